Background: an optimization exercise with open tools, aiming at small area. Do not read the settings as production practice. In this exercise RTL edits were held to simulation tests only and were not proved equivalent to the original. Order is by start time. A run may have started before the one above it ended, and the first run may already hold edits. Some runs may be left out. An edit can pass the tests and still lose a function that they never use.

[flow/design.v]
module lsc_i2c #(
    parameter integer P_SCL_HALF           = 5,
    parameter integer P_BUS_TIMEOUT_CYCLES = 100
) (
    input  wire        clk,
    input  wire        rst_n,
    input  wire        req,         
    input  wire        rd,          
    input  wire [6:0]  addr,
    input  wire [2:0]  nbytes,      
    input  wire [23:0] wdata,       
    output reg         done,        
    output reg  [1:0]  result,
    output reg  [31:0] rdata,       
    input  wire        scl_i,
    input  wire        sda_i,
    output reg         scl_oe,
    output reg         sda_oe
);
    localparam [3:0] I_IDLE    = 4'd0,
                     I_START_A = 4'd1,
                     I_START_B = 4'd2,
                     I_START_C = 4'd3,
                     I_LOW     = 4'd4,
                     I_RISE    = 4'd5,
                     I_HIGH    = 4'd6,
                     I_STOP_A  = 4'd7,
                     I_STOP_B  = 4'd8,
                     I_STOP_C  = 4'd9,
                     I_STOP_D  = 4'd10;
    reg [3:0]  st;
    reg [15:0] hcnt;        
    reg [15:0] tcnt;        
    reg        rd_q;
    reg [6:0]  addr_q;
    reg [2:0]  nbytes_q;
    reg [23:0] wdata_q;
    reg [2:0]  byte_idx;    
    reg [3:0]  bit_idx;     
    reg [7:0]  sh;
    reg [1:0]  res_q;
    wire last_byte = (byte_idx == nbytes_q);
    reg tx_bit;
    always @(*) begin
        if (bit_idx == 4'd8)
            tx_bit = (rd_q && byte_idx != 3'd0) ? last_byte : 1'b1;
        else if (rd_q && byte_idx != 3'd0)
            tx_bit = 1'b1;
        else
            tx_bit = sh[7];
    end
    wire [7:0] next_wbyte = (byte_idx == 3'd0) ? wdata_q[7:0] :
                            (byte_idx == 3'd1) ? wdata_q[15:8] : wdata_q[23:16];
    always @(posedge clk or negedge rst_n) begin
        if (!rst_n) begin
            st     <= I_IDLE;
            done   <= 1'b0;
            result <= 2'd0;
            rdata  <= 32'd0;
            scl_oe <= 1'b0;
            sda_oe <= 1'b0;
            hcnt   <= 16'd0;
            tcnt   <= 16'd0;
            rd_q     <= 1'b0;
            addr_q   <= 7'd0;
            nbytes_q <= 3'd0;
            wdata_q  <= 24'd0;
            byte_idx <= 3'd0;
            bit_idx  <= 4'd0;
            sh       <= 8'd0;
            res_q    <= 2'd0;
        end else begin
            done <= 1'b0;
            case (st)
                I_IDLE: begin
                    scl_oe <= 1'b0;
                    sda_oe <= 1'b0;
                    if (req) begin
                        rd_q     <= rd;
                        addr_q   <= addr;
                        nbytes_q <= nbytes;
                        wdata_q  <= wdata;
                        rdata    <= 32'd0;
                        hcnt     <= P_SCL_HALF - 1;
                        st       <= I_START_A;
                    end
                end
                I_START_A: begin                     
                    if (hcnt == 0) begin
                        sda_oe <= 1'b1;              
                        hcnt   <= P_SCL_HALF - 1;
                        st     <= I_START_B;
                    end else hcnt <= hcnt - 1;
                end
                I_START_B: begin
                    if (hcnt == 0) begin
                        scl_oe   <= 1'b1;
                        hcnt     <= P_SCL_HALF - 1;
                        st       <= I_START_C;
                    end else hcnt <= hcnt - 1;
                end
                I_START_C: begin
                    if (hcnt == 0) begin
                        byte_idx <= 3'd0;
                        bit_idx  <= 4'd0;
                        sh       <= {addr_q, rd_q};
                        hcnt     <= P_SCL_HALF - 1;
                        st       <= I_LOW;
                    end else hcnt <= hcnt - 1;
                end
                I_LOW: begin                         
                    scl_oe <= 1'b1;
                    sda_oe <= ~tx_bit;
                    if (hcnt == 0) begin
                        scl_oe <= 1'b0;
                        tcnt   <= 16'd0;
                        st     <= I_RISE;
                    end else hcnt <= hcnt - 1;
                end
                I_RISE: begin                        
                    if (scl_i) begin
                        hcnt <= P_SCL_HALF - 1;
                        st   <= I_HIGH;
                    end else if (tcnt == P_BUS_TIMEOUT_CYCLES) begin
                        scl_oe <= 1'b0;
                        sda_oe <= 1'b0;
                        result <= 2'd3;
                        done   <= 1'b1;
                        st     <= I_IDLE;
                    end else tcnt <= tcnt + 1;
                end
                I_HIGH: begin
                    if (hcnt == 0) begin
                        scl_oe <= 1'b1;
                        hcnt   <= P_SCL_HALF - 1;
                        if (bit_idx != 4'd8) begin
                            sh      <= {sh[6:0], sda_i};
                            bit_idx <= bit_idx + 4'd1;
                            st      <= I_LOW;
                        end else begin
                            bit_idx <= 4'd0;
                            if (byte_idx == 3'd0) begin
                                if (sda_i) begin
                                    res_q <= 2'd1;
                                    st    <= I_STOP_A;
                                end else begin
                                    byte_idx <= 3'd1;
                                    sh       <= rd_q ? 8'hFF : next_wbyte;
                                    st       <= I_LOW;
                                end
                            end else if (!rd_q && sda_i) begin
                                res_q <= 2'd2;
                                st    <= I_STOP_A;
                            end else begin
                                if (rd_q)
                                    rdata[8*(byte_idx-1) +: 8] <= sh;
                                if (last_byte) begin
                                    res_q <= 2'd0;
                                    st    <= I_STOP_A;
                                end else begin
                                    byte_idx <= byte_idx + 3'd1;
                                    sh       <= rd_q ? 8'hFF : next_wbyte;
                                    st       <= I_LOW;
                                end
                            end
                        end
                    end else hcnt <= hcnt - 1;
                end
                I_STOP_A: begin                      
                    scl_oe <= 1'b1;
                    sda_oe <= 1'b1;
                    if (hcnt == 0) begin
                        scl_oe <= 1'b0;
                        tcnt   <= 16'd0;
                        st     <= I_STOP_B;
                    end else hcnt <= hcnt - 1;
                end
                I_STOP_B: begin                      
                    if (scl_i) begin
                        hcnt <= P_SCL_HALF - 1;
                        st   <= I_STOP_C;
                    end else if (tcnt == P_BUS_TIMEOUT_CYCLES) begin
                        scl_oe <= 1'b0;
                        sda_oe <= 1'b0;
                        result <= 2'd3;
                        done   <= 1'b1;
                        st     <= I_IDLE;
                    end else tcnt <= tcnt + 1;
                end
                I_STOP_C: begin
                    if (hcnt == 0) begin
                        sda_oe <= 1'b0;              
                        hcnt   <= P_SCL_HALF - 1;
                        st     <= I_STOP_D;
                    end else hcnt <= hcnt - 1;
                end
                I_STOP_D: begin
                    if (hcnt == 0) begin
                        result <= res_q;
                        done   <= 1'b1;
                        st     <= I_IDLE;
                    end else hcnt <= hcnt - 1;
                end
                default: st <= I_IDLE;
            endcase
        end
    end
endmodule
module lsc_map (
    input  wire        clk,
    input  wire        rst_n,
    input  wire        in_valid,
    output wire        in_ready,
    input  wire        in_imm,
    input  wire        in_mtrunc,
    input  wire [15:0] in_value,
    input  wire [15:0] in_rmin,
    input  wire [15:0] in_rmax,
    output wire        out_valid,
    input  wire        out_ready,
    output reg  [7:0]  out_angle,
    output reg  [31:0] out_lux
);
    localparam [2:0] S_IDLE  = 3'd0,
                     S_PREP1 = 3'd1,
                     S_PREP2 = 3'd2,
                     S_DIV   = 3'd3,
                     S_DONE  = 3'd4;
    localparam NUM_W = 27;    
    localparam DEN_W = 19;    
    reg [2:0]  state;
    reg        imm_q;
    reg        mtrunc_q;
    reg [15:0] value_q;
    reg [15:0] rmin_q;
    reg [15:0] rmax_q;
    reg [18:0] p_q;
    reg [18:0] lo_q;
    reg [18:0] hi_q;
    reg [NUM_W-1:0] quo_q;      
    reg [DEN_W-1:0] rem_q;
    reg [DEN_W-1:0] den_q;
    reg [4:0]       count_q;
    assign in_ready  = (state == S_IDLE);
    assign out_valid = (state == S_DONE);
    wire [33:0] lux_full  = ({18'd0, value_q} * 34'd163840) / 34'd3;
    wire [18:0] five_raw  = {3'd0, value_q} * 19'd5;
    wire [18:0] trunc_lux = five_raw / 19'd6;
    reg [18:0] p_d, lo_d, hi_d;
    always @(*) begin
        if (imm_q) begin
            p_d  = {3'd0, value_q};
            lo_d = {3'd0, rmin_q};
            hi_d = {3'd0, rmax_q};
        end else if (mtrunc_q) begin
            p_d  = trunc_lux;
            lo_d = {3'd0, rmin_q};
            hi_d = {3'd0, rmax_q};
        end else begin
            p_d  = five_raw;
            lo_d = {3'd0, rmin_q} * 19'd6;
            hi_d = {3'd0, rmax_q} * 19'd6;
        end
    end
    wire [NUM_W-1:0] num_d = {8'd0, p_q - lo_q} * 27'd180;
    wire [DEN_W-1:0] den_d = hi_q - lo_q;
    wire [DEN_W:0]   rem_sh  = {rem_q, quo_q[NUM_W-1]};
    wire             q_bit   = (rem_sh >= {1'b0, den_q});
    wire [DEN_W:0]   rem_sub = rem_sh - {1'b0, den_q};
    wire [DEN_W-1:0] rem_nx  = q_bit ? rem_sub[DEN_W-1:0] : rem_sh[DEN_W-1:0];
    always @(posedge clk or negedge rst_n) begin
        if (!rst_n) begin
            state     <= S_IDLE;
            imm_q     <= 1'b0;
            mtrunc_q  <= 1'b0;
            value_q   <= 16'd0;
            rmin_q    <= 16'd0;
            rmax_q    <= 16'd0;
            p_q       <= 19'd0;
            lo_q      <= 19'd0;
            hi_q      <= 19'd0;
            quo_q     <= {NUM_W{1'b0}};
            rem_q     <= {DEN_W{1'b0}};
            den_q     <= {DEN_W{1'b0}};
            count_q   <= 5'd0;
            out_angle <= 8'd0;
            out_lux   <= 32'd0;
        end else begin
            case (state)
                S_IDLE: begin
                    if (in_valid) begin
                        imm_q    <= in_imm;
                        mtrunc_q <= in_mtrunc;
                        value_q  <= in_value;
                        rmin_q   <= in_rmin;
                        rmax_q   <= in_rmax;
                        state    <= S_PREP1;
                    end
                end
                S_PREP1: begin
                    p_q     <= p_d;
                    lo_q    <= lo_d;
                    hi_q    <= hi_d;
                    out_lux <= lux_full[31:0];
                    state   <= S_PREP2;
                end
                S_PREP2: begin
                    if (p_q < lo_q) begin
                        out_angle <= 8'd0;
                        state     <= S_DONE;
                    end else if (p_q > hi_q) begin
                        out_angle <= 8'd180;
                        state     <= S_DONE;
                    end else begin
                        quo_q   <= num_d;
                        rem_q   <= {DEN_W{1'b0}};
                        den_q   <= den_d;
                        count_q <= 5'd0;
                        state   <= S_DIV;
                    end
                end
                S_DIV: begin
                    rem_q   <= rem_nx;
                    quo_q   <= {quo_q[NUM_W-2:0], q_bit};
                    count_q <= count_q + 5'd1;
                    if (count_q == NUM_W - 1) begin
                        out_angle <= {quo_q[6:0], q_bit};
                        state     <= S_DONE;
                    end
                end
                S_DONE: begin
                    if (out_ready)
                        state <= S_IDLE;
                end
                default: state <= S_IDLE;
            endcase
        end
    end
endmodule
module lsc #(
    parameter integer P_TICK_CYCLES        = 1000,   
    parameter integer P_SCL_HALF           = 5,      
    parameter integer P_BUS_TIMEOUT_CYCLES = 100
) (
    input  wire        clk,
    input  wire        rst_n,
    input  wire        psel,
    input  wire        penable,
    input  wire        pwrite,
    input  wire [7:0]  paddr,
    input  wire [31:0] pwdata,
    output reg  [31:0] prdata,
    output wire        pready,
    output wire        pslverr,
    input  wire        scl_i,
    input  wire        sda_i,
    output wire        scl_oe,
    output wire        sda_oe,
    output wire [7:0]  angle_o,
    output reg         angle_stb
);
    assign pready  = 1'b1;
    assign pslverr = 1'b0;
    reg        mtrunc;
    reg [1:0]  mode;           
    reg        ready;
    reg        rawv;
    reg        done_f;
    reg [3:0]  errcode;
    reg [2:0]  haltr;
    reg [10:1] errs;
    reg [6:0]  addr_a;
    reg [31:0] rxdata;
    reg [15:0] raw;
    reg [31:0] lux;
    reg [7:0]  angle;
    reg [15:0] rmin, rmax;
    reg [15:0] dly_pon, dly_conv, dly_poll;
    reg [3:0]  pc;
    reg [31:0] seq [0:15];
    reg        stop_req;
    reg [31:0] cur;
    assign angle_o = angle;
    wire       hwr  = psel & penable & pwrite;
    wire [5:0] widx = paddr[7:2];
    wire       busy = (mode != 2'd0);
    wire       w_cfg = (widx == 6'h04) || (widx >= 6'h09 && widx <= 6'h0D) ||
                       (widx >= 6'h10 && widx <= 6'h1F);
    wire [31:0] status = {14'd0, mode, 1'b0, haltr, errcode, 3'd0, done_f,
                          (errcode != 4'd0), rawv, ready, busy};
    always @(*) begin
        case (widx)
            6'h00: prdata = {30'd0, mtrunc, (mode == 2'd1)};
            6'h01: prdata = status;
            6'h02: prdata = {21'd0, errs, 1'b0};
            6'h04: prdata = {25'd0, addr_a};
            6'h05: prdata = rxdata;
            6'h06: prdata = {16'd0, raw};
            6'h07: prdata = lux;
            6'h08: prdata = {24'd0, angle};
            6'h09: prdata = {rmax, rmin};
            6'h0A: prdata = {16'd0, dly_pon};
            6'h0B: prdata = {16'd0, dly_conv};
            6'h0C: prdata = {16'd0, dly_poll};
            6'h0D: prdata = {28'd0, pc};
            default: prdata = (widx >= 6'h10 && widx <= 6'h1F) ? seq[widx[3:0]] : 32'd0;
        endcase
    end
    function automatic legal(input [31:0] w);
        begin
            case (w[31:28])
                4'h0, 4'h1, 4'h2, 4'h5: legal = (w[27:0] == 28'd0);
                4'h3: legal = (w[27:26] == 2'd0) &&
                              ((w[25:24] == 2'd0 && w[23:8] == 16'd0) ||
                               (w[25:24] == 2'd1 && w[23:16] == 8'd0) ||
                               (w[25:24] == 2'd2));
                4'h4: legal = (w[27:26] == 2'd0) && (w[23:0] == 24'd0);
                4'h6: legal = (w[27:25] == 3'd0) && (w[23:16] == 8'd0) &&
                              (w[24] || w[15:0] == 16'd0);
                4'h7: legal = (w[27:26] == 2'd0) && (w[23:16] == 8'd0) &&
                              (w[25:24] == 2'd0 || w[15:0] == 16'd0);
                4'h8, 4'h9: legal = (w[27:4] == 24'd0);
                default: legal = 1'b0;
            endcase
        end
    endfunction
    wire [31:0] fetch_w = (mode == 2'd1) ? seq[pc] : cur;
    wire [3:0]  op      = cur[31:28];
    localparam [3:0] S_IDLE    = 4'd0,
                     S_FETCH   = 4'd1,
                     S_WAIT    = 4'd2,
                     S_MAP     = 4'd3,
                     S_BUS     = 4'd4,
                     S_INIT_CK = 4'd5,
                     S_INIT_W1 = 4'd6,
                     S_INIT_D1 = 4'd7,
                     S_INIT_W2 = 4'd8,
                     S_INIT_D2 = 4'd9,
                     S_COMMIT  = 4'd10;
    reg [3:0]  st;
    reg [15:0] ticks_left;
    reg [15:0] pre;
    reg [3:0]  cm_err;        
    reg        cm_ec;         
    reg        cm_hard;
    reg        cm_halt;
    reg [3:0]  cm_next;
    reg         bus_req;
    reg         bus_rd;
    reg  [2:0]  bus_n;
    reg  [23:0] bus_wdata;
    wire        bus_done;
    wire [1:0]  bus_res;
    wire [31:0] bus_rdata;
    lsc_i2c #(
        .P_SCL_HALF(P_SCL_HALF),
        .P_BUS_TIMEOUT_CYCLES(P_BUS_TIMEOUT_CYCLES)
    ) u_i2c (
        .clk(clk), .rst_n(rst_n),
        .req(bus_req), .rd(bus_rd), .addr(addr_a), .nbytes(bus_n), .wdata(bus_wdata),
        .done(bus_done), .result(bus_res), .rdata(bus_rdata),
        .scl_i(scl_i), .sda_i(sda_i), .scl_oe(scl_oe), .sda_oe(sda_oe)
    );
    reg         map_req;
    wire        map_valid;
    wire [7:0]  map_angle;
    wire [31:0] map_lux;
    wire        map_in_ready;
    lsc_map u_map (
        .clk(clk), .rst_n(rst_n),
        .in_valid(map_req), .in_ready(map_in_ready),
        .in_imm(cur[24]), .in_mtrunc(mtrunc),
        .in_value(cur[24] ? cur[15:0] : raw),
        .in_rmin(rmin), .in_rmax(rmax),
        .out_valid(map_valid), .out_ready(1'b1),
        .out_angle(map_angle), .out_lux(map_lux)
    );
    wire [15:0] meas_raw = {bus_rdata[7:0], bus_rdata[15:8]};
    wire [33:0] meas_lux = ({18'd0, meas_raw} * 34'd163840) / 34'd3;
    reg [10:1] errs_set;
    reg [10:1] errs_clr;
    integer i;
    always @(posedge clk or negedge rst_n) begin
        if (!rst_n) begin
            mtrunc     <= 1'b0;
            mode       <= 2'd0;
            ready      <= 1'b0;
            rawv       <= 1'b0;
            done_f     <= 1'b0;
            errcode    <= 4'd0;
            haltr      <= 3'd0;
            errs       <= 10'd0;
            addr_a     <= 7'h23;
            rxdata     <= 32'd0;
            raw        <= 16'd0;
            lux        <= 32'd0;
            angle      <= 8'd0;
            angle_stb  <= 1'b0;
            rmin       <= 16'd50;
            rmax       <= 16'd1000;
            dly_pon    <= 16'd10;
            dly_conv   <= 16'd180;
            dly_poll   <= 16'd200;
            pc         <= 4'd0;
            seq[0]     <= 32'h2000_0000;
            seq[1]     <= 32'h5000_0000;
            seq[2]     <= 32'h9000_0004;
            seq[3]     <= 32'h6000_0000;
            seq[4]     <= 32'h7300_0000;
            seq[5]     <= 32'h8000_0001;
            for (i = 6; i < 16; i = i + 1) seq[i] <= 32'd0;
            stop_req   <= 1'b0;
            cur        <= 32'd0;
            st         <= S_IDLE;
            ticks_left <= 16'd0;
            pre        <= 16'd0;
            cm_err     <= 4'd0;
            cm_ec      <= 1'b0;
            cm_hard    <= 1'b0;
            cm_halt    <= 1'b0;
            cm_next    <= 4'd0;
            bus_req    <= 1'b0;
            bus_rd     <= 1'b0;
            bus_n      <= 3'd1;
            bus_wdata  <= 24'd0;
            map_req    <= 1'b0;
        end else begin
            errs_set = 10'd0;
            errs_clr = 10'd0;
            bus_req   <= 1'b0;
            map_req   <= 1'b0;
            angle_stb <= 1'b0;
            if (hwr) begin
                if (w_cfg && busy) begin
                    errs_set[9] = 1'b1;                          
                end else begin
                    case (widx)
                        6'h00: begin
                            if (mode == 2'd0) begin
                                mtrunc <= pwdata[1];
                                if (pwdata[0]) begin                
                                    mode     <= 2'd1;
                                    done_f   <= 1'b0;
                                    haltr    <= 3'd0;
                                    stop_req <= 1'b0;
                                    st       <= S_FETCH;
                                end
                            end else if (mode == 2'd1 && !pwdata[0]) begin
                                stop_req <= 1'b1;
                            end
                        end
                        6'h02: errs_clr = pwdata[10:1];
                        6'h03: begin
                            if (busy) errs_set[10] = 1'b1;          
                            else begin
                                mode   <= 2'd2;
                                done_f <= 1'b0;
                                haltr  <= 3'd0;
                                cur    <= pwdata;
                                st     <= S_FETCH;
                            end
                        end
                        6'h04: addr_a <= pwdata[6:0];
                        6'h09: begin
                            if (pwdata[15:0] < pwdata[31:16]) begin
                                rmin <= pwdata[15:0];
                                rmax <= pwdata[31:16];
                            end else errs_set[8] = 1'b1;            
                        end
                        6'h0A: dly_pon  <= (pwdata[15:0] < 16'd10)  ? 16'd10  : pwdata[15:0];
                        6'h0B: dly_conv <= (pwdata[15:0] < 16'd180) ? 16'd180 : pwdata[15:0];
                        6'h0C: dly_poll <= pwdata[15:0];
                        6'h0D: pc <= pwdata[3:0];
                        default: begin
                            if (widx >= 6'h10 && widx <= 6'h1F)
                                seq[widx[3:0]] <= pwdata;
                        end
                    endcase
                end
            end
            case (st)
                S_IDLE: ;
                S_FETCH: begin
                    cm_err  <= 4'd0;
                    cm_ec   <= 1'b0;
                    cm_hard <= 1'b0;
                    cm_halt <= 1'b0;
                    cm_next <= pc + 4'd1;
                    if (mode == 2'd1 && stop_req) begin
                        mode     <= 2'd0;                         
                        done_f   <= 1'b1;
                        haltr    <= 3'd3;
                        stop_req <= 1'b0;
                        st       <= S_IDLE;
                    end else begin
                        cur <= fetch_w;
                        if (!legal(fetch_w)) begin
                            cm_err  <= 4'd6;                      
                            cm_ec   <= 1'b1;
                            cm_hard <= 1'b1;
                            st      <= S_COMMIT;
                        end else begin
                            case (fetch_w[31:28])
                                4'h0: begin cm_halt <= 1'b1; st <= S_COMMIT; end
                                4'h1: st <= S_COMMIT;
                                4'h2: begin                       
                                    ready <= 1'b0;
                                    rawv  <= 1'b0;
                                    cm_ec <= 1'b1;
                                    st    <= S_INIT_CK;
                                end
                                4'h3: begin                       
                                    cm_ec     <= 1'b1;
                                    bus_req   <= 1'b1;
                                    bus_rd    <= 1'b0;
                                    bus_n     <= {1'b0, fetch_w[25:24]} + 3'd1;
                                    bus_wdata <= fetch_w[23:0];
                                    st        <= S_BUS;
                                end
                                4'h4: begin                       
                                    cm_ec   <= 1'b1;
                                    bus_req <= 1'b1;
                                    bus_rd  <= 1'b1;
                                    bus_n   <= {1'b0, fetch_w[25:24]} + 3'd1;
                                    st      <= S_BUS;
                                end
                                4'h5: begin                       
                                    cm_ec <= 1'b1;
                                    if (!ready) begin
                                        cm_err  <= 4'd4;          
                                        cm_hard <= 1'b1;
                                        st      <= S_COMMIT;
                                    end else begin
                                        bus_req <= 1'b1;
                                        bus_rd  <= 1'b1;
                                        bus_n   <= 3'd2;
                                        st      <= S_BUS;
                                    end
                                end
                                4'h6: begin                       
                                    cm_ec <= 1'b1;
                                    if (!fetch_w[24] && !rawv) begin
                                        cm_err <= 4'd5;           
                                        st     <= S_COMMIT;
                                    end else begin
                                        map_req <= 1'b1;
                                        st      <= S_MAP;
                                    end
                                end
                                4'h7: begin                       
                                    case (fetch_w[25:24])
                                        2'd0: ticks_left <= fetch_w[15:0];
                                        2'd1: ticks_left <= dly_pon;
                                        2'd2: ticks_left <= dly_conv;
                                        default: ticks_left <= dly_poll;
                                    endcase
                                    pre <= 16'd0;
                                    st  <= S_WAIT;
                                end
                                4'h8: begin
                                    cm_next <= fetch_w[3:0];
                                    st      <= S_COMMIT;
                                end
                                default: begin                    
                                    if (errcode != 4'd0) cm_next <= fetch_w[3:0];
                                    st <= S_COMMIT;
                                end
                            endcase
                        end
                    end
                end
                S_WAIT: begin
                    if (ticks_left == 16'd0) st <= S_COMMIT;
                    else if (pre == P_TICK_CYCLES - 1) begin
                        pre        <= 16'd0;
                        ticks_left <= ticks_left - 16'd1;
                    end else pre <= pre + 16'd1;
                end
                S_MAP: begin
                    if (map_valid) st <= S_COMMIT;
                end
                S_BUS: begin
                    if (bus_done) begin
                        if (bus_res != 2'd0) cm_err <= {2'd0, bus_res};
                        st <= S_COMMIT;
                    end
                end
                S_INIT_CK: begin
                    if (!(scl_i && sda_i)) begin
                        cm_err  <= 4'd7;                          
                        cm_hard <= 1'b1;
                        st      <= S_COMMIT;
                    end else begin
                        bus_req   <= 1'b1;
                        bus_rd    <= 1'b0;
                        bus_n     <= 3'd1;
                        bus_wdata <= 24'h000001;
                        st        <= S_INIT_W1;
                    end
                end
                S_INIT_W1, S_INIT_W2: begin
                    if (bus_done) begin
                        if (bus_res != 2'd0) begin
                            cm_err <= {2'd0, bus_res};
                            st     <= S_COMMIT;
                        end else begin
                            ticks_left <= (st == S_INIT_W1) ? dly_pon : dly_conv;
                            pre        <= 16'd0;
                            st         <= (st == S_INIT_W1) ? S_INIT_D1 : S_INIT_D2;
                        end
                    end
                end
                S_INIT_D1, S_INIT_D2: begin
                    if (ticks_left == 16'd0) begin
                        if (st == S_INIT_D1) begin
                            bus_req   <= 1'b1;
                            bus_rd    <= 1'b0;
                            bus_n     <= 3'd1;
                            bus_wdata <= 24'h000010;
                            st        <= S_INIT_W2;
                        end else st <= S_COMMIT;
                    end else if (pre == P_TICK_CYCLES - 1) begin
                        pre        <= 16'd0;
                        ticks_left <= ticks_left - 16'd1;
                    end else pre <= pre + 16'd1;
                end
                S_COMMIT: begin
                    if (cm_err == 4'd0) begin
                        case (op)
                            4'h2: ready <= 1'b1;
                            4'h4: rxdata <= bus_rdata;
                            4'h5: begin
                                rxdata <= {16'd0, bus_rdata[15:0]};
                                raw    <= meas_raw;
                                lux    <= meas_lux[31:0];
                                rawv   <= 1'b1;
                            end
                            4'h6: begin
                                angle     <= map_angle;
                                angle_stb <= 1'b1;
                                if (!cur[24]) rawv <= 1'b0;
                            end
                            default: ;
                        endcase
                    end else if (op == 4'h5 && cm_err != 4'd4 && cm_err != 4'd6) begin
                        rawv <= 1'b0;                             
                    end
                    if (cm_ec) errcode <= cm_err;
                    if (cm_err != 4'd0) errs_set[cm_err] = 1'b1;
                    if (cm_hard) begin
                        mode     <= 2'd0;                         
                        done_f   <= 1'b1;
                        haltr    <= 3'd2;
                        stop_req <= 1'b0;
                        st       <= S_IDLE;
                    end else if (mode == 2'd2) begin
                        mode     <= 2'd0;                         
                        done_f   <= 1'b1;
                        haltr    <= 3'd4;
                        st       <= S_IDLE;
                    end else if (cm_halt) begin
                        pc       <= pc + 4'd1;                    
                        mode     <= 2'd0;
                        done_f   <= 1'b1;
                        haltr    <= 3'd1;
                        stop_req <= 1'b0;
                        st       <= S_IDLE;
                    end else begin
                        pc <= cm_next;
                        st <= S_FETCH;
                    end
                end
                default: st <= S_IDLE;
            endcase
            errs <= (errs & ~errs_clr) | errs_set;
        end
    end
endmodule
[flow/run.sh]
#!/bin/bash
# synth_recipe.tcl (not shown) runs the flow's synth.tcl, then flattens the netlist and writes it again
# the make line also repeats each setting of config.mk as NAME=value (left out here)
make -C /OpenROAD-flow-scripts/flow DESIGN_CONFIG=/design/flow/config.mk WORK_HOME=/design/flow/orfs CLKGATE_MAP_FILE= SYNTH_SCRIPT=/design/flow/synth_recipe.tcl finish
[flow/config.mk]
export PLATFORM = sky130hd
export DESIGN_NAME = lsc
export DESIGN_NICKNAME = lsc
export VERILOG_FILES = /design/flow/design.v
export SDC_FILE = /design/flow/constraint.sdc
export NUM_CORES = 4
export LEC_CHECK = 0
export CAP_MARGIN = 20
export CORE_MARGIN = 2
export CORE_UTILIZATION = 40
export SLEW_MARGIN = 20
[flow/constraint.sdc]
create_clock -name core_clock -period 30.0 [get_ports {clk}]
set_input_delay 6.0000 -clock core_clock [delete_from_list [all_inputs] [get_ports {clk}]]
set_output_delay 6.0000 -clock core_clock [all_outputs]
set_load 0.01 [all_outputs]
==> notes.md, run 1 <==
Outcome
The flow ran to the end and the layout has no timing, DRC or antenna violations.

Critical path
The highest net fanout along the worst path is 15. Data on the critical path is required at its endpoint by slightly above 30000 ps. The cell type with the highest occurrence count on the critical path is sky130_fd_sc_hd__ha_1.

The critical path in this run is classified as reg -> reg. In this design, the stage delay of the slowest critical-path cell is 690 ps. The setup slack on the worst flop-to-flop path is about 2000 ps. The worst setup path is captured at a flop. For this design, the slowest cell found on the critical path is sky130_fd_sc_hd__or4_4.

Data on the critical path arrives at its endpoint at roughly 29000 ps. The category of the worst setup path launch point is a flop.

Detailed routing
After detailed routing, the number of remaining DRC violations is 0. The number of vias per cell is ~6.3. Wires add up to about 260000 um.

For this run, the detailed router's first-pass iteration total came to 9. Detailed routing inserted a total of approximately 61000 vias. The number of design-rule violations left by the first detailed-router iteration is ~7400.

The routed wire length per instance is between 20 and 30 um. The final antenna-violating net count is 0.

Final layout
Relative to the synthesized area, the layout overhead comes to 12.04%. The top cell types in the final layout, fill and taps aside, are 1098 x sky130_fd_sc_hd__dfrtp_1, 820 x sky130_fd_sc_hd__nand2_1, 630 x sky130_fd_sc_hd__mux2_2, 461 x sky130_fd_sc_hd__a21oi_1, 454 x sky130_fd_sc_hd__nor2_1. The number of filler instances in the final layout is around 17000. Across the whole layout, storage elements account for about 28000 um^2.

The layout cell share with drive strength beyond 1 is 16.80%. The final layout net count is 7613. The library cell used most frequently in the layout, excluding fill and tap cells, is sky130_fd_sc_hd__dfrtp_1.

Summing all multi-input logic gate instances after layout gives roughly 40000 um^2.

Clocking
The longest clock path from root to sink contains 3 buffers. Clock latency on the worst-skew pair, taken at its later pin, is 830 ps. Counting the buffers created by CTS gives between 100 and 150. After clock tree synthesis, the clock-pin slew on the worst setup and hold paths is about 60 ps.

CTS saw between 1000 and 1500 sinks. TritonCTS built the clock tree. The maximum level of the CTS H-tree is 4. The root buffer cell chosen for the clock tree is sky130_fd_sc_hd__clkbuf_16. The number of buffers inserted by hold repair at cts is 0.

Timing
The final critical path takes up ~93% of the cycle. The post-route minimum period is around 28000 ps. After routing, the total negative slack on setup checks comes to 0 ps.

The clock tree skew after final layout is roughly 50 ps. The fmax is 0.03569 GHz. Setup violations remaining at the end of the flow were counted as 0.

The slew of the pin with the lowest slew margin is roughly 1300 ps. The worst pin sits at a relative slew slack of 13.23%. The final-layout worst hold slack is 468.1 ps. The final number of max-transition violations was 0. The final hold violation count is 0.

Logic synthesis
The cell area after synthesis is between 60000 and 70000 um^2. Ranked by total cell area, the synthesized netlist is headed by sky130_fd_sc_hd__dfrtp_1 39%, sky130_fd_sc_hd__mux2_2 10%, sky130_fd_sc_hd__ha_1 4.8%. The average cell area after synthesis is 9.523 um^2. The number of different library cells used by synthesis comes to roughly 130. The number of flops mapped to enable cells by yosys is 0. The share of synthesized flip-flops with an asynchronous set or reset is between 90% and 100%. The net count after synthesis is between 7000 and 8000. The cell type with the highest aggregate area in the netlist is sky130_fd_sc_hd__dfrtp_1. Counting every instance in the synthesized netlist gives between 7000 and 8000.

The synthesis-stage register bit count is 1136. The portion of synthesized cell area occupied by the leading cell type is 39.39%. After synthesis, flip-flops and latches occupy between 40% and 50% of the total area. During synthesis, Yosys emitted a total of 4 warnings. The prevailing post-synth register cell is sky130_fd_sc_hd__dfrtp_1.

Worst hold path
The min-delay analysis places its worst path in the category reg -> reg.

Floorplanning
Measured along the x axis, the die boundary spans about 420 um. between 90 and 100 I/O pins were placed. Once the floorplan was initialized, standard cells occupied 40.22% of the core. The standard cell core area is between 150000 and 200000 um^2. The die footprint is between 150000 and 200000 um^2. The site row count is 153.

The vertical extent of the die is ~420 um.

Job
Across the run, the number of max-cap violations was 0.

Placed design
The total of buffers placed on input and output ports is 87. The wire-length estimate of the detail-placed layout is about 170000 um. The placer congestion estimate is 0.9734.

GRT
The maximum number of pins on one net before global-route repair is approximately 180. The global-route wire length before repair is 388600 um. The initial antenna violation count was 14.

The aggregate global-route resource usage is just under 30%. The total congestion overflow is 0. The number of global-route vias before repair is 58790.
[per-stage QoR]
step           instance area [um^2]  worst slack (ps)  util [%]  instances
2_1_floorplan                 69830              4848         -       7332
3_3_place_gp                  73420              1028     42.29       9438
3_5_place_dp                  73420             622.6     42.29       9438
4_1_cts                       77970             440.1     44.90       9677
5_1_grt                       78230            -11.78     45.05       9689
6_report                      78240              1980     45.06       9693
[synth_stat cells (all sizes together) (59+ instances only)]
library cell	n
nand2b	66
ha	269
inv	271
nand3	154
nor3	117
clkbuf	409
a22oi	298
xnor2	139
a222oi	59
buf	65
o21ai	410
a21oi	465
a21o	99
nand2	830
a22o	109
nor2	477
xor2	78
nand4	113
dfrtp	1099
mux2	630
mux2i	92
a211oi	63
a221oi	146
[worst paths after layout]
check                                from  depth (start not counted)                end
max                        u_i2c.rdata[9]                        114             lux[0]
min                         bus_wdata[18]                          2  u_i2c.wdata_q[18]
max reg2reg                u_i2c.rdata[9]                        114             lux[0]
min reg2reg                 bus_wdata[18]                          2  u_i2c.wdata_q[18]
max in group asynchronous           rst_n                          6         seq[4][10]
min in group asynchronous           rst_n                          1    u_map.quo_q[18]
[registers in the layout, indices dropped and copies added (netlist names), 19 cells and up]
signal / cells
bus_wdata: 24
cur: 32
lux: 32
rxdata: 32
seq: 512
u_i2c.rdata: 32
u_i2c.wdata_q: 24
u_map.den_q: 19
u_map.hi_q: 19
u_map.lo_q: 19
u_map.p_q: 19
u_map.quo_q: 27
u_map.rem_q: 19
[critical path: cells and delay by family (launching register included)]
kind,cells,cell delay (ps)
muxes,1,290
DFF,1,520
xor gates and xnor gates,9,1740
buffers and inverters,13,2450
and+or+nand+nor,39,9630
AOI/OAI and AO/OA,34,7920
adders and majority gates,18,5270
[per-layer routing]
metal  track usage [%]  up-vias  part of all wire, %
met4             18.71        2                  7.4
met3             6.162      895                  9.4
met1             37.40    30100                   40
met2             43.47     3220                   43
met5            0.1613        -               0.0049
li1                  -    26960                    -
[cells by family (layout without fill, tap and decap cells)]
| family | count (synthesis) | after routing | synth area share [%] |
|---|---|---|---|
| DFF | 1136 | 1136 | 40.78 |
| xor gates and xnor gates | 218 | 218 | 2.765 |
| buffers and inverters | 749 | 778 | 4.096 |
| and+or+nand+nor | 2066 | 2066 | 13.74 |
| AOI/OAI and AO/OA | 2125 | 2126 | 21.11 |
| other | 2 | 8 | 0.01076 |
| muxes | 722 | 722 | 11.48 |
| adders and majority gates | 314 | 314 | 6.024 |
[area by class of cell]
class	count	share of cell area (%)
Sequential cell	1136	36.40
Clock inverter	37	0.7629
Tap cell	2325	3.718
Multi-Input combinational cell	5448	49.84
Antenna cell	6	0.01919
Inverter	275	1.329
Clock buffer	202	5.049
Timing Repair Buffer	264	2.880
[what timing repair did]
| item | in CTS | in global routing |
|---|---|---|
| setup endpoints to repair | 0 | 3 |
| setup buffers | 0 | 8 |
| endpoints found under the hold margin | 0 | 0 |
| gates resized for setup | 0 | 30 |
Power of run 1 is not shown: the default activity estimate is doubtful for this run.
==> run 2: changes to the inputs <==
==> flow/design.v (replaced) <==
module lsc_map (
    input  wire [15:0] raw,
    input  wire        imm,
    input  wire [15:0] value,
    input  wire        mtrunc,
    input  wire [15:0] rmin,
    input  wire [15:0] rmax,
    output wire [31:0] lux,
    output wire        below,
    output wire        above,
    output wire [15:0] a16,       
    output wire [7:0]  c30,       
    output wire [15:0] den
);
    wire [18:0] five = {1'b0, raw, 2'b00} + {3'b000, raw};
    reg [16:0] q3;
    reg [1:0]  r3;
    reg [2:0]  t;
    integer i;
    always @(*) begin
        r3 = 2'd0;
        q3 = 17'd0;
        for (i = 18; i >= 0; i = i - 1) begin
            t = {r3, five[i]};
            if (t >= 3'd3) begin
                if (i < 17) q3[i] = 1'b1;
                r3 = t[1:0] - 2'd3;
            end else begin
                r3 = t[1:0];
            end
        end
    end
    assign lux = {q3, (r3 == 2'd2) ? 15'h5555 : (r3 == 2'd1) ? 15'h2AAA : 15'h0000};
    wire        exact = !imm && !mtrunc;
    wire [15:0] p16   = imm ? value : q3[16:1];
    wire [2:0]  f     = {1'b0, r3} + (q3[0] ? 3'd3 : 3'd0);
    wire [16:0] d_lo = {1'b0, p16} - {1'b0, rmin};
    assign below = d_lo[16];
    assign a16   = d_lo[15:0];
    assign above = (p16 > rmax) || (exact && p16 == rmax && f != 3'd0);
    assign c30   = exact ? ({f, 5'd0} - {4'd0, f, 1'b0}) : 8'd0;
    assign den   = rmax - rmin;
endmodule
module lsc #(
    parameter integer P_TICK_CYCLES        = 1000,   
    parameter integer P_SCL_HALF           = 5,      
    parameter integer P_BUS_TIMEOUT_CYCLES = 100
) (
    input  wire        clk,
    input  wire        rst_n,
    input  wire        psel,
    input  wire        penable,
    input  wire        pwrite,
    input  wire [7:0]  paddr,
    input  wire [31:0] pwdata,
    output reg  [31:0] prdata,
    output wire        pready,
    output wire        pslverr,
    input  wire        scl_i,
    input  wire        sda_i,
    output reg         scl_oe,
    output reg         sda_oe,
    output wire [7:0]  angle_o,
    output reg         angle_stb
);
    assign pready  = 1'b1;
    assign pslverr = 1'b0;
    localparam [3:0] S_IDLE    = 4'd0,
                     S_FETCH   = 4'd1,
                     S_WAIT    = 4'd2,
                     S_MAP     = 4'd3,
                     S_BUS     = 4'd4,
                     S_INIT_CK = 4'd5,
                     S_INIT_W1 = 4'd6,
                     S_INIT_D1 = 4'd7,
                     S_INIT_W2 = 4'd8,
                     S_INIT_D2 = 4'd9,
                     S_COMMIT  = 4'd10;
    localparam [3:0] I_IDLE    = 4'd0,
                     I_START_A = 4'd1,
                     I_START_B = 4'd2,
                     I_START_C = 4'd3,
                     I_LOW     = 4'd4,
                     I_RISE    = 4'd5,
                     I_HIGH    = 4'd6,
                     I_STOP_A  = 4'd7,
                     I_STOP_B  = 4'd8,
                     I_STOP_C  = 4'd9,
                     I_STOP_D  = 4'd10,
                     I_DONE    = 4'd11;
    reg        mtrunc;
    reg [1:0]  mode;           
    reg        ready;
    reg        rawv;
    reg        done_f;
    reg [3:0]  errcode;
    reg [2:0]  haltr;
    reg [10:1] errs;
    reg [6:0]  addr_a;
    reg [7:0]  angle;
    reg [15:0] rmin, rmax;
    reg [15:0] dly_pon, dly_conv, dly_poll;
    reg [3:0]  pc;
    reg        stop_req;
    reg [3:0]  st;
    reg [3:0]  ist;
    reg [15:0] seq_v;          
    reg        rx_v;           
    reg        raw_w;          
    reg [511:0] seq;
    reg [31:0]  cur;           
    reg [31:0]  rxdata;
    reg [15:0]  raw;
    reg [31:0]  dp;            
    reg [9:0]   cnt;           
    reg [3:0]   bit_idx;
    reg [2:0]   byte_idx;
    reg [1:0]   res;           
    reg         cfgerr;        
    assign angle_o = angle;
    wire       hwr   = psel & penable & pwrite;
    wire [5:0] widx  = paddr[7:2];
    wire       busy  = (mode != 2'd0);
    wire       w_seq = (widx[5:4] == 2'b01);
    wire       w_cfg = (widx == 6'h04) || (widx >= 6'h09 && widx <= 6'h0D) || w_seq;
    function automatic [31:0] init_word(input [3:0] i);
        begin
            case (i)
                4'd0: init_word = 32'h2000_0000;
                4'd1: init_word = 32'h5000_0000;
                4'd2: init_word = 32'h9000_0004;
                4'd3: init_word = 32'h6000_0000;
                4'd4: init_word = 32'h7300_0000;
                4'd5: init_word = 32'h8000_0001;
                default: init_word = 32'd0;
            endcase
        end
    endfunction
    wire [31:0] seq_rd = seq_v[widx[3:0]] ? seq[widx[3:0]*32 +: 32] : init_word(widx[3:0]);
    wire [31:0] seq_f  = seq_v[pc] ? seq[pc*32 +: 32] : init_word(pc);
    wire [31:0] w  = (mode == 2'd1) ? seq_f : cur;
    wire [3:0]  op = w[31:28];
    function automatic legal(input [31:0] x);
        begin
            case (x[31:28])
                4'h0, 4'h1, 4'h2, 4'h5: legal = (x[27:0] == 28'd0);
                4'h3: legal = (x[27:26] == 2'd0) &&
                              ((x[25:24] == 2'd0 && x[23:8] == 16'd0) ||
                               (x[25:24] == 2'd1 && x[23:16] == 8'd0) ||
                               (x[25:24] == 2'd2));
                4'h4: legal = (x[27:26] == 2'd0) && (x[23:0] == 24'd0);
                4'h6: legal = (x[27:25] == 3'd0) && (x[23:16] == 8'd0) &&
                              (x[24] || x[15:0] == 16'd0);
                4'h7: legal = (x[27:26] == 2'd0) && (x[23:16] == 8'd0) &&
                              (x[25:24] == 2'd0 || x[15:0] == 16'd0);
                4'h8, 4'h9: legal = (x[27:4] == 24'd0);
                default: legal = 1'b0;
            endcase
        end
    endfunction
    wire lg = legal(w);
    wire [31:0] lux;
    wire        m_below, m_above;
    wire [15:0] m_a16;
    wire [7:0]  m_c30;
    wire [15:0] m_den;
    lsc_map u_map (
        .raw(raw), .imm(w[24]), .value(w[15:0]), .mtrunc(mtrunc),
        .rmin(rmin), .rmax(rmax),
        .lux(lux), .below(m_below), .above(m_above), .a16(m_a16), .c30(m_c30), .den(m_den)
    );
    wire [31:0] status = {14'd0, mode, 1'b0, haltr, errcode, 3'd0, done_f,
                          (errcode != 4'd0), rawv, ready, busy};
    always @(*) begin
        case (widx)
            6'h00: prdata = {30'd0, mtrunc, (mode == 2'd1)};
            6'h01: prdata = status;
            6'h02: prdata = {21'd0, errs, 1'b0};
            6'h04: prdata = {25'd0, addr_a};
            6'h05: prdata = rx_v ? rxdata : 32'd0;
            6'h06: prdata = raw_w ? {16'd0, raw} : 32'd0;
            6'h07: prdata = raw_w ? lux : 32'd0;
            6'h08: prdata = {24'd0, angle};
            6'h09: prdata = {rmax, rmin};
            6'h0A: prdata = {16'd0, dly_pon};
            6'h0B: prdata = {16'd0, dly_conv};
            6'h0C: prdata = {16'd0, dly_poll};
            6'h0D: prdata = {28'd0, pc};
            default: prdata = w_seq ? seq_rd : 32'd0;
        endcase
    end
    wire bus_st   = (st == S_BUS) || (st == S_INIT_W1) || (st == S_INIT_W2);
    wire timer_st = (st == S_WAIT) || (st == S_INIT_D1) || (st == S_INIT_D2);
    wire h_end    = (cnt == P_SCL_HALF - 1);
    wire t_end    = (cnt == P_BUS_TIMEOUT_CYCLES);
    wire rd_c     = (op == 4'h4) || (op == 4'h5);
    wire [2:0] nb = (op == 4'h5) ? 3'd2 : (op == 4'h2) ? 3'd1 : {1'b0, w[25:24]} + 3'd1;
    wire last_byte = (byte_idx == nb);
    wire [23:0] wd = (op == 4'h2) ? ((st == S_INIT_W1) ? 24'h000001 : 24'h000010) : w[23:0];
    wire [7:0]  wb = (byte_idx == 3'd0) ? wd[7:0] : (byte_idx == 3'd1) ? wd[15:8] : wd[23:16];
    reg tx_bit;
    always @(*) begin
        if (bit_idx == 4'd8)
            tx_bit = (rd_c && byte_idx != 3'd0) ? last_byte : 1'b1;
        else if (rd_c && byte_idx != 3'd0)
            tx_bit = 1'b1;
        else
            tx_bit = dp[31];
    end
    wire ack_end  = (ist == I_HIGH) && h_end && (bit_idx == 4'd8);
    wire ack_stop = (byte_idx == 3'd0) ? sda_i : ((!rd_c && sda_i) || last_byte);
    reg [3:0] ist_nx;
    always @(*) begin
        ist_nx = ist;
        case (ist)
            I_IDLE:    if (bus_st) ist_nx = I_START_A;
            I_START_A: if (h_end) ist_nx = I_START_B;
            I_START_B: if (h_end) ist_nx = I_START_C;
            I_START_C: if (h_end) ist_nx = I_LOW;
            I_LOW:     if (h_end) ist_nx = I_RISE;
            I_RISE:    if (scl_i) ist_nx = I_HIGH;
                       else if (t_end) ist_nx = I_DONE;
            I_HIGH:    if (h_end) ist_nx = (bit_idx == 4'd8 && ack_stop) ? I_STOP_A : I_LOW;
            I_STOP_A:  if (h_end) ist_nx = I_STOP_B;
            I_STOP_B:  if (scl_i) ist_nx = I_STOP_C;
                       else if (t_end) ist_nx = I_DONE;
            I_STOP_C:  if (h_end) ist_nx = I_STOP_D;
            I_STOP_D:  if (h_end) ist_nx = I_DONE;
            default:   ist_nx = I_IDLE;
        endcase
    end
    wire i_chg    = (ist_nx != ist);
    wire bus_done = (ist == I_DONE);
    wire byte_adv = (ack_end && !ack_stop) || (ist == I_STOP_A && byte_idx != 3'd4);
    wire bus_op = (op == 4'h2) || (op == 4'h3) || (op == 4'h4) || (op == 4'h5);
    reg  [3:0] cm_err;
    always @(*) begin
        if (!lg)                                   cm_err = 4'd6;
        else if (op == 4'h5 && !ready)             cm_err = 4'd4;
        else if (op == 4'h6 && !w[24] && !rawv)    cm_err = 4'd5;
        else if (op == 4'h2 && cfgerr)             cm_err = 4'd7;
        else if (bus_op)                           cm_err = {2'd0, res};
        else                                       cm_err = 4'd0;
    end
    wire cm_ec   = !lg || bus_op || (op == 4'h6);
    wire cm_hard = !lg || (op == 4'h5 && !ready) || (op == 4'h2 && cfgerr);
    wire [3:0] cm_next = (lg && (op == 4'h8 || (op == 4'h9 && errcode != 4'd0))) ?
                         w[3:0] : pc + 4'd1;
    wire commit_ok = (st == S_COMMIT) && (cm_err == 4'd0);
    reg [10:1] errs_set;
    reg [10:1] errs_clr;
    always @(posedge clk or negedge rst_n) begin
        if (!rst_n) begin
            mtrunc     <= 1'b0;
            mode       <= 2'd0;
            ready      <= 1'b0;
            rawv       <= 1'b0;
            done_f     <= 1'b0;
            errcode    <= 4'd0;
            haltr      <= 3'd0;
            errs       <= 10'd0;
            addr_a     <= 7'h23;
            angle      <= 8'd0;
            angle_stb  <= 1'b0;
            rmin       <= 16'd50;
            rmax       <= 16'd1000;
            dly_pon    <= 16'd10;
            dly_conv   <= 16'd180;
            dly_poll   <= 16'd200;
            pc         <= 4'd0;
            stop_req   <= 1'b0;
            st         <= S_IDLE;
            ist        <= I_IDLE;
            scl_oe     <= 1'b0;
            sda_oe     <= 1'b0;
            seq_v      <= 16'd0;
            rx_v       <= 1'b0;
            raw_w      <= 1'b0;
        end else begin
            errs_set = 10'd0;
            errs_clr = 10'd0;
            angle_stb <= 1'b0;
            ist <= ist_nx;
            if (hwr) begin
                if (w_cfg && busy) begin
                    errs_set[9] = 1'b1;                          
                end else begin
                    case (widx)
                        6'h00: begin
                            if (mode == 2'd0) begin
                                mtrunc <= pwdata[1];
                                if (pwdata[0]) begin                
                                    mode     <= 2'd1;
                                    done_f   <= 1'b0;
                                    haltr    <= 3'd0;
                                    stop_req <= 1'b0;
                                    st       <= S_FETCH;
                                end
                            end else if (mode == 2'd1 && !pwdata[0]) begin
                                stop_req <= 1'b1;
                            end
                        end
                        6'h02: errs_clr = pwdata[10:1];
                        6'h03: begin
                            if (busy) errs_set[10] = 1'b1;          
                            else begin
                                mode   <= 2'd2;
                                done_f <= 1'b0;
                                haltr  <= 3'd0;
                                st     <= S_FETCH;
                            end
                        end
                        6'h04: addr_a <= pwdata[6:0];
                        6'h09: begin
                            if (pwdata[15:0] < pwdata[31:16]) begin
                                rmin <= pwdata[15:0];
                                rmax <= pwdata[31:16];
                            end else errs_set[8] = 1'b1;            
                        end
                        6'h0A: dly_pon  <= (pwdata[15:0] < 16'd10)  ? 16'd10  : pwdata[15:0];
                        6'h0B: dly_conv <= (pwdata[15:0] < 16'd180) ? 16'd180 : pwdata[15:0];
                        6'h0C: dly_poll <= pwdata[15:0];
                        6'h0D: pc <= pwdata[3:0];
                        default: begin
                            if (w_seq) seq_v[widx[3:0]] <= 1'b1;
                        end
                    endcase
                end
            end
            case (ist)
                I_START_A: if (h_end) sda_oe <= 1'b1;
                I_START_B: if (h_end) scl_oe <= 1'b1;
                I_LOW: begin
                    scl_oe <= !h_end;
                    sda_oe <= ~tx_bit;
                end
                I_RISE, I_STOP_B: if (!scl_i && t_end) begin
                    scl_oe <= 1'b0;
                    sda_oe <= 1'b0;
                end
                I_HIGH: if (h_end) scl_oe <= 1'b1;
                I_STOP_A: begin
                    scl_oe <= !h_end;
                    sda_oe <= 1'b1;
                end
                I_STOP_C: if (h_end) sda_oe <= 1'b0;
                default: ;
            endcase
            case (st)
                S_IDLE: ;
                S_FETCH: begin
                    if (mode == 2'd1 && stop_req) begin
                        mode     <= 2'd0;                         
                        done_f   <= 1'b1;
                        haltr    <= 3'd3;
                        stop_req <= 1'b0;
                        st       <= S_IDLE;
                    end else if (!lg) begin
                        st <= S_COMMIT;
                    end else begin
                        case (op)
                            4'h2: begin                           
                                ready <= 1'b0;
                                rawv  <= 1'b0;
                                st    <= S_INIT_CK;
                            end
                            4'h3, 4'h4: st <= S_BUS;
                            4'h5: st <= ready ? S_BUS : S_COMMIT;
                            4'h6: st <= (!w[24] && !rawv) ? S_COMMIT : S_MAP;
                            4'h7: st <= S_WAIT;
                            default: st <= S_COMMIT;
                        endcase
                    end
                end
                S_WAIT, S_INIT_D1, S_INIT_D2: begin
                    if (dp[15:0] == 16'd0)
                        st <= (st == S_INIT_D1) ? S_INIT_W2 : S_COMMIT;
                end
                S_MAP: begin
                    if ((cnt == 10'd3 && (m_below || m_above)) || cnt == 10'd30)
                        st <= S_COMMIT;
                end
                S_BUS: if (bus_done) st <= S_COMMIT;
                S_INIT_CK: st <= (scl_i && sda_i) ? S_INIT_W1 : S_COMMIT;
                S_INIT_W1, S_INIT_W2: begin
                    if (bus_done) begin
                        if (res != 2'd0) st <= S_COMMIT;
                        else st <= (st == S_INIT_W1) ? S_INIT_D1 : S_INIT_D2;
                    end
                end
                S_COMMIT: begin
                    if (cm_err == 4'd0) begin
                        case (op)
                            4'h2: ready <= 1'b1;
                            4'h4: rx_v <= 1'b1;
                            4'h5: begin
                                rx_v  <= 1'b1;
                                raw_w <= 1'b1;
                                rawv  <= 1'b1;
                            end
                            4'h6: begin
                                angle     <= m_below ? 8'd0 : m_above ? 8'd180 : dp[7:0];
                                angle_stb <= 1'b1;
                                if (!w[24]) rawv <= 1'b0;
                            end
                            default: ;
                        endcase
                    end else if (op == 4'h5 && cm_err != 4'd4 && cm_err != 4'd6) begin
                        rawv <= 1'b0;                             
                    end
                    if (cm_ec) errcode <= cm_err;
                    if (cm_err != 4'd0) errs_set[cm_err] = 1'b1;
                    if (cm_hard) begin
                        mode     <= 2'd0;                         
                        done_f   <= 1'b1;
                        haltr    <= 3'd2;
                        stop_req <= 1'b0;
                        st       <= S_IDLE;
                    end else if (mode == 2'd2) begin
                        mode     <= 2'd0;                         
                        done_f   <= 1'b1;
                        haltr    <= 3'd4;
                        st       <= S_IDLE;
                    end else if (op == 4'h0) begin
                        pc       <= pc + 4'd1;                    
                        mode     <= 2'd0;
                        done_f   <= 1'b1;
                        haltr    <= 3'd1;
                        stop_req <= 1'b0;
                        st       <= S_IDLE;
                    end else begin
                        pc <= cm_next;
                        st <= S_FETCH;
                    end
                end
                default: st <= S_IDLE;
            endcase
            errs <= (errs & ~errs_clr) | errs_set;
        end
    end
    wire [15:0] wait_ticks = (w[25:24] == 2'd0) ? w[15:0] :
                             (w[25:24] == 2'd1) ? dly_pon :
                             (w[25:24] == 2'd2) ? dly_conv : dly_poll;
    localparam [7:0] K_MAP = 8'd180;
    wire        m_kbit = K_MAP[cnt[2:0] - 3'd1];
    wire [16:0] m_acc  = {1'b0, dp[23:8]} + (m_kbit ? {1'b0, m_a16} : 17'd0);
    wire [16:0] d_sh  = {dp[23:8], dp[7]};
    wire [17:0] d_sub = {1'b0, d_sh} - {2'd0, m_den};
    wire        d_q   = !d_sub[17];
    wire [15:0] d_rem = d_q ? d_sub[15:0] : d_sh[15:0];
    integer k;
    always @(posedge clk) begin
        for (k = 0; k < 16; k = k + 1)
            if (hwr && !busy && w_seq && widx[3:0] == k) seq[k*32 +: 32] <= pwdata;
        if (hwr && !busy && widx == 6'h03) cur <= pwdata;
        if (commit_ok && (op == 4'h4 || op == 4'h5)) rxdata <= dp;
        if (commit_ok && op == 4'h5) raw <= {dp[7:0], dp[15:8]};
        if (st == S_INIT_CK) cfgerr <= !(scl_i && sda_i);
        cnt <= (st == S_FETCH || i_chg || (timer_st && cnt == P_TICK_CYCLES - 1)) ?
               10'd0 : cnt + 10'd1;
        if (ist == I_START_C && h_end) begin
            byte_idx <= 3'd0;
            bit_idx  <= 4'd0;
        end
        if (ist == I_HIGH && h_end) bit_idx <= (bit_idx == 4'd8) ? 4'd0 : bit_idx + 4'd1;
        if (byte_adv) byte_idx <= byte_idx + 3'd1;
        if (ack_end && ack_stop)
            res <= (byte_idx == 3'd0) ? 2'd1 : (!rd_c && sda_i) ? 2'd2 : 2'd0;
        if ((ist == I_RISE || ist == I_STOP_B) && !scl_i && t_end) res <= 2'd3;
        if (st == S_FETCH) dp[15:0] <= wait_ticks;
        if (timer_st && cnt == P_TICK_CYCLES - 1 && dp[15:0] != 16'd0) dp[15:0] <= dp[15:0] - 16'd1;
        if (bus_done && st == S_INIT_W1) dp[15:0] <= dly_pon;
        if (bus_done && st == S_INIT_W2) dp[15:0] <= dly_conv;
        if (st == S_MAP) begin
            if (cnt == 10'd0) dp[23:0] <= {8'd0, m_c30, 8'd0};
            else if (cnt <= 10'd8) dp[23:0] <= {m_acc, dp[7:1]};
            else if (cnt <= 10'd16) dp[23:0] <= {d_rem, dp[6:0], d_q};
        end
        if (ist == I_START_C && h_end) dp[31:24] <= {addr_a, rd_c};
        if (ist == I_HIGH && h_end && bit_idx != 4'd8) dp[31:24] <= {dp[30:24], sda_i};
        if (byte_adv) dp <= {(ist == I_HIGH) ? wb : 8'd0, dp[31:8]};
    end
endmodule
==> run 2 against run 1 <==
Compared with the run above:
- still clean on timing, DRC and antenna
- flip-flop and latch count is 341 lower
- register-to-register slack better by 5600 ps
- via count is 46% lower
- global-route usage is 2.6 points lower
- non-clock buffer count is 65 lower
- core utilization is 0.51 points higher
- clock skew is 3.7 ps higher
- count of clock-buffer cells in the layout is 91 lower
- worst setup slack better by 820 ps
- sequential share of layout area is 8.1 points higher
- critical endpoint is now prdata[2]
==> notes.md, run 2 <==
Logic synthesis
By area the synthesized netlist is led by sky130_fd_sc_hd__edfxtp_1 41%, sky130_fd_sc_hd__mux4_2 16%, sky130_fd_sc_hd__dfrtp_1 7.1%. Ranked by instance count, the synthesized netlist is headed by 616 x sky130_fd_sc_hd__edfxtp_1, 320 x sky130_fd_sc_hd__mux4_2, 272 x sky130_fd_sc_hd__nand2_1. The number of unique standard cell types used by synthesis was 101 (-20%).

sky130_fd_sc_hd__edfxtp_1 is the most common cell in the netlist. In the synthesized netlist the dominant register cell turns out to be sky130_fd_sc_hd__edfxtp_1. The sequential-to-total area share from yosys stat was 50.12% (+9.3 points). The number of cells produced by synthesis is 3623 (-51%).

The number of flops mapped to enable cells by yosys is 616 (+616). The cell area after synthesis is 45620 um^2 (-35%). The share of synthesized flip-flops with an asynchronous set or reset is 18.99% (-81 points).

The synthesis-stage register bit count is 795 (-30%). Of all cell types, the one taking the most synthesized area is sky130_fd_sc_hd__edfxtp_1. The net count after synthesis is 3836 (-50%). The portion of synthesized cell area occupied by the leading cell type is 40.55% (+1.2 points).

The average cell area after synthesis is 12.59 um^2 (+32%). The count of synthesis-stage warnings from yosys is 2 (-2).

Final layout
The library cells used most frequently in the layout, excluding fill and tap cells, are 616 x sky130_fd_sc_hd__edfxtp_1, 320 x sky130_fd_sc_hd__mux4_2, 272 x sky130_fd_sc_hd__nand2_1, 252 x sky130_fd_sc_hd__nor2_1, 206 x sky130_fd_sc_hd__o21ai_0. The post-route cell area was 51400 um^2 (-34%). The flip-flop count of the largest register, all copies and words added is 512 (unchanged).

The final layout net count came to 3915 (-49%). The most frequent standard cell in the layout excluding fill and tap cells is sky130_fd_sc_hd__edfxtp_1. The layout cell share with drive strength beyond 1 was 18.83% (+2.0 points).

The number of antenna diodes was 0 (-6). Ranked by flip-flop count, first place goes to seq. The synthesis-to-finish area growth is 12.68%.

Clocking
The post-CTS setup buffer count is 0 (unchanged). The CTS tree is done. The maximum level of the CTS H-tree was 3 (-1). The worst-skew pair later-pin latency is 680 ps (-150 ps). The number of buffers between clock root and the deepest sink is 3 (unchanged). The number of buffers inserted by hold repair at cts was 0 (unchanged).

The number of buffers created by CTS came to 87 (-35%). The CTS clock-pin slew for the worst setup and hold paths is 60 ps (about the same). The clock sink count came to 795 (-30%). The count of instances resized after the clock tree is built is 0 (unchanged). The tree is rooted in a sky130_fd_sc_hd__clkbuf_16.

GRT
The maximum number of pins on one net before global-route repair is 94 (-49%). The number of global-route vias before repair is 32010 (-46%). The aggregate global-route resource usage is 26.28% (-2.6 points). The global-route wire length before repair is 223800 um (-42%).

The total congestion overflow is 0 (unchanged). The initial antenna violation count is 6 (-8).

Floorplanning
The effective utilization at floorplan was 40.44% (+0.22 points). The die footprint is 116800 um^2 (-34%). The standard cell core area was 112800 um^2 (-35%). The site row count is 123 (-20%).

The chip width came to 341.7 um (-19%). The vertical extent of the die was 341.7 um (-19%). The number of I/O pins is 92 (unchanged).

Timing
The post-route clock period utilization is 90.65% (-2.7 points). The post-route minimum period came to 27200 ps (-824.9 ps). The setup slack of the critical path after layout is 2805 ps (+824.9 ps).

The number of setup violations in the final report came to 0 (unchanged). The final number of max-transition violations is 0 (unchanged). The clock tree skew after final layout is 54.10 ps (+3.651 ps). The final setup TNS was 0 ps (unchanged). The final hold violation count is 0 (unchanged). The worst relative slew slack is 21.99% (+8.8 points). The slew of the pin with the lowest slew margin was 1158 ps (-134.3 ps).

The fmax is 0.03677 GHz (+3.0%). Setup repair after global routing left no endpoint under its margin.

Worst hold path
The worst hold path begins at seq_v[10]. In this run the worst hold path is classified as reg -> reg. The count of cells along the worst hold path is 1 (-1).

The worst min-delay path endpoint is seq_v[10].

Critical path
Among the stages of the critical path, the cell type that occurs most often is sky130_fd_sc_hd__ha_1. The launching point of the worst reg2reg path is raw[0]. STA classifies the critical path endpoint as an output port.

The required time at the endpoint of the critical path was 24000 ps (-6670 ps). The category of the worst setup path launch point is a flop. The highest net fanout along the worst path is 13 (-2). The critical path's slowest cell is sky130_fd_sc_hd__edfxtp_1. The critical path data arrival time is 21200 ps (-7490 ps). The highest cell delay on the worst timing path came to 660 ps (-30 ps). The terminus of the critical flop-to-flop path is dp[22]. The count of cells along the worst register-to-register path is 105 (-7.9%). The critical path depth is 89 (-22%).

The critical path is of the reg -> out type. The total buffers and inverters traversed by the critical path was 5 (-8). The setup slack on the worst flop-to-flop path is 7600 ps (+5620 ps). The cell class contributing the biggest share of worst-path delay is compound AO/OA/AOI/OAI gates.

Placed design
The total of buffers placed on input and output ports came to 87 (unchanged). The worst slack at placement is 3962 ps (+3339 ps). The post-placement cell area is 48600 um^2 (-34%).

The HPWL after detailed placement is 105600 um (-40%). The placer congestion estimate came to 0.9902 (+1.7%).

Detailed routing
The number of optimization iterations in the first detailed-route pass came to 13 (+4). The routed wire length per instance is 29.53 um (+8.2%). The routed length on met2 is 72970 um (-36%). The number of remaining DRC errors is 0 (unchanged). The overall routed net length is 155800 um (-41%).

The met1 layer wirelength in the final routing came to 61840 um (-42%). The number of vias per cell was 6.308 (about the same). The number of design-rule violations left by the first detailed-router iteration is 4374 (-41%). The via count was 33280 (-46%). The final antenna-violating net count is 0 (unchanged). The met3 layer wire length in the routed design is 14010 um (-44%). The uppermost layer routed is met5.

Job
The total of max-cap violations is 0 (unchanged).

Outcome
The run finished with no timing, DRC or antenna violations.
[run 2: cell count changes in the layout (fill, tap and decap cells not counted), sizes merged, moves of 91 or more]
cell and delta:
a21oi -269, mux4 +320, edfxtp +616, clkbuf -91, dfrtp -969, mux2 -581
ha -109, o21ai -196, a221oi -115, a22oi -274, nor2 -207, inv -132
nand2 -556
[run 2: kinds of logic after synthesis]
logic type / after synthesis / synth area share [%]
mux: 423 / 18.19
xor+xnor: 88 / 1.731
buf+inv: 351 / 2.918
simple gates: 950 / 9.781
fa+ha+maj: 166 / 4.652
flops: 795 / 50.12
other cells: 2 / 0.01646
compound gates: 848 / 12.59
[run 2: area by class of cell]
cell class / count / area, um^2
fillers: 10150 / 61410
flip-flops and latches: 795 / 22870
multi-input cells: 2477 / 21600
clock buffers: 111 / 2331
well taps: 1500 / 1877
repair buffers: 199 / 1728
inverters: 142 / 533.0
clock inverters: 52 / 461.7
[run 2: how the worst max path moves through the flow]
stage / from / end / slack (ps)
6_report: raw[0] / prdata[2] / 2800
2_1_floorplan: raw[0] / prdata[11] / 7530
3_3_place_gp: raw[0] / prdata[2] / 4020
5_1_grt: raw[0] / prdata[2] / 1300
3_5_place_dp: raw[0] / prdata[2] / 3960
4_1_cts: raw[0] / prdata[2] / 3170
[run 2: through the flow]
step                      hold slack (ps)  utilization (%)  instances
after floorplan                     423.7                -       3623
after global placement              453.7            43.08       5113
after detailed placement            459.1            43.08       5113
after CTS                           471.9            45.56       5276
after global routing                485.1            45.57       5276
final                               472.3            45.57       5276
[run 2: per-layer routing]
layer,global-route usage (%),vias to the layer above
met4,10.24,6
met3,4.506,308
met5,0,-
met1,35.53,16840
met2,42.32,1763
li1,-,14360
Power of run 2 is not shown: the default activity estimate is doubtful for this run.
==> run 3: changes to the inputs <==
--- a/flow/design.v
+++ b/flow/design.v
@@ -12,34 +12,63 @@
     output wire [7:0]  c30,       
     output wire [15:0] den
 );
-    wire [18:0] five = {1'b0, raw, 2'b00} + {3'b000, raw};
+    function automatic [19:0] add19(input [18:0] x, input [18:0] y, input ci);
+        reg c;
+        integer k;
+        begin
+            c = ci;
+            for (k = 0; k < 19; k = k + 1) begin
+                add19[k] = x[k] ^ y[k] ^ c;
+                c = (x[k] & y[k]) | (c & (x[k] ^ y[k]));
+            end
+            add19[19] = c;
+        end
+    endfunction
+    wire [19:0] five_s = add19({1'b0, raw, 2'b00}, {3'b000, raw}, 1'b0);
+    wire [18:0] five = five_s[18:0];
     reg [16:0] q3;
     reg [1:0]  r3;
-    reg [2:0]  t;
+    reg        qb;
     integer i;
     always @(*) begin
         r3 = 2'd0;
         q3 = 17'd0;
         for (i = 18; i >= 0; i = i - 1) begin
-            t = {r3, five[i]};
-            if (t >= 3'd3) begin
-                if (i < 17) q3[i] = 1'b1;
-                r3 = t[1:0] - 2'd3;
-            end else begin
-                r3 = t[1:0];
-            end
+            case ({r3, five[i]})
+                3'b000: begin qb = 1'b0; r3 = 2'd0; end
+                3'b001: begin qb = 1'b0; r3 = 2'd1; end
+                3'b010: begin qb = 1'b0; r3 = 2'd2; end
+                3'b011: begin qb = 1'b1; r3 = 2'd0; end
+                3'b100: begin qb = 1'b1; r3 = 2'd1; end
+                3'b101: begin qb = 1'b1; r3 = 2'd2; end
+                default: begin qb = 1'b1; r3 = 2'd2; end
+            endcase
+            if (i < 17) q3[i] = qb;
         end
     end
     assign lux = {q3, (r3 == 2'd2) ? 15'h5555 : (r3 == 2'd1) ? 15'h2AAA : 15'h0000};
     wire        exact = !imm && !mtrunc;
     wire [15:0] p16   = imm ? value : q3[16:1];
     wire [2:0]  f     = {1'b0, r3} + (q3[0] ? 3'd3 : 3'd0);
-    wire [16:0] d_lo = {1'b0, p16} - {1'b0, rmin};
-    assign below = d_lo[16];
+    wire [19:0] d_lo = add19({3'd0, p16}, {3'd0, ~rmin}, 1'b1);
+    assign below = !d_lo[16];
     assign a16   = d_lo[15:0];
-    assign above = (p16 > rmax) || (exact && p16 == rmax && f != 3'd0);
-    assign c30   = exact ? ({f, 5'd0} - {4'd0, f, 1'b0}) : 8'd0;
-    assign den   = rmax - rmin;
+    wire [19:0] d_hi = add19({3'd0, rmax}, {3'd0, ~p16}, !(exact && f != 3'd0));
+    assign above = !d_hi[16];
+    reg [7:0] c30_r;
+    always @(*) begin
+        case (f)
+            3'd1: c30_r = 8'd30;
+            3'd2: c30_r = 8'd60;
+            3'd3: c30_r = 8'd90;
+            3'd4: c30_r = 8'd120;
+            3'd5: c30_r = 8'd150;
+            default: c30_r = 8'd0;
+        endcase
+    end
+    assign c30   = exact ? c30_r : 8'd0;
+    wire [19:0] d_den = add19({3'd0, rmax}, {3'd0, ~rmin}, 1'b1);
+    assign den   = d_den[15:0];
 endmodule
 module lsc #(
     parameter integer P_TICK_CYCLES        = 1000,   
@@ -118,6 +147,18 @@
     reg [1:0]   res;           
     reg         cfgerr;        
     assign angle_o = angle;
+    function automatic [18:0] add18(input [17:0] x, input [17:0] y, input ci);
+        reg c;
+        integer j;
+        begin
+            c = ci;
+            for (j = 0; j < 18; j = j + 1) begin
+                add18[j] = x[j] ^ y[j] ^ c;
+                c = (x[j] & y[j]) | (c & (x[j] ^ y[j]));
+            end
+            add18[18] = c;
+        end
+    endfunction
     wire       hwr   = psel & penable & pwrite;
     wire [5:0] widx  = paddr[7:2];
     wire       busy  = (mode != 2'd0);
@@ -136,8 +177,18 @@
             endcase
         end
     endfunction
-    wire [31:0] seq_rd = seq_v[widx[3:0]] ? seq[widx[3:0]*32 +: 32] : init_word(widx[3:0]);
-    wire [31:0] seq_f  = seq_v[pc] ? seq[pc*32 +: 32] : init_word(pc);
+    reg [31:0] seq_rd, seq_f;
+    integer m;
+    always @(*) begin
+        seq_rd = 32'd0;
+        seq_f  = 32'd0;
+        for (m = 0; m < 16; m = m + 1) begin
+            if (widx[3:0] == m)
+                seq_rd = seq_rd | (seq_v[m] ? seq[m*32 +: 32] : init_word(m));
+            if (pc == m)
+                seq_f = seq_f | (seq_v[m] ? seq[m*32 +: 32] : init_word(m));
+        end
+    end
     wire [31:0] w  = (mode == 2'd1) ? seq_f : cur;
     wire [3:0]  op = w[31:28];
     function automatic legal(input [31:0] x);
@@ -194,7 +245,8 @@
     wire h_end    = (cnt == P_SCL_HALF - 1);
     wire t_end    = (cnt == P_BUS_TIMEOUT_CYCLES);
     wire rd_c     = (op == 4'h4) || (op == 4'h5);
-    wire [2:0] nb = (op == 4'h5) ? 3'd2 : (op == 4'h2) ? 3'd1 : {1'b0, w[25:24]} + 3'd1;
+    wire [2:0] nb = (op == 4'h5) ? 3'd2 : (op == 4'h2) ? 3'd1 :
+                    {w[25] & w[24], w[25] ^ w[24], ~w[24]};
     wire last_byte = (byte_idx == nb);
     wire [23:0] wd = (op == 4'h2) ? ((st == S_INIT_W1) ? 24'h000001 : 24'h000010) : w[23:0];
     wire [7:0]  wb = (byte_idx == 3'd0) ? wd[7:0] : (byte_idx == 3'd1) ? wd[15:8] : wd[23:16];
@@ -245,7 +297,12 @@
     wire cm_ec   = !lg || bus_op || (op == 4'h6);
     wire cm_hard = !lg || (op == 4'h5 && !ready) || (op == 4'h2 && cfgerr);
     wire [3:0] cm_next = (lg && (op == 4'h8 || (op == 4'h9 && errcode != 4'd0))) ?
-                         w[3:0] : pc + 4'd1;
+                         w[3:0] : pc_inc;
+    wire [18:0] pc_inc_s = add18({14'd0, pc}, 18'd0, 1'b1);
+    wire [3:0]  pc_inc   = pc_inc_s[3:0];
+    wire [18:0] rng_s  = add18({2'd0, pwdata[15:0]}, {2'd0, ~pwdata[31:16]}, 1'b1);
+    wire [18:0] pon_s  = add18({2'd0, pwdata[15:0]}, {2'd0, ~16'd10}, 1'b1);
+    wire [18:0] conv_s = add18({2'd0, pwdata[15:0]}, {2'd0, ~16'd180}, 1'b1);
     wire commit_ok = (st == S_COMMIT) && (cm_err == 4'd0);
     reg [10:1] errs_set;
     reg [10:1] errs_clr;
@@ -312,13 +369,13 @@
                         end
                         6'h04: addr_a <= pwdata[6:0];
                         6'h09: begin
-                            if (pwdata[15:0] < pwdata[31:16]) begin
+                            if (!rng_s[16]) begin
                                 rmin <= pwdata[15:0];
                                 rmax <= pwdata[31:16];
                             end else errs_set[8] = 1'b1;            
                         end
-                        6'h0A: dly_pon  <= (pwdata[15:0] < 16'd10)  ? 16'd10  : pwdata[15:0];
-                        6'h0B: dly_conv <= (pwdata[15:0] < 16'd180) ? 16'd180 : pwdata[15:0];
+                        6'h0A: dly_pon  <= !pon_s[16]  ? 16'd10  : pwdata[15:0];
+                        6'h0B: dly_conv <= !conv_s[16] ? 16'd180 : pwdata[15:0];
                         6'h0C: dly_poll <= pwdata[15:0];
                         6'h0D: pc <= pwdata[3:0];
                         default: begin
@@ -422,7 +479,7 @@
                         haltr    <= 3'd4;
                         st       <= S_IDLE;
                     end else if (op == 4'h0) begin
-                        pc       <= pc + 4'd1;                    
+                        pc       <= pc_inc;                       
                         mode     <= 2'd0;
                         done_f   <= 1'b1;
                         haltr    <= 3'd1;
@@ -441,13 +498,18 @@
     wire [15:0] wait_ticks = (w[25:24] == 2'd0) ? w[15:0] :
                              (w[25:24] == 2'd1) ? dly_pon :
                              (w[25:24] == 2'd2) ? dly_conv : dly_poll;
-    localparam [7:0] K_MAP = 8'd180;
-    wire        m_kbit = K_MAP[cnt[2:0] - 3'd1];
-    wire [16:0] m_acc  = {1'b0, dp[23:8]} + (m_kbit ? {1'b0, m_a16} : 17'd0);
+    localparam [7:0] K_ROT = {8'd180, 8'd180} >> 7;    
+    wire        m_kbit = K_ROT[cnt[2:0]];
+    wire [18:0] m_acc_s = add18({2'd0, dp[23:8]}, {2'd0, m_kbit ? m_a16 : 16'd0}, 1'b0);
+    wire [16:0] m_acc  = m_acc_s[16:0];
     wire [16:0] d_sh  = {dp[23:8], dp[7]};
-    wire [17:0] d_sub = {1'b0, d_sh} - {2'd0, m_den};
-    wire        d_q   = !d_sub[17];
+    wire [18:0] d_sub = add18({1'b0, d_sh}, {2'b11, ~m_den}, 1'b1);
+    wire        d_q   = d_sub[18];
     wire [15:0] d_rem = d_q ? d_sub[15:0] : d_sh[15:0];
+    wire [18:0] cnt_inc = add18({8'd0, cnt}, 18'd0, 1'b1);
+    wire [18:0] bit_inc = add18({14'd0, bit_idx}, 18'd0, 1'b1);
+    wire [18:0] byt_inc = add18({15'd0, byte_idx}, 18'd0, 1'b1);
+    wire [18:0] dp_dec  = add18({2'd0, dp[15:0]}, 18'h0ffff, 1'b0);
     integer k;
     always @(posedge clk) begin
         for (k = 0; k < 16; k = k + 1)
@@ -457,18 +519,18 @@
         if (commit_ok && op == 4'h5) raw <= {dp[7:0], dp[15:8]};
         if (st == S_INIT_CK) cfgerr <= !(scl_i && sda_i);
         cnt <= (st == S_FETCH || i_chg || (timer_st && cnt == P_TICK_CYCLES - 1)) ?
-               10'd0 : cnt + 10'd1;
+               10'd0 : cnt_inc[9:0];
         if (ist == I_START_C && h_end) begin
             byte_idx <= 3'd0;
             bit_idx  <= 4'd0;
         end
-        if (ist == I_HIGH && h_end) bit_idx <= (bit_idx == 4'd8) ? 4'd0 : bit_idx + 4'd1;
-        if (byte_adv) byte_idx <= byte_idx + 3'd1;
+        if (ist == I_HIGH && h_end) bit_idx <= (bit_idx == 4'd8) ? 4'd0 : bit_inc[3:0];
+        if (byte_adv) byte_idx <= byt_inc[2:0];
         if (ack_end && ack_stop)
             res <= (byte_idx == 3'd0) ? 2'd1 : (!rd_c && sda_i) ? 2'd2 : 2'd0;
         if ((ist == I_RISE || ist == I_STOP_B) && !scl_i && t_end) res <= 2'd3;
         if (st == S_FETCH) dp[15:0] <= wait_ticks;
-        if (timer_st && cnt == P_TICK_CYCLES - 1 && dp[15:0] != 16'd0) dp[15:0] <= dp[15:0] - 16'd1;
+        if (timer_st && cnt == P_TICK_CYCLES - 1 && dp[15:0] != 16'd0) dp[15:0] <= dp_dec[15:0];
         if (bus_done && st == S_INIT_W1) dp[15:0] <= dly_pon;
         if (bus_done && st == S_INIT_W2) dp[15:0] <= dly_conv;
         if (st == S_MAP) begin
--- a/flow/config.mk
+++ b/flow/config.mk
@@ -5,6 +5,7 @@
 export SDC_FILE = /design/flow/constraint.sdc
 export NUM_CORES = 4
 export LEC_CHECK = 0
+export ABC_AREA = 1
 export CAP_MARGIN = 20
 export CORE_MARGIN = 2
 export CORE_UTILIZATION = 40
==> run 3 against run 2 <==
Compared with the run above:
- cell area decreased by 4.8%
- sequential share of layout area up 2.3 points
- worst hold slack gained 9.6 ps
- critical path depth fell by 27
- critical endpoint is now prdata[1]
- register-to-register slack improved by 5000 ps
- routed wire length grew 30%
- count of clock-buffer cells in the layout down 1
- first-iteration DRC count is 60% higher
- via count increased by 21%
- core utilization up 0.85 points
- synthesized cell count is 25% higher
==> notes.md, run 3 <==
Placed design
The HPWL after detailed placement is 134900 um (+28%). The placer congestion estimate is 1.026 (+3.6%). The total of buffers placed on input and output ports is 87 (unchanged).

Logic synthesis
The count of synthesis-stage warnings from yosys came to 2 (unchanged). The net count after synthesis is 4744 (+24%). Ranked by total cell area, the synthesized netlist is headed by sky130_fd_sc_hd__edfxtp_1 43%, sky130_fd_sc_hd__nand2_1 8.4%, sky130_fd_sc_hd__dfrtp_1 7.6%.

The portion of synthesized cell area occupied by the leading cell type is 43.41% (+2.9 points). Yosys instantiated no cell more often than sky130_fd_sc_hd__nand2_1. The share of synthesized flip-flops with an asynchronous set or reset is 18.99% (unchanged).

The synthesis-stage register bit count was 795 (unchanged). The number of unique standard cell types used by synthesis is 65 (-36%). The sequential-to-total area share from yosys stat was 53.65% (+3.5 points). The number of cells produced by synthesis came to 4529 (+25%). After synthesis, the most frequently instantiated cells are 951 x sky130_fd_sc_hd__nand2_1, 616 x sky130_fd_sc_hd__edfxtp_1, 451 x sky130_fd_sc_hd__inv_1.

The cell area after synthesis is 42610 um^2 (-6.6%). The synthesized design spends more area on one cell type than any other, namely sky130_fd_sc_hd__edfxtp_1. For this run, the leading register cell type out of synthesis is sky130_fd_sc_hd__edfxtp_1. The number of flops mapped to enable cells by yosys is 616 (unchanged). The average cell area after synthesis was 9.409 um^2 (-25%).

Timing
The slew of the pin with the lowest slew margin is 1291 ps (+132.7 ps). Setup repair after global routing left no endpoint under its margin. The final-layout worst hold slack came to 481.9 ps (+9.597 ps). The fmax is 0.05507 GHz (+50%). The worst relative slew slack is 13.05% (-8.9 points). The clock tree skew after final layout is 51.95 ps (-2.150 ps). The post-route minimum period is 18160 ps (-9037 ps).

The post-route clock period utilization is 60.53% (-30 points). The number of setup violations in the final report came to 0 (unchanged). The final number of max-transition violations is 0 (unchanged). The final setup TNS is 0 ps (unchanged). The final hold violation count is 0 (unchanged).

Final layout
The register bank with the most flops is seq. The layout cell share with drive strength beyond 1 is 9.390% (-9.4 points). The flip-flop count of the largest register, all copies and words added is 512 (unchanged). The synthesis-to-finish area growth is 14.81%. The final layout net count is 4857 (+24%). The library cells used most frequently in the layout, excluding fill and tap cells, are 949 x sky130_fd_sc_hd__nand2_1, 616 x sky130_fd_sc_hd__edfxtp_1, 451 x sky130_fd_sc_hd__inv_1, 437 x sky130_fd_sc_hd__o21ai_0, 353 x sky130_fd_sc_hd__o22ai_1. The most frequent standard cell in the layout excluding fill and tap cells is sky130_fd_sc_hd__nand2_1.

Critical path
The required time at the endpoint of the critical path was 24000 ps (about the same). The type of destination of the critical path is an output port. The critical path's slowest cell is sky130_fd_sc_hd__clkdlybuf4s50_1. The critical path data arrival time is 12160 ps (-9040 ps). Among the stages of the critical path, the cell type that occurs most often is sky130_fd_sc_hd__nand2_1.

The classification of the worst setup path is reg -> out. The count of cells along the worst register-to-register path is 73 (-30%). The highest net fanout along the worst path came to 7 (-6).

The highest cell delay on the worst timing path was 600 ps (-60 ps). The category of the worst setup path launch point is a flop.

Detailed routing
The number of optimization iterations in the first detailed-route pass came to 8 (-5). The overall routed net length is 203300 um (+30%). The routed wire length per instance is 33.26 um (+13%). The number of remaining DRC errors is 0 (unchanged). The number of vias per cell is 6.579 (+4.3%).

The final antenna-violating net count came to 0 (unchanged). The via count came to 40210 (+21%). The number of design-rule violations left by the first detailed-router iteration is 6991 (+60%).

GRT
The global-route wire length before repair came to 279300 um (+25%). The aggregate global-route resource usage was 36.44% (+10 points). The total congestion overflow is 0 (unchanged). The number of global-route vias before repair is 37220 (+16%). The maximum number of pins on one net before global-route repair is 65 (-31%). The initial antenna violation count is 12 (+6).

Clocking
The number of buffers created by CTS was 89 (+2.3%). The number of buffers between clock root and the deepest sink is 3 (unchanged). The worst-skew pair later-pin latency came to 700 ps (+20 ps).

The CTS clock-pin slew for the worst setup and hold paths is 60 ps (about the same). The maximum level of the CTS H-tree is 3 (unchanged). The count of instances resized after the clock tree is built is 0 (unchanged). TritonCTS built the clock tree. The cell at the root of the clock tree is sky130_fd_sc_hd__clkbuf_16. The number of buffers inserted by hold repair at cts is 0 (unchanged). The post-CTS setup buffer count came to 0 (unchanged).

The clock sink count is 795 (unchanged).

Floorplanning
The effective utilization at floorplan is 40.43% (about the same). The vertical extent of the die is 330.4 um (-3.3%). The number of I/O pins was 92 (unchanged).

The die footprint is 109200 um^2 (-6.5%). The chip width is 330.4 um (-3.3%). The site row count came to 119 (-3.3%). The standard cell core area is 105400 um^2 (-6.6%).

Outcome
The run finished with no timing, DRC or antenna violations.

Worst hold path
The count of cells along the worst hold path came to 0 (-1). The min-delay analysis places its worst path in the category reg -> reg.

Job
The total of max-cap violations is 0 (unchanged).
run 3: cell type report:
type                    count  area, um^2
well taps                1391        1740
repair buffers            247        2073
fillers                 10010       56490
clock buffers             110        2431
multi-input cells        3045       17390
flip-flops and latches    795       22870
diodes                      3       7.507
inverters                 464        1742
clock inverters            57       666.9
run 3: worst paths after layout:
kind	from	endpoint	slack (ps)
max in group asynchronous	rst_n	seq_v[14]	23480
min in group asynchronous	rst_n	errs[7]	5250
worst min register to register	dp[17]	rxdata[17]	480
worst min-delay path	dp[17]	rxdata[17]	480
worst max-delay path	raw[0]	prdata[1]	11840
worst max register to register	raw[0]	dp[22]	12590
run 3: logic make-up after synthesis:
family / count (synthesis) / synth area share (%)
AND/OR/NAND/NOR: 1642 / 16.39
AO/OA/AOI/OAI: 1220 / 17.39
flip-flops: 795 / 53.65
buffers and inverters: 689 / 6.086
adder cells (fa/ha/maj): 168 / 6.201
XOR/XNOR: 13 / 0.2672
other: 2 / 0.01762
run 3: critical path, delay by kind of cell (launching register included):
family | cells | cell delay (ps)
AO/OA/AOI/OAI | 2 | 700
AND/OR/NAND/NOR | 37 | 3930
buffers and inverters | 6 | 900
adder cells (fa/ha/maj) | 17 | 5360
flip-flops | 1 | 570
run 3: per-stage QoR:
stage                     area (um^2)  cells  worst slack (ps)  utilization, %
after floorplan                 42610   4529             14370               -
after global placement          45810   5942             12660           43.45
after detailed placement        45810   5942             12580           43.45
after CTS                       48900   6109             11970           46.39
after global routing            48920   6110             11330           46.41
final                           48920   6112             11840           46.41
run 3: layer usage:
metal  wire length (um)  share of wire [%]  up-vias  global-route usage [%]
li1                   -                  -    16480                       -
met2              81520                 40     3731                   51.20
met1              73630                 36    19120                   48.04
met4              15840                7.8       10                   23.12
met3              32190                 16      869                   12.35
met5                 69              0.034        -                 0.08696
Power of run 3 is not shown: the default activity estimate is doubtful for this run.
==> run 4: changes to the inputs <==
--- a/flow/design.v
+++ b/flow/design.v
@@ -7,7 +7,7 @@
     input  wire [15:0] rmax,
     output wire [31:0] lux,
     output wire        below,
-    output wire        above,
+    output wire        exf,       
     output wire [15:0] a16,       
     output wire [7:0]  c30,       
     output wire [15:0] den
@@ -53,8 +53,7 @@
     wire [19:0] d_lo = add19({3'd0, p16}, {3'd0, ~rmin}, 1'b1);
     assign below = !d_lo[16];
     assign a16   = d_lo[15:0];
-    wire [19:0] d_hi = add19({3'd0, rmax}, {3'd0, ~p16}, !(exact && f != 3'd0));
-    assign above = !d_hi[16];
+    assign exf   = exact && f != 3'd0;
     reg [7:0] c30_r;
     always @(*) begin
         case (f)
@@ -211,34 +210,33 @@
     endfunction
     wire lg = legal(w);
     wire [31:0] lux;
-    wire        m_below, m_above;
+    wire        m_below, m_exf;
     wire [15:0] m_a16;
     wire [7:0]  m_c30;
     wire [15:0] m_den;
     lsc_map u_map (
         .raw(raw), .imm(w[24]), .value(w[15:0]), .mtrunc(mtrunc),
         .rmin(rmin), .rmax(rmax),
-        .lux(lux), .below(m_below), .above(m_above), .a16(m_a16), .c30(m_c30), .den(m_den)
+        .lux(lux), .below(m_below), .exf(m_exf), .a16(m_a16), .c30(m_c30), .den(m_den)
     );
     wire [31:0] status = {14'd0, mode, 1'b0, haltr, errcode, 3'd0, done_f,
                           (errcode != 4'd0), rawv, ready, busy};
+    wire r_hi = (widx[5:4] == 2'b00);
     always @(*) begin
-        case (widx)
-            6'h00: prdata = {30'd0, mtrunc, (mode == 2'd1)};
-            6'h01: prdata = status;
-            6'h02: prdata = {21'd0, errs, 1'b0};
-            6'h04: prdata = {25'd0, addr_a};
-            6'h05: prdata = rx_v ? rxdata : 32'd0;
-            6'h06: prdata = raw_w ? {16'd0, raw} : 32'd0;
-            6'h07: prdata = raw_w ? lux : 32'd0;
-            6'h08: prdata = {24'd0, angle};
-            6'h09: prdata = {rmax, rmin};
-            6'h0A: prdata = {16'd0, dly_pon};
-            6'h0B: prdata = {16'd0, dly_conv};
-            6'h0C: prdata = {16'd0, dly_poll};
-            6'h0D: prdata = {28'd0, pc};
-            default: prdata = w_seq ? seq_rd : 32'd0;
-        endcase
+        prdata = ({32{r_hi && widx[3:0] == 4'h0}} & {30'd0, mtrunc, (mode == 2'd1)})
+               | ({32{r_hi && widx[3:0] == 4'h1}} & status)
+               | ({32{r_hi && widx[3:0] == 4'h2}} & {21'd0, errs, 1'b0})
+               | ({32{r_hi && widx[3:0] == 4'h4}} & {25'd0, addr_a})
+               | ({32{r_hi && widx[3:0] == 4'h5 && rx_v}} & rxdata)
+               | ({32{r_hi && widx[3:0] == 4'h6 && raw_w}} & {16'd0, raw})
+               | ({32{r_hi && widx[3:0] == 4'h7 && raw_w}} & lux)
+               | ({32{r_hi && widx[3:0] == 4'h8}} & {24'd0, angle})
+               | ({32{r_hi && widx[3:0] == 4'h9}} & {rmax, rmin})
+               | ({32{r_hi && widx[3:0] == 4'hA}} & {16'd0, dly_pon})
+               | ({32{r_hi && widx[3:0] == 4'hB}} & {16'd0, dly_conv})
+               | ({32{r_hi && widx[3:0] == 4'hC}} & {16'd0, dly_poll})
+               | ({32{r_hi && widx[3:0] == 4'hD}} & {28'd0, pc})
+               | ({32{w_seq}} & seq_rd);
     end
     wire bus_st   = (st == S_BUS) || (st == S_INIT_W1) || (st == S_INIT_W2);
     wire timer_st = (st == S_WAIT) || (st == S_INIT_D1) || (st == S_INIT_D2);
@@ -434,7 +432,7 @@
                         st <= (st == S_INIT_D1) ? S_INIT_W2 : S_COMMIT;
                 end
                 S_MAP: begin
-                    if ((cnt == 10'd3 && (m_below || m_above)) || cnt == 10'd30)
+                    if ((cnt == 10'd3 && (m_below || dp[24])) || cnt == 10'd30)
                         st <= S_COMMIT;
                 end
                 S_BUS: if (bus_done) st <= S_COMMIT;
@@ -456,7 +454,7 @@
                                 rawv  <= 1'b1;
                             end
                             4'h6: begin
-                                angle     <= m_below ? 8'd0 : m_above ? 8'd180 : dp[7:0];
+                                angle     <= m_below ? 8'd0 : dp[24] ? 8'd180 : dp[7:0];
                                 angle_stb <= 1'b1;
                                 if (!w[24]) rawv <= 1'b0;
                             end
@@ -495,17 +493,21 @@
             errs <= (errs & ~errs_clr) | errs_set;
         end
     end
-    wire [15:0] wait_ticks = (w[25:24] == 2'd0) ? w[15:0] :
-                             (w[25:24] == 2'd1) ? dly_pon :
-                             (w[25:24] == 2'd2) ? dly_conv : dly_poll;
+    wire [1:0]  tsel = (st == S_INIT_W1) ? 2'd1 : (st == S_INIT_W2) ? 2'd2 : w[25:24];
+    wire [15:0] wait_ticks = (tsel == 2'd0) ? w[15:0] :
+                             (tsel == 2'd1) ? dly_pon :
+                             (tsel == 2'd2) ? dly_conv : dly_poll;
+    wire        ticks_ld = (st == S_FETCH) || (bus_done && (st == S_INIT_W1 || st == S_INIT_W2));
     localparam [7:0] K_ROT = {8'd180, 8'd180} >> 7;    
     wire        m_kbit = K_ROT[cnt[2:0]];
-    wire [18:0] m_acc_s = add18({2'd0, dp[23:8]}, {2'd0, m_kbit ? m_a16 : 16'd0}, 1'b0);
-    wire [16:0] m_acc  = m_acc_s[16:0];
-    wire [16:0] d_sh  = {dp[23:8], dp[7]};
-    wire [18:0] d_sub = add18({1'b0, d_sh}, {2'b11, ~m_den}, 1'b1);
-    wire        d_q   = d_sub[18];
-    wire [15:0] d_rem = d_q ? d_sub[15:0] : d_sh[15:0];
+    wire        m_mul  = (cnt[4:3] == 2'b00) && (cnt[2:0] != 3'd0) || (cnt == 10'd8);
+    wire [16:0] d_sh   = {dp[23:8], dp[7]};
+    wire [16:0] alu_x  = (cnt == 10'd0) ? {1'b0, m_a16} : m_mul ? {1'b0, dp[23:8]} : d_sh;
+    wire [16:0] alu_y  = m_mul ? (m_kbit ? {1'b0, m_a16} : 17'd0) : {1'b1, ~m_den};
+    wire        alu_c  = (cnt == 10'd0) ? m_exf : !m_mul;
+    wire [18:0] alu_s  = add18({1'b0, alu_x}, {1'b0, alu_y}, alu_c);
+    wire        d_q    = alu_s[17];
+    wire [15:0] d_rem  = d_q ? alu_s[15:0] : d_sh[15:0];
     wire [18:0] cnt_inc = add18({8'd0, cnt}, 18'd0, 1'b1);
     wire [18:0] bit_inc = add18({14'd0, bit_idx}, 18'd0, 1'b1);
     wire [18:0] byt_inc = add18({15'd0, byte_idx}, 18'd0, 1'b1);
@@ -529,13 +531,11 @@
         if (ack_end && ack_stop)
             res <= (byte_idx == 3'd0) ? 2'd1 : (!rd_c && sda_i) ? 2'd2 : 2'd0;
         if ((ist == I_RISE || ist == I_STOP_B) && !scl_i && t_end) res <= 2'd3;
-        if (st == S_FETCH) dp[15:0] <= wait_ticks;
+        if (ticks_ld) dp[15:0] <= wait_ticks;
         if (timer_st && cnt == P_TICK_CYCLES - 1 && dp[15:0] != 16'd0) dp[15:0] <= dp_dec[15:0];
-        if (bus_done && st == S_INIT_W1) dp[15:0] <= dly_pon;
-        if (bus_done && st == S_INIT_W2) dp[15:0] <= dly_conv;
         if (st == S_MAP) begin
-            if (cnt == 10'd0) dp[23:0] <= {8'd0, m_c30, 8'd0};
-            else if (cnt <= 10'd8) dp[23:0] <= {m_acc, dp[7:1]};
+            if (cnt == 10'd0) dp[24:0] <= {d_q, 8'd0, m_c30, 8'd0};
+            else if (cnt <= 10'd8) dp[23:0] <= {alu_s[16:0], dp[7:1]};
             else if (cnt <= 10'd16) dp[23:0] <= {d_rem, dp[6:0], d_q};
         end
         if (ist == I_START_C && h_end) dp[31:24] <= {addr_a, rd_c};
==> flow/flow/run.sh (new file) <==
#!/bin/bash
set -euo pipefail
cd "$(dirname "$0")/.."
W="$(pwd)"
rm -rf "$W/scripts_area"
cp -r "$FLOW_HOME/scripts" "$W/scripts_area"
cp "$W/flow/abc_area.script" "$W/scripts_area/abc_area.script"
bash "$W/standard.sh" \
    SCRIPTS_DIR="$W/scripts_area" \
    "CTS_ARGS=-sink_clustering_enable -repair_clock_nets -dont_use_dummy_load -buf_list sky130_fd_sc_hd__clkbuf_16 -sink_clustering_size 20 -sink_clustering_max_diameter 80" \
    finish > "$W/flow_make.log" 2>&1
==> flow/flow/abc_area.script (new file) <==
strash
ifraig
dc2
dch -f
map -a
strash
dch -f
map -a
strash
dch -f
map -a
topo
==> flow/standard.sh (new file) <==
#!/bin/bash
# synth_recipe.tcl (not shown) runs the flow's synth.tcl, then flattens the netlist and writes it again
# the make line also repeats each setting of config.mk as NAME=value (left out here)
make -C /OpenROAD-flow-scripts/flow DESIGN_CONFIG=/design/flow/config.mk WORK_HOME=/design/flow/orfs CLKGATE_MAP_FILE= SYNTH_SCRIPT=/design/flow/synth_recipe.tcl "${@:-finish}"
removed: flow/run.sh
==> run 4 against run 3 <==
Compared with the run above:
- worst setup slack worse by 3800 ps
- worst hold slack worse by 33 ps
- via count down 9.8%
- count of clock-buffer cells in the layout down 60
- core utilization down 0.91 points
- cell area down 8.3%
- routed wire length down 8.1%
- critical path type is now reg -> reg
- critical endpoint is now dp[12]
==> notes.md, run 4 <==
Logic synthesis
The largest family of logic cells by synthesized area is compound AO/OA/AOI/OAI gates. By area the synthesized netlist is led by sky130_fd_sc_hd__edfxtp_1 46%, sky130_fd_sc_hd__dfrtp_1 8.2%, sky130_fd_sc_hd__clkinv_1 5.2%. The sequential-to-total area share from yosys stat is 57.41% (+3.8 points).

The synthesis-stage register bit count came to 795 (unchanged). The portion of synthesized cell area occupied by the leading cell type came to 46.45% (+3.0 points). The multiplexer share of the synthesized area is 0.2545% (+0.25 points). The net count after synthesis was 3989 (-16%). The cell area after synthesis is 39820 um^2 (-6.6%).

The number of flops mapped to enable cells by yosys came to 616 (unchanged). The share of synthesized flip-flops with an asynchronous set or reset is 18.99% (unchanged). The number of unique standard cell types used by synthesis came to 52 (-20%). The simple logic cell fraction of the synthesized area was 10.72% (-5.7 points). The most frequent cell after synthesis is sky130_fd_sc_hd__edfxtp_1.

Ranked by instance count, the synthesized netlist is headed by 616 x sky130_fd_sc_hd__edfxtp_1, 555 x sky130_fd_sc_hd__clkinv_1, 433 x sky130_fd_sc_hd__nand2_1. In the synthesized netlist the dominant register cell turns out to be sky130_fd_sc_hd__edfxtp_1. The average cell area after synthesis came to 10.47 um^2 (+11%). The synthesized-area fraction occupied by adder cells was 5.511% (-0.69 points). The count of synthesis-stage warnings from yosys is 2 (unchanged). The XOR/XNOR share of the synthesized area was 0.2859% (+0.019 points).

The complex-gate fraction of the synthesized area is 20.51% (+3.1 points). The number of cells produced by synthesis came to 3802 (-16%). sky130_fd_sc_hd__edfxtp_1 takes more of the synthesized area than any other cell.

GRT
The total congestion overflow was 0 (unchanged). The maximum number of pins on one net before global-route repair is 96 (+48%). The aggregate global-route resource usage was 35.81% (-0.62 points). The global-route wire length before repair was 258000 um (-7.6%). The number of global-route vias before repair was 33710 (-9.4%).

The initial antenna violation count came to 7 (-5).

Clocking
The number of buffers between clock root and the deepest sink is 3 (unchanged). The count of instances resized after the clock tree is built is 0 (unchanged). The number of buffers inserted by hold repair at cts is 0 (unchanged). The worst-skew pair later-pin latency is 700 ps (about the same). The CTS clock-pin slew for the worst setup and hold paths was 90 ps (+30 ps).

The number of buffers created by CTS is 50 (-44%). The clock sink count is 795 (unchanged). The CTS tree is done. The post-CTS setup buffer count is 0 (unchanged). The maximum level of the CTS H-tree is 2 (-1). Clock tree synthesis selected as its root buffer the cell sky130_fd_sc_hd__clkbuf_16.

Detailed routing
The final antenna-violating net count is 0 (unchanged). The number of design-rule violations left by the first detailed-router iteration was 6615 (-5.4%). The overall routed net length is 186700 um (-8.1%). The number of vias per cell is 6.767 (+2.9%). The number of optimization iterations in the first detailed-route pass came to 8 (unchanged). The number of remaining DRC errors is 0 (unchanged).

The routed wire length per instance is 34.85 um (+4.8%). The via count was 36260 (-9.8%).

Critical path
The origin of the worst setup path is raw[0]. For this design, the slowest cell found on the critical path is sky130_fd_sc_hd__clkinv_1. The critical path depth is 101 (+63%). The total buffers and inverters traversed by the critical path is 27 (+21).

The critical path data arrival time came to 22520 ps (+10360 ps). The highest cell delay on the worst timing path is 790 ps (+190 ps). The worst setup path is launched from a flop. The type of destination of the critical path is a flop.

The startpoint identified for the worst register-to-register timing path is raw[0]. The required time at the endpoint of the critical path is 30570 ps (+6570 ps). By startpoint and endpoint, the worst setup path is classified as reg -> reg. The count of cells along the worst register-to-register path is 101 (+38%). The highest net fanout along the worst path is 27 (+20). The terminus of the critical flop-to-flop path is dp[12].

Broken down by cell family, the worst path's largest delay share belongs to adder cells. The setup slack on the worst flop-to-flop path is 8050 ps (-4540 ps). The cell that appears most often on the critical path is sky130_fd_sc_hd__fa_1.

Timing
The final setup TNS came to 0 ps (unchanged). The post-route minimum period is 21950 ps (+3789 ps). The number of setup violations in the final report is 0 (unchanged). The final number of max-transition violations was 0 (unchanged).

The slew of the pin with the lowest slew margin was 1233 ps (-57.52 ps). The post-route clock period utilization is 73.16% (+13 points). The fmax came to 0.04556 GHz (-17%). Setup repair after global routing left no endpoint under its margin. The worst relative slew slack is 16.92% (+3.9 points). The final hold violation count is 0 (unchanged). The clock tree skew after final layout came to 101.2 ps (+49.24 ps).

Floorplanning
The chip width came to 319.5 um (-3.3%). The standard cell core area is 98560 um^2 (-6.5%). The number of I/O pins is 92 (unchanged).

The effective utilization at floorplan came to 40.40% (about the same). The vertical extent of the die came to 319.5 um (-3.3%). The site row count is 115 (-3.4%).

The die footprint came to 102100 um^2 (-6.5%).

Final layout
The final layout net count is 4257 (-12%). The layout cell share with drive strength beyond 1 was 7.030% (-2.4 points). More flip-flops sit in one register than any other, and that register is seq. The library cells used most frequently in the layout, excluding fill and tap cells, are 616 x sky130_fd_sc_hd__edfxtp_1, 555 x sky130_fd_sc_hd__clkinv_1, 433 x sky130_fd_sc_hd__nand2_1, 395 x sky130_fd_sc_hd__o21ai_0, 296 x sky130_fd_sc_hd__nor2_1. The flip-flop count of the largest register, all copies and words added is 512 (unchanged).

The area growth from synthesis to layout is 12.62%. The final instance count without filler cells is 5358 (-12%). The most frequent standard cell in the layout excluding fill and tap cells is sky130_fd_sc_hd__edfxtp_1.

Placed design
The total of buffers placed on input and output ports is 87 (unchanged). The cell count after placement is 5304 (-11%). The HPWL after detailed placement is 126300 um (-6.4%). The placer congestion estimate is 1.028 (+0.16%).

Worst hold path
The worst hold path startpoint is dp[28]. The worst min-delay path endpoint is rxdata[28]. The worst min-delay path category is reg -> reg. The count of cells along the worst hold path is 0 (unchanged).

Outcome
The run finished with no timing, DRC or antenna violations.

Job
The total of max-cap violations is 0 (unchanged).
## run 4: cell types whose count changed after synthesis, sizes merged, moves of 81 or more
cell    delta
nor2      +81
nand2    -549
clkinv   +545
nand3    -132
o22ai    -248
inv      -454
a221oi   +124
a22oi    +176
clkbuf   -184
## run 4: kinds of logic (layout without fill, tap and decap cells)
group / after synthesis / in the layout
fa+ha+maj: 140 / 140
buf+inv: 559 / 825
compound gates: 1264 / 1264
other cells: 2 / 5
xor+xnor: 13 / 13
mux: 10 / 10
flops: 795 / 795
simple gates: 1019 / 1019
## run 4: cell type report
| cell class | instances | area (um^2) |
|---|---|---|
| flip-flops and latches | 795 | 22860 |
| inverters | 555 | 2083 |
| clock buffers | 50 | 1251 |
| well taps | 1287 | 1610 |
| fillers | 9149 | 53710 |
| multi-input cells | 2448 | 15150 |
| repair buffers | 220 | 1886 |
| diodes | 3 | 7.507 |
## run 4: how the worst max path moves through the flow
stage	to	slack (ps)
floorplan	dp[13]	10670
global placement	dp[13]	8460
detailed placement	dp[12]	8430
CTS	dp[12]	8260
global route	dp[12]	6330
finish	dp[12]	8050
## run 4: worst reg2reg max path: cells and delay by family, from the launching register on
family | cells | cell delay [ps]
adders and majority gates | 34 | 12010
AOI/OAI and AO/OA | 21 | 3610
buffers and inverters | 27 | 3110
and+or+nand+nor | 18 | 2490
DFF | 1 | 530
xor gates and xnor gates | 1 | 130
## run 4: metrics by stage
stage	hold WS [ps]	setup WS (ps)	util [%]	area, um^2
after floorplan	433.1	10670	-	39820
after global placement	441.1	8461	44.19	43560
after detailed placement	446.5	8425	44.19	43560
after CTS	450.3	8259	45.46	44810
after global routing	465.0	6332	45.50	44840
final	449.0	8053	45.50	44850
## run 4: per-layer routing
metal | vias up | GRT usage [%] | routed length, um
li1 | 14720 | - | -
met1 | 17510 | 48.13 | 68450
met2 | 3293 | 50.01 | 74680
met3 | 733 | 11.44 | 28860
met4 | 6 | 22.27 | 14700
met5 | - | 0 | 37
Power of run 4 is not shown: the default activity estimate is doubtful for this run.
==> run 5: changes to the inputs <==
--- a/flow/flow/run.sh
+++ b/flow/flow/run.sh
@@ -8,4 +8,5 @@
 bash "$W/standard.sh" \
     SCRIPTS_DIR="$W/scripts_area" \
     "CTS_ARGS=-sink_clustering_enable -repair_clock_nets -dont_use_dummy_load -buf_list sky130_fd_sc_hd__clkbuf_16 -sink_clustering_size 20 -sink_clustering_max_diameter 80" \
+    "BUFFER_PORTS_ARGS=-buffer_cell sky130_fd_sc_hd__buf_1" \
     finish > "$W/flow_make.log" 2>&1
==> run 5 against run 4 <==
Compared with the run above:
- routed wire length is 0.21% higher
- via count about the same
- highest routed layer unchanged
- flip-flop and latch count is the same
- non-clock buffer count up 17
==> notes.md, run 5 <==
Outcome
The run finished with no timing, DRC or antenna violations.

Final layout
The flip-flop count of the largest register, all copies and words added is 512 (unchanged). In the layout the commonest cells are 616 x sky130_fd_sc_hd__edfxtp_1, 555 x sky130_fd_sc_hd__clkinv_1, 433 x sky130_fd_sc_hd__nand2_1, 395 x sky130_fd_sc_hd__o21ai_0, 297 x sky130_fd_sc_hd__nor2_1. The number of filler instances in the final layout is 9241 (+1.0%). Counting flops per register, the top entry is seq. Leaving out fill and tap cells, the most frequent cell in the layout is sky130_fd_sc_hd__edfxtp_1.

The post-route cell area is 44450 um^2 (-0.90%). The final layout net count is 4274 (+0.40%). The synthesis-to-finish area growth is 11.61%.

The layout cell share with drive strength beyond 1 is 7.368% (+0.34 points).

Floorplanning
The die footprint is 102100 um^2 (unchanged). The effective utilization at floorplan is 40.40% (unchanged). The chip width is 319.5 um (unchanged). The site row count was 115 (unchanged). The standard cell core area is 98560 um^2 (unchanged). The vertical extent of the die is 319.5 um (unchanged). The number of I/O pins is 92 (unchanged).

Critical path
The required time at the endpoint of the critical path was 30490 ps (-80 ps). The classification of the worst setup path is reg -> reg. On the critical path, the stage with the largest delay is an instance of sky130_fd_sc_hd__clkinv_1. The count of cells along the worst register-to-register path is 102 (+0.99%). The launching point of the worst reg2reg path is raw[2]. The cell that appears most often on the critical path is sky130_fd_sc_hd__fa_1. The worst setup path is launched from a flop.

The cell class contributing the biggest share of worst-path delay is adder cells. The total buffers and inverters traversed by the critical path is 27 (unchanged). The highest cell delay on the worst timing path is 810 ps (+20 ps). The highest net fanout along the worst path came to 27 (unchanged).

The type of destination of the critical path is a flop. The worst register-to-register path ends at dp[13]. The critical path data arrival time is 22450 ps (-70 ps). The setup slack on the worst flop-to-flop path is 8040 ps (about the same).

Logic synthesis
The most frequent cell after synthesis is sky130_fd_sc_hd__edfxtp_1. The portion of synthesized cell area occupied by the leading cell type is 46.45% (unchanged). After synthesis, the cell types taking the most area are sky130_fd_sc_hd__edfxtp_1 46%, sky130_fd_sc_hd__dfrtp_1 8.2%, sky130_fd_sc_hd__clkinv_1 5.2%. The complex-gate fraction of the synthesized area is 20.51% (unchanged). The count of synthesis-stage warnings from yosys came to 2 (unchanged).

The average cell area after synthesis is 10.47 um^2 (unchanged). The commonest cells after synthesis are 616 x sky130_fd_sc_hd__edfxtp_1, 555 x sky130_fd_sc_hd__clkinv_1, 433 x sky130_fd_sc_hd__nand2_1. The cell area after synthesis is 39820 um^2 (unchanged). The largest family of logic cells by synthesized area is compound AO/OA/AOI/OAI gates.

The sequential-to-total area share from yosys stat is 57.41% (unchanged). The net count after synthesis came to 3989 (unchanged). The number of flops mapped to enable cells by yosys is 616 (unchanged). The cell type with the highest aggregate area in the netlist is sky130_fd_sc_hd__edfxtp_1. The number of cells produced by synthesis is 3802 (unchanged). The XOR/XNOR share of the synthesized area is 0.2859% (unchanged). The multiplexer share of the synthesized area is 0.2545% (unchanged). The share of synthesized flip-flops with an asynchronous set or reset is 18.99% (unchanged). The prevailing post-synth register cell is sky130_fd_sc_hd__edfxtp_1. The synthesized-area fraction occupied by adder cells was 5.511% (unchanged). The number of unique standard cell types used by synthesis was 52 (unchanged). The simple logic cell fraction of the synthesized area is 10.72% (unchanged). The synthesis-stage register bit count is 795 (unchanged).

Timing
The final number of max-transition violations was 0 (unchanged). The fmax is 0.04554 GHz (about the same). The post-route clock period utilization is 73.20% (about the same). The post-route minimum period is 21960 ps (+12.56 ps). The number of setup violations in the final report is 0 (unchanged).

The final hold violation count is 0 (unchanged). The final setup TNS was 0 ps (unchanged). The worst relative slew slack came to 8.850% (-8.1 points).

The clock tree skew after final layout is 91.24 ps (-9.942 ps). The setup slack of the critical path after layout came to 8040 ps (-12.56 ps). The slew of the pin with the lowest slew margin is 1353 ps (+119.8 ps). Setup repair after global routing left no endpoint under its margin.

Clocking
The worst-skew pair later-pin latency is 680 ps (-20 ps). The number of buffers created by CTS is 50 (unchanged). The count of instances resized after the clock tree is built was 0 (unchanged). The clock sink count is 795 (unchanged). The maximum level of the CTS H-tree was 2 (unchanged). The post-CTS setup buffer count is 0 (unchanged).

The number of buffers inserted by hold repair at cts is 0 (unchanged). The CTS clock-pin slew for the worst setup and hold paths is 90 ps (about the same). The number of buffers between clock root and the deepest sink was 3 (unchanged).

The CTS tree is done. In this run the clock root is driven by a sky130_fd_sc_hd__clkbuf_16.

GRT
The initial antenna violation count came to 7 (unchanged). The maximum number of pins on one net before global-route repair is 72 (-25%). The aggregate global-route resource usage is 35.69% (-0.13 points).

The total congestion overflow is 0 (unchanged). The global-route wire length before repair is 255800 um (-0.85%). The number of global-route vias before repair was 33150 (-1.7%).

Placed design
The total of buffers placed on input and output ports is 87 (unchanged). The post-placement cell area was 43160 um^2 (-0.91%). The HPWL after detailed placement is 127600 um (+1.1%). The worst slack at placement came to 8463 ps (+37.49 ps). The placer congestion estimate was 1.035 (+0.72%).

Worst hold path
The count of cells along the worst hold path was 0 (unchanged). The worst min-delay path category is reg -> reg. In this run the most critical hold path is launched from dp[25].

The worst min-delay path endpoint is rxdata[25].

Detailed routing
The number of design-rule violations left by the first detailed-router iteration is 7379 (+12%). The number of vias per cell is 6.744 (-0.34%). The number of remaining DRC errors is 0 (unchanged). The number of optimization iterations in the first detailed-route pass is 7 (-1).

The final antenna-violating net count was 0 (unchanged). The overall routed net length is 187100 um (+0.21%). The routed wire length per instance is 34.79 um (-0.16%). The via count was 36270 (+0.030%).

Job
The total of max-cap violations was 0 (unchanged).
-- run 5: cell counts after synthesis --
Identical to the previous run, type by type.
-- run 5: routing by layer --
layer	vias up	share of wire (%)	GRT usage [%]
met5	-	0.032	0
met1	17430	36	47.04
met3	743	16	13.32
met2	3332	40	49.36
met4	10	7.9	22.32
li1	14760	-	-
-- run 5: worst max-delay path by stage --
| stage | from | endpoint | slack (ps) | cells past startpoint |
|---|---|---|---|---|
| after floorplan | raw[0] | dp[13] | 10670 | 102 |
| after global placement | raw[0] | dp[13] | 8410 | 102 |
| after detailed placement | raw[0] | dp[13] | 8460 | 102 |
| after CTS | raw[0] | dp[13] | 8310 | 102 |
| after global routing | raw[0] | dp[12] | 6310 | 101 |
| final | raw[2] | dp[13] | 8040 | 102 |
-- run 5: area by class of cell --
| class | instances | area, um^2 | area share, % |
|---|---|---|---|
| Multi-Input combinational cell | 2448 | 15150 | 34.09 |
| Inverter | 555 | 2083 | 4.687 |
| Clock buffer | 50 | 1251 | 2.815 |
| Tap cell | 1287 | 1610 | 3.623 |
| Antenna cell | 6 | 15.01 | 0.03378 |
| Sequential cell | 795 | 22860 | 51.44 |
| Timing Repair Buffer | 237 | 1471 | 3.311 |
-- run 5: cells by family after synthesis --
group | after synthesis
AOI/OAI and AO/OA | 1264
and+or+nand+nor | 1019
DFF | 795
buffers and inverters | 559
adders and majority gates | 140
xor gates and xnor gates | 13
muxes | 10
other | 2
-- run 5: through the flow --
stage	hold WS (ps)	util (%)	instances
after floorplan	433.1	-	3802
after global placement	448.7	43.76	5319
after detailed placement	447.8	43.79	5321
after CTS	469.6	45.06	5371
after global routing	471.1	45.08	5372
final	468.7	45.09	5378
Power of run 5 is not shown: the default activity estimate is doubtful for this run.
==> run 6: changes to the inputs <==
--- a/flow/design.v
+++ b/flow/design.v
@@ -176,19 +176,18 @@
             endcase
         end
     endfunction
-    reg [31:0] seq_rd, seq_f;
+    reg [31:0] seq_rd, w;
     integer m;
     always @(*) begin
         seq_rd = 32'd0;
-        seq_f  = 32'd0;
+        w      = (mode == 2'd1) ? 32'd0 : cur;
         for (m = 0; m < 16; m = m + 1) begin
             if (widx[3:0] == m)
                 seq_rd = seq_rd | (seq_v[m] ? seq[m*32 +: 32] : init_word(m));
-            if (pc == m)
-                seq_f = seq_f | (seq_v[m] ? seq[m*32 +: 32] : init_word(m));
+            if (mode == 2'd1 && pc == m)
+                w = w | (seq_v[m] ? seq[m*32 +: 32] : init_word(m));
         end
     end
-    wire [31:0] w  = (mode == 2'd1) ? seq_f : cur;
     wire [3:0]  op = w[31:28];
     function automatic legal(input [31:0] x);
         begin
==> flow/flow/abc_area.script (replaced) <==
strash
ifraig
dc2
dch
map -a
strash
dch
map -a
strash
dch
amap -m -F 3 -A 8
strash
dch
amap -m -F 3 -A 8
strash
dch
amap -m -F 3 -A 8
strash
dch
amap -m -F 3 -A 8
strash
dch
amap -m -F 3 -A 8
strash
dch
amap -m -F 3 -A 8
strash
dch
amap -m -F 3 -A 8
strash
dch
amap -m -F 3 -A 8
strash
dch
amap -m -F 3 -A 8
strash
dch
amap -m -F 3 -A 8
topo
==> run 6 against run 5 <==
Compared with the run above:
- register-to-register slack worse by 280 ps
- area after synthesis down 4.8%
- synthesized cell count down 17%
- fmax down 1.2%
- count of clock-buffer cells in the layout down 1
- core utilization up 0.28 points
- largest cell class unchanged
==> notes.md, run 6 <==
Floorplanning
The chip width is 311.9 um (-2.4%). The vertical extent of the die is 311.9 um (-2.4%). The standard cell core area is 93610 um^2 (-5.0%). The site row count is 112 (-2.6%). The effective utilization at floorplan is 40.50% (+0.10 points). The number of I/O pins is 92 (unchanged). The die footprint is 97270 um^2 (-4.7%).

Logic synthesis
The sequential-to-total area share from yosys stat came to 60.30% (+2.9 points). The count of synthesis-stage warnings from yosys is 2 (unchanged). The cell area after synthesis is 37920 um^2 (-4.8%). The prevailing post-synth register cell is sky130_fd_sc_hd__edfxtp_1.

The share of synthesized flip-flops with an asynchronous set or reset is 18.99% (unchanged). The number of cells produced by synthesis is 3137 (-17%). By area the synthesized netlist is led by sky130_fd_sc_hd__edfxtp_1 49%, sky130_fd_sc_hd__dfrtp_1 8.6%, sky130_fd_sc_hd__a222oi_1 6.7%. The most frequent cell after synthesis is sky130_fd_sc_hd__edfxtp_1. The number of flops mapped to enable cells by yosys is 616 (unchanged). The biggest area contributor in the post-synthesis netlist is sky130_fd_sc_hd__edfxtp_1. The portion of synthesized cell area occupied by the leading cell type is 48.79% (+2.3 points). The net count after synthesis is 3324 (-17%). The number of unique standard cell types used by synthesis is 58 (+12%). The synthesis-stage register bit count came to 795 (unchanged). Counting instances in the post-synthesis netlist gives the leading cell types as 616 x sky130_fd_sc_hd__edfxtp_1, 354 x sky130_fd_sc_hd__clkinv_1, 254 x sky130_fd_sc_hd__a222oi_1. The average cell area after synthesis was 12.09 um^2 (+15%).

Final layout
The layout cell share with drive strength beyond 1 is 7.950% (+0.58 points). The post-route cell area is 42470 um^2 (-4.4%). The register with the most flip-flops in the final layout is seq. The final layout net count was 3598 (-16%). Compared with the post-synthesis result, the final layout area differs by 12.02%. Leaving out fill and tap cells, the most frequent cell in the layout is sky130_fd_sc_hd__edfxtp_1. The flip-flop count of the largest register, all copies and words added is 512 (unchanged). The final instance count without filler cells is 4670 (-13%).

In the layout the commonest cells are 616 x sky130_fd_sc_hd__edfxtp_1, 354 x sky130_fd_sc_hd__clkinv_1, 254 x sky130_fd_sc_hd__a222oi_1, 220 x sky130_fd_sc_hd__nand2_1, 217 x sky130_fd_sc_hd__nor2_1.

Critical path
The end point of the critical path is dp[10]. The most critical setup path has its startpoint at raw[0]. The count of cells along the worst register-to-register path is 93 (-8.8%).

The type of destination of the critical path is a flop. The category of the worst setup path launch point is a flop. The setup slack on the worst flop-to-flop path is 7760 ps (-280 ps). The highest net fanout along the worst path was 18 (-33%). The terminus of the critical flop-to-flop path is dp[10]. The launching point of the worst reg2reg path is raw[0]. The classification of the worst setup path is reg -> reg.

In this design, the critical path's most frequently occurring cell is sky130_fd_sc_hd__fa_1. The required time at the endpoint of the critical path is 30470 ps (-20 ps). The highest cell delay on the worst timing path is 780 ps (-30 ps).

The critical path data arrival time is 22710 ps (+260 ps). Among all stages on the critical path, the largest delay is contributed by sky130_fd_sc_hd__clkinv_1.

Detailed routing
The number of vias per cell is 7.127 (+5.7%). The via count is 33280 (-8.2%). The final antenna-violating net count is 0 (unchanged). The routed wire length per instance is 36.54 um (+5.0%). The number of optimization iterations in the first detailed-route pass is 13 (+6). The number of design-rule violations left by the first detailed-router iteration is 8077 (+9.5%). The overall routed net length came to 170600 um (-8.8%). The number of remaining DRC errors is 0 (unchanged).

Placed design
The worst slack at placement is 8387 ps (-76.19 ps). The total of buffers placed on input and output ports is 87 (unchanged). The placer congestion estimate came to 1.014 (-2.0%). The cell count after placement is 4612 (-13%).

The HPWL after detailed placement is 109800 um (-14%). The post-placement cell area is 41190 um^2 (-4.6%).

Outcome
The flow ran to the end and the layout has no timing, DRC or antenna violations.

Timing
The final setup TNS is 0 ps (unchanged). The post-route clock period utilization came to 74.12% (+0.92 points). Setup repair after global routing left no endpoint under its margin. The final hold violation count is 0 (unchanged). The fmax is 0.04497 GHz (-1.2%). The final number of max-transition violations was 0 (unchanged). The post-route minimum period was 22240 ps (+277.5 ps). The slew of the pin with the lowest slew margin is 1206 ps (-147.3 ps). The setup slack of the critical path after layout was 7763 ps (-277.5 ps). The worst relative slew slack is 17.55% (+8.7 points). The clock tree skew after final layout is 97.51 ps (+6.270 ps).

The number of setup violations in the final report is 0 (unchanged).

GRT
The maximum number of pins on one net before global-route repair is 67 (-6.9%). The total congestion overflow is 0 (unchanged). The aggregate global-route resource usage came to 34.17% (-1.5 points). The initial antenna violation count is 5 (-2). The global-route wire length before repair is 236800 um (-7.4%). The number of global-route vias before repair came to 31210 (-5.9%).

Clocking
The number of buffers created by CTS is 49 (-2.0%). The cell at the root of the clock tree is sky130_fd_sc_hd__clkbuf_16. The maximum level of the CTS H-tree is 2 (unchanged). TritonCTS built the clock tree. The worst-skew pair later-pin latency came to 670 ps (about the same).

The count of instances resized after the clock tree is built is 0 (unchanged). The clock sink count came to 795 (unchanged). The CTS clock-pin slew for the worst setup and hold paths is 90 ps (about the same). The post-CTS setup buffer count is 0 (unchanged). The number of buffers between clock root and the deepest sink is 3 (unchanged). The number of buffers inserted by hold repair at cts is 0 (unchanged).

Worst hold path
The worst min-delay path category is reg -> reg.

Job
The total of max-cap violations came to 0 (unchanged).
-- run 6: cell count changes in the layout (fill, tap and decap cells not counted), sizes merged, moves of 76 or more --
cell / delta
a21oi: -118
a221oi: -101
a222oi: +254
a22oi: -76
clkinv: -201
nand2: -212
nor2: -98
o21ai: -186
o22ai: +79
-- run 6: final cells by class --
cell class                      instances  area [um^2]
Antenna cell                            7        17.52
Clock buffer                           49         1226
Fill cell                            8678        51140
Inverter                              354         1329
Multi-Input combinational cell       1984        14070
Sequential cell                       795        22860
Tap cell                             1254         1569
Timing Repair Buffer                  227         1399
-- run 6: cell families (layout without fill, tap and decap cells) --
family / after synthesis / in the layout / share of synthesized area, %
AND/OR/NAND/NOR: 739 / 739 / 8.775
other: 2 / 9 / 0.01981
AO/OA/AOI/OAI: 1102 / 1102 / 21.53
adder cells (fa/ha/maj): 140 / 140 / 5.788
buffers and inverters: 358 / 630 / 3.564
XOR/XNOR: 1 / 1 / 0.02310
flip-flops: 795 / 795 / 60.30
-- run 6: critical path: cells and delay by family, from the launching register on --
kind	cells	cell delay, ps
adders and majority gates	34	12260
AOI/OAI and AO/OA	25	5290
buffers and inverters	19	2480
and+or+nand+nor	15	1520
DFF	1	510
-- run 6: routing by layer --
metal	vias up	share of wire [%]	wire, um	track usage (%)
met1	16210	35	60320	44.89
met4	10	7.7	13180	21.42
met5	-	0.064	110	0.5929
met2	3107	41	70100	48.46
met3	677	16	26930	11.33
li1	13280	-	-	-
-- run 6: per-stage QoR --
| stage | utilization (%) | hold WS [ps] |
|---|---|---|
| after floorplan | - | 433.1 |
| after global placement | 43.99 | 451.2 |
| after detailed placement | 44.00 | 470.3 |
| after CTS | 45.31 | 490.3 |
| after global routing | 45.35 | 506.5 |
| final | 45.37 | 492.1 |
-- run 6: how the worst min path moves through the flow --
stage	startpoint	to	slack [ps]	depth (start not counted)
final	rx_v	rx_v	490	1
after global routing	rx_v	rx_v	510	1
after CTS	rx_v	rx_v	490	1
after detailed placement	rx_v	rx_v	470	1
after global placement	cnt[0]	cnt[0]	450	1
after floorplan	cnt[0]	cnt[0]	430	1
Power of run 6 is not shown: the default activity estimate is doubtful for this run.
==> run 7: changes to the inputs <==
--- a/flow/flow/abc_area.script
+++ b/flow/flow/abc_area.script
@@ -1,9 +1,7 @@
 strash
-ifraig
-dc2
-dch
-map -a
-strash
+&get -n
+&deepsyn -T 60 -S 7
+&put
 dch
 map -a
 strash
@@ -33,7 +31,4 @@
 strash
 dch
 amap -m -F 3 -A 8
-strash
-dch
-amap -m -F 3 -A 8
 topo
==> run 7 against run 6 <==
Compared with the run above:
- still clean
- final cell count fell by 1.8%
- register-to-register slack improved by 1900 ps
- cell area fell by 0.90%
- non-clock buffer count fell by 12
- area after synthesis fell by 0.80%
- sequential share of layout area rose by 0.49 points
- synthesized cell count fell by 2.2%
- worst setup slack improved by 1900 ps
- core utilization fell by 0.20 points
- routed wire length fell by 2.5%
==> notes.md, run 7 <==
Logic synthesis
The sequential-to-total area share from yosys stat was 60.79% (+0.49 points). In the post-synthesis netlist, the biggest area contributors are sky130_fd_sc_hd__edfxtp_1 49%, sky130_fd_sc_hd__dfrtp_1 8.6%, sky130_fd_sc_hd__a222oi_1 7.8%. The portion of synthesized cell area occupied by the leading cell type is 49.18% (+0.39 points). The average cell area after synthesis is 12.26 um^2 (+1.5%). The number of unique standard cell types used by synthesis came to 57 (-1.7%). The number of flops mapped to enable cells by yosys is 616 (unchanged). The number of cells produced by synthesis came to 3067 (-2.2%).

The multiplexer share of the synthesized area is 0% (unchanged). The cell area after synthesis was 37610 um^2 (-0.80%). The prevailing post-synth register cell is sky130_fd_sc_hd__edfxtp_1. The synthesis-stage register bit count is 795 (unchanged). The simple logic cell fraction of the synthesized area is 8.842% (+0.068 points).

The share of synthesized flip-flops with an asynchronous set or reset is 18.99% (unchanged). The XOR/XNOR share of the synthesized area came to 0% (-0.023 points). The complex-gate fraction of the synthesized area was 20.84% (-0.69 points). The net count after synthesis is 3254 (-2.1%). After synthesis, the most frequently instantiated cells are 616 x sky130_fd_sc_hd__edfxtp_1, 362 x sky130_fd_sc_hd__clkinv_1, 293 x sky130_fd_sc_hd__a222oi_1.

The cell type with the highest aggregate area in the netlist is sky130_fd_sc_hd__edfxtp_1. The count of synthesis-stage warnings from yosys is 2 (unchanged). By instance count, the leading cell after synthesis is sky130_fd_sc_hd__edfxtp_1.

The largest family of logic cells by synthesized area is compound AO/OA/AOI/OAI gates. The synthesized-area fraction occupied by adder cells is 5.835% (+0.047 points).

Placed design
The total of buffers placed on input and output ports is 87 (unchanged). The HPWL after detailed placement is 108200 um (-1.4%). The placer congestion estimate is 1.011 (-0.31%).

Floorplanning
The number of I/O pins is 92 (unchanged). The die footprint is 96500 um^2 (-0.79%). The vertical extent of the die came to 310.6 um (-0.40%). The standard cell core area is 93190 um^2 (-0.45%). The effective utilization at floorplan was 40.36% (-0.14 points). The chip width is 310.6 um (-0.40%).

The site row count is 112 (unchanged).

Timing
The post-route clock period utilization is 67.77% (-6.4 points). The fmax is 0.04919 GHz (+9.4%). The number of setup violations in the final report is 0 (unchanged). The worst relative slew slack came to 17.16% (-0.38 points). The clock tree skew after final layout is 104.0 ps (+6.471 ps).

The final number of max-transition violations is 0 (unchanged). The final hold violation count came to 0 (unchanged). The slew of the pin with the lowest slew margin is 1243 ps (+36.93 ps). Setup repair after global routing left no endpoint under its margin.

The final setup TNS was 0 ps (unchanged). The post-route minimum period is 20330 ps (-1906 ps).

Critical path
The classification of the worst setup path is reg -> reg. The critical path data arrival time is 20870 ps (-1840 ps). The highest net fanout along the worst path is 8 (-10). The endpoint identified for the worst register-to-register timing path is dp[12].

The count of cells along the worst register-to-register path is 81 (-13%). Among all stages on the critical path, the largest delay is contributed by sky130_fd_sc_hd__o22ai_1. The setup slack on the worst flop-to-flop path is 9670 ps (+1910 ps). The required time at the endpoint of the critical path is 30540 ps (+70 ps). The highest cell delay on the worst timing path is 620 ps (-160 ps).

The type of destination of the critical path is a flop. The category of the worst setup path launch point is a flop. The cell type with the highest occurrence count on the critical path is sky130_fd_sc_hd__fa_1.

The launching point of the worst reg2reg path is raw[0].

Clocking
The CTS clock-pin slew for the worst setup and hold paths is 90 ps (about the same). The clock sink count is 795 (unchanged). The worst-skew pair later-pin latency is 690 ps (+20 ps). The cell at the root of the clock tree is sky130_fd_sc_hd__clkbuf_16.

The number of buffers inserted by hold repair at cts is 0 (unchanged). The maximum level of the CTS H-tree is 2 (unchanged). The number of buffers created by CTS came to 50 (+2.0%). TritonCTS built the clock tree. The post-CTS setup buffer count is 0 (unchanged). The number of buffers between clock root and the deepest sink is 3 (unchanged). The count of instances resized after the clock tree is built is 0 (unchanged).

Detailed routing
The overall routed net length was 166400 um (-2.5%). The number of vias per cell came to 7.138 (+0.15%). The via count is 32740 (-1.6%). The number of design-rule violations left by the first detailed-router iteration is 8011 (-0.82%).

The number of remaining DRC errors came to 0 (unchanged). The routed wire length per instance is 36.28 um (-0.70%). The final antenna-violating net count is 0 (unchanged). The number of optimization iterations in the first detailed-route pass is 11 (-2).

Outcome
The flow ran to the end and the layout has no timing, DRC or antenna violations.

Final layout
The top cell types in the final layout, fill and taps aside, are 616 x sky130_fd_sc_hd__edfxtp_1, 362 x sky130_fd_sc_hd__clkinv_1, 293 x sky130_fd_sc_hd__a222oi_1, 228 x sky130_fd_sc_hd__nor2_1. Ranked by flip-flop count, first place goes to seq. The flip-flop count of the largest register, all copies and words added is 512 (unchanged). The layout cell share with drive strength beyond 1 came to 7.752% (-0.20 points). The most frequent standard cell in the layout excluding fill and tap cells is sky130_fd_sc_hd__edfxtp_1. The final core utilization is 45.17% (-0.20 points). The synthesis-to-finish area growth is 11.91% (about the same). The final layout net count is 3517 (-2.3%).

GRT
The aggregate global-route resource usage is 33.36% (-0.81 points). The total congestion overflow is 0 (unchanged). The global-route wire length before repair is 230700 um (-2.6%). The number of global-route vias before repair is 30590 (-2.0%).

The maximum number of pins on one net before global-route repair is 57 (-15%). The initial antenna violation count is 9 (+4).

Worst hold path
The worst hold path startpoint is dp[25]. The count of cells along the worst hold path was 0 (-1). The worst min-delay path category is reg -> reg. For hold timing, the worst endpoint is rxdata[25].

Job
The total of max-cap violations is 0 (unchanged).
-- run 7: cell types whose count changed after synthesis, sizes merged, moves of 12 or more --
cell    change
a222oi     +39
o21ai      -24
a21oi      -13
a22o       -13
o22a       -12
o22ai      -50
nand2      -35
a31oi      +14
a22oi      -22
nor2       +16
-- run 7: critical path: cells and delay by family, from the launching register on --
kind            cells  cell delay (ps)
buf+inv            18             2000
simple gates        9             1260
flops               1              590
compound gates     20             4820
fa+ha+maj          34            11570
-- run 7: metrics by stage --
stage | hold slack, ps | std cells | setup WS (ps) | area (um^2)
after floorplan | 433.1 | 3067 | 12380 | 37610
after global placement | 438.3 | 4529 | 10200 | 40790
after detailed placement | 444.3 | 4529 | 9911 | 40790
after CTS | 455.4 | 4579 | 9913 | 42040
after global routing | 476.7 | 4582 | 8149 | 42080
final | 458.7 | 4587 | 9669 | 42090
-- run 7: worst max-delay path by stage --
stage | slack (ps) | startpoint | cells past startpoint | end
floorplan | 12380 | raw[0] | 77 | dp[12]
global placement | 10200 | raw[0] | 81 | dp[12]
detailed placement | 9910 | raw[0] | 81 | dp[12]
CTS | 9910 | raw[0] | 81 | dp[12]
global route | 8150 | raw[0] | 81 | dp[12]
finish | 9670 | raw[0] | 81 | dp[12]
-- run 7: kinds of logic after synthesis --
logic type      count (synthesis)
fa+ha+maj                     140
buf+inv                       366
flops                         795
compound gates               1029
other cells                     2
simple gates                  735
-- run 7: cell type report --
cell class                 instances  area (um^2)
timing repair buffer             215         1305
antenna                            5        12.51
multi-input combinational       1906        13730
tap                             1254         1569
sequential                       795        22860
fill                            8526        51100
inverter                         362         1359
clock buffer                      50         1251
-- run 7: routing by layer --
layer | share of wire [%] | track usage (%) | wire length, um
met3 | 16 | 10.81 | 26630
met5 | 0.023 | 0 | 39
met4 | 8.1 | 21.89 | 13490
met1 | 36 | 44.80 | 59940
met2 | 40 | 46.07 | 66320
Power of run 7 is not shown: the default activity estimate is doubtful for this run.
==> run 8: changes to the inputs <==
==> flow/flow/run.sh (replaced) <==
#!/bin/bash
set -euo pipefail
cd "$(dirname "$0")/.."
W="$(pwd)"
rm -rf "$W/scripts_area"
cp -r "$FLOW_HOME/scripts" "$W/scripts_area"
cp "$W/flow/abc_area.script" "$W/scripts_area/abc_area.script"
bash "$W/standard.sh" \
    SCRIPTS_DIR="$W/scripts_area" \
    "CTS_ARGS=-sink_clustering_enable -repair_clock_nets -dont_use_dummy_load -buf_list sky130_fd_sc_hd__clkbuf_16 -sink_clustering_size 22 -sink_clustering_max_diameter 90" \
    "BUFFER_PORTS_ARGS=-buffer_cell sky130_fd_sc_hd__buf_1" \
    finish > "$W/flow_make.log" 2>&1
==> run 8 against run 7 <==
Compared with the run above:
- highest routed layer unchanged
- critical path type unchanged
- worst setup slack got worse by 47 ps
- still clean
- core utilization down 0.20 points
- worst hold slack better by 12 ps
- via count up 0.27%
- routed wire length is essentially flat
==> notes.md, run 8 <==
Timing
The clock tree skew after final layout is 92.39 ps (-11.60 ps). The final hold violation count is 0 (unchanged). The number of setup violations in the final report came to 0 (unchanged).

The worst relative slew slack is 21.91% (+4.7 points). The fmax is 0.04907 GHz (-0.23%). Setup repair after global routing left no endpoint under its margin. The post-route clock period utilization came to 67.93% (+0.16 points). The final setup TNS is 0 ps (unchanged). The slew of the pin with the lowest slew margin is 1167 ps (-75.55 ps).

The final number of max-transition violations is 0 (unchanged). The post-route minimum period is 20380 ps (+47.34 ps).

Clocking
The CTS tree is done. The count of instances resized after the clock tree is built is 0 (unchanged). The number of buffers inserted by hold repair at cts is 0 (unchanged). The cell at the root of the clock tree is sky130_fd_sc_hd__clkbuf_16.

The number of buffers created by CTS is 43 (-14%). The maximum level of the CTS H-tree was 2 (unchanged). The clock sink count is 795 (unchanged). The worst-skew pair later-pin latency is 650 ps (-40 ps).

The CTS clock-pin slew for the worst setup and hold paths is 90 ps (about the same). The post-CTS setup buffer count came to 0 (unchanged). The number of buffers between clock root and the deepest sink is 3 (unchanged).

Final layout
The flip-flop count of the largest register, all copies and words added was 512 (unchanged). The area of all sequential standard cells is 22860 um^2 (unchanged). The library cells used most frequently in the layout, excluding fill and tap cells, are 616 x sky130_fd_sc_hd__edfxtp_1, 362 x sky130_fd_sc_hd__clkinv_1, 293 x sky130_fd_sc_hd__a222oi_1, 228 x sky130_fd_sc_hd__nor2_1. The final layout net count is 3510 (-0.20%). The number of filler instances in the final layout came to 8540 (+0.16%). More flip-flops sit in one register than any other, and that register is seq. The post-route cell area is 41900 um^2 (-0.45%).

The most frequent standard cell in the layout excluding fill and tap cells is sky130_fd_sc_hd__edfxtp_1. The layout cell share with drive strength beyond 1 is 7.558% (-0.19 points). The area of the multi-input gates is 13730 um^2 (unchanged). The number of antenna diodes is 0 (-5). Relative to the synthesized area, the layout overhead comes to 11.41%.

Detailed routing
The number of remaining DRC errors is 0 (unchanged). The number of optimization iterations in the first detailed-route pass is 15 (+4). The routed wire length per instance is 36.39 um (+0.30%). The overall routed net length is 166500 um (about the same). The via count is 32830 (+0.27%).

The number of vias per cell was 7.176 (+0.53%). The final antenna-violating net count is 0 (unchanged). The number of design-rule violations left by the first detailed-router iteration is 8199 (+2.3%).

Critical path
STA classifies the critical path endpoint as a flop. The slowest stage of the critical path is the sky130_fd_sc_hd__edfxtp_1 cell. Counting stages on the worst path, the most repeated cell is sky130_fd_sc_hd__fa_1. In this run the worst setup path begins at raw[0]. The critical path data arrival time is 20950 ps (+80 ps). The setup slack on the worst flop-to-flop path is 9620 ps (-50 ps).

The highest net fanout along the worst path came to 8 (unchanged). The required time at the endpoint of the critical path is 30570 ps (+30 ps). STA classifies the critical path startpoint as a flop.

In this run the critical register-to-register path is launched from raw[0]. The highest cell delay on the worst timing path came to 610 ps (about the same). The classification of the worst setup path is reg -> reg.

GRT
The total congestion overflow is 0 (unchanged). The number of global-route vias before repair is 30470 (-0.39%). The initial antenna violation count was 9 (unchanged).

The aggregate global-route resource usage is 33.39% (about the same). The global-route wire length before repair is 230900 um (about the same). The maximum number of pins on one net before global-route repair was 57 (unchanged).

Logic synthesis
The sequential-to-total area share from yosys stat is 60.79% (unchanged). The average cell area after synthesis came to 12.26 um^2 (unchanged). The portion of synthesized cell area occupied by the leading cell type came to 49.18% (unchanged). The most used flip-flop cell after synthesis is sky130_fd_sc_hd__edfxtp_1. The number of flops mapped to enable cells by yosys is 616 (unchanged). The largest family of logic cells by synthesized area is compound AO/OA/AOI/OAI gates.

The multiplexer share of the synthesized area came to 0% (unchanged). The simple logic cell fraction of the synthesized area came to 8.842% (unchanged). The number of unique standard cell types used by synthesis is 57 (unchanged). The count of synthesis-stage warnings from yosys is 2 (unchanged).

The synthesis-stage register bit count came to 795 (unchanged). The number of cells produced by synthesis was 3067 (unchanged). The synthesized-area fraction occupied by adder cells is 5.835% (unchanged).

Counting instances in the post-synthesis netlist gives the leading cell types as 616 x sky130_fd_sc_hd__edfxtp_1, 362 x sky130_fd_sc_hd__clkinv_1, 293 x sky130_fd_sc_hd__a222oi_1. The complex-gate fraction of the synthesized area was 20.84% (unchanged). Yosys instantiated no cell more often than sky130_fd_sc_hd__edfxtp_1. The net count after synthesis is 3254 (unchanged). The XOR/XNOR share of the synthesized area is 0% (unchanged). The cell type with the highest aggregate area in the netlist is sky130_fd_sc_hd__edfxtp_1.

The cell area after synthesis was 37610 um^2 (unchanged). By area the synthesized netlist is led by sky130_fd_sc_hd__edfxtp_1 49%, sky130_fd_sc_hd__dfrtp_1 8.6%, sky130_fd_sc_hd__a222oi_1 7.8%. The share of synthesized flip-flops with an asynchronous set or reset is 18.99% (unchanged).

Floorplanning
The standard cell core area came to 93190 um^2 (unchanged). The die footprint is 96500 um^2 (unchanged). The site row count is 112 (unchanged).

The vertical extent of the die came to 310.6 um (unchanged). The chip width is 310.6 um (unchanged). The effective utilization at floorplan was 40.36% (unchanged).

The number of I/O pins came to 92 (unchanged).

Placed design
The total of buffers placed on input and output ports was 87 (unchanged). The HPWL after detailed placement is 108200 um (unchanged). The post-placement cell area came to 40790 um^2 (unchanged).

The placer congestion estimate is 1.011 (unchanged).

Worst hold path
The worst hold path startpoint is dp[24]. The worst min-delay path category is reg -> reg.

Outcome
The run finished with no timing, DRC or antenna violations.

Job
The total of max-cap violations is 0 (unchanged).
run 8: cell counts after synthesis:
Identical to the previous run, type by type.
run 8: logic make-up (layout without fill, tap and decap cells):
family                     after synthesis  after routing
AOI/OAI and AO/OA                     1029           1029
other                                    2              2
DFF                                    795            795
and+or+nand+nor                        735            735
adders and majority gates              140            140
buffers and inverters                  366            620
run 8: worst max-delay path, delay by kind of cell (launching register included):
family / cells / cell delay [ps]
AO/OA/AOI/OAI: 20 / 4790
flip-flops: 1 / 610
adder cells (fa/ha/maj): 34 / 11610
buffers and inverters: 18 / 2010
AND/OR/NAND/NOR: 9 / 1270
run 8: per-stage QoR:
step | util, % | hold slack [ps] | setup WS, ps | cells
5_1_grt | 44.97 | 484.5 | 8195 | 4575
4_1_cts | 44.93 | 472.2 | 9906 | 4572
2_1_floorplan | - | 433.1 | 12380 | 3067
3_3_place_gp | 43.77 | 438.3 | 10200 | 4529
6_report | 44.97 | 470.6 | 9622 | 4575
3_5_place_dp | 43.77 | 444.3 | 9911 | 4529
run 8: layout make-up:
type                    count  share of cell area [%]
multi-input cells        1906                   32.77
repair buffers            215                   3.114
flip-flops and latches    795                   54.56
inverters                 362                   3.243
clock buffers              43                   2.568
well taps                1254                   3.744
run 8: worst paths after layout:
path	endpoint	depth (start not counted)
min	rxdata[24]	0
max	dp[12]	81
max reg2reg	dp[12]	81
max in group asynchronous	dly_pon[0]	3
min in group asynchronous	seq_v[14]	1
min reg2reg	rxdata[24]	0
run 8: per-layer routing:
| metal | part of all wire, % | global-route usage [%] | routed length, um |
|---|---|---|---|
| met4 | 7.6 | 20.56 | 12730 |
| met2 | 40 | 46.66 | 67020 |
| met5 | 0.043 | 0 | 71 |
| met1 | 36 | 45.32 | 59920 |
| met3 | 16 | 10.20 | 26750 |
Power of run 8 is not shown: the default activity estimate is doubtful for this run.
==> run 9: changes to the inputs <==
--- a/flow/config.mk
+++ b/flow/config.mk
@@ -9,4 +9,5 @@
 export CAP_MARGIN = 20
 export CORE_MARGIN = 2
 export CORE_UTILIZATION = 40
+export PLACE_DENSITY = 0.8
 export SLEW_MARGIN = 20
==> run 9 against run 8 <==
Compared with the run above:
- global-route usage fell by 1.6 points
- register-to-register slack got worse by 290 ps
- flip-flop and latch count did not move
- synthesized cell count did not move
- core utilization fell by 0.13 points
- final cell count fell by 0.24%
- first-iteration DRC count rose by 16%
- non-clock buffer count fell by 14
==> notes.md, run 9 <==
Timing
The final number of max-transition violations was 0 (unchanged). The post-route minimum period is 20670 ps (+289.2 ps). The slew of the pin with the lowest slew margin is 1269 ps (+102.2 ps). Setup repair after global routing left no endpoint under its margin. The clock tree skew after final layout is 77.27 ps (-15.11 ps). The fmax was 0.04838 GHz (-1.4%). The final-layout worst hold slack was 479.7 ps (+9.110 ps). The final hold violation count is 0 (unchanged). The final setup TNS is 0 ps (unchanged). The worst relative slew slack is 15.38% (-6.5 points). The number of setup violations in the final report was 0 (unchanged). The post-route clock period utilization is 68.89% (+0.96 points).

Logic synthesis
The most used flip-flop cell after synthesis is sky130_fd_sc_hd__edfxtp_1. The count of synthesis-stage warnings from yosys is 2 (unchanged). The net count after synthesis is 3254 (unchanged). The average cell area after synthesis was 12.26 um^2 (unchanged). The number of flops mapped to enable cells by yosys is 616 (unchanged). In the post-synthesis netlist, the cell with the most instances is sky130_fd_sc_hd__edfxtp_1. The sequential-to-total area share from yosys stat was 60.79% (unchanged). The synthesis-stage register bit count came to 795 (unchanged). The commonest cells after synthesis are 616 x sky130_fd_sc_hd__edfxtp_1, 362 x sky130_fd_sc_hd__clkinv_1, 293 x sky130_fd_sc_hd__a222oi_1. The portion of synthesized cell area occupied by the leading cell type is 49.18% (unchanged).

The number of cells produced by synthesis is 3067 (unchanged). The share of synthesized flip-flops with an asynchronous set or reset is 18.99% (unchanged). The synthesized design spends more area on one cell type than any other, namely sky130_fd_sc_hd__edfxtp_1. After synthesis, the cell types taking the most area are sky130_fd_sc_hd__edfxtp_1 49%, sky130_fd_sc_hd__dfrtp_1 8.6%, sky130_fd_sc_hd__a222oi_1 7.8%.

The cell area after synthesis is 37610 um^2 (unchanged). The number of unique standard cell types used by synthesis is 57 (unchanged).

Floorplanning
The effective utilization at floorplan is 40.36% (unchanged). The number of I/O pins came to 92 (unchanged). The vertical extent of the die came to 310.6 um (unchanged).

The die footprint is 96500 um^2 (unchanged). The chip width is 310.6 um (unchanged). The site row count is 112 (unchanged). The standard cell core area is 93190 um^2 (unchanged).

Critical path
The setup slack on the worst flop-to-flop path is 9330 ps (-290 ps). The critical path data arrival time is 21230 ps (+280 ps). Broken down by cell family, the worst path's largest delay share belongs to adder cells. The type of destination of the critical path is a flop. The highest net fanout along the worst path is 8 (unchanged). The total buffers and inverters traversed by the critical path is 18 (unchanged). The launching point of the worst reg2reg path is raw[0]. The category of the worst setup path launch point is a flop. The terminus of the critical flop-to-flop path is dp[12]. The cell type with the highest occurrence count on the critical path is sky130_fd_sc_hd__fa_1. The required time at the endpoint of the critical path was 30560 ps (about the same). The count of cells along the worst register-to-register path is 80 (-1.2%). The critical path is of the reg -> reg type. The highest cell delay on the worst timing path was 810 ps (+200 ps).

The critical path's slowest cell is sky130_fd_sc_hd__a222oi_1.

Clocking
The cell at the root of the clock tree is sky130_fd_sc_hd__clkbuf_16. The count of instances resized after the clock tree is built came to 0 (unchanged). The number of buffers between clock root and the deepest sink is 3 (unchanged). The CTS tree is done. The maximum level of the CTS H-tree was 2 (unchanged). The post-CTS setup buffer count is 0 (unchanged). The clock sink count is 795 (unchanged). The number of buffers created by CTS is 43 (unchanged). The number of buffers inserted by hold repair at cts is 0 (unchanged). The worst-skew pair later-pin latency was 650 ps (about the same). The CTS clock-pin slew for the worst setup and hold paths is 100 ps (about the same).

Detailed routing
The via count was 33460 (+1.9%). The number of vias per cell is 7.332 (+2.2%). The final antenna-violating net count was 0 (unchanged). The routed wire length per instance is 34.95 um (-4.0%). The number of optimization iterations in the first detailed-route pass is 17 (+2).

The number of remaining DRC errors is 0 (unchanged). The number of design-rule violations left by the first detailed-router iteration is 9526 (+16%). The overall routed net length is 159500 um (-4.2%).

Final layout
The flip-flop count of the largest register, all copies and words added is 512 (unchanged). The synthesis-to-finish area growth is 11.09%. The layout cell share with drive strength beyond 1 is 7.227% (-0.33 points).

The library cells used most frequently in the layout, excluding fill and tap cells, are 616 x sky130_fd_sc_hd__edfxtp_1, 361 x sky130_fd_sc_hd__clkinv_1, 293 x sky130_fd_sc_hd__a222oi_1, 227 x sky130_fd_sc_hd__nor2_1, 187 x sky130_fd_sc_hd__o21ai_0. The register bank with the most flops is seq. The final layout net count is 3496 (-0.40%). The final instance count without filler cells was 4564 (-0.24%). The library cell used most frequently in the layout, excluding fill and tap cells, is sky130_fd_sc_hd__edfxtp_1.

GRT
The total congestion overflow is 0 (unchanged). The aggregate global-route resource usage is 31.82% (-1.6 points). The number of global-route vias before repair came to 31150 (+2.2%). The global-route wire length before repair is 223500 um (-3.2%).

The initial antenna violation count is 10 (+1). The maximum number of pins on one net before global-route repair is 74 (+30%).

Placed design
The total of buffers placed on input and output ports was 87 (unchanged). The cell count after placement is 4514 (-0.33%). The HPWL after detailed placement is 101300 um (-6.4%). The placer congestion estimate is 1.069 (+5.8%).

Worst hold path
The worst hold path startpoint is cnt[0]. For hold timing, the worst endpoint is cnt[0]. The worst min-delay path category is reg -> reg. The count of cells along the worst hold path is 1 (+1).

Job
The total of max-cap violations came to 0 (unchanged).

Outcome
The flow ran to the end and the layout has no timing, DRC or antenna violations.
## run 9: cell counts after synthesis
No cell type changed its count.
## run 9: per-stage QoR
step | cell area, um^2 | setup slack [ps] | utilization, %
after floorplan | 37610 | 12380 | -
after global routing | 41780 | 8495 | 44.83
after CTS | 41740 | 9836 | 44.79
after global placement | 40640 | 10420 | 43.61
final | 41780 | 9332 | 44.84
after detailed placement | 40660 | 9855 | 43.63
## run 9: cells by family after synthesis
| kind of cell | count (synthesis) | synth area share [%] |
|---|---|---|
| compound gates | 1029 | 20.84 |
| simple gates | 735 | 8.842 |
| other cells | 2 | 0.01997 |
| buf+inv | 366 | 3.673 |
| flops | 795 | 60.79 |
| fa+ha+maj | 140 | 5.835 |
## run 9: worst max-delay path by stage
| stage | startpoint | to | slack, ps | depth (start not counted) |
|---|---|---|---|---|
| finish | raw[0] | dp[12] | 9330 | 80 |
| global route | raw[0] | dp[12] | 8490 | 80 |
| CTS | raw[0] | dp[12] | 9840 | 80 |
| detailed placement | raw[0] | dp[12] | 9850 | 80 |
| global placement | raw[0] | dp[12] | 10420 | 81 |
| floorplan | raw[0] | dp[12] | 12380 | 77 |
## run 9: routing by layer
layer	share of wire, %	vias up	wire length [um]	GRT usage, %
met4	9.8	12	15660	22.80
met3	19	940	30710	12.85
li1	-	13000	-	-
met5	0.11	-	172	0
met2	40	3865	63040	44.50
met1	31	15650	49910	39.81
## run 9: final cells by class
cell class	count	area, um^2
antenna	3	7.507
clock buffer	43	1076
fill	8294	51410
inverter	362	1359
multi-input combinational	1906	13710
sequential	795	22860
tap	1254	1569
timing repair buffer	201	1194
Power of run 9 is not shown: the default activity estimate is doubtful for this run.
==> run 10: changes to the inputs <==
--- a/flow/config.mk
+++ b/flow/config.mk
@@ -9,5 +9,5 @@
 export CAP_MARGIN = 20
 export CORE_MARGIN = 2
 export CORE_UTILIZATION = 40
-export PLACE_DENSITY = 0.8
+export PLACE_DENSITY = 0.7
 export SLEW_MARGIN = 20
==> run 10 against run 9 <==
Compared with the run above:
- synthesized cell count is the same
- largest cell class unchanged
- final cell count grew 0.11%
- first-iteration DRC count shrank 4.2%
- still clean
==> notes.md, run 10 <==
Outcome
The flow ran to the end and the layout has no timing, DRC or antenna violations.

GRT
The aggregate global-route resource usage is 32.16% (+0.34 points). The maximum number of pins on one net before global-route repair is 75 (+1.4%). The met1 usage is 40.56% (+0.75 points). The initial antenna violation count is 11 (+1). The number of global-route vias before repair is 31010 (-0.44%).

The met3 usage in global routing came to 13.03% (+0.18 points). The global-route wire length before repair is 224300 um (+0.35%). The total congestion overflow was 0 (unchanged). The most used routing layer is met2. The fraction of met2 tracks used by global routing came to 44.14% (-0.37 points).

Detailed routing
The routed wire length per instance is 35.27 um (+0.92%). The final antenna-violating net count is 0 (unchanged). The number of remaining DRC errors is 0 (unchanged).

The number of vias per cell is 7.288 (-0.59%). The number of design-rule violations left by the first detailed-router iteration is 9124 (-4.2%). The number of optimization iterations in the first detailed-route pass is 13 (-4).

The via count is 33300 (-0.48%). The overall routed net length came to 161100 um (+1.0%).

Final layout
The area of the multi-input gates is 13720 um^2 (about the same). The area of all sequential standard cells came to 22860 um^2 (unchanged). The final layout net count is 3501 (+0.14%). The layout cell share with drive strength beyond 1 was 7.307% (+0.080 points). The number of filler instances in the final layout is 8439 (+1.7%). The flip-flop count of the largest register, all copies and words added was 512 (unchanged). The final instance count without filler cells is 4569 (+0.11%). The synthesis-to-finish area growth came to 11.15% (about the same).

The most frequent standard cell in the layout excluding fill and tap cells is sky130_fd_sc_hd__edfxtp_1. The library cells used most frequently in the layout, excluding fill and tap cells, are 616 x sky130_fd_sc_hd__edfxtp_1, 362 x sky130_fd_sc_hd__clkinv_1, 293 x sky130_fd_sc_hd__a222oi_1, 227 x sky130_fd_sc_hd__nor2_1. Ranked by flip-flop count, first place goes to seq.

Logic synthesis
The synthesis-stage register bit count was 795 (unchanged). Yosys instantiated no cell more often than sky130_fd_sc_hd__edfxtp_1. The count of synthesis-stage warnings from yosys is 2 (unchanged). Yosys attributes the largest share of cell area to sky130_fd_sc_hd__edfxtp_1 49%, sky130_fd_sc_hd__dfrtp_1 8.6%, sky130_fd_sc_hd__a222oi_1 7.8%. The prevailing post-synth register cell is sky130_fd_sc_hd__edfxtp_1. The sequential-to-total area share from yosys stat was 60.79% (unchanged). The cell area after synthesis came to 37610 um^2 (unchanged). The average cell area after synthesis is 12.26 um^2 (unchanged). Ranked by instance count, the synthesized netlist is headed by 616 x sky130_fd_sc_hd__edfxtp_1, 362 x sky130_fd_sc_hd__clkinv_1, 293 x sky130_fd_sc_hd__a222oi_1. The number of flops mapped to enable cells by yosys is 616 (unchanged). The number of unique standard cell types used by synthesis is 57 (unchanged). The portion of synthesized cell area occupied by the leading cell type is 49.18% (unchanged). The cell type with the highest aggregate area in the netlist is sky130_fd_sc_hd__edfxtp_1.

The number of cells produced by synthesis was 3067 (unchanged). The share of synthesized flip-flops with an asynchronous set or reset was 18.99% (unchanged). The net count after synthesis is 3254 (unchanged).

Clocking
The tree is rooted in a sky130_fd_sc_hd__clkbuf_16. The number of buffers created by CTS came to 43 (unchanged). TritonCTS built the clock tree. The worst-skew pair later-pin latency is 660 ps (about the same).

The post-CTS setup buffer count is 0 (unchanged). The clock sink count came to 795 (unchanged). The count of instances resized after the clock tree is built is 0 (unchanged). The CTS clock-pin slew for the worst setup and hold paths is 110 ps (about the same).

The number of buffers inserted by hold repair at cts was 0 (unchanged). The maximum level of the CTS H-tree was 2 (unchanged). The number of buffers between clock root and the deepest sink came to 3 (unchanged).

Floorplanning
The vertical extent of the die was 310.6 um (unchanged). The die footprint came to 96500 um^2 (unchanged). The effective utilization at floorplan came to 40.36% (unchanged). The chip width came to 310.6 um (unchanged). The site row count is 112 (unchanged). The number of I/O pins is 92 (unchanged). The standard cell core area is 93190 um^2 (unchanged).

Critical path
The critical path data arrival time is 21100 ps (-130 ps). The required time at the endpoint of the critical path is 30550 ps (about the same). The highest net fanout along the worst path was 8 (unchanged).

The critical path's slowest cell is sky130_fd_sc_hd__a222oi_1. The highest cell delay on the worst timing path is 760 ps (-50 ps). The critical path is of the reg -> reg type.

The cell type with the highest occurrence count on the critical path is sky130_fd_sc_hd__fa_1. The category of the worst setup path launch point is a flop. The worst setup path is captured at a flop. Among cell families on the critical path, the largest total delay comes from adder cells. The total buffers and inverters traversed by the critical path is 18 (unchanged).

Placed design
The worst slack at placement is 9914 ps (+59.46 ps). The total of buffers placed on input and output ports is 87 (unchanged). The placer congestion estimate is 1.083 (+1.3%). The cell count after placement is 4518 (+0.089%). The HPWL after detailed placement is 102200 um (+0.85%).

Timing
Setup repair after global routing left no endpoint under its margin. The final hold violation count was 0 (unchanged). The setup slack of the critical path after layout is 9449 ps (+116.3 ps). The final setup TNS is 0 ps (unchanged). The worst relative slew slack was 18.85% (+3.5 points). The final number of max-transition violations is 0 (unchanged). The slew of the pin with the lowest slew margin was 1213 ps (-56.46 ps). The fmax is 0.04866 GHz (+0.57%). The clock tree skew after final layout is 74.43 ps (-2.843 ps).

The post-route minimum period is 20550 ps (-116.3 ps). The number of setup violations in the final report came to 0 (unchanged). The post-route clock period utilization was 68.50% (-0.39 points).

Worst hold path
The path class of the tightest hold or removal check is reg -> reg.

Job
The total of max-cap violations was 0 (unchanged).
[run 10: worst reg2reg max path, delay by kind of cell, from the launching register on]
kind | cells | cell delay (ps)
AOI/OAI and AO/OA | 19 | 4750
adders and majority gates | 34 | 11650
DFF | 1 | 560
buffers and inverters | 18 | 2130
and+or+nand+nor | 9 | 1350
[run 10: cells by family after synthesis]
logic type               count (synthesis)  synth area share [%]
AND/OR/NAND/NOR                        735                 8.842
flip-flops                             795                 60.79
buffers and inverters                  366                 3.673
adder cells (fa/ha/maj)                140                 5.835
AO/OA/AOI/OAI                         1029                 20.84
other                                    2               0.01997
[run 10: cell type report]
cell class / count / area share (%)
multi-input combinational: 1906 / 32.81
sequential: 795 / 54.69
timing repair buffer: 206 / 2.903
tap: 1254 / 3.753
inverter: 362 / 3.250
clock buffer: 43 / 2.574
antenna: 3 / 0.01796
[run 10: final timing paths]
check                           slack [ps]         end   start  cells after the start
worst max register to register        9450      dp[10]  raw[0]                     80
worst max-delay path                  9450      dp[10]  raw[0]                     80
worst min-delay path                   480  rxdata[25]  dp[25]                      0
max in group asynchronous            22600    rmin[11]   rst_n                      3
min in group asynchronous             5270      ist[3]   rst_n                      1
worst min register to register         480  rxdata[25]  dp[25]                      0
[run 10: metrics by stage]
step | hold slack [ps] | utilization [%] | area [um^2]
finish | 477.3 | 44.86 | 41810
global route | 501.7 | 44.85 | 41800
CTS | 473.0 | 44.82 | 41770
detailed placement | 453.0 | 43.67 | 40690
global placement | 451.8 | 43.67 | 40690
floorplan | 433.1 | - | 37610
[run 10: routing by layer]
| metal | part of all wire [%] | vias up |
|---|---|---|
| met5 | 0.22 | - |
| met4 | 9.6 | 18 |
| met3 | 18 | 844 |
| met2 | 39 | 3707 |
| met1 | 33 | 15730 |
| li1 | - | 13000 |
Power of run 10 is not shown: the default activity estimate is doubtful for this run.

re-timing with driven ports:
In the flow no input, the clock included, has a driving cell. The finished layouts below were timed again as built, in two steps. Step 1 assumes that a clkbuf_16 drives the clock port and a buf_2 every other input. Step 2 moves the port delays by t, midway between the first and last clock arrival at a register: inputs arrive t later, outputs are due t later. That takes back most of the time a late clock gives input paths. a / b / c = ideal / step 1 / step 2; a / b = the first two.
| run | shift t [ns] | setup slack, ns | worst hold slack (ns) |
|---|---|---|---|
| run 1 | 0.881 | 1.980 / 1.980 / 1.980 | 0.468 / 0.468 / 0.468 |
| run 2 | 0.730 | 2.805 / 2.732 / 3.463 | 0.472 / 0.472 / 0.472 |
| run 3 | 0.756 | 11.842 / 11.763 / 11.927 | 0.482 / 0.482 / 0.482 |
| run 4 | 0.719 | 8.053 / 8.053 / 8.053 | 0.449 / 0.449 / 0.449 |
| run 5 | 0.699 | 8.040 / 8.040 / 8.040 | 0.469 / 0.469 / 0.469 |
| run 6 | 0.693 | 7.763 / 7.763 / 7.763 | 0.492 / 0.492 / 0.492 |
| run 7 | 0.710 | 9.669 / 9.669 / 9.669 | 0.459 / 0.459 / 0.459 |
| run 8 | 0.678 | 9.622 / 9.622 / 9.622 | 0.471 / 0.471 / 0.471 |
| run 9 | 0.683 | 9.332 / 9.332 / 9.332 | 0.480 / 0.480 / 0.480 |
| run 10 | 0.690 | 9.449 / 9.449 / 9.449 | 0.477 / 0.477 / 0.477 |
After both steps setup and hold are still met in every run listed.
